From an optimization exercise on the open Yosys and OpenROAD flow, aimed at small area, a short achievable clock period and few clock cycles; shortcuts taken in it are not production practice. Where RTL was checked, it was by simulation tests only, not by an equivalence proof against the original. Order is by start time. A run may have started before the one above it ended, and the first run may already hold edits. The series may have gaps, and a smaller design here may also do less where the tests do not look. Only the layout flow was run in runs 5 to 8 and 13 to 16; the RTL was not checked for function there.

==> flow/design.v <==
module rx_framer #(
    parameter CAP         = 128,         
    parameter IDX_W       = 7,           
    parameter MAX_PAYLOAD = 48,          
    parameter STG_AW      = 6            
) (
    input  wire             clk,
    input  wire             rst,           
    input  wire             init,          
    input  wire             rx_valid,      
    input  wire [7:0]       rx_data,
    input  wire             cfg_valid,     
    input  wire [7:0]       cfg_max_type,
    input  wire [1:0]       cfg_sel,       
    output wire [7:0]       val_type,      
    output wire [7:0]       val_len,
    input  wire             val_ok,
    output wire             disp_valid,    
    input  wire             disp_ready,
    output wire [1:0]       disp_tag,
    output wire [7:0]       disp_type,
    output wire [7:0]       disp_len,
    input  wire [STG_AW-1:0] stg_raddr,    
    output wire [7:0]       stg_rdata,
    output wire [IDX_W-1:0] rx_count,      
    output wire [15:0]      overflow_count,
    output wire             rx_fault,
    output wire             configured
);
    localparam [7:0] START1 = 8'hA5;
    localparam [7:0] START2 = 8'h5A;
    localparam [3:0] S_AWAIT1 = 4'd0,
                     S_AWAIT2 = 4'd1,
                     S_TYPE   = 4'd2,
                     S_SEQ    = 4'd3,
                     S_LEN    = 4'd4,
                     S_PAY    = 4'd5,
                     S_CKH    = 4'd6,
                     S_CKL    = 4'd7,
                     S_COPY   = 4'd8,    
                     S_DISP   = 4'd9;    
    function [15:0] crc16_update;
        input [15:0] c;
        input [7:0]  b;
        integer k;
        reg [15:0] x;
        begin
            x = c ^ {b, 8'h00};
            for (k = 0; k < 8; k = k + 1)
                x = x[15] ? ((x << 1) ^ 16'h1021) : (x << 1);
            crc16_update = x;
        end
    endfunction
    function [3:0] resync_state;
        input [7:0] first;
        input [7:0] second;
        begin
            if (first == START1 && second == START2) resync_state = S_TYPE;
            else if (second == START1)               resync_state = S_AWAIT2;
            else                                     resync_state = S_AWAIT1;
        end
    endfunction
    reg [7:0]       ring [0:CAP-1];
    reg [7:0]       stg  [0:MAX_PAYLOAD-1];
    reg [IDX_W-1:0] head, tail, cursor;
    reg [15:0]      ovf_cnt;
    reg             fault;
    reg             spec_lost;
    reg [3:0]       pstate;
    reg [7:0]       packet_type, sequence_number, payload_length, bytes_remaining;
    reg [15:0]      running_checksum, received_checksum;
    reg             cfg_done;
    reg [7:0]       max_packet_type;
    reg [1:0]       sel;
    reg [IDX_W-1:0] copy_base;      
    reg [7:0]       copy_idx;
    wire [7:0]       b      = ring[cursor];
    wire             avail  = (tail != cursor);
    wire             in_spec = (pstate == S_PAY) || (pstate == S_CKH) || (pstate == S_CKL);
    wire [15:0]      rx_ck_full = {received_checksum[15:8], b};
    reg [IDX_W-1:0] n_head, n_cursor, n_tail;
    reg [3:0]       n_pstate;
    reg [7:0]       n_type, n_seq, n_plen, n_brem, n_copy_idx;
    reg [15:0]      n_run, n_rcv, n_ovf;
    reg             n_spec_lost, n_fault;
    reg [IDX_W-1:0] n_copy_base;
    reg             stg_we;
    always @* begin
        n_head      = head;
        n_cursor    = cursor;
        n_tail      = tail;
        n_pstate    = pstate;
        n_type      = packet_type;
        n_seq       = sequence_number;
        n_plen      = payload_length;
        n_brem      = bytes_remaining;
        n_run       = running_checksum;
        n_rcv       = received_checksum;
        n_ovf       = ovf_cnt;
        n_spec_lost = spec_lost;
        n_fault     = fault;
        n_copy_base = copy_base;
        n_copy_idx  = copy_idx;
        stg_we      = 1'b0;
        if (cfg_done) begin
            if (pstate == S_COPY) begin
                stg_we = 1'b1;
                n_copy_idx = copy_idx + 8'd1;
                if (copy_idx + 8'd1 == payload_length)
                    n_pstate = S_DISP;
            end else if (pstate == S_DISP) begin
                if (disp_ready)
                    n_pstate = S_AWAIT1;
            end else if (in_spec && spec_lost) begin
                n_cursor    = head;
                n_pstate    = S_AWAIT1;
                n_spec_lost = 1'b0;
            end else if (avail) begin
                n_cursor = cursor + 1'b1;
                if (!in_spec)
                    n_head = cursor + 1'b1;
                case (pstate)
                    S_AWAIT1: n_pstate = (b == START1) ? S_AWAIT2 : S_AWAIT1;
                    S_AWAIT2: begin
                        if (b == START2)      n_pstate = S_TYPE;
                        else if (b == START1) n_pstate = S_AWAIT2;
                        else                  n_pstate = S_AWAIT1;
                    end
                    S_TYPE: begin
                        if (b <= max_packet_type) begin
                            n_type   = b;
                            n_pstate = S_SEQ;
                        end else if (b == START1) begin
                            n_pstate = S_AWAIT2;
                        end else begin
                            n_pstate = S_AWAIT1;
                        end
                    end
                    S_SEQ: begin
                        n_seq    = b;
                        n_pstate = S_LEN;
                    end
                    S_LEN: begin
                        if (b <= MAX_PAYLOAD && val_ok) begin
                            n_plen      = b;
                            n_run       = crc16_update(crc16_update(crc16_update(16'hFFFF,
                                              packet_type), sequence_number), b);
                            n_spec_lost = 1'b0;
                            if (b == 8'd0) begin
                                n_pstate = S_CKH;
                            end else begin
                                n_brem   = b;
                                n_pstate = S_PAY;
                            end
                        end else begin
                            n_pstate = resync_state(sequence_number, b);
                        end
                    end
                    S_PAY: begin
                        n_run  = crc16_update(running_checksum, b);
                        n_brem = bytes_remaining - 8'd1;
                        if (bytes_remaining == 8'd1)
                            n_pstate = S_CKH;
                    end
                    S_CKH: begin
                        n_rcv    = {b, received_checksum[7:0]};
                        n_pstate = S_CKL;
                    end
                    S_CKL: begin
                        n_rcv = rx_ck_full;
                        if (rx_ck_full == running_checksum) begin
                            n_head      = cursor + 1'b1;
                            n_copy_base = head;
                            n_copy_idx  = 8'd0;
                            n_pstate    = (payload_length == 8'd0) ? S_DISP : S_COPY;
                        end else begin
                            n_cursor = head;
                            n_pstate = resync_state(sequence_number, payload_length);
                        end
                    end
                    default: n_pstate = S_AWAIT1;
                endcase
            end
        end
        if (rx_valid) begin
            n_tail = tail + 1'b1;
            if (n_tail == n_head) begin
                if (n_cursor == n_head)
                    n_cursor = n_cursor + 1'b1;
                n_head      = n_head + 1'b1;
                n_ovf       = ovf_cnt + 16'd1;
                n_fault     = 1'b1;
                n_spec_lost = 1'b1;
            end
        end
    end
    always @(posedge clk) begin
        if (rst || init) begin
            head              <= {IDX_W{1'b0}};
            tail              <= {IDX_W{1'b0}};
            cursor            <= {IDX_W{1'b0}};
            ovf_cnt           <= 16'd0;
            fault             <= 1'b0;
            spec_lost         <= 1'b0;
            pstate            <= S_AWAIT1;
            packet_type       <= 8'd0;
            sequence_number   <= 8'd0;
            payload_length    <= 8'd0;
            bytes_remaining   <= 8'd0;
            running_checksum  <= 16'd0;
            received_checksum <= 16'd0;
            copy_base         <= {IDX_W{1'b0}};
            copy_idx          <= 8'd0;
        end else begin
            head              <= n_head;
            tail              <= n_tail;
            cursor            <= n_cursor;
            ovf_cnt           <= n_ovf;
            fault             <= n_fault;
            spec_lost         <= n_spec_lost;
            pstate            <= n_pstate;
            packet_type       <= n_type;
            sequence_number   <= n_seq;
            payload_length    <= n_plen;
            bytes_remaining   <= n_brem;
            running_checksum  <= n_run;
            received_checksum <= n_rcv;
            copy_base         <= n_copy_base;
            copy_idx          <= n_copy_idx;
        end
    end
    always @(posedge clk) begin
        if (rst) begin
            cfg_done        <= 1'b0;
            max_packet_type <= 8'd0;
            sel             <= 2'd0;
        end else if (cfg_valid && !init) begin
            cfg_done        <= 1'b1;
            max_packet_type <= cfg_max_type;
            sel             <= cfg_sel;
        end
    end
    always @(posedge clk) begin
        if (!rst && !init && rx_valid)
            ring[tail] <= rx_data;
    end
    wire [IDX_W-1:0] copy_addr = copy_base + copy_idx[IDX_W-1:0];
    always @(posedge clk) begin
        if (!rst && !init && stg_we)
            stg[copy_idx[STG_AW-1:0]] <= ring[copy_addr];
    end
    assign val_type       = packet_type;
    assign val_len        = b;
    assign disp_valid     = (pstate == S_DISP);
    assign disp_tag       = sel;
    assign disp_type      = packet_type;
    assign disp_len       = payload_length;
    assign stg_rdata      = (stg_raddr < MAX_PAYLOAD) ? stg[stg_raddr] : 8'h00;
    assign rx_count       = tail - head;
    assign overflow_count = ovf_cnt;
    assign rx_fault       = fault;
    assign configured     = cfg_done;
endmodule
==> flow/run.sh <==
#!/bin/bash
# synth_recipe.tcl (not shown) runs the flow's synth.tcl, then flattens the netlist and writes it again
# the make line also repeats each setting of config.mk as NAME=value (left out here)
make -C /OpenROAD-flow-scripts/flow DESIGN_CONFIG=/design/flow/config.mk WORK_HOME=/design/flow/orfs CLKGATE_MAP_FILE= SYNTH_SCRIPT=/design/flow/synth_recipe.tcl finish
==> flow/config.mk <==
export PLATFORM = sky130hd
export DESIGN_NAME = rx_framer
export DESIGN_NICKNAME = rx_framer
export VERILOG_FILES = /design/flow/design.v
export SDC_FILE = /design/flow/constraint.sdc
export NUM_CORES = 4
export LEC_CHECK = 0
export CAP_MARGIN = 20
export CORE_MARGIN = 2
export CORE_UTILIZATION = 40
export SLEW_MARGIN = 20
==> flow/constraint.sdc <==
create_clock -name core_clock -period 8.5 [get_ports {clk}]
set_input_delay 1.7000 -clock core_clock [delete_from_list [all_inputs] [get_ports {clk}]]
set_output_delay 1.7000 -clock core_clock [all_outputs]
set_load 0.01 [all_outputs]
==> reports/results.ini, run 1 <==
[worst_setup_path]
crit_path_cell_trace=buf_4 > or2_0 > a221oi_1 > o21ai_0 > nand4_1 > a22o_1 > a21oi_2 > inv_1 > clkdlybuf4s50_1
r2r_setup_slack_ps=1310
cp.depth=9
startpoint=cursor[3]
cp_num_buf_inv=3
r2r_end=ovf_cnt[8]
crit_path_end_kind=output port
cp-endpoint=val_len[2]
crit_family=compound AO/OA/AOI/OAI gates
r2r-start=cursor[3]
critical_path_class=reg2out
start_kind=register
arrival_ps=5650
crit_required_ps=6800
critical_path.max_fanout=22
critPathSlowestCell=or2_0
r2r_cells=15
slowest_delay_ps=930

[place]
io_buffers=98
gp_congestion=0.965
placed_area_mm2=0.0756
dp_hpwl_mm=144
dp_slack_ps=1500

[synthesis]
synth-edff-count=1408
yosysWarnings=1
synthesis.area_mm2=0.0718
synth_top_cell_by_area=edfxtp_1
synth_top_area_share_pct=58.9
synthTopCellsByArea=edfxtp_1 59%, mux4_2 20%, dfxtp_1 3.5%, mux2i_1 2.1%, nor2_1 1.8%
synth_cell_types=91
async_flop_share_pct=0
synth_cells=4243
syn_area_per_cell_um2=16.9
synth_seq_cells=1533
synth_ff_type=edfxtp_1
ys_seq_area_share_pct=62.4

[final_layout]
nFillCells=15300
area_growth_pct=12.7
utilization_pct=45.4
fin_area_mm2=0.0809
drive_gt1_share_pct=25.1
final_nets=4413

[drt]
finalWirelength_mm=220
drcViolationCount=0
ant_nets=0
via_per_inst=6.29
via_count=43000
first_pass_iters=8
drtIter0Drc=5801
wl_per_cell_um=32.2

[job]
cap_violations=0

[floorplanning]
initial_core_util_pct=40.2
dieArea_mm2=0.183
ios=99
die_w_um=428
rows=155
die_y_um=428
core_mm2=0.178

[outcome]
status=complete, no violations

[clock_network]
cts_root_buffer=clkbuf_16
numClockSinks=1533
clk_pin_slew_worst_paths_ps=60
cts_tree=done
clk-insertion-delay-late_ps=840
numCtsBuffers=160
htree_levels=4
cts_resized=0
cts_buffer_depth=3
post_cts_buffers=0
hold_buffers=0

[global_routing]
grt_pass1_wl_mm=312
grt_pass1_vias=42100
grt_max_degree=102
antenna_found_initial=5
track_usage_pct=23.9
grt_overflow=0

[sta]
fin_crit_sh_pct=86.4
slew_viol_final=0
fin_crit_ps=7350
finalSetupTns_ps=0
rsz0062_at_grt=false
hold_viol_final=0
fmax_ghz=0.136
tightest_slew_ps=1210
finalSetupViolations=0
postLayoutSetupSlackWorst_ps=1150
fin_skew_ps=36.4
relSlewSlack_pct=18.1

[min_path]
min-delay-start=sel[0]
holdCritPathClass=reg2reg

## area by class of cell
cell class | count | area, um^2 | area share [%]
antenna | 1 | 2.50 | 0.00309
clock buffer | 205 | 4210 | 5.21
clock inverter | 88 | 956 | 1.18
timing repair buffer | 245 | 2290 | 2.83
multi-input combinational | 2354 | 25500 | 31.5
inverter | 58 | 218 | 0.269
tap | 2355 | 2950 | 3.64
sequential | 1533 | 44800 | 55.4
## flip-flops by register name, summed over array words and instances (netlist names), 8 cells and up
register	cells
bytes_remaining	8
copy_idx	8
max_packet_type	8
ovf_cnt	16
packet_type	8
payload_length	8
received_checksum	8
ring	1024
running_checksum	16
sequence_number	8
stg	384
## worst reg2reg max path, delay by kind of cell, from the launching register on
| family | cells | cell delay [ps] |
|---|---|---|
| AO/OA/AOI/OAI | 5 | 1680 |
| flip-flops | 1 | 680 |
| multiplexers | 1 | 410 |
| buffers and inverters | 1 | 470 |
| AND/OR/NAND/NOR | 8 | 3810 |
## metrics by stage
step | instances | hold slack (ps)
6_report | 6839 | 455
5_1_grt | 6839 | 483
4_1_cts | 6833 | 457
3_5_place_dp | 6540 | 449
3_3_place_gp | 6533 | 442
2_1_floorplan | 4243 | 436
## synthesized netlist by cell type, drive strengths merged, types with 28 or more instances
cell / instances
inv: 58
buf: 131
xnor2: 118
mux2i: 151
nand3: 82
nand2: 224
nand4: 35
o21ai: 57
nor2: 351
mux4: 644
nor3: 38
edfxtp: 1408
a22oi: 49
a21oi: 125
o22ai: 55
xor2: 45
clkbuf: 167
ha: 28
dfxtp: 125
or3: 29
nor2b: 32
## how the worst min path moves through the flow
stage                   endpoint  cells after the start
floorplan           copy_base[0]                      2
global placement          sel[1]                      2
detailed placement        sel[0]                      2
CTS                       sel[0]                      2
global route              sel[0]                      2
finish                    sel[0]                      2
## placed cells by master (no fill, tap or decap), drive strengths merged, types with 19 or more instances in the layout
master / count
nor4: 19
edfxtp: 1408
o22ai: 55
clkbuf: 205
a22oi: 49
a21oi: 125
or3: 29
o21ai: 57
nand3: 82
dfxtp: 125
clkinv: 68
xnor2: 118
nor3: 38
buf: 159
nand4: 35
nor2b: 32
ha: 28
nor2: 351
nand2: 224
mux4: 644
mux2i: 151
inv: 64
nand2b: 22
a211oi: 22
clkdlybuf4s50: 86
xor2: 45
## layer usage
layer	track usage (%)	part of all wire, %
met1	32.3	39
met2	37.0	46
met3	6.79	11
met4	8.61	3.8
met5	0	0.044
## cells by family (layout without fill, tap and decap cells)
logic type      count (synthesis)  in the layout  share of synthesized area, %
other cells                     0              1                             0
simple gates                  890            890                          5.78
compound gates                458            458                          4.28
mux                           813            813                          22.6
flops                        1533           1533                          62.4
fa+ha+maj                      30             30                         0.544
xor+xnor                      163            163                          2.00
buf+inv                       356            596                          2.41
Testbench counts, summed over its fixed seeds: cycles 24,942.
Power of run 1 is not shown: the default activity estimate is doubtful for this run.
==> inputs of run 2 (changes only) <==
==> flow/design.v (replaced) <==
module rx_framer #(
    parameter CAP         = 128,         
    parameter IDX_W       = 7,           
    parameter MAX_PAYLOAD = 48,          
    parameter STG_AW      = 6            
) (
    input  wire             clk,
    input  wire             rst,           
    input  wire             init,          
    input  wire             rx_valid,      
    input  wire [7:0]       rx_data,
    input  wire             cfg_valid,     
    input  wire [7:0]       cfg_max_type,
    input  wire [1:0]       cfg_sel,       
    output wire [7:0]       val_type,      
    output wire [7:0]       val_len,
    input  wire             val_ok,
    output wire             disp_valid,    
    input  wire             disp_ready,
    output wire [1:0]       disp_tag,
    output wire [7:0]       disp_type,
    output wire [7:0]       disp_len,
    input  wire [STG_AW-1:0] stg_raddr,    
    output wire [7:0]       stg_rdata,
    output wire [IDX_W-1:0] rx_count,      
    output wire [15:0]      overflow_count,
    output wire             rx_fault,
    output wire             configured
);
    localparam [7:0] START1 = 8'hA5;
    localparam [7:0] START2 = 8'h5A;
    localparam [2:0] S_AWAIT1 = 3'd0,
                     S_AWAIT2 = 3'd1,
                     S_TYPE   = 3'd2,
                     S_SEQ    = 3'd3,
                     S_LEN    = 3'd4,
                     S_PAY    = 3'd5,
                     S_CKH    = 3'd6,
                     S_CKL    = 3'd7;
    function [15:0] crc16_update;
        input [15:0] c;
        input [7:0]  b;
        integer k;
        reg [15:0] x;
        begin
            x = c ^ {b, 8'h00};
            for (k = 0; k < 8; k = k + 1)
                x = x[15] ? ((x << 1) ^ 16'h1021) : (x << 1);
            crc16_update = x;
        end
    endfunction
    reg [7:0]       ring [0:CAP-1];
    reg [7:0]       stg  [0:MAX_PAYLOAD-1];
    reg [IDX_W-1:0] head, tail, cursor;
    reg [15:0]      ovf_cnt;
    reg             fault;
    reg             spec_lost;
    reg [2:0]       pstate;
    reg             disp_pend;      
    reg [7:0]       packet_type, sequence_number;
    reg [5:0]       payload_length;
    reg [5:0]       pidx;           
    reg [15:0]      running_checksum;
    reg             hi_ok;          
    reg [2:0]       sh_state;
    reg [7:0]       sh_type, sh_seq;
    reg [IDX_W-1:0] sh_pos;         
    reg             cfg_done;
    reg [7:0]       max_packet_type;
    reg [1:0]       sel;
    wire [7:0]       b       = ring[cursor];
    wire             avail   = (tail != cursor);
    wire             in_spec = pstate[2] & (pstate[1] | pstate[0]);
    wire             step_ok = cfg_done & (~disp_pend | disp_ready);
    wire             b_is_s1 = (b == START1);
    wire             b_is_s2 = (b == START2);
    wire             b_le_mt = (b <= max_packet_type);
    wire             sh_adv  = step_ok & avail & in_spec & ~spec_lost;
    reg [IDX_W-1:0] n_head, n_cursor, n_tail;
    reg [2:0]       n_pstate, n_sh_state;
    reg [7:0]       n_type, n_seq, n_sh_type, n_sh_seq;
    reg [5:0]       n_plen, n_pidx;
    reg [15:0]      n_run, n_ovf;
    reg [IDX_W-1:0] n_sh_pos;
    reg             n_spec_lost, n_fault, n_hi_ok, n_disp_pend;
    reg             stg_we;
    always @* begin
        n_head      = head;
        n_cursor    = cursor;
        n_tail      = tail;
        n_pstate    = pstate;
        n_type      = packet_type;
        n_seq       = sequence_number;
        n_plen      = payload_length;
        n_pidx      = pidx;
        n_run       = running_checksum;
        n_hi_ok     = hi_ok;
        n_ovf       = ovf_cnt;
        n_spec_lost = spec_lost;
        n_fault     = fault;
        n_disp_pend = disp_pend & ~disp_ready;
        n_sh_state  = sh_state;
        n_sh_type   = sh_type;
        n_sh_seq    = sh_seq;
        n_sh_pos    = sh_pos;
        stg_we      = 1'b0;
        if (sh_adv) begin
            case (sh_state)
                S_AWAIT1: n_sh_state = b_is_s1 ? S_AWAIT2 : S_AWAIT1;
                S_AWAIT2: n_sh_state = b_is_s2 ? S_TYPE : b_is_s1 ? S_AWAIT2 : S_AWAIT1;
                S_TYPE: begin
                    if (b_le_mt) begin
                        n_sh_type  = b;
                        n_sh_state = S_SEQ;
                    end else begin
                        n_sh_state = b_is_s1 ? S_AWAIT2 : S_AWAIT1;
                    end
                end
                S_SEQ: begin
                    n_sh_seq   = b;
                    n_sh_state = S_LEN;
                    n_sh_pos   = cursor + 1'b1;
                end
                default: ;               
            endcase
        end
        if (step_ok) begin
            if (in_spec && spec_lost) begin
                n_cursor    = head;
                n_pstate    = S_AWAIT1;
                n_spec_lost = 1'b0;
            end else if (avail) begin
                n_cursor = cursor + 1'b1;
                if (!in_spec)
                    n_head = cursor + 1'b1;
                case (pstate)
                    S_AWAIT1: n_pstate = b_is_s1 ? S_AWAIT2 : S_AWAIT1;
                    S_AWAIT2: n_pstate = b_is_s2 ? S_TYPE : b_is_s1 ? S_AWAIT2 : S_AWAIT1;
                    S_TYPE: begin
                        if (b_le_mt) begin
                            n_type   = b;
                            n_pstate = S_SEQ;
                        end else begin
                            n_pstate = b_is_s1 ? S_AWAIT2 : S_AWAIT1;
                        end
                    end
                    S_SEQ: begin
                        n_seq    = b;
                        n_pstate = S_LEN;
                    end
                    S_LEN: begin
                        if (b <= MAX_PAYLOAD && val_ok) begin
                            n_plen      = b[5:0];
                            n_pidx      = 6'd0;
                            n_run       = crc16_update(crc16_update(crc16_update(16'hFFFF,
                                              packet_type), sequence_number), b);
                            n_spec_lost = 1'b0;
                            n_pstate    = (b == 8'd0) ? S_CKH : S_PAY;
                            n_sh_state  = S_AWAIT1;    
                        end else if (sequence_number == START1 && b_is_s2) begin
                            n_pstate = S_TYPE;
                        end else begin
                            n_pstate = b_is_s1 ? S_AWAIT2 : S_AWAIT1;
                        end
                    end
                    S_PAY: begin
                        stg_we = 1'b1;
                        n_pidx = pidx + 6'd1;
                        n_run  = crc16_update(running_checksum, b);
                        if (pidx + 6'd1 == payload_length)
                            n_pstate = S_CKH;
                    end
                    S_CKH: begin
                        n_hi_ok  = (b == running_checksum[15:8]);
                        n_pstate = S_CKL;
                    end
                    default: begin       
                        if (hi_ok && b == running_checksum[7:0]) begin
                            n_head      = cursor + 1'b1;
                            n_pstate    = S_AWAIT1;
                            n_disp_pend = 1'b1;
                        end else begin
                            n_pstate = n_sh_state;
                            n_type   = n_sh_type;
                            n_seq    = n_sh_seq;
                            if (sh_state == S_LEN) begin
                                n_head   = sh_pos;
                                n_cursor = sh_pos;
                            end else begin
                                n_head   = cursor + 1'b1;
                            end
                        end
                    end
                endcase
            end
        end
        if (rx_valid) begin
            n_tail = tail + 1'b1;
            if (n_tail == n_head) begin
                if (n_cursor == n_head)
                    n_cursor = n_cursor + 1'b1;
                n_head      = n_head + 1'b1;
                n_ovf       = ovf_cnt + 16'd1;
                n_fault     = 1'b1;
                n_spec_lost = 1'b1;
            end
        end
    end
    always @(posedge clk) begin
        if (rst || init) begin
            head              <= {IDX_W{1'b0}};
            tail              <= {IDX_W{1'b0}};
            cursor            <= {IDX_W{1'b0}};
            ovf_cnt           <= 16'd0;
            fault             <= 1'b0;
            spec_lost         <= 1'b0;
            pstate            <= S_AWAIT1;
            disp_pend         <= 1'b0;
            packet_type       <= 8'd0;
            sequence_number   <= 8'd0;
            payload_length    <= 6'd0;
            pidx              <= 6'd0;
            running_checksum  <= 16'd0;
            hi_ok             <= 1'b0;
            sh_state          <= S_AWAIT1;
            sh_type           <= 8'd0;
            sh_seq            <= 8'd0;
            sh_pos            <= {IDX_W{1'b0}};
        end else begin
            head              <= n_head;
            tail              <= n_tail;
            cursor            <= n_cursor;
            ovf_cnt           <= n_ovf;
            fault             <= n_fault;
            spec_lost         <= n_spec_lost;
            pstate            <= n_pstate;
            disp_pend         <= n_disp_pend;
            packet_type       <= n_type;
            sequence_number   <= n_seq;
            payload_length    <= n_plen;
            pidx              <= n_pidx;
            running_checksum  <= n_run;
            hi_ok             <= n_hi_ok;
            sh_state          <= n_sh_state;
            sh_type           <= n_sh_type;
            sh_seq            <= n_sh_seq;
            sh_pos            <= n_sh_pos;
        end
    end
    always @(posedge clk) begin
        if (rst) begin
            cfg_done        <= 1'b0;
            max_packet_type <= 8'd0;
            sel             <= 2'd0;
        end else if (cfg_valid && !init) begin
            cfg_done        <= 1'b1;
            max_packet_type <= cfg_max_type;
            sel             <= cfg_sel;
        end
    end
    always @(posedge clk) begin
        if (!rst && !init && rx_valid)
            ring[tail] <= rx_data;
    end
    always @(posedge clk) begin
        if (!rst && !init && stg_we)
            stg[pidx] <= b;
    end
    wire [7:0] stg_lo = stg[{1'b0, stg_raddr[4:0]}];
    wire [7:0] stg_hi = stg[{2'b10, stg_raddr[3:0]}];
    assign val_type       = packet_type;
    assign val_len        = b;
    assign disp_valid     = disp_pend;
    assign disp_tag       = sel;
    assign disp_type      = packet_type;
    assign disp_len       = {2'b00, payload_length};
    assign stg_rdata      = stg_raddr[5] ? stg_hi : stg_lo;
    assign rx_count       = tail - head;
    assign overflow_count = ovf_cnt;
    assign rx_fault       = fault;
    assign configured     = cfg_done;
endmodule
==> reports/results.ini, run 2 <==
[outcome]
status=complete, no violations

[final_layout]
largest_reg_flops=1024  ; unchanged
final_cell_mix=1408 x edfxtp_1, 334 x nor2_1, 283 x mux4_2
regMostFlops=ring
area_growth_pct=13.2
drive_gt1_share_pct=17.4  ; -7.8 points
nFillCells=13500  ; -12%
instances_no_fill=6053  ; -11%
utilization_pct=45.5  ; +0.18 points
final_nets=3906  ; -11%
diodes=0  ; -1
final_common_cell=edfxtp_1

[floorplanning]
dieArea_mm2=0.162  ; -11%
initial_core_util_pct=40.2  ; about the same
ios=99  ; unchanged
core_mm2=0.158  ; -11%
die_y_um=403  ; -5.9%
rows=146  ; -5.8%
die_w_um=403  ; -5.9%

[global_routing]
track_usage_pct=19.9  ; -4.0 points
grt_overflow=0  ; unchanged
top_usage_layer=met2
antenna_found_initial=0  ; -5
use_met2_pct=31.2  ; -5.8 points
grt_use_met3_pct=3.67  ; -3.1 points
grt_max_degree=101  ; -0.98%
use_met1_pct=28.7  ; -3.5 points
grt_pass1_wl_mm=239  ; -23%
grt_pass1_vias=34500  ; -18%

[synthesis]
syn_area_per_cell_um2=17.0  ; +0.41%
synthTopCellsByArea=edfxtp_1 67%, mux4_2 10%, dfxtp_1 3.9%, mux2i_1 3.7%, nor2_1 2.0%
synth_ff_type=edfxtp_1
synthTopCellsByCount=1408 x edfxtp_1, 337 x nor2_1, 283 x mux4_2
synthAdderAreaFrac_pct=0.425  ; -0.12 points
synth_cells=3741  ; -12%
synth.most_common_cell=edfxtp_1
synth_comb_area_leader=multiplexers
synthesis.area_mm2=0.0635  ; -11%
async_flop_share_pct=0  ; unchanged
synth_top_cell_by_area=edfxtp_1
yosysWarnings=1  ; unchanged
yosys.area_share.simple_pct=5.68  ; -0.093 points
ys_seq_area_share_pct=70.5  ; +8.1 points
synth_compound_area_share_pct=4.95  ; +0.68 points
synthMuxAreaShare_pct=14.4  ; -8.2 points
synth_top_area_share_pct=66.5  ; +7.6 points
synth-edff-count=1408  ; unchanged
synth_xor_area_share_pct=1.96  ; -0.042 points
synth_cell_types=94  ; +3.3%
synth_seq_cells=1533  ; unchanged

[sta]
fin_crit_sh_pct=85.7  ; -0.76 points
fmax_ghz=0.137  ; +0.89%
fin_crit_ps=7280  ; -64.6 ps
hold_viol_final=0  ; unchanged
relSlewSlack_pct=22.6  ; +4.5 points
slew_viol_final=0  ; unchanged
fin_skew_ps=74.7  ; +38.4 ps
tightest_slew_ps=1160  ; -52.6 ps
rsz0062_at_grt=false
finalSetupTns_ps=0  ; unchanged
finalSetupViolations=0  ; unchanged

[place]
dp_cells=5761  ; -12%
io_buffers=96  ; -2.0%
gp_congestion=0.868  ; -10%
dp_hpwl_mm=99.8  ; -30%

[worst_setup_path]
critical_path.max_fanout=35  ; +59%
crit_path_cell_trace=buf_4 > mux4_2 > mux2_2 > a221o_1 > nand3_1 > nand2_1 > o21ai_2 > clkinv_1 > clkdlybuf4s50_1
critical_path_class=reg2out
critPathSlowestCell=dfxtp_4
arrival_ps=5580  ; -70 ps
crit_required_ps=6800  ; about the same
slowest_delay_ps=830  ; -100 ps
crit_path_end_kind=output port
start_kind=register

[clock_network]
cts_resized=0  ; unchanged
clk-insertion-delay-late_ps=810  ; -30 ps
htree_levels=4  ; unchanged
hold_buffers=0  ; unchanged
cts_buffer_depth=3  ; unchanged
numClockSinks=1533  ; unchanged
cts_root_buffer=clkbuf_16
cts_tree=done
clk_pin_slew_worst_paths_ps=60  ; about the same
post_cts_buffers=0  ; unchanged
numCtsBuffers=162  ; +1.3%

[job]
cap_violations=0  ; unchanged

[drt]
via_count=35000  ; -19%
drcViolationCount=0  ; unchanged
finalWirelength_mm=163  ; -26%
via_per_inst=5.78  ; -8.2%
drtIter0Drc=4052  ; -30%
wl_per_cell_um=26.9  ; -17%
first_pass_iters=6  ; -2
ant_nets=0  ; unchanged

[min_path]
holdCritPathClass=reg2reg

run 2: cell count changes in the layout (fill, tap and decap cells not counted), moves of 31 or more:
cell      previous run  this run
nand2_1            224       192
a22oi_1             47         7
o221ai_1             6        45
mux4_2             644       283
mux2i_1            151       234
o22ai_1             55        24
buf_4              134        80
run 2: worst paths after layout:
check / start / to / slack (ps) / cells after the start
max: cursor[0] / val_len[0] / 1220 / 9
min: max_packet_type[4] / max_packet_type[4] / 450 / 2
max reg2reg: cursor[0] / cursor[0] / 1270 / 15
min reg2reg: max_packet_type[4] / max_packet_type[4] / 450 / 2
run 2: final cells by class:
class | instances | area, um^2 | area share [%]
clock buffer | 207 | 4230 | 5.88
tap | 2072 | 2590 | 3.60
timing repair buffer | 177 | 1680 | 2.33
clock inverter | 84 | 1040 | 1.45
sequential | 1533 | 44800 | 62.3
multi-input combinational | 1944 | 17500 | 24.3
inverter | 36 | 136 | 0.190
run 2: per-stage QoR:
step,instance area (um^2),setup WS (ps),hold WS (ps)
2_1_floorplan,63500,2480,427
3_3_place_gp,66600,1370,436
3_5_place_dp,66600,1320,447
4_1_cts,71900,667,455
5_1_grt,72000,929,468
6_report,72000,1220,454
run 2: layer usage:
layer,part of all wire (%),vias to the layer above,routed length (um)
li1,-,15100,-
met1,43,18200,70100
met2,47,1441,76300
met3,7.7,265,12500
met4,2.4,0,3940
met5,0,-,0
run 2: worst max-delay path, delay by kind of cell (launching register included):
family	cells	cell delay, ps
buffers and inverters	3	1710
AO/OA/AOI/OAI	2	870
flip-flops	1	830
multiplexers	2	860
AND/OR/NAND/NOR	2	460
run 2: kinds of logic (layout without fill, tap and decap cells):
family          Yosys count  count (layout)
mux                     555             555
buf+inv                 265             504
fa+ha+maj                21              21
flops                  1533            1533
compound gates          440             440
other cells               1               2
xor+xnor                142             142
simple gates            784             784
Testbench counts for the RTL of run 2, summed over its fixed seeds: cycles 14,718.
Power of run 2 is not shown: the default activity estimate is doubtful for this run.
==> inputs of run 3 (changes only) <==
--- a/flow/config.mk
+++ b/flow/config.mk
@@ -8,4 +8,5 @@
 export CAP_MARGIN = 20
 export CORE_MARGIN = 2
 export CORE_UTILIZATION = 40
+export SETUP_SLACK_MARGIN = 3.0
 export SLEW_MARGIN = 20
==> reports/results.ini, run 3 <==
[outcome]
status=complete, no violations

[worst_setup_path]
crit_path_end_kind=output port
slowest_delay_ps=610  ; -220 ps
critical_path_class=reg2out
critical_path.max_fanout=8  ; -77%
cp-endpoint=val_len[1]
r2r_end=cursor[2]
cp.depth=12  ; +3
r2r-start=cursor[0]
start_kind=register
crit_family=buffers and inverters
crit_required_ps=6800  ; about the same
crit_path_cell_trace=buf_12 > buf_4 > buf_12 > buf_16 > mux4_2 > a2bb2oi_1 > a211oi_2 > nor4_2 > or4_4 > buf_6 > buf_16 > buf_6
r2r_cells=23  ; +8
critPathSlowestCell=or4_4
startpoint=cursor[0]
cp_num_buf_inv=7  ; +4
arrival_ps=3870  ; -1710 ps
r2r_setup_slack_ps=2980  ; +1710 ps

[sta]
holdWs_ps=455  ; +0.186 ps
fin_crit_sh_pct=65.5  ; -20 points
tightest_slew_ps=1110  ; -55.6 ps
postLayoutSetupSlackWorst_ps=2930  ; +1710 ps
relSlewSlack_pct=26.1  ; +3.4 points
fin_crit_ps=5570  ; -1710 ps
rsz0062_at_grt=true
slew_viol_final=0  ; unchanged
fin_skew_ps=57.8  ; -17.0 ps
finalSetupViolations=0  ; unchanged
hold_viol_final=0  ; unchanged
fmax_ghz=0.180  ; +31%
finalSetupTns_ps=0  ; unchanged

[clock_network]
htree_levels=4  ; unchanged
numClockSinks=1533  ; unchanged
clk_pin_slew_worst_paths_ps=60  ; about the same
hold_buffers=0  ; unchanged
numCtsBuffers=157  ; -3.1%
cts_buffer_depth=3  ; unchanged
cts_root_buffer=clkbuf_16
cts_tree=done
clk-insertion-delay-late_ps=810  ; about the same

[floorplanning]
initial_core_util_pct=40.2  ; unchanged
die_w_um=403  ; unchanged
dieArea_mm2=0.162  ; unchanged
ios=99  ; unchanged
rows=146  ; unchanged
core_mm2=0.158  ; unchanged
die_y_um=403  ; unchanged

[drt]
first_pass_iters=5  ; -1
ant_nets=0  ; unchanged
via_per_inst=5.83  ; +1.0%
drtIter0Drc=4275  ; +5.5%
wl_per_cell_um=28.0  ; +4.1%
drcViolationCount=0  ; unchanged
finalWirelength_mm=175  ; +7.6%
via_count=36500  ; +4.4%

[synthesis]
synth_cell_types=94  ; unchanged
synth_top_area_share_pct=66.5  ; unchanged
synth_cells=3741  ; unchanged
ys_seq_area_share_pct=70.5  ; unchanged
synthTopCellsByCount=1408 x edfxtp_1, 337 x nor2_1, 283 x mux4_2
synth.most_common_cell=edfxtp_1
synth-edff-count=1408  ; unchanged
synthesis.area_mm2=0.0635  ; unchanged
yosysWarnings=1  ; unchanged
synthTopCellsByArea=edfxtp_1 67%, mux4_2 10%, dfxtp_1 3.9%, mux2i_1 3.7%, nor2_1 2.0%
synth_seq_cells=1533  ; unchanged
synth_ff_type=edfxtp_1
async_flop_share_pct=0  ; unchanged
synth_top_cell_by_area=edfxtp_1
syn_area_per_cell_um2=17.0  ; unchanged

[global_routing]
antenna_found_initial=3  ; +3
grt_pass1_wl_mm=253  ; +5.8%
grt_overflow=0  ; unchanged
grt_max_degree=101  ; unchanged
grt_pass1_vias=35600  ; +3.2%
track_usage_pct=21.3  ; +1.3 points

[job]
cap_violations=0  ; unchanged

[final_layout]
regMostFlops=ring
nFillCells=13200  ; -2.3%
final_common_cell=edfxtp_1
largest_reg_flops=1024  ; unchanged
multi_input_area_mm2=0.0183  ; +4.9%
area_growth_pct=18.8
drive_gt1_share_pct=23.9  ; +6.5 points
register_area_mm2=0.0448  ; about the same
final_cell_mix=1408 x edfxtp_1, 332 x nor2_1, 283 x mux4_2
final_nets=4111  ; +5.2%
instances_no_fill=6258  ; +3.4%

[place]
dp_cells=5770  ; +0.16%
dp_slack_ps=1430  ; +111 ps
dp_hpwl_mm=101  ; +0.96%
io_buffers=96  ; unchanged
gp_congestion=0.883  ; +1.8%

[min_path]
hold_depth=2  ; unchanged
holdCritPathClass=reg2reg

[run 3: changes by cell type in the layout (fill, tap and decap cells not counted), moves of 8 or more]
cell,previous run,this run
a211oi_1,29,21
buf_12,9,28
buf_16,1,20
buf_4,80,206
buf_6,1,24
bufbuf_16,0,19
clkdlybuf4s50_1,85,67
clkinv_1,25,35
clkinvlp_4,10,1
mux2i_1,234,226
nor4_1,18,9
o31ai_1,13,5
[run 3: kinds of logic after synthesis]
logic type	after synthesis	synth area share (%)
other cells	1	0.00590
simple gates	784	5.68
fa+ha+maj	21	0.425
mux	555	14.4
compound gates	440	4.95
buf+inv	265	2.10
flops	1533	70.5
xor+xnor	142	1.96
[run 3: per-stage QoR]
step                      util (%)  area (um^2)
after global routing          47.8        75500
after detailed placement      42.3        66800
final                         47.8        75500
after CTS                     47.1        74400
after floorplan                  -        63600
after global placement        42.3        66800
[run 3: metal layers]
metal  part of all wire (%)  GRT usage, %  routed length [um]
met5                 0.0063             0                  11
met3                    7.5          3.54               13100
met1                     43          30.5               74700
met4                    2.3          5.67                4070
met2                     48          33.8               83300
[run 3: repair_timing]
item / in CTS / in global routing
gates resized for setup: 197 / 101
pin swaps: 39 / 55
setup buffers: 115 / 60
cloned: 24 / 3
hold endpoints to repair: 0 / 0
endpoints found under the setup margin: 104 / 71
[run 3: worst min-delay path: stages (launching register included)]
cell     delay [ps]
dfxtp_1         310
nand2_1          50
a21oi_1          50
[run 3: worst min path at each step]
stage	startpoint	end	slack, ps
after CTS	sh_pos[5]	sh_pos[5]	450
after global placement	sh_pos[5]	sh_pos[5]	440
after detailed placement	sh_pos[5]	sh_pos[5]	450
final	sh_seq[4]	sh_seq[4]	450
after floorplan	sh_pos[5]	sh_pos[5]	430
after global routing	sh_seq[3]	sh_seq[3]	470
[run 3: layout make-up]
cell class              instances  area share, %
flip-flops and latches       1533           59.4
multi-input cells            1947           24.3
repair buffers                384           5.88
clock buffers                 196           5.41
well taps                    2072           3.43
clock inverters                88           1.42
inverters                      36          0.206
diodes                          2        0.00663
Power of run 3 is not shown: the default activity estimate is doubtful for this run.
==> inputs of run 4 (changes only) <==
--- a/flow/config.mk
+++ b/flow/config.mk
@@ -5,8 +5,9 @@
 export SDC_FILE = /design/flow/constraint.sdc
 export NUM_CORES = 4
 export LEC_CHECK = 0
+export ABC_CLOCK_PERIOD_IN_PS = 5000
 export CAP_MARGIN = 20
 export CORE_MARGIN = 2
 export CORE_UTILIZATION = 40
-export SETUP_SLACK_MARGIN = 3.0
+export SETUP_SLACK_MARGIN = 3.5
 export SLEW_MARGIN = 20
==> reports/results.ini, run 4 <==
[sta]
hold_viol_final=0  ; unchanged
relSlewSlack_pct=25.0  ; -1.0 points
fin_crit_ps=5500  ; -68.6 ps
slew_viol_final=0  ; unchanged
rsz0062_at_grt=true
fmax_ghz=0.182  ; +1.2%
finalSetupViolations=0  ; unchanged
tightest_slew_ps=1110  ; +9.01 ps
fin_skew_ps=38.2  ; -19.6 ps
holdWs_ps=455  ; +0.770 ps
finalSetupTns_ps=0  ; unchanged
fin_crit_sh_pct=64.7  ; -0.81 points

[worst_setup_path]
r2r_cells=18  ; -22%
start_kind=register
critical_path.max_fanout=18  ; +10
arrival_ps=6210  ; +2340 ps
r2r_setup_slack_ps=3000  ; +20 ps
r2r_end=ovf_cnt[3]
crit_required_ps=9210  ; +2410 ps
crit_path_end_kind=register
r2r-start=cursor[1]
critical_path_class=reg2reg

[place]
dp_cells=5766  ; -0.069%
gp_congestion=0.902  ; +2.2%
io_buffers=96  ; unchanged
dp_hpwl_mm=104  ; +3.0%

[min_path]
hold_end=max_packet_type[1]
hold_depth=2  ; unchanged
min-delay-start=max_packet_type[1]
holdCritPathClass=reg2reg

[global_routing]
antenna_found_initial=5  ; +2
grt_pass1_wl_mm=262  ; +3.6%
use_met1_pct=30.1  ; -0.42 points
grt_max_degree=95  ; -5.9%
grt_pass1_vias=36000  ; +1.1%
grt_use_met3_pct=3.83  ; +0.29 points
track_usage_pct=22.3  ; +1.0 points
top_usage_layer=met2
grt_overflow=0  ; unchanged
use_met2_pct=37.0  ; +3.2 points

[drt]
via_per_inst=5.88  ; +0.79%
finalWirelength_mm=185  ; +5.4%
drtIter0Drc=4034  ; -5.6%
drcViolationCount=0  ; unchanged
first_pass_iters=6  ; +1
via_count=37000  ; +1.4%
wl_per_cell_um=29.3  ; +4.8%
ant_nets=0  ; unchanged

[floorplanning]
initial_core_util_pct=40.2  ; unchanged
die_w_um=403  ; unchanged
dieArea_mm2=0.162  ; unchanged
rows=146  ; unchanged
core_mm2=0.158  ; unchanged
die_y_um=403  ; unchanged
ios=99  ; unchanged

[final_layout]
final_nets=4155  ; +1.1%
final_cell_mix=1408 x edfxtp_1, 332 x nor2_1, 283 x mux4_2
final_common_cell=edfxtp_1
area_growth_pct=20.0
drive_gt1_share_pct=26.0  ; +2.1 points
instances_no_fill=6298  ; +0.64%
regMostFlops=ring
largest_reg_flops=1024  ; unchanged

[synthesis]
synthTopCellsByCount=1408 x edfxtp_1, 337 x nor2_1, 283 x mux4_2
synthTopCellsByArea=edfxtp_1 67%, mux4_2 10%, dfxtp_1 3.9%, mux2i_1 3.7%, nor2_1 2.0%
synthAdderAreaFrac_pct=0.425  ; unchanged
synthesis.area_mm2=0.0635  ; unchanged
synth_cell_types=94  ; unchanged
yosysWarnings=1  ; unchanged
synth_cells=3741  ; unchanged
synth_seq_cells=1533  ; unchanged
syn_area_per_cell_um2=17.0  ; unchanged
yosys.area_share.simple_pct=5.68  ; unchanged
synth_xor_area_share_pct=1.96  ; unchanged
synth_top_cell_by_area=edfxtp_1
ys_seq_area_share_pct=70.5  ; unchanged
synth_comb_area_leader=multiplexers
synthMuxAreaShare_pct=14.4  ; unchanged
synth_top_area_share_pct=66.5  ; unchanged
synth_ff_type=edfxtp_1
synth_compound_area_share_pct=4.95  ; unchanged
synth-edff-count=1408  ; unchanged
synth.most_common_cell=edfxtp_1
async_flop_share_pct=0  ; unchanged

[clock_network]
hold_buffers=0  ; unchanged
cts_buffer_depth=3  ; unchanged
numCtsBuffers=153  ; -2.5%
htree_levels=4  ; unchanged
clk_pin_slew_worst_paths_ps=60  ; about the same
cts_root_buffer=clkbuf_16
clk-insertion-delay-late_ps=810  ; about the same
cts_tree=done
numClockSinks=1533  ; unchanged

[job]
cap_violations=0  ; unchanged

[outcome]
status=complete, no violations

[run 4: changes by cell type in the layout (fill, tap and decap cells not counted), moves of 7 or more]
cell,delta
xnor2_2,+7
buf_8,+13
o21ai_1,+16
o21ai_0,-21
xnor2_1,-7
buf_6,+24
buf_16,+13
buf_2,+8
buf_4,-10
clkinv_16,-8
bufinv_16,-8
[run 4: metal layers]
layer | vias to the layer above | wire length (um) | share of wire (%)
li1 | 15600 | - | -
met1 | 19300 | 74000 | 40
met2 | 1741 | 90600 | 49
met3 | 343 | 14100 | 7.7
met4 | 4 | 5850 | 3.2
met5 | - | 149 | 0.081
[run 4: worst max-delay path: stages (launching register included)]
cell and delay (ps):
dfxtp_4 490, buf_6 220, buf_4 140, buf_8 190, buf_16 200, xnor2_1 130
nand4_1 110, nor4_1 860, or3_1 630, nor2_1 320, o32ai_1 360, xor2_1 190
nand2_1 80, mux2i_2 290, o2111a_2 370, nand4_4 190, buf_6 190, or3_4 320
a21oi_2 130
[run 4: final cells by class]
class                           count  area, um^2
Timing Repair Buffer              425        5160
Antenna cell                        3        7.51
Fill cell                       13000       81700
Clock buffer                      190        4050
Inverter                           36         158
Multi-Input combinational cell   1954       18800
Sequential cell                  1533       44800
Tap cell                         2072        2590
Clock inverter                     85         693
[run 4: timing repair]
action | 4_1_cts | 5_1_grt
gates cloned | 36 | 7
setup buffers | 159 | 52
setup endpoints to repair | 113 | 88
pin swaps | 96 | 67
gates resized for setup | 387 | 121
[run 4: kinds of logic after synthesis]
kind of cell / Yosys count
flip-flops: 1533
AND/OR/NAND/NOR: 784
multiplexers: 555
AO/OA/AOI/OAI: 440
buffers and inverters: 265
XOR/XNOR: 142
adder cells (fa/ha/maj): 21
other: 1
[run 4: how the worst max path moves through the flow]
stage / endpoint / startpoint / slack, ps / depth (start not counted)
6_report: ovf_cnt[3] / cursor[1] / 3000 / 18
5_1_grt: cursor[0] / disp_ready / 2960 / 14
3_5_place_dp: ovf_cnt[11] / cursor[0] / 1310 / 15
3_3_place_gp: ovf_cnt[14] / cursor[0] / 1400 / 15
2_1_floorplan: stg_rdata[0] / stg_raddr[0] / 3500 / 7
4_1_cts: val_len[3] / cursor[0] / 3010 / 11
[run 4: metrics by stage]
step	worst slack [ps]	utilization (%)	cell area (um^2)
2_1_floorplan	3500	-	63700
3_3_place_gp	1400	42.2	66700
3_5_place_dp	1310	42.2	66700
4_1_cts	3010	47.6	75200
5_1_grt	2960	48.3	76300
6_report	3000	48.3	76300
Power of run 4 is not shown: the default activity estimate is doubtful for this run.
==> inputs of run 5 (changes only) <==
--- a/flow/design.v
+++ b/flow/design.v
@@ -75,7 +75,20 @@
     wire             b_is_s1 = (b == START1);
     wire             b_is_s2 = (b == START2);
     wire             b_le_mt = (b <= max_packet_type);
-    wire             sh_adv  = step_ok & avail & in_spec & ~spec_lost;
+    wire             abort    = step_ok & in_spec & spec_lost;
+    wire             stepping = step_ok & avail & ~(in_spec & spec_lost);
+    wire             sh_adv   = stepping & in_spec;
+    wire             len_ok   = (b <= MAX_PAYLOAD) && val_ok;
+    wire             match    = hi_ok && (b == running_checksum[7:0]);
+    wire             is_ckl   = (pstate == S_CKL);
+    wire             jump_sh  = stepping & is_ckl & ~match & (sh_state == S_LEN);
+    wire             commit   = stepping & (~in_spec | (is_ckl & ~jump_sh));
+    wire             keep     = ~commit & ~jump_sh;
+    wire [IDX_W-1:0] tail_1   = tail + 1'b1;
+    wire [IDX_W-1:0] head_1   = head + 1'b1;
+    wire [IDX_W-1:0] cursor_1 = cursor + 1'b1;
+    wire [IDX_W-1:0] sh_pos_1 = sh_pos + 1'b1;
+    wire             ovf      = rx_valid & ((keep & (tail_1 == head)) | (jump_sh & (tail_1 == sh_pos)));
     reg [IDX_W-1:0] n_head, n_cursor, n_tail;
     reg [2:0]       n_pstate, n_sh_state;
     reg [7:0]       n_type, n_seq, n_sh_type, n_sh_seq;
@@ -85,9 +98,6 @@
     reg             n_spec_lost, n_fault, n_hi_ok, n_disp_pend;
     reg             stg_we;
     always @* begin
-        n_head      = head;
-        n_cursor    = cursor;
-        n_tail      = tail;
         n_pstate    = pstate;
         n_type      = packet_type;
         n_seq       = sequence_number;
@@ -95,9 +105,6 @@
         n_pidx      = pidx;
         n_run       = running_checksum;
         n_hi_ok     = hi_ok;
-        n_ovf       = ovf_cnt;
-        n_spec_lost = spec_lost;
-        n_fault     = fault;
         n_disp_pend = disp_pend & ~disp_ready;
         n_sh_state  = sh_state;
         n_sh_type   = sh_type;
@@ -124,87 +131,82 @@
                 default: ;               
             endcase
         end
-        if (step_ok) begin
-            if (in_spec && spec_lost) begin
-                n_cursor    = head;
-                n_pstate    = S_AWAIT1;
-                n_spec_lost = 1'b0;
-            end else if (avail) begin
-                n_cursor = cursor + 1'b1;
-                if (!in_spec)
-                    n_head = cursor + 1'b1;
-                case (pstate)
-                    S_AWAIT1: n_pstate = b_is_s1 ? S_AWAIT2 : S_AWAIT1;
-                    S_AWAIT2: n_pstate = b_is_s2 ? S_TYPE : b_is_s1 ? S_AWAIT2 : S_AWAIT1;
-                    S_TYPE: begin
-                        if (b_le_mt) begin
-                            n_type   = b;
-                            n_pstate = S_SEQ;
-                        end else begin
-                            n_pstate = b_is_s1 ? S_AWAIT2 : S_AWAIT1;
-                        end
-                    end
-                    S_SEQ: begin
-                        n_seq    = b;
-                        n_pstate = S_LEN;
-                    end
-                    S_LEN: begin
-                        if (b <= MAX_PAYLOAD && val_ok) begin
-                            n_plen      = b[5:0];
-                            n_pidx      = 6'd0;
-                            n_run       = crc16_update(crc16_update(crc16_update(16'hFFFF,
-                                              packet_type), sequence_number), b);
-                            n_spec_lost = 1'b0;
-                            n_pstate    = (b == 8'd0) ? S_CKH : S_PAY;
-                            n_sh_state  = S_AWAIT1;    
-                        end else if (sequence_number == START1 && b_is_s2) begin
-                            n_pstate = S_TYPE;
-                        end else begin
-                            n_pstate = b_is_s1 ? S_AWAIT2 : S_AWAIT1;
-                        end
-                    end
-                    S_PAY: begin
-                        stg_we = 1'b1;
-                        n_pidx = pidx + 6'd1;
-                        n_run  = crc16_update(running_checksum, b);
-                        if (pidx + 6'd1 == payload_length)
-                            n_pstate = S_CKH;
-                    end
-                    S_CKH: begin
-                        n_hi_ok  = (b == running_checksum[15:8]);
-                        n_pstate = S_CKL;
-                    end
-                    default: begin       
-                        if (hi_ok && b == running_checksum[7:0]) begin
-                            n_head      = cursor + 1'b1;
-                            n_pstate    = S_AWAIT1;
-                            n_disp_pend = 1'b1;
-                        end else begin
-                            n_pstate = n_sh_state;
-                            n_type   = n_sh_type;
-                            n_seq    = n_sh_seq;
-                            if (sh_state == S_LEN) begin
-                                n_head   = sh_pos;
-                                n_cursor = sh_pos;
-                            end else begin
-                                n_head   = cursor + 1'b1;
-                            end
-                        end
-                    end
-                endcase
-            end
-        end
-        if (rx_valid) begin
-            n_tail = tail + 1'b1;
-            if (n_tail == n_head) begin
-                if (n_cursor == n_head)
-                    n_cursor = n_cursor + 1'b1;
-                n_head      = n_head + 1'b1;
-                n_ovf       = ovf_cnt + 16'd1;
-                n_fault     = 1'b1;
-                n_spec_lost = 1'b1;
-            end
-        end
+        if (stepping) begin
+            case (pstate)
+                S_AWAIT1: n_pstate = b_is_s1 ? S_AWAIT2 : S_AWAIT1;
+                S_AWAIT2: n_pstate = b_is_s2 ? S_TYPE : b_is_s1 ? S_AWAIT2 : S_AWAIT1;
+                S_TYPE: begin
+                    if (b_le_mt) begin
+                        n_type   = b;
+                        n_pstate = S_SEQ;
+                    end else begin
+                        n_pstate = b_is_s1 ? S_AWAIT2 : S_AWAIT1;
+                    end
+                end
+                S_SEQ: begin
+                    n_seq    = b;
+                    n_pstate = S_LEN;
+                end
+                S_LEN: begin
+                    if (len_ok) begin
+                        n_plen      = b[5:0];
+                        n_pidx      = 6'd0;
+                        n_run       = crc16_update(crc16_update(crc16_update(16'hFFFF,
+                                          packet_type), sequence_number), b);
+                        n_pstate    = (b == 8'd0) ? S_CKH : S_PAY;
+                        n_sh_state  = S_AWAIT1;    
+                    end else if (sequence_number == START1 && b_is_s2) begin
+                        n_pstate = S_TYPE;
+                    end else begin
+                        n_pstate = b_is_s1 ? S_AWAIT2 : S_AWAIT1;
+                    end
+                end
+                S_PAY: begin
+                    stg_we = 1'b1;
+                    n_pidx = pidx + 6'd1;
+                    n_run  = crc16_update(running_checksum, b);
+                    if (pidx + 6'd1 == payload_length)
+                        n_pstate = S_CKH;
+                end
+                S_CKH: begin
+                    n_hi_ok  = (b == running_checksum[15:8]);
+                    n_pstate = S_CKL;
+                end
+                default: begin       
+                    if (match) begin
+                        n_pstate    = S_AWAIT1;
+                        n_disp_pend = 1'b1;
+                    end else begin
+                        n_pstate = n_sh_state;
+                        n_type   = n_sh_type;
+                        n_seq    = n_sh_seq;
+                    end
+                end
+            endcase
+        end else if (abort) begin
+            n_pstate = S_AWAIT1;
+        end
+    end
+    always @* begin
+        if (commit) begin
+            n_head   = cursor_1;
+            n_cursor = cursor_1;
+        end else if (jump_sh) begin
+            n_head   = ovf ? sh_pos_1 : sh_pos;
+            n_cursor = n_head;
+        end else begin
+            n_head   = ovf ? head_1 : head;
+            if (abort)
+                n_cursor = n_head;
+            else if (stepping || (ovf && cursor == head))
+                n_cursor = cursor_1;
+            else
+                n_cursor = cursor;
+        end
+        n_tail      = rx_valid ? tail_1 : tail;
+        n_ovf       = ovf ? ovf_cnt + 16'd1 : ovf_cnt;
+        n_fault     = fault | ovf;
+        n_spec_lost = ovf | (spec_lost & ~abort & ~(stepping & (pstate == S_LEN) & len_ok));
     end
     always @(posedge clk) begin
         if (rst || init) begin
--- a/flow/config.mk
+++ b/flow/config.mk
@@ -5,7 +5,6 @@
 export SDC_FILE = /design/flow/constraint.sdc
 export NUM_CORES = 4
 export LEC_CHECK = 0
-export ABC_CLOCK_PERIOD_IN_PS = 5000
 export CAP_MARGIN = 20
 export CORE_MARGIN = 2
 export CORE_UTILIZATION = 40
==> reports/results.ini, run 5 <==
[worst_setup_path]
crit_path_end_kind=output port
cp_num_buf_inv=6  ; +1
crit_family=buffers and inverters
crit_required_ps=6800  ; -2410 ps
start_kind=register
slowest_delay_ps=660  ; -200 ps
critical_path.max_fanout=21  ; +3
arrival_ps=3720  ; -2490 ps
crit_top_cell=buf_12
critical_path_class=reg2out
crit_path_cell_trace=buf_12 > buf_16 > buf_4 > bufbuf_16 > mux2i_1 > a22oi_1 > nand3_1 > nand4_1 > mux4_2 > buf_12 > buf_6
critPathSlowestCell=mux4_2

[drt]
via_count=37500  ; +1.2%
first_pass_iters=6  ; unchanged
wl_per_cell_um=29.8  ; +1.5%
drcViolationCount=0  ; unchanged
finalWirelength_mm=189  ; +2.5%
via_per_inst=5.89  ; +0.12%
drtIter0Drc=4712  ; +17%
ant_nets=0  ; unchanged

[clock_network]
clk-insertion-delay-late_ps=820  ; about the same
numClockSinks=1540  ; +0.46%
numCtsBuffers=155  ; +1.3%
cts_buffer_depth=3  ; unchanged
cts_tree=done
cts_root_buffer=clkbuf_16
clk_pin_slew_worst_paths_ps=60  ; about the same
htree_levels=4  ; unchanged
hold_buffers=0  ; unchanged

[place]
io_buffers=96  ; unchanged
dp_hpwl_mm=110  ; +6.1%
gp_congestion=0.873  ; -3.2%

[global_routing]
grt_max_degree=113  ; +19%
antenna_found_initial=3  ; -2
grt_overflow=0  ; unchanged
grt_pass1_wl_mm=269  ; +2.7%
grt_pass1_vias=36200  ; +0.64%
track_usage_pct=23.1  ; +0.76 points

[sta]
hold_viol_final=0  ; unchanged
fin_crit_sh_pct=63.8  ; -0.93 points
fmax_ghz=0.185  ; +1.5%
relSlewSlack_pct=18.1  ; -6.9 points
finalSetupViolations=0  ; unchanged
fin_crit_ps=5420  ; -79.4 ps
tightest_slew_ps=1220  ; +110 ps
slew_viol_final=0  ; unchanged
finalSetupTns_ps=0  ; unchanged
fin_skew_ps=45.4  ; +7.13 ps
rsz0062_at_grt=true

[floorplanning]
die_y_um=403  ; +0.12%
dieArea_mm2=0.162  ; +0.24%
rows=146  ; unchanged
ios=99  ; unchanged
initial_core_util_pct=40.3  ; +0.050 points
core_mm2=0.158  ; +0.12%
die_w_um=403  ; +0.12%

[min_path]
holdCritPathClass=reg2reg
min-delay-start=sh_seq[3]

[synthesis]
synth_cell_types=88  ; -6.4%
synth-edff-count=1408  ; unchanged
async_flop_share_pct=0  ; unchanged
synthesis.area_mm2=0.0637  ; +0.24%
synthAdderAreaFrac_pct=0.424  ; -0.0010 points
synthMuxAreaShare_pct=14.2  ; -0.20 points
synth_cells=3844  ; +2.8%
synth_seq_cells=1540  ; +0.46%
yosys.area_share.simple_pct=6.03  ; +0.35 points
synth_compound_area_share_pct=4.57  ; -0.39 points
synth_top_area_share_pct=66.4  ; -0.16 points
synthTopCellsByArea=edfxtp_1 66%, mux4_2 8.8%, mux2i_1 4.8%, dfxtp_1 4.1%, nor2_1 2.0%
ys_seq_area_share_pct=70.5  ; about the same
synth_comb_area_leader=multiplexers
synth_ff_type=edfxtp_1
synth_top_cell_by_area=edfxtp_1
yosysWarnings=1  ; unchanged
synthTopCellsByCount=1408 x edfxtp_1, 331 x nor2_1, 305 x mux2i_1
synth_xor_area_share_pct=2.34  ; +0.38 points
synth.most_common_cell=edfxtp_1
syn_area_per_cell_um2=16.6  ; -2.4%

[final_layout]
diodes=0  ; -3
largest_reg_flops=1024  ; unchanged
drive_gt1_share_pct=24.1  ; -1.9 points
nFillCells=13100  ; +0.15%
final_cell_mix=1408 x edfxtp_1, 305 x nor2_1, 285 x mux2i_1
final_nets=4216  ; +1.5%
final_common_cell=edfxtp_1
area_growth_pct=20.2
regMostFlops=ring

[job]
cap_violations=0  ; unchanged

[outcome]
status=complete, no violations

[run 5: kinds of logic after synthesis]
group | after synthesis
compound gates | 424
xor+xnor | 170
fa+ha+maj | 21
buf+inv | 270
flops | 1540
mux | 582
other cells | 1
simple gates | 836
[run 5: area by class of cell]
| cell class | instances | area, um^2 | share of cell area (%) |
|---|---|---|---|
| clock buffers | 192 | 4090 | 5.34 |
| clock inverters | 93 | 1010 | 1.32 |
| inverters | 39 | 165 | 0.216 |
| multi-input cells | 2039 | 18800 | 24.5 |
| flip-flops and latches | 1540 | 45000 | 58.7 |
| well taps | 2072 | 2590 | 3.39 |
| repair buffers | 389 | 4980 | 6.50 |
[run 5: final timing paths]
kind,slack (ps),depth (start not counted),endpoint
setup / recovery,3080,11,val_len[0]
hold reg to reg,450,2,sh_seq[3]
hold / removal,450,2,sh_seq[3]
setup reg to reg,3300,22,register
[run 5: metrics by stage]
stage | cells | area (um^2) | setup WS, ps | utilization [%] | hold slack [ps]
floorplan | 3845 | 63800 | 3500 | - | 430
global placement | 5867 | 67000 | 1820 | 42.4 | 442
detailed placement | 5871 | 67100 | 1920 | 42.4 | 447
CTS | 6342 | 76100 | 3120 | 48.1 | 456
finish | 6364 | 76600 | 3080 | 48.4 | 454
global route | 6364 | 76600 | 3050 | 48.4 | 476
[run 5: timing repair]
item | CTS | global route
setup endpoints to repair | 118 | 97
setup buffers | 142 | 16
resized for setup | 390 | 53
pin swaps | 47 | 41
gates cloned | 44 | 2
[run 5: routing by layer]
metal	global-route usage, %	vias up	wire (um)
met4	8.96	6	7330
met2	36.0	1944	88400
met1	31.7	19300	77000
met5	0	-	46
met3	4.98	379	16600
li1	-	15800	-
[run 5: worst reg2reg max path, cell delays in order, from the launching register on]
cell and delay, ps:
dfxtp_4 530, buf_8 350, nor2b_4 270, buf_12 150
a32o_2 210, a221oi_2 50, buf_4 150, buf_4 120
buf_4 130, buf_4 120, buf_4 120, a311oi_2 410
a2111oi_2 100, buf_4 160, o311ai_0 620, inv_1 90
nor3_1 190, nor4b_2 290, buf_4 250, nor2_1 180
a211oi_1 240, o21ai_0 160, a31oi_1 220
Power of run 5 is not shown: the default activity estimate is doubtful for this run.
==> inputs of run 6 (changes only) <==
--- a/flow/design.v
+++ b/flow/design.v
@@ -65,11 +65,14 @@
     reg [2:0]       sh_state;
     reg [7:0]       sh_type, sh_seq;
     reg [IDX_W-1:0] sh_pos;         
+    reg [7:0]       b_r;
+    reg             b_valid;
+    reg [IDX_W-1:0] rdptr;
     reg             cfg_done;
     reg [7:0]       max_packet_type;
     reg [1:0]       sel;
-    wire [7:0]       b       = ring[cursor];
-    wire             avail   = (tail != cursor);
+    wire [7:0]       b       = b_r;        
+    wire             avail   = b_valid;
     wire             in_spec = pstate[2] & (pstate[1] | pstate[0]);
     wire             step_ok = cfg_done & (~disp_pend | disp_ready);
     wire             b_is_s1 = (b == START1);
@@ -208,6 +211,27 @@
         n_fault     = fault | ovf;
         n_spec_lost = ovf | (spec_lost & ~abort & ~(stepping & (pstate == S_LEN) & len_ok));
     end
+    wire             seq_step = stepping & ~jump_sh;
+    wire             idle     = ~stepping & ~abort & ~(ovf & (cursor == head));
+    wire             at_tail  = (rdptr == tail);
+    wire [7:0]       f_byte   = at_tail ? rx_data : ring[rdptr];
+    wire             f_valid  = ~at_tail | rx_valid;
+    reg  [7:0]       n_b_r;
+    reg              n_b_valid;
+    reg  [IDX_W-1:0] n_rdptr;
+    always @* begin
+        n_b_r     = b_r;
+        n_b_valid = b_valid;
+        n_rdptr   = rdptr;
+        if (seq_step || (idle && !b_valid)) begin
+            n_b_r     = f_byte;
+            n_b_valid = f_valid;
+            n_rdptr   = f_valid ? rdptr + 1'b1 : rdptr;
+        end else if (!idle || jump_sh) begin
+            n_b_valid = 1'b0;
+            n_rdptr   = n_cursor;
+        end
+    end
     always @(posedge clk) begin
         if (rst || init) begin
             head              <= {IDX_W{1'b0}};
@@ -228,6 +252,9 @@
             sh_type           <= 8'd0;
             sh_seq            <= 8'd0;
             sh_pos            <= {IDX_W{1'b0}};
+            b_r               <= 8'd0;
+            b_valid           <= 1'b0;
+            rdptr             <= {IDX_W{1'b0}};
         end else begin
             head              <= n_head;
             tail              <= n_tail;
@@ -247,6 +274,9 @@
             sh_type           <= n_sh_type;
             sh_seq            <= n_sh_seq;
             sh_pos            <= n_sh_pos;
+            b_r               <= n_b_r;
+            b_valid           <= n_b_valid;
+            rdptr             <= n_rdptr;
         end
     end
     always @(posedge clk) begin
@@ -268,15 +298,22 @@
         if (!rst && !init && stg_we)
             stg[pidx] <= b;
     end
-    wire [7:0] stg_lo = stg[{1'b0, stg_raddr[4:0]}];
-    wire [7:0] stg_hi = stg[{2'b10, stg_raddr[3:0]}];
+    reg  [7:0] stg_q;
+    integer    si;
+    always @* begin
+        stg_q = 8'h00;
+        for (si = 0; si < 32; si = si + 1)
+            stg_q = stg_q | ({8{~stg_raddr[5] && stg_raddr[4:0] == si}} & stg[si]);
+        for (si = 32; si < MAX_PAYLOAD; si = si + 1)
+            stg_q = stg_q | ({8{stg_raddr[5] && stg_raddr[3:0] == si - 32}} & stg[si]);
+    end
     assign val_type       = packet_type;
     assign val_len        = b;
     assign disp_valid     = disp_pend;
     assign disp_tag       = sel;
     assign disp_type      = packet_type;
     assign disp_len       = {2'b00, payload_length};
-    assign stg_rdata      = stg_raddr[5] ? stg_hi : stg_lo;
+    assign stg_rdata      = stg_q;
     assign rx_count       = tail - head;
     assign overflow_count = ovf_cnt;
     assign rx_fault       = fault;
--- a/flow/config.mk
+++ b/flow/config.mk
@@ -8,5 +8,5 @@
 export CAP_MARGIN = 20
 export CORE_MARGIN = 2
 export CORE_UTILIZATION = 40
-export SETUP_SLACK_MARGIN = 3.5
+export SETUP_SLACK_MARGIN = 3.0
 export SLEW_MARGIN = 20
==> reports/results.ini, run 6 <==
[sta]
fin_crit_sh_pct=64.7  ; +0.98 points
tightest_slew_ps=1190  ; -37.1 ps
relSlewSlack_pct=20.6  ; +2.5 points
rsz0062_at_grt=true
fin_skew_ps=69.7  ; +24.4 ps
finalSetupViolations=0  ; unchanged
fin_crit_ps=5500  ; +83.4 ps
finalSetupTns_ps=0  ; unchanged
hold_viol_final=0  ; unchanged
postLayoutSetupSlackWorst_ps=3000  ; -83.4 ps
slew_viol_final=0  ; unchanged
fmax_ghz=0.182  ; -1.5%

[synthesis]
synth_top_area_share_pct=67.8  ; +1.4 points
async_flop_share_pct=0  ; unchanged
synth.most_common_cell=edfxtp_1
synthesis.area_mm2=0.0624  ; -2.1%
synth_seq_cells=1556  ; +1.0%
synth_cell_types=81  ; -8.0%
ys_seq_area_share_pct=72.5  ; +2.0 points
synthTopCellsByArea=edfxtp_1 68%, mux4_2 12%, dfxtp_1 4.7%, nor2_1 2.2%, xnor2_1 1.7%
synth_top_cell_by_area=edfxtp_1
synthTopCellsByCount=1408 x edfxtp_1, 359 x nor2_1, 329 x mux4_2
synth-edff-count=1408  ; unchanged
synth_cells=3470  ; -9.7%
yosysWarnings=1  ; unchanged
synth_ff_type=edfxtp_1
syn_area_per_cell_um2=18.0  ; +8.5%

[floorplanning]
rows=144  ; -1.4%
die_w_um=399  ; -1.0%
dieArea_mm2=0.159  ; -2.0%
initial_core_util_pct=40.4  ; +0.14 points
die_y_um=399  ; -1.0%
ios=99  ; unchanged
core_mm2=0.154  ; -2.4%

[place]
dp_slack_ps=1460  ; -462 ps
gp_congestion=0.942  ; +7.9%
dp_hpwl_mm=113  ; +3.0%
io_buffers=96  ; unchanged

[final_layout]
final_nets=3711  ; -12%
final_common_cell=edfxtp_1
utilization_pct=46.5  ; -1.9 points
area_growth_pct=15.2
diodes=0  ; unchanged
regMostFlops=ring
largest_reg_flops=1024  ; unchanged
drive_gt1_share_pct=21.7  ; -2.4 points
final_cell_mix=1408 x edfxtp_1, 329 x mux4_2, 320 x nor2_1

[global_routing]
grt_max_degree=94  ; -17%
grt_overflow=0  ; unchanged
grt_pass1_vias=33400  ; -7.8%
antenna_found_initial=1  ; -2
grt_pass1_wl_mm=250  ; -7.2%
track_usage_pct=22.1  ; -0.96 points

[clock_network]
clk_pin_slew_worst_paths_ps=60  ; about the same
cts_tree=done
cts_root_buffer=clkbuf_16
hold_buffers=0  ; unchanged
htree_levels=4  ; unchanged
numClockSinks=1556  ; +1.0%
clk-insertion-delay-late_ps=800  ; -20 ps
cts_buffer_depth=3  ; unchanged
numCtsBuffers=161  ; +3.9%

[worst_setup_path]
start_kind=primary input
critPathSlowestCell=or4_4
critical_path_class=in2out
slowest_delay_ps=550  ; -110 ps
critical_path.max_fanout=12  ; -43%
crit_family=simple AND/OR/NAND/NOR gates
crit_path_end_kind=output port
crit_required_ps=6800  ; about the same
crit_path_cell_trace=buf_6 > nand2b_4 > nor2_1 > buf_4 > a22o_1 > a221oi_1 > nand4_1 > or4_4 > buf_2
cp_num_buf_inv=3  ; -3
arrival_ps=3800  ; +80 ps

[drt]
via_count=33900  ; -9.6%
ant_nets=0  ; unchanged
drcViolationCount=0  ; unchanged
finalWirelength_mm=176  ; -7.3%
wl_per_cell_um=30.1  ; +1.1%
drtIter0Drc=4054  ; -14%
via_per_inst=5.80  ; -1.4%
first_pass_iters=8  ; +2

[outcome]
status=complete, no violations

[job]
cap_violations=0  ; unchanged

[min_path]
holdCritPathClass=reg2reg

==> run 6: cell types whose count changed after synthesis, sizes merged, moves of 16 or more <==
cell	previous run	this run
a21oi	95	74
a221oi	3	76
a22o	2	73
a22oi	104	52
buf	103	70
clkbuf	128	100
dfxtp	132	148
mux2	24	3
mux2i	305	53
mux4	253	329
nand2	195	113
nand3	100	55
nor2	331	361
o21ai	54	30
==> run 6: per-stage QoR <==
step	cells	hold slack, ps	cell area (um^2)
after floorplan	3471	436	62400
after global placement	5519	442	65800
after detailed placement	5519	446	65800
after CTS	5832	455	71700
after global routing	5838	468	71800
final	5838	452	71800
==> run 6: path summary, 6_finish.rpt <==
| path | startpoint | end | slack, ps | depth (start not counted) |
|---|---|---|---|---|
| worst max-delay path | stg_raddr[3] | stg_rdata[0] | 3000 | 9 |
| worst min-delay path | sel[1] | sel[1] | 450 | 2 |
| worst max register to register | tail[4] | rdptr[4] | 4060 | 9 |
| worst min register to register | sel[1] | sel[1] | 450 | 2 |
==> run 6: cell families after synthesis <==
group                    Yosys count  share of synthesized area [%]
AO/OA/AOI/OAI                    410                           5.00
XOR/XNOR                         173                           2.45
adder cells (fa/ha/maj)           22                          0.453
buffers and inverters            205                           1.44
flip-flops                      1556                           72.5
multiplexers                     385                           12.8
other                              1                        0.00601
AND/OR/NAND/NOR                  718                           5.33
==> run 6: worst register-to-register path, delay by kind of cell (launching register included) <==
kind | cells | cell delay (ps)
compound gates | 5 | 1940
simple gates | 3 | 1130
flops | 1 | 1060
xor+xnor | 1 | 70
==> run 6: cell type report <==
class / instances / area [um^2]
clock buffers: 195 / 4200
clock inverters: 104 / 1100
fillers: 13000 / 82600
inverters: 35 / 131
multi-input cells: 1710 / 16900
flip-flops and latches: 1556 / 45300
well taps: 2044 / 2560
repair buffers: 194 / 1720
==> run 6: what timing repair did <==
item | CTS | global route
setup buffers | 14 | 5
endpoints found under the setup margin | 9 | 9
pin swaps | 26 | 16
resized for setup | 179 | 27
==> run 6: routing by layer <==
layer | share of wire (%) | global-route usage (%) | up-vias
li1 | - | - | 14400
met1 | 44 | 32.0 | 17900
met2 | 47 | 34.4 | 1340
met3 | 6.5 | 3.46 | 255
met4 | 3.2 | 7.12 | 0
met5 | 0 | 0 | -
Power of run 6 is not shown: the default activity estimate is doubtful for this run.
==> inputs of run 7 (changes only) <==
--- a/flow/config.mk
+++ b/flow/config.mk
@@ -8,5 +8,5 @@
 export CAP_MARGIN = 20
 export CORE_MARGIN = 2
 export CORE_UTILIZATION = 40
-export SETUP_SLACK_MARGIN = 3.0
+export SETUP_SLACK_MARGIN = 3.6
 export SLEW_MARGIN = 20
==> reports/results.ini, run 7 <==
[drt]
drcViolationCount=0  ; unchanged
wl_per_cell_um=30.4  ; +1.1%
via_per_inst=5.84  ; +0.68%
dr_wl_met2_mm=83.6  ; +1.6%
drtIter0Drc=3688  ; -9.0%
dr_wl_met3_mm=12.4  ; +9.5%
wl_met1_mm=76.7  ; +0.38%
ant_nets=0  ; unchanged
finalWirelength_mm=178  ; +1.1%
via_count=34100  ; +0.66%
first_pass_iters=6  ; -2
top_layer_used=met4

[sta]
relSlewSlack_pct=24.5  ; +3.9 points
fin_skew_ps=78.5  ; +8.78 ps
tightest_slew_ps=1130  ; -58.5 ps
fin_crit_sh_pct=64.4  ; -0.36 points
holdWs_ps=456  ; +3.47 ps
fin_crit_ps=5470  ; -30.9 ps
slew_viol_final=0  ; unchanged
finalSetupViolations=0  ; unchanged
fmax_ghz=0.183  ; +0.56%
rsz0062_at_grt=true
finalSetupTns_ps=0  ; unchanged
hold_viol_final=0  ; unchanged

[worst_setup_path]
critical_path_class=in2out
r2r_end=b_r[4]
critical_path.max_fanout=4  ; -8
arrival_ps=3770  ; -30 ps
start_kind=primary input
r2r_setup_slack_ps=4220  ; +160 ps
crit_required_ps=6800  ; about the same
r2r_cells=7  ; -2
crit_path_end_kind=output port

[synthesis]
ys_seq_area_share_pct=72.5  ; unchanged
synth_ff_type=edfxtp_1
synth_top_area_share_pct=67.8  ; unchanged
synth_cell_types=81  ; unchanged
synthTopCellsByArea=edfxtp_1 68%, mux4_2 12%, dfxtp_1 4.7%, nor2_1 2.2%, xnor2_1 1.7%
synthesis.area_mm2=0.0624  ; unchanged
synth_cells=3470  ; unchanged
synthTopCellsByCount=1408 x edfxtp_1, 359 x nor2_1, 329 x mux4_2
yosysWarnings=1  ; unchanged
async_flop_share_pct=0  ; unchanged
synth_seq_cells=1556  ; unchanged
syn_area_per_cell_um2=18.0  ; unchanged
synth.most_common_cell=edfxtp_1
synth-edff-count=1408  ; unchanged
synth_top_cell_by_area=edfxtp_1

[global_routing]
antenna_found_initial=1  ; unchanged
grt_pass1_vias=33600  ; +0.71%
grt_overflow=0  ; unchanged
track_usage_pct=22.4  ; +0.23 points
grt_max_degree=115  ; +22%
grt_pass1_wl_mm=252  ; +0.90%

[floorplanning]
ios=99  ; unchanged
rows=144  ; unchanged
die_y_um=399  ; unchanged
core_mm2=0.154  ; unchanged
dieArea_mm2=0.159  ; unchanged
die_w_um=399  ; unchanged
initial_core_util_pct=40.4  ; unchanged

[clock_network]
numClockSinks=1556  ; unchanged
cts_buffer_depth=3  ; unchanged
htree_levels=4  ; unchanged
numCtsBuffers=161  ; unchanged
cts_tree=done
cts_root_buffer=clkbuf_16
clk_pin_slew_worst_paths_ps=60  ; about the same
clk-insertion-delay-late_ps=810  ; about the same
hold_buffers=0  ; unchanged

[final_layout]
nFillCells=13000  ; -0.038%
regMostFlops=ring
drive_gt1_share_pct=22.4  ; +0.74 points
area_growth_pct=15.7
diodes=0  ; unchanged
final_cell_mix=1408 x edfxtp_1, 329 x mux4_2, 315 x nor2_1
final_common_cell=edfxtp_1
final_nets=3721  ; +0.27%
largest_reg_flops=1024  ; unchanged

[outcome]
status=complete, no violations

[min_path]
min-delay-start=sh_seq[1]
hold_depth=2  ; unchanged
holdCritPathClass=reg2reg
hold_end=sh_seq[1]

[place]
io_buffers=96  ; unchanged
gp_congestion=0.940  ; -0.24%
dp_hpwl_mm=114  ; +0.48%

[job]
cap_violations=0  ; unchanged

run 7: stage by stage:
step,utilization [%],worst slack (ps),area (um^2),std cells
after global placement,42.7,1530,65900,5506
after detailed placement,42.7,1580,65900,5506
final,46.7,3030,72100,5837
after global routing,46.7,3030,72100,5837
after CTS,46.6,3040,71900,5828
after floorplan,-,3590,62600,3471
run 7: logic make-up (layout without fill, tap and decap cells):
group	Yosys count	in the layout	share of synthesized area, %
fa+ha+maj	22	22	0.453
xor+xnor	173	173	2.45
buf+inv	205	527	1.44
other cells	1	2	0.00601
mux	385	385	12.8
compound gates	410	410	5.00
flops	1556	1556	72.5
simple gates	718	718	5.33
run 7: area by class of cell:
| type | instances | area (um^2) | area share [%] |
|---|---|---|---|
| multi-input cells | 1710 | 17100 | 23.7 |
| well taps | 2044 | 2560 | 3.54 |
| inverters | 35 | 131 | 0.182 |
| repair buffers | 204 | 1940 | 2.69 |
| clock buffers | 197 | 4170 | 5.79 |
| clock inverters | 91 | 982 | 1.36 |
| flip-flops and latches | 1556 | 45300 | 62.8 |
run 7: critical path: stages:
cell	delay, ps
buf_8	100
nand2b_4	150
or3_4	200
nor2_4	80
a22o_1	230
a221oi_2	250
nand4_1	260
or4_4	650
buf_6	150
run 7: how the worst max path moves through the flow:
| stage | startpoint | end | cells after the start |
|---|---|---|---|
| 2_1_floorplan | stg_raddr[2] | stg_rdata[3] | 7 |
| 3_3_place_gp | stg_raddr[3] | stg_rdata[4] | 9 |
| 3_5_place_dp | stg_raddr[2] | stg_rdata[4] | 9 |
| 4_1_cts | stg_raddr[1] | stg_rdata[7] | 10 |
| 5_1_grt | stg_raddr[0] | stg_rdata[5] | 9 |
| 6_report | stg_raddr[1] | stg_rdata[6] | 9 |
run 7: what timing repair did:
item,in CTS,in global routing
setup buffers,34,8
endpoints found under the hold margin,0,0
gates resized for setup,195,35
endpoints found under the setup margin,11,24
pin swaps,36,32
run 7: per-layer routing:
layer	global-route usage, %	up-vias
li1	-	14400
met1	32.4	18000
met2	35.1	1460
met3	3.53	242
met4	6.33	0
met5	0	-
Power of run 7 is not shown: the default activity estimate is doubtful for this run.
==> inputs of run 8 (changes only) <==
--- a/flow/config.mk
+++ b/flow/config.mk
@@ -8,5 +8,7 @@
 export CAP_MARGIN = 20
 export CORE_MARGIN = 2
 export CORE_UTILIZATION = 40
+export CTS_BUF_LIST = sky130_fd_sc_hd__clkbuf_4 sky130_fd_sc_hd__clkbuf_8
+export CTS_CLUSTER_SIZE = 20
 export SETUP_SLACK_MARGIN = 3.6
 export SLEW_MARGIN = 20
==> reports/results.ini, run 8 <==
[sta]
slew_viol_final=0  ; unchanged
postLayoutSetupSlackWorst_ps=3040  ; +16.0 ps
finalSetupViolations=0  ; unchanged
fin_skew_ps=87.1  ; +8.58 ps
fmax_ghz=0.183  ; +0.29%
relSlewSlack_pct=24.6  ; +0.11 points
rsz0062_at_grt=true
finalSetupTns_ps=0  ; unchanged
hold_viol_final=0  ; unchanged
fin_crit_ps=5460  ; -16.0 ps
fin_crit_sh_pct=64.2  ; -0.19 points
tightest_slew_ps=1130  ; -1.69 ps

[synthesis]
yosys.area_share.simple_pct=5.33  ; unchanged
ys_seq_area_share_pct=72.5  ; unchanged
synth_seq_cells=1556  ; unchanged
synth_xor_area_share_pct=2.45  ; unchanged
synthTopCellsByCount=1408 x edfxtp_1, 359 x nor2_1, 329 x mux4_2
yosysWarnings=1  ; unchanged
synth_top_cell_by_area=edfxtp_1
synth_comb_area_leader=multiplexers
synthesis.area_mm2=0.0624  ; unchanged
synth_cell_types=81  ; unchanged
synth_compound_area_share_pct=5.00  ; unchanged
synth_ff_type=edfxtp_1
synth-edff-count=1408  ; unchanged
synth_cells=3470  ; unchanged
syn_area_per_cell_um2=18.0  ; unchanged
synthAdderAreaFrac_pct=0.453  ; unchanged
synthMuxAreaShare_pct=12.8  ; unchanged
synthTopCellsByArea=edfxtp_1 68%, mux4_2 12%, dfxtp_1 4.7%, nor2_1 2.2%, xnor2_1 1.7%
async_flop_share_pct=0  ; unchanged
synth.most_common_cell=edfxtp_1
synth_top_area_share_pct=67.8  ; unchanged

[final_layout]
final_cell_mix=1408 x edfxtp_1, 329 x mux4_2, 319 x nor2_1
nFillCells=13100  ; +0.55%
final_nets=3848  ; +3.4%
largest_reg_flops=1024  ; unchanged
drive_gt1_share_pct=26.9  ; +4.4 points
area_growth_pct=15.9
instances_no_fill=6025  ; +3.2%
regMostFlops=ring
final_common_cell=edfxtp_1

[worst_setup_path]
r2r_setup_slack_ps=4150  ; -70 ps
start_kind=primary input
slowest_delay_ps=510  ; -140 ps
cp_num_buf_inv=4  ; +2
r2r_cells=7  ; unchanged
crit_path_end_kind=output port
arrival_ps=3760  ; about the same
critPathSlowestCell=or4_4
r2r_end=b_r[4]
critical_path_class=in2out
critical_path.max_fanout=5  ; +1
crit_top_cell=buf_6
crit_required_ps=6800  ; about the same
crit_path_cell_trace=buf_8 > or2_4 > buf_4 > buf_6 > nor2_4 > a22o_1 > a221oi_1 > nand4_1 > or4_4 > buf_6
crit_family=simple AND/OR/NAND/NOR gates

[global_routing]
track_usage_pct=22.6  ; +0.25 points
grt_max_degree=115  ; unchanged
antenna_found_initial=2  ; +1
grt_overflow=0  ; unchanged
grt_pass1_wl_mm=256  ; +1.3%
grt_pass1_vias=34700  ; +3.2%

[min_path]
hold_end=fault
hold_depth=2  ; unchanged
min-delay-start=fault
holdCritPathClass=reg2reg

[drt]
via_per_inst=5.78  ; -1.0%
first_pass_iters=5  ; -1
via_count=34900  ; +2.2%
finalWirelength_mm=180  ; +1.3%
ant_nets=0  ; unchanged
wl_per_cell_um=29.9  ; -1.9%
drcViolationCount=0  ; unchanged
drtIter0Drc=3788  ; +2.7%

[floorplanning]
ios=99  ; unchanged
rows=144  ; unchanged
dieArea_mm2=0.159  ; unchanged
die_y_um=399  ; unchanged
die_w_um=399  ; unchanged
core_mm2=0.154  ; unchanged
initial_core_util_pct=40.4  ; unchanged

[place]
io_buffers=96  ; unchanged
dp_slack_ps=1580  ; unchanged
gp_congestion=0.940  ; unchanged
dp_hpwl_mm=114  ; unchanged
dp_cells=5506  ; unchanged

[clock_network]
numClockSinks=1556  ; unchanged
cts_root_buffer=clkbuf_8
clk_pin_slew_worst_paths_ps=60  ; about the same
htree_levels=5  ; +1
hold_buffers=0  ; unchanged
cts_buffer_depth=4  ; +1
cts_tree=done
numCtsBuffers=275  ; +71%
clk-insertion-delay-late_ps=960  ; +150 ps

[job]
cap_violations=0  ; unchanged

[outcome]
status=complete, no violations

-- run 8: worst max-delay path by stage --
stage,endpoint,depth (start not counted),from,slack (ps)
floorplan,stg_rdata[3],7,stg_raddr[2],3590
global placement,stg_rdata[4],9,stg_raddr[3],1530
detailed placement,stg_rdata[4],9,stg_raddr[2],1580
CTS,stg_rdata[2],10,stg_raddr[1],3050
global route,stg_rdata[6],10,stg_raddr[1],3020
finish,stg_rdata[7],10,stg_raddr[1],3040
-- run 8: worst register-to-register path: stages, from the launching register on --
cell      delay, ps
dfxtp_4         840
buf_4           730
mux4_2          660
mux4_2          570
mux4_2          540
nand2b_1        170
a32oi_1         480
a21oi_1         170
-- run 8: routing by layer --
layer,up-vias,share of wire (%),GRT usage (%)
met3,276,7.5,4.21
li1,14700,-,-
met5,-,0,0
met4,0,2.6,6.39
met2,1646,47,35.4
met1,18200,43,32.4
-- run 8: logic make-up after synthesis --
group	count (synthesis)
xor+xnor	173
simple gates	718
flops	1556
buf+inv	205
mux	385
fa+ha+maj	22
compound gates	410
other cells	1
-- run 8: cell type report --
| cell class | count | area [um^2] | area share (%) |
|---|---|---|---|
| clock buffer | 375 | 4590 | 6.34 |
| multi-input combinational | 1710 | 17100 | 23.6 |
| sequential | 1556 | 45300 | 62.6 |
| inverter | 35 | 131 | 0.182 |
| timing repair buffer | 217 | 2070 | 2.87 |
| clock inverter | 86 | 602 | 0.832 |
| antenna | 2 | 5.00 | 0.00692 |
| tap | 2044 | 2560 | 3.54 |
-- run 8: what timing repair did --
| item | 4_1_cts | 5_1_grt |
|---|---|---|
| setup buffers | 45 | 9 |
| pin swaps | 41 | 37 |
| gates resized for setup | 206 | 28 |
| setup endpoints to repair | 13 | 9 |
-- run 8: per-stage QoR --
step                util [%]  hold slack (ps)  area [um^2]
CTS                     46.7              457        72100
global placement        42.7              442        65900
floorplan                  -              436        62600
finish                  46.8              454        72300
detailed placement      42.7              448        65900
global route            46.8              474        72300
Power of run 8 is not shown: the default activity estimate is doubtful for this run.
==> inputs of run 9 (changes only) <==
--- a/flow/design.v
+++ b/flow/design.v
@@ -52,6 +52,7 @@
     reg [7:0]       ring [0:CAP-1];
     reg [7:0]       stg  [0:MAX_PAYLOAD-1];
     reg [IDX_W-1:0] head, tail, cursor;
+    reg [IDX_W-1:0] count;          
     reg [15:0]      ovf_cnt;
     reg             fault;
     reg             spec_lost;
@@ -74,7 +75,7 @@
     wire [7:0]       b       = b_r;        
     wire             avail   = b_valid;
     wire             in_spec = pstate[2] & (pstate[1] | pstate[0]);
-    wire             step_ok = cfg_done & (~disp_pend | disp_ready);
+    wire             step_ok = cfg_done & ((pstate != S_AWAIT1) | ~disp_pend | disp_ready);
     wire             b_is_s1 = (b == START1);
     wire             b_is_s2 = (b == START2);
     wire             b_le_mt = (b <= max_packet_type);
@@ -211,6 +212,10 @@
         n_fault     = fault | ovf;
         n_spec_lost = ovf | (spec_lost & ~abort & ~(stepping & (pstate == S_LEN) & len_ok));
     end
+    wire [IDX_W-1:0] occ_c    = tail - cursor_1;
+    wire [IDX_W-1:0] occ_s    = tail - sh_pos;
+    wire [IDX_W-1:0] occ_base = commit ? occ_c : jump_sh ? occ_s : count;
+    wire [IDX_W-1:0] n_count  = ovf ? {IDX_W{1'b1}} : occ_base + {{(IDX_W-1){1'b0}}, rx_valid};
     wire             seq_step = stepping & ~jump_sh;
     wire             idle     = ~stepping & ~abort & ~(ovf & (cursor == head));
     wire             at_tail  = (rdptr == tail);
@@ -235,6 +240,7 @@
     always @(posedge clk) begin
         if (rst || init) begin
             head              <= {IDX_W{1'b0}};
+            count             <= {IDX_W{1'b0}};
             tail              <= {IDX_W{1'b0}};
             cursor            <= {IDX_W{1'b0}};
             ovf_cnt           <= 16'd0;
@@ -257,6 +263,7 @@
             rdptr             <= {IDX_W{1'b0}};
         end else begin
             head              <= n_head;
+            count             <= n_count;
             tail              <= n_tail;
             cursor            <= n_cursor;
             ovf_cnt           <= n_ovf;
@@ -314,7 +321,7 @@
     assign disp_type      = packet_type;
     assign disp_len       = {2'b00, payload_length};
     assign stg_rdata      = stg_q;
-    assign rx_count       = tail - head;
+    assign rx_count       = count;
     assign overflow_count = ovf_cnt;
     assign rx_fault       = fault;
     assign configured     = cfg_done;
--- a/flow/config.mk
+++ b/flow/config.mk
@@ -8,7 +8,5 @@
 export CAP_MARGIN = 20
 export CORE_MARGIN = 2
 export CORE_UTILIZATION = 40
-export CTS_BUF_LIST = sky130_fd_sc_hd__clkbuf_4 sky130_fd_sc_hd__clkbuf_8
-export CTS_CLUSTER_SIZE = 20
 export SETUP_SLACK_MARGIN = 3.6
 export SLEW_MARGIN = 20
==> reports/results.ini, run 9 <==
[synthesis]
synth_comb_area_leader=multiplexers
synthTopCellsByCount=1408 x edfxtp_1, 371 x nor2_1, 336 x mux4_2
synthAdderAreaFrac_pct=0.639  ; +0.19 points
synth_top_area_share_pct=67.1  ; -0.68 points
yosysWarnings=1  ; unchanged
async_flop_share_pct=0  ; unchanged
synth_xor_area_share_pct=2.57  ; +0.12 points
synth_cells=3564  ; +2.7%
ys_seq_area_share_pct=72.0  ; -0.50 points
synthTopCellsByArea=edfxtp_1 67%, mux4_2 12%, dfxtp_1 4.9%, nor2_1 2.2%, xnor2_1 1.5%
synth_ff_type=edfxtp_1
synthesis.area_mm2=0.0630  ; +1.0%
yosys.area_share.simple_pct=5.46  ; +0.13 points
synth_top_cell_by_area=edfxtp_1
synth_cell_types=77  ; -4.9%
synth-edff-count=1408  ; unchanged
synthMuxAreaShare_pct=12.8  ; -0.024 points
syn_area_per_cell_um2=17.7  ; -1.7%
synth.most_common_cell=edfxtp_1
synth_seq_cells=1563  ; +0.45%
synth_compound_area_share_pct=4.96  ; -0.036 points

[drt]
via_per_inst=5.75  ; -0.54%
via_count=34100  ; -2.1%
ant_nets=0  ; unchanged
wl_per_cell_um=29.0  ; -2.8%
drtIter0Drc=3521  ; -7.0%
first_pass_iters=5  ; unchanged
drcViolationCount=0  ; unchanged
finalWirelength_mm=172  ; -4.3%

[sta]
rsz0062_at_grt=true
hold_viol_final=0  ; unchanged
fin_crit_ps=5430  ; -28.3 ps
holdWs_ps=454  ; -0.136 ps
finalSetupTns_ps=0  ; unchanged
fin_skew_ps=60.2  ; -27.0 ps
finalSetupViolations=0  ; unchanged
fin_crit_sh_pct=63.8  ; -0.33 points
relSlewSlack_pct=23.5  ; -1.1 points
tightest_slew_ps=1140  ; +16.0 ps
fmax_ghz=0.184  ; +0.52%
slew_viol_final=0  ; unchanged

[global_routing]
grt_pass1_vias=33600  ; -3.1%
antenna_found_initial=2  ; unchanged
grt_pass1_wl_mm=247  ; -3.5%
track_usage_pct=21.2  ; -1.4 points
grt_overflow=0  ; unchanged
grt_max_degree=102  ; -11%

[final_layout]
final_nets=3802  ; -1.2%
area_growth_pct=15.4
drive_gt1_share_pct=21.8  ; -5.1 points
final_common_cell=edfxtp_1
largest_reg_flops=1024  ; unchanged
regMostFlops=ring
nFillCells=13300  ; +1.1%
final_cell_mix=1408 x edfxtp_1, 336 x mux4_2, 319 x nor2_1

[clock_network]
cts_tree=done
clk-insertion-delay-late_ps=800  ; -160 ps
cts_root_buffer=clkbuf_16
numClockSinks=1563  ; +0.45%
htree_levels=4  ; -1
numCtsBuffers=163  ; -41%
cts_buffer_depth=3  ; -1
hold_buffers=0  ; unchanged
clk_pin_slew_worst_paths_ps=60  ; about the same

[worst_setup_path]
arrival_ps=3730  ; -30 ps
crit_path_end_kind=output port
critical_path_class=in2out
critical_path.max_fanout=8  ; +3
crit_required_ps=6800  ; about the same
critPathSlowestCell=or4_4
slowest_delay_ps=600  ; +90 ps
start_kind=primary input
crit_path_cell_trace=buf_8 > nor2b_4 > nand2_4 > buf_6 > nor2_4 > a22o_1 > a221oi_2 > nand4_1 > or4_4 > buf_6
crit_top_cell=buf_6

[floorplanning]
core_mm2=0.156  ; +1.3%
die_y_um=401  ; +0.50%
die_w_um=401  ; +0.50%
rows=145  ; +0.69%
dieArea_mm2=0.161  ; +1.0%
initial_core_util_pct=40.3  ; -0.11 points
ios=99  ; unchanged

[min_path]
holdCritPathClass=reg2reg

[place]
gp_congestion=0.984  ; +4.7%
dp_hpwl_mm=110  ; -3.1%
io_buffers=96  ; unchanged

[job]
cap_violations=0  ; unchanged

[outcome]
status=complete, no violations

-- run 9: final timing paths --
kind / startpoint / endpoint / slack (ps) / depth (start not counted)
worst max-delay path: stg_raddr[4] / stg_rdata[4] / 3070 / 10
worst max register to register: tail[1] / register / 4060 / 11
worst min-delay path: sel[1] / sel[1] / 450 / 2
worst min register to register: sel[1] / sel[1] / 450 / 2
-- run 9: cells by family (layout without fill, tap and decap cells) --
group,Yosys count,in the layout
flops,1563,1563
simple gates,757,759
compound gates,425,425
mux,383,383
buf+inv,222,526
xor+xnor,182,182
fa+ha+maj,31,31
other cells,1,3
-- run 9: metrics by stage --
step | utilization [%] | std cells | setup slack (ps) | cell area [um^2]
global route | 46.5 | 5929 | 3080 | 72700
floorplan | - | 3565 | 3590 | 63000
global placement | 42.3 | 5584 | 1780 | 66200
CTS | 46.4 | 5918 | 3100 | 72500
finish | 46.5 | 5930 | 3070 | 72700
detailed placement | 42.3 | 5584 | 1770 | 66200
-- run 9: per-layer routing --
| layer | part of all wire, % | vias up | global-route usage (%) |
|---|---|---|---|
| met3 | 5.9 | 257 | 3.15 |
| met1 | 43 | 17900 | 30.2 |
| met5 | 0 | - | 0 |
| met2 | 47 | 1257 | 33.6 |
| met4 | 3.4 | 0 | 6.90 |
| li1 | - | 14700 | - |
-- run 9: area by class of cell --
class | instances | area, um^2 | area share [%]
tap | 2058 | 2570 | 3.54
clock buffer | 208 | 4280 | 5.88
timing repair buffer | 195 | 1850 | 2.54
antenna | 1 | 2.50 | 0.00344
inverter | 35 | 131 | 0.181
clock inverter | 88 | 926 | 1.27
multi-input combinational | 1782 | 17600 | 24.2
sequential | 1563 | 45400 | 62.4
-- run 9: timing repair --
item,CTS,global route
setup endpoints to repair,8,20
pin swaps,54,16
gates resized for setup,262,26
gates cloned,2,0
setup buffers,36,11
hold endpoints to repair,0,0
-- run 9: critical path, delay by kind of cell --
kind,cells,cell delay [ps]
simple gates,5,1260
compound gates,2,400
buf+inv,3,340
Testbench counts for the RTL of run 9, summed over its fixed seeds: cycles 14,735.
Power of run 9 is not shown: the default activity estimate is doubtful for this run.
==> inputs of run 10 (changes only) <==
--- a/flow/config.mk
+++ b/flow/config.mk
@@ -7,6 +7,6 @@
 export LEC_CHECK = 0
 export CAP_MARGIN = 20
 export CORE_MARGIN = 2
-export CORE_UTILIZATION = 40
+export CORE_UTILIZATION = 60
 export SETUP_SLACK_MARGIN = 3.6
 export SLEW_MARGIN = 20
==> reports/results.ini, run 10 <==
[final_layout]
utilization_pct=69.3  ; +23 points
largest_reg_flops=1024  ; unchanged
final_nets=3816  ; +0.37%
final_common_cell=edfxtp_1
regMostFlops=ring
final_cell_mix=1408 x edfxtp_1, 336 x mux4_2, 317 x nor2_1
diodes=0  ; -1
drive_gt1_share_pct=22.2  ; +0.47 points
area_growth_pct=14.1

[floorplanning]
die_w_um=328  ; -18%
ios=99  ; unchanged
initial_core_util_pct=60.7  ; +20 points
die_y_um=328  ; -18%
core_mm2=0.104  ; -34%
dieArea_mm2=0.108  ; -33%
rows=118  ; -19%

[sta]
relSlewSlack_pct=22.4  ; -1.1 points
fin_crit_ps=5510  ; +80.7 ps
fmax_ghz=0.182  ; -1.5%
finalSetupViolations=0  ; unchanged
tightest_slew_ps=1160  ; +16.8 ps
slew_viol_final=0  ; unchanged
finalSetupTns_ps=0  ; unchanged
fin_crit_sh_pct=64.8  ; +0.95 points
rsz0062_at_grt=true
hold_viol_final=0  ; unchanged
fin_skew_ps=25.0  ; -35.2 ps

[synthesis]
synth_top_area_share_pct=67.1  ; unchanged
synthesis.area_mm2=0.0630  ; unchanged
synth.most_common_cell=edfxtp_1
synth_cells=3564  ; unchanged
synth-edff-count=1408  ; unchanged
synthTopCellsByCount=1408 x edfxtp_1, 371 x nor2_1, 336 x mux4_2
yosysWarnings=1  ; unchanged
synth_seq_cells=1563  ; unchanged
synth_cell_types=77  ; unchanged
syn_area_per_cell_um2=17.7  ; unchanged
async_flop_share_pct=0  ; unchanged
synth_ff_type=edfxtp_1
ys_seq_area_share_pct=72.0  ; unchanged
synth_top_cell_by_area=edfxtp_1
synthTopCellsByArea=edfxtp_1 67%, mux4_2 12%, dfxtp_1 4.9%, nor2_1 2.2%, xnor2_1 1.5%

[worst_setup_path]
critical_path.max_fanout=6  ; -2
r2r_setup_slack_ps=4040  ; -20 ps
crit_path_end_kind=output port
critical_path_class=in2out
r2r_cells=11  ; unchanged
arrival_ps=3810  ; +80 ps
r2r-start=b_r[0]
start_kind=primary input
crit_required_ps=6800  ; about the same

[place]
gp_congestion=0.989  ; +0.54%
io_buffers=96  ; unchanged
dp_hpwl_mm=107  ; -3.1%

[global_routing]
antenna_found_initial=0  ; -2
grt_pass1_vias=34500  ; +2.7%
grt_pass1_wl_mm=244  ; -1.1%
track_usage_pct=31.9  ; +11 points
grt_max_degree=133  ; +30%
grt_overflow=0  ; unchanged

[drt]
ant_nets=0  ; unchanged
first_pass_iters=6  ; +1
drtIter0Drc=4721  ; +34%
via_count=35300  ; +3.4%
finalWirelength_mm=169  ; -1.6%
wl_per_cell_um=32.2  ; +11%
drcViolationCount=0  ; unchanged
via_per_inst=6.71  ; +17%

[min_path]
min-delay-start=sh_seq[2]
hold_end=sh_seq[2]
holdCritPathClass=reg2reg
hold_depth=2  ; unchanged

[clock_network]
numCtsBuffers=154  ; -5.5%
numClockSinks=1563  ; unchanged
cts_buffer_depth=3  ; unchanged
htree_levels=4  ; unchanged
cts_root_buffer=clkbuf_16
cts_tree=done
hold_buffers=0  ; unchanged
clk_pin_slew_worst_paths_ps=60  ; about the same
clk-insertion-delay-late_ps=780  ; -20 ps

[outcome]
status=complete, no violations

[job]
cap_violations=0  ; unchanged

-- run 10: repair_timing --
action                                  CTS  global route
setup buffers                            47            14
endpoints found under the setup margin    8            11
gates cloned                              3             0
resized for setup                       256            26
pin swaps                                54            29
-- run 10: cell families after synthesis --
family | after synthesis | synth area share, %
adders and majority gates | 31 | 0.639
AOI/OAI and AO/OA | 425 | 4.96
buffers and inverters | 222 | 1.56
DFF | 1563 | 72.0
other | 1 | 0.00595
xor gates and xnor gates | 182 | 2.57
and+or+nand+nor | 757 | 5.46
muxes | 383 | 12.8
-- run 10: metrics by stage --
stage | instance area (um^2) | hold slack (ps) | setup slack (ps) | std cells
after CTS | 71600 | 459 | 3060 | 5244
after global placement | 65400 | 443 | 1680 | 4911
after global routing | 71900 | 468 | 2990 | 5259
after detailed placement | 65400 | 450 | 1690 | 4913
final | 71900 | 457 | 2990 | 5259
after floorplan | 63000 | 430 | 3590 | 3565
-- run 10: layout make-up --
type | instances | area [um^2]
sequential | 1563 | 45400
fill | 6525 | 31900
multi-input combinational | 1783 | 17500
clock buffer | 204 | 4190
timing repair buffer | 217 | 2080
tap | 1380 | 1730
clock inverter | 77 | 845
inverter | 35 | 131
-- run 10: critical path, stage by stage --
cell,delay [ps]
buf_12,100
nand2b_4,170
buf_12,110
nor2_4,20
buf_6,130
buf_4,160
a22o_1,240
a221oi_1,230
nand4_1,290
or4_4,510
buf_6,140
-- run 10: worst max-delay path by stage --
stage	start	endpoint	slack, ps	cells after the start
final	stg_raddr[1]	stg_rdata[1]	2990	11
after global routing	stg_raddr[1]	stg_rdata[1]	2990	10
after CTS	stg_raddr[4]	stg_rdata[5]	3060	10
after detailed placement	stg_raddr[1]	stg_rdata[3]	1690	8
after global placement	stg_raddr[1]	stg_rdata[5]	1680	9
after floorplan	stg_raddr[1]	stg_rdata[3]	3590	7
-- run 10: routing by layer --
layer | up-vias | routed length (um) | GRT usage, %
met5 | - | 0 | 0
met4 | 0 | 5610 | 10.4
met3 | 288 | 13600 | 4.81
met2 | 1891 | 82300 | 51.0
met1 | 18400 | 68000 | 46.0
li1 | 14700 | - | -
Power of run 10 is not shown: the default activity estimate is doubtful for this run.
==> inputs of run 11 (changes only) <==
--- a/flow/design.v
+++ b/flow/design.v
@@ -305,15 +305,22 @@
         if (!rst && !init && stg_we)
             stg[pidx] <= b;
     end
-    reg  [7:0] stg_q;
-    integer    si;
-    always @* begin
-        stg_q = 8'h00;
-        for (si = 0; si < 32; si = si + 1)
-            stg_q = stg_q | ({8{~stg_raddr[5] && stg_raddr[4:0] == si}} & stg[si]);
-        for (si = 32; si < MAX_PAYLOAD; si = si + 1)
-            stg_q = stg_q | ({8{stg_raddr[5] && stg_raddr[3:0] == si - 32}} & stg[si]);
-    end
+    wire [15:0] stg_row = 16'd1 << stg_raddr[3:0];
+    wire [2:0]  stg_grp = {stg_raddr[5], ~stg_raddr[5] & stg_raddr[4], ~stg_raddr[5] & ~stg_raddr[4]};
+    wire [7:0]  stg_n0, stg_n1, stg_n2;
+    rx_framer_stg16 u_stg0 (.row(stg_row), .grp(stg_grp[0]),
+        .d({stg[15], stg[14], stg[13], stg[12], stg[11], stg[10], stg[9],  stg[8],
+            stg[7],  stg[6],  stg[5],  stg[4],  stg[3],  stg[2],  stg[1],  stg[0]}),
+        .q_n(stg_n0));
+    rx_framer_stg16 u_stg1 (.row(stg_row), .grp(stg_grp[1]),
+        .d({stg[31], stg[30], stg[29], stg[28], stg[27], stg[26], stg[25], stg[24],
+            stg[23], stg[22], stg[21], stg[20], stg[19], stg[18], stg[17], stg[16]}),
+        .q_n(stg_n1));
+    rx_framer_stg16 u_stg2 (.row(stg_row), .grp(stg_grp[2]),
+        .d({stg[47], stg[46], stg[45], stg[44], stg[43], stg[42], stg[41], stg[40],
+            stg[39], stg[38], stg[37], stg[36], stg[35], stg[34], stg[33], stg[32]}),
+        .q_n(stg_n2));
+    wire [7:0] stg_q = ~(stg_n0 & stg_n1 & stg_n2);
     assign val_type       = packet_type;
     assign val_len        = b;
     assign disp_valid     = disp_pend;
@@ -326,3 +333,18 @@
     assign rx_fault       = fault;
     assign configured     = cfg_done;
 endmodule
+module rx_framer_stg16 (
+    input  wire [15:0]  row,
+    input  wire         grp,
+    input  wire [127:0] d,
+    output wire [7:0]   q_n
+);
+    reg [7:0] q;
+    integer i;
+    always @* begin
+        q = 8'h00;
+        for (i = 0; i < 16; i = i + 1)
+            q = q | ({8{row[i]}} & d[8*i +: 8]);
+    end
+    assign q_n = ~({8{grp}} & q);
+endmodule
--- a/flow/config.mk
+++ b/flow/config.mk
@@ -7,6 +7,8 @@
 export LEC_CHECK = 0
 export CAP_MARGIN = 20
 export CORE_MARGIN = 2
-export CORE_UTILIZATION = 60
-export SETUP_SLACK_MARGIN = 3.6
+export CORE_UTILIZATION = 40
+export SETUP_SLACK_MARGIN = 3.9
 export SLEW_MARGIN = 20
+export SYNTH_HIERARCHICAL = 1
+export SYNTH_MINIMUM_KEEP_SIZE = 0
==> reports/results.ini, run 11 <==
[floorplanning]
dieArea_mm2=0.162  ; +50%
core_mm2=0.158  ; +52%
die_y_um=402  ; +23%
initial_core_util_pct=40.2  ; -21 points
die_w_um=402  ; +23%
rows=146  ; +24%
ios=99  ; unchanged

[global_routing]
grt_overflow=0  ; unchanged
antenna_found_initial=1  ; +1
grt_pass1_wl_mm=232  ; -4.8%
grt_pass1_vias=33600  ; -2.7%
track_usage_pct=19.4  ; -13 points
grt_max_degree=145  ; +9.0%

[min_path]
holdCritPathClass=reg2reg

[sta]
rsz0062_at_grt=true
fin_skew_ps=63.0  ; +38.0 ps
finalSetupViolations=0  ; unchanged
finalSetupTns_ps=0  ; unchanged
fin_crit_sh_pct=59.7  ; -5.1 points
holdWs_ps=451  ; -5.94 ps
hold_viol_final=0  ; unchanged
fin_crit_ps=5070  ; -437 ps
fmax_ghz=0.197  ; +8.6%
tightest_slew_ps=1090  ; -69.1 ps
relSlewSlack_pct=27.2  ; +4.8 points
slew_viol_final=0  ; unchanged

[clock_network]
clk_pin_slew_worst_paths_ps=50  ; about the same
clk-insertion-delay-late_ps=810  ; +30 ps
cts_buffer_depth=3  ; unchanged
cts_tree=done
numClockSinks=1563  ; unchanged
numCtsBuffers=164  ; +6.5%
htree_levels=4  ; unchanged
cts_root_buffer=clkbuf_16

[place]
dp_hpwl_mm=94.7  ; -11%
placed_area_mm2=0.0665  ; +1.7%
io_buffers=96  ; unchanged
gp_congestion=0.918  ; -7.2%

[final_layout]
fin_area_mm2=0.0731  ; +1.6%
final_common_cell=edfxtp_1
drive_gt1_share_pct=21.9  ; -0.28 points
diodes=0  ; unchanged
largest_reg_flops=1024  ; unchanged
regMostFlops=ring
area_growth_pct=15.3
nFillCells=13300  ; +100%
final_cell_mix=1408 x edfxtp_1, 336 x mux4_2, 319 x nor2_1
final_nets=3817  ; +0.026%

[synthesis]
synth_cell_types=79  ; +2.6%
synthTopCellsByArea=edfxtp_1 67%, mux4_2 12%, dfxtp_1 4.9%, nor2_1 2.0%, xnor2_1 1.4%
synth-edff-count=1408  ; unchanged
synth_seq_cells=1563  ; unchanged
yosysWarnings=8  ; +7
async_flop_share_pct=0  ; unchanged
synth.most_common_cell=edfxtp_1
synth_ff_type=edfxtp_1
syn_area_per_cell_um2=17.4  ; -1.4%
synth_cells=3636  ; +2.0%
synthesis.area_mm2=0.0634  ; +0.63%
synth_top_cell_by_area=edfxtp_1
ys_seq_area_share_pct=71.6  ; -0.45 points
synthTopCellsByCount=1408 x edfxtp_1, 336 x mux4_2, 334 x nor2_1
synth_top_area_share_pct=66.7  ; -0.42 points

[worst_setup_path]
arrival_ps=3370  ; -440 ps
start_kind=primary input
crit_path_end_kind=output port
critical_path_class=in2out
crit_top_cell=buf_6
critPathSlowestCell=a221oi_1
crit_required_ps=6800  ; about the same
slowest_delay_ps=320  ; -190 ps
crit_path_cell_trace=buf_12 > nand2b_4 > nor2_2 > buf_6 > a22o_1 > a221oi_1 > nand3_1 > o21ai_2 > nand3_2 > buf_6
critical_path.max_fanout=6  ; unchanged

[drt]
drtIter0Drc=3976  ; -16%
wl_per_cell_um=26.6  ; -17%
ant_nets=0  ; unchanged
via_per_inst=5.75  ; -14%
via_count=34300  ; -2.8%
first_pass_iters=6  ; unchanged
finalWirelength_mm=159  ; -6.3%
drcViolationCount=0  ; unchanged

[job]
cap_violations=0  ; unchanged

[outcome]
status=complete, no violations

## run 11: cell count changes in the layout (fill, tap and decap cells not counted), sizes merged, moves of 18 or more
| cell | change |
|---|---|
| a22oi | +47 |
| a22o | -23 |
| o21ai | +25 |
| nand4 | -33 |
| a21oi | +18 |
| o211ai | +18 |
| nand3 | +62 |
| buf | -34 |
| a221oi | -21 |
| nor2 | -35 |
## run 11: final cells by class
class	count	area, um^2	area share [%]
timing repair buffer	185	1770	2.42
clock buffer	197	4290	5.87
sequential	1563	45400	62.1
tap	2072	2590	3.55
clock inverter	106	1410	1.93
inverter	31	116	0.159
multi-input combinational	1810	17500	23.9
## run 11: through the flow
stage | worst slack [ps] | util, % | instances
final | 3430 | 46.3 | 5964
after global routing | 3380 | 46.3 | 5964
after CTS | 3520 | 46.2 | 5959
after detailed placement | 2050 | 42.1 | 5636
after global placement | 2050 | 42.1 | 5636
after floorplan | 3940 | - | 3637
## run 11: path summary, 6_finish.rpt
check | startpoint | end | slack (ps) | depth (start not counted)
worst min register to register | sel[1] | sel[1] | 450 | 2
worst min-delay path | sel[1] | sel[1] | 450 | 2
worst max-delay path | stg_raddr[1] | stg_rdata[1] | 3430 | 10
worst max register to register | register | b_r[2] | 4260 | 8
## run 11: critical path: cells and delay by family
family / cells / cell delay (ps)
AOI/OAI and AO/OA: 3 / 690
and+or+nand+nor: 4 / 560
buffers and inverters: 3 / 410
## run 11: modules after synthesis, one instance, submodules excluded
module	cell area, um^2	copies in the design	flip-flops and latches
rx_framer	61100	1	1563
rx_framer_stg16	766	3	0
## run 11: kinds of logic (layout without fill, tap and decap cells)
logic type	Yosys count	count (layout)	share of synthesized area, %
AND/OR/NAND/NOR	746	748	5.40
buffers and inverters	266	519	1.90
AO/OA/AOI/OAI	473	473	5.41
XOR/XNOR	179	179	2.49
multiplexers	377	377	12.6
flip-flops	1563	1563	71.6
adder cells (fa/ha/maj)	31	31	0.635
other	1	2	0.00591
## run 11: routing by layer
metal / up-vias / routed length (um) / global-route usage [%]
li1: 14800 / - / -
met1: 17800 / 67200 / 27.5
met2: 1497 / 75100 / 30.3
met3: 246 / 12200 / 3.84
met4: 0 / 4350 / 6.11
met5: - / 0 / 0
## run 11: what timing repair did
item                                    in CTS  in global routing
pin swaps                                   61                 38
endpoints found under the setup margin     102                 96
setup buffers                               10                  2
cloned                                      10                  3
hold buffers                                 0                  0
resized for setup                          182                 46
Testbench counts for the RTL of run 11, summed over its fixed seeds: cycles 14,735.
Power of run 11 is not shown: the default activity estimate is doubtful for this run.
==> inputs of run 12 (changes only) <==
--- a/flow/config.mk
+++ b/flow/config.mk
@@ -8,7 +8,7 @@
 export CAP_MARGIN = 20
 export CORE_MARGIN = 2
 export CORE_UTILIZATION = 40
-export SETUP_SLACK_MARGIN = 3.9
+export SETUP_SLACK_MARGIN = 4.3
 export SLEW_MARGIN = 20
 export SYNTH_HIERARCHICAL = 1
 export SYNTH_MINIMUM_KEEP_SIZE = 0
==> reports/results.ini, run 12 <==
[outcome]
status=complete, no violations

[sta]
rsz0062_at_grt=true
holdWs_ps=457  ; +6.55 ps
tightest_slew_ps=1120  ; +31.0 ps
fin_crit_sh_pct=60.2  ; +0.50 points
hold_viol_final=0  ; unchanged
slew_viol_final=0  ; unchanged
relSlewSlack_pct=25.0  ; -2.2 points
fin_crit_ps=5110  ; +42.2 ps
fmax_ghz=0.196  ; -0.83%
finalSetupTns_ps=0  ; unchanged
finalSetupViolations=0  ; unchanged
postLayoutSetupSlackWorst_ps=3390  ; -42.2 ps
fin_skew_ps=60.6  ; -2.43 ps

[synthesis]
synthMuxAreaShare_pct=12.6  ; unchanged
synth_cells=3636  ; unchanged
synth_seq_cells=1563  ; unchanged
async_flop_share_pct=0  ; unchanged
synth_top_area_share_pct=66.7  ; unchanged
ys_seq_area_share_pct=71.6  ; unchanged
yosys.area_share.simple_pct=5.40  ; unchanged
synthTopCellsByArea=edfxtp_1 67%, mux4_2 12%, dfxtp_1 4.9%, nor2_1 2.0%, xnor2_1 1.4%
synth.most_common_cell=edfxtp_1
synth-edff-count=1408  ; unchanged
synth_cell_types=79  ; unchanged
synth_xor_area_share_pct=2.49  ; unchanged
yosysWarnings=8  ; unchanged
synth_ff_type=edfxtp_1
syn_area_per_cell_um2=17.4  ; unchanged
synthTopCellsByCount=1408 x edfxtp_1, 336 x mux4_2, 334 x nor2_1
synthAdderAreaFrac_pct=0.635  ; unchanged
synthesis.area_mm2=0.0634  ; unchanged
synth_top_cell_by_area=edfxtp_1
synth_compound_area_share_pct=5.41  ; unchanged
synth_comb_area_leader=multiplexers

[final_layout]
drive_gt1_share_pct=23.3  ; +1.4 points
final_cell_mix=1408 x edfxtp_1, 336 x mux4_2, 278 x nor2_1
area_growth_pct=15.4
instances_no_fill=5989  ; +0.42%
final_nets=3843  ; +0.68%
final_common_cell=edfxtp_1
regMostFlops=ring
largest_reg_flops=1024  ; unchanged

[place]
dp_slack_ps=1810  ; -244 ps
io_buffers=96  ; unchanged
dp_cells=5634  ; -0.035%
gp_congestion=0.878  ; -4.4%
dp_hpwl_mm=93.6  ; -1.1%

[job]
cap_violations=0  ; unchanged

[floorplanning]
ios=99  ; unchanged
initial_core_util_pct=40.2  ; unchanged
die_y_um=402  ; unchanged
rows=146  ; unchanged
core_mm2=0.158  ; unchanged
dieArea_mm2=0.162  ; unchanged
die_w_um=402  ; unchanged

[drt]
ant_nets=0  ; unchanged
first_pass_iters=5  ; -1
finalWirelength_mm=156  ; -1.5%
drcViolationCount=0  ; unchanged
wl_per_cell_um=26.1  ; -1.9%
via_count=34000  ; -0.83%
drtIter0Drc=3912  ; -1.6%
via_per_inst=5.68  ; -1.2%

[min_path]
holdCritPathClass=reg2reg
min-delay-start=sh_seq[1]

[clock_network]
cts_tree=done
numClockSinks=1563  ; unchanged
clk-insertion-delay-late_ps=780  ; -30 ps
clk_pin_slew_worst_paths_ps=60  ; about the same
hold_buffers=0  ; unchanged
htree_levels=4  ; unchanged
numCtsBuffers=160  ; -2.4%
cts_buffer_depth=3  ; unchanged
cts_root_buffer=clkbuf_16

[global_routing]
grt_max_degree=102  ; -30%
grt_pass1_wl_mm=231  ; -0.67%
grt_overflow=0  ; unchanged
antenna_found_initial=2  ; +1
track_usage_pct=19.1  ; -0.24 points
grt_pass1_vias=33800  ; +0.71%

[worst_setup_path]
crit_path_end_kind=output port
startpoint=stg_raddr[1]
arrival_ps=3410  ; +40 ps
r2r_setup_slack_ps=4460  ; +200 ps
critical_path_class=in2out
start_kind=primary input
crit_required_ps=6800  ; about the same
critical_path.max_fanout=6  ; unchanged

## run 12: cell counts after synthesis
No cell type changed its count.
## run 12: per-module statistics from Yosys (local to each module, per instance)
module	flip-flops and latches	cell area [um^2]
rx_framer	1563	61100
rx_framer_stg16	0	766
## run 12: cell families after synthesis
kind of cell / after synthesis
AOI/OAI and AO/OA: 473
xor gates and xnor gates: 179
adders and majority gates: 31
buffers and inverters: 266
DFF: 1563
muxes: 377
other: 1
and+or+nand+nor: 746
## run 12: per-layer routing
layer,GRT usage [%],vias to the layer above,share of wire [%]
met5,0,-,0
met4,5.01,0,2.2
met3,3.34,208,6.3
met2,30.0,1252,47
met1,27.7,17700,44
li1,-,14800,-
## run 12: layout make-up
| cell class | count | area (um^2) |
|---|---|---|
| Antenna cell | 2 | 5.00 |
| Fill cell | 13300 | 84700 |
| Tap cell | 2072 | 2590 |
| Sequential cell | 1563 | 45400 |
| Clock buffer | 192 | 4170 |
| Clock inverter | 104 | 1110 |
| Inverter | 31 | 116 |
| Timing Repair Buffer | 211 | 2060 |
| Multi-Input combinational cell | 1814 | 17700 |
## run 12: path summary, 6_finish.rpt
kind / to / cells past startpoint
min: sh_seq[1] / 2
max: stg_rdata[2] / 12
max reg2reg: b_r[0] / 8
min reg2reg: sh_seq[1] / 2
## run 12: through the flow
step,cell area (um^2),utilization (%)
3_3_place_gp,66700,42.3
4_1_cts,72700,46.1
5_1_grt,73200,46.4
6_report,73200,46.4
2_1_floorplan,63700,-
3_5_place_dp,66700,42.3
## run 12: repair_timing
item / in CTS / in global routing
setup buffers: 32 / 14
setup endpoints to repair: 323 / 383
cloned: 8 / 2
pin swaps: 58 / 33
gates resized for setup: 153 / 69
## run 12: worst max-delay path: stages
cell,delay [ps]
buf_12,90
nand2b_4,160
buf_6,110
buf_12,100
nor2_4,50
buf_12,130
a22o_1,180
a221oi_2,200
nand3_1,190
o21ai_1,160
nand3_1,150
buf_2,180
Power of run 12 is not shown: the default activity estimate is doubtful for this run.
==> inputs of run 13 (changes only) <==
--- a/flow/design.v
+++ b/flow/design.v
@@ -219,7 +219,15 @@
     wire             seq_step = stepping & ~jump_sh;
     wire             idle     = ~stepping & ~abort & ~(ovf & (cursor == head));
     wire             at_tail  = (rdptr == tail);
-    wire [7:0]       f_byte   = at_tail ? rx_data : ring[rdptr];
+    wire [127:0]     rd_sel   = 128'd1 << rdptr;
+    wire [1023:0]    ring_flat;
+    genvar           gr;
+    generate for (gr = 0; gr < CAP; gr = gr + 1) begin : g_rf
+        assign ring_flat[8*gr +: 8] = ring[gr];
+    end endgenerate
+    wire [7:0]       ring_q;
+    rx_framer_rd128 u_rd (.sel(rd_sel), .d(ring_flat), .q(ring_q));
+    wire [7:0]       f_byte   = at_tail ? rx_data : ring_q;
     wire             f_valid  = ~at_tail | rx_valid;
     reg  [7:0]       n_b_r;
     reg              n_b_valid;
@@ -348,3 +356,15 @@
     end
     assign q_n = ~({8{grp}} & q);
 endmodule
+module rx_framer_rd128 (
+    input  wire [127:0]  sel,
+    input  wire [1023:0] d,
+    output reg  [7:0]    q
+);
+    integer i;
+    always @* begin
+        q = 8'h00;
+        for (i = 0; i < 128; i = i + 1)
+            q = q | ({8{sel[i]}} & d[8*i +: 8]);
+    end
+endmodule
--- a/flow/config.mk
+++ b/flow/config.mk
@@ -8,7 +8,7 @@
 export CAP_MARGIN = 20
 export CORE_MARGIN = 2
 export CORE_UTILIZATION = 40
-export SETUP_SLACK_MARGIN = 4.3
+export SETUP_SLACK_MARGIN = 3.9
 export SLEW_MARGIN = 20
 export SYNTH_HIERARCHICAL = 1
 export SYNTH_MINIMUM_KEEP_SIZE = 0
==> reports/results.ini, run 13 <==
[place]
io_buffers=96  ; unchanged
dp_slack_ps=1960  ; +152 ps
gp_congestion=0.919  ; +4.6%
dp_cells=6051  ; +7.4%
dp_hpwl_mm=109  ; +16%
placed_area_mm2=0.0644  ; -3.5%

[worst_setup_path]
critical_path.max_fanout=7  ; +1
crit_required_ps=6800  ; about the same
crit_path_end_kind=output port
r2r_setup_slack_ps=3940  ; -520 ps
start_kind=primary input
r2r-start=rdptr[2]
arrival_ps=3340  ; -70 ps
startpoint=stg_raddr[3]
r2r_cells=11  ; +3
critical_path_class=in2out
r2r_end=b_r[2]

[global_routing]
antenna_found_initial=3  ; +1
grt_pass1_vias=36400  ; +7.8%
track_usage_pct=21.2  ; +2.1 points
grt_overflow=0  ; unchanged
grt_pass1_wl_mm=249  ; +8.0%
grt_max_degree=88  ; -14%

[final_layout]
final_nets=4279  ; +11%
largest_reg_flops=1024  ; unchanged
instances_no_fill=6390  ; +6.7%
area_growth_pct=14.6
drive_gt1_share_pct=12.3  ; -11 points
final_cell_mix=1408 x edfxtp_1, 452 x nor2_1, 254 x a22oi_1
fin_area_mm2=0.0708  ; -3.2%
regMostFlops=ring
final_common_cell=edfxtp_1

[synthesis]
yosysWarnings=9  ; +1
synth_top_area_share_pct=68.4  ; +1.7 points
synth_top_cell_by_area=edfxtp_1
synthTopCellsByArea=edfxtp_1 68%, dfxtp_1 4.8%, a22oi_1 3.1%, a22o_1 3.1%, nor2_1 2.9%
ys_seq_area_share_pct=73.2  ; +1.6 points
synth_cell_types=84  ; +6.3%
syn_area_per_cell_um2=14.9  ; -15%
synth.most_common_cell=edfxtp_1
async_flop_share_pct=0  ; unchanged
synth_cells=4148  ; +14%
synth-edff-count=1408  ; unchanged
synth_ff_type=edfxtp_1
synthTopCellsByCount=1408 x edfxtp_1, 472 x nor2_1, 256 x a22oi_1
synth_seq_cells=1556  ; -0.45%
synthesis.area_mm2=0.0618  ; -2.5%

[drt]
finalWirelength_mm=171  ; +9.4%
drtIter0Drc=4699  ; +20%
via_per_inst=5.93  ; +4.4%
wl_per_cell_um=26.8  ; +2.6%
first_pass_iters=6  ; +1
ant_nets=0  ; unchanged
via_count=37900  ; +11%
drcViolationCount=0  ; unchanged

[outcome]
status=complete, no violations

[clock_network]
cts_buffer_depth=3  ; unchanged
clk_pin_slew_worst_paths_ps=60  ; about the same
numCtsBuffers=162  ; +1.3%
cts_tree=done
numClockSinks=1556  ; -0.45%
hold_buffers=0  ; unchanged
cts_root_buffer=clkbuf_16
htree_levels=4  ; unchanged
clk-insertion-delay-late_ps=820  ; +40 ps

[floorplanning]
dieArea_mm2=0.158  ; -2.5%
die_w_um=397  ; -1.2%
die_y_um=397  ; -1.2%
rows=144  ; -1.4%
core_mm2=0.154  ; -2.5%
ios=99  ; unchanged
initial_core_util_pct=40.2  ; about the same

[sta]
hold_viol_final=0  ; unchanged
fin_crit_sh_pct=59.3  ; -0.81 points
finalSetupViolations=0  ; unchanged
relSlewSlack_pct=15.5  ; -9.4 points
finalSetupTns_ps=0  ; unchanged
fmax_ghz=0.198  ; +1.4%
postLayoutSetupSlackWorst_ps=3460  ; +68.7 ps
fin_skew_ps=58.1  ; -2.48 ps
rsz0062_at_grt=true
tightest_slew_ps=1260  ; +142 ps
slew_viol_final=0  ; unchanged
fin_crit_ps=5040  ; -68.7 ps

[job]
cap_violations=0  ; unchanged

[min_path]
min-delay-start=sel[0]
hold_end=sel[0]
holdCritPathClass=reg2reg
hold_depth=2  ; unchanged

## run 13: cell types whose count changed after synthesis, sizes merged, moves of 13 or more
| cell | delta |
|---|---|
| mux4 | -336 |
| a221oi | +178 |
| a22o | +175 |
| a22oi | +158 |
| nor2 | +141 |
| nand4 | +78 |
| buf | +43 |
| nand2 | +25 |
| nand3 | +23 |
| clkbuf | +17 |
| nor3 | +13 |
| nor4 | +13 |
## run 13: worst max-delay path by stage
stage | end | slack (ps) | cells past startpoint
6_report | stg_rdata[3] | 3460 | 10
5_1_grt | stg_rdata[7] | 3400 | 10
3_5_place_dp | stg_rdata[0] | 1960 | 9
4_1_cts | stg_rdata[6] | 3480 | 10
2_1_floorplan | stg_rdata[6] | 3940 | 8
3_3_place_gp | stg_rdata[0] | 2040 | 9
## run 13: kinds of logic after synthesis
logic type,after synthesis,synth area share [%]
other cells,1,0.00606
flops,1556,73.2
mux,42,0.682
simple gates,1029,7.65
xor+xnor,180,2.56
fa+ha+maj,36,0.753
buf+inv,328,2.51
compound gates,976,12.7
## run 13: Yosys stat by module (local to each module, per instance)
module	times used	cells	flip-flops and latches	cell area, um^2
rx_framer	1	3076	1556	53800
rx_framer_rd128	1	760	0	5720
rx_framer_stg16	3	104	0	766
## run 13: cell type report
cell class | instances | area (um^2)
Fill cell | 13300 | 83000
Sequential cell | 1556 | 45300
Multi-Input combinational cell | 2269 | 15700
Clock buffer | 210 | 4310
Tap cell | 2044 | 2560
Timing Repair Buffer | 190 | 1860
Clock inverter | 87 | 1030
Inverter | 33 | 124
Antenna cell | 1 | 2.50
## run 13: timing repair
| action | in CTS | in global routing |
|---|---|---|
| setup endpoints to repair | 16 | 152 |
| resized for setup | 158 | 57 |
| gates cloned | 8 | 1 |
| pin swaps | 49 | 36 |
| setup buffers | 22 | 8 |
## run 13: metal layers
layer | share of wire, % | track usage, % | up-vias
met3 | 8.5 | 4.02 | 310
met2 | 46 | 32.7 | 1879
li1 | - | - | 16500
met5 | 0.017 | 0 | -
met1 | 42 | 30.0 | 19200
met4 | 3.5 | 8.10 | 4
## run 13: critical path, cell delays in order
cell	delay, ps
buf_12	100
nand2b_4	190
buf_4	150
nor2_2	90
a22o_2	250
a221oi_2	200
nand3_1	160
o21ai_2	200
nand3_2	130
buf_2	160
## run 13: through the flow
stage          hold WS (ps)  util, %
2_1_floorplan           430        -
3_3_place_gp            443     41.9
3_5_place_dp            447     41.9
4_1_cts                 456     45.8
5_1_grt                 470     46.0
6_report                453     46.0
Power of run 13 is not shown: the default activity estimate is doubtful for this run.
==> inputs of run 14 (changes only) <==
--- a/flow/design.v
+++ b/flow/design.v
@@ -313,22 +313,28 @@
         if (!rst && !init && stg_we)
             stg[pidx] <= b;
     end
-    wire [15:0] stg_row = 16'd1 << stg_raddr[3:0];
-    wire [2:0]  stg_grp = {stg_raddr[5], ~stg_raddr[5] & stg_raddr[4], ~stg_raddr[5] & ~stg_raddr[4]};
-    wire [7:0]  stg_n0, stg_n1, stg_n2;
-    rx_framer_stg16 u_stg0 (.row(stg_row), .grp(stg_grp[0]),
-        .d({stg[15], stg[14], stg[13], stg[12], stg[11], stg[10], stg[9],  stg[8],
-            stg[7],  stg[6],  stg[5],  stg[4],  stg[3],  stg[2],  stg[1],  stg[0]}),
-        .q_n(stg_n0));
-    rx_framer_stg16 u_stg1 (.row(stg_row), .grp(stg_grp[1]),
-        .d({stg[31], stg[30], stg[29], stg[28], stg[27], stg[26], stg[25], stg[24],
-            stg[23], stg[22], stg[21], stg[20], stg[19], stg[18], stg[17], stg[16]}),
-        .q_n(stg_n1));
-    rx_framer_stg16 u_stg2 (.row(stg_row), .grp(stg_grp[2]),
-        .d({stg[47], stg[46], stg[45], stg[44], stg[43], stg[42], stg[41], stg[40],
-            stg[39], stg[38], stg[37], stg[36], stg[35], stg[34], stg[33], stg[32]}),
-        .q_n(stg_n2));
-    wire [7:0] stg_q = ~(stg_n0 & stg_n1 & stg_n2);
+    wire [MAX_PAYLOAD-1:0] stg_sel;
+    genvar gs;
+    rx_framer_stgdec u_dec (.a(stg_raddr), .sel(stg_sel));
+    wire [7:0] stg_t1 [0:23];
+    wire [7:0] stg_t2 [0:5];
+    wire [7:0] stg_t3 [0:2];
+    wire [7:0] stg_q;
+    genvar gb;
+    generate for (gs = 0; gs < 24; gs = gs + 1) begin : g_s1
+        for (gb = 0; gb < 8; gb = gb + 1) begin : g_b
+            rx_framer_aoi22 u (.a(stg_sel[2*gs]), .da(stg[2*gs][gb]), .b(stg_sel[2*gs+1]),
+                               .db(stg[2*gs+1][gb]), .y(stg_t1[gs][gb]));
+        end
+    end endgenerate
+    generate for (gs = 0; gs < 6; gs = gs + 1) begin : g_s2
+        rx_framer_nand48 u (.a(stg_t1[4*gs]), .b(stg_t1[4*gs+1]), .c(stg_t1[4*gs+2]), .d(stg_t1[4*gs+3]),
+                           .y(stg_t2[gs]));
+    end endgenerate
+    generate for (gs = 0; gs < 3; gs = gs + 1) begin : g_s3
+        rx_framer_nor28 u (.a(stg_t2[2*gs]), .b(stg_t2[2*gs+1]), .y(stg_t3[gs]));
+    end endgenerate
+    rx_framer_nand38 u_s4 (.a(stg_t3[0]), .b(stg_t3[1]), .c(stg_t3[2]), .y(stg_q));
     assign val_type       = packet_type;
     assign val_len        = b;
     assign disp_valid     = disp_pend;
@@ -341,20 +347,32 @@
     assign rx_fault       = fault;
     assign configured     = cfg_done;
 endmodule
-module rx_framer_stg16 (
-    input  wire [15:0]  row,
-    input  wire         grp,
-    input  wire [127:0] d,
-    output wire [7:0]   q_n
+module rx_framer_aoi22 (
+    input  wire a,
+    input  wire da,
+    input  wire b,
+    input  wire db,
+    output wire y
 );
-    reg [7:0] q;
-    integer i;
-    always @* begin
-        q = 8'h00;
-        for (i = 0; i < 16; i = i + 1)
-            q = q | ({8{row[i]}} & d[8*i +: 8]);
-    end
-    assign q_n = ~({8{grp}} & q);
+    assign y = ~((a & da) | (b & db));
+endmodule
+module rx_framer_nand48 (
+    input  wire [7:0] a, b, c, d,
+    output wire [7:0] y
+);
+    assign y = ~(a & b & c & d);
+endmodule
+module rx_framer_nor28 (
+    input  wire [7:0] a, b,
+    output wire [7:0] y
+);
+    assign y = ~(a | b);
+endmodule
+module rx_framer_nand38 (
+    input  wire [7:0] a, b, c,
+    output wire [7:0] y
+);
+    assign y = ~(a & b & c);
 endmodule
 module rx_framer_rd128 (
     input  wire [127:0]  sel,
@@ -368,3 +386,45 @@
             q = q | ({8{sel[i]}} & d[8*i +: 8]);
     end
 endmodule
+module rx_framer_stgdec (
+    input  wire [5:0]  a,
+    output wire [47:0] sel
+);
+    wire [5:0]  an;
+    wire [3:0]  lo_n;
+    wire [11:0] hi_n;
+    genvar i;
+    generate for (i = 0; i < 6; i = i + 1) begin : g_i
+        rx_framer_inv1 u (.a(a[i]), .y(an[i]));
+    end endgenerate
+    generate for (i = 0; i < 4; i = i + 1) begin : g_lo
+        rx_framer_nand2 u (.a(((i / 2) % 2) ? a[1] : an[1]), .b((i % 2) ? a[0] : an[0]), .y(lo_n[i]));
+    end endgenerate
+    generate for (i = 0; i < 12; i = i + 1) begin : g_hi
+        if (i < 8) begin : g_a
+            rx_framer_nand4 u (.a(an[5]), .b(((i / 4) % 2) ? a[4] : an[4]), .c(((i / 2) % 2) ? a[3] : an[3]),
+                               .d((i % 2) ? a[2] : an[2]), .y(hi_n[i]));
+        end else begin : g_b
+            rx_framer_nand3 u (.a(a[5]), .b(((i / 2) % 2) ? a[3] : an[3]), .c((i % 2) ? a[2] : an[2]),
+                               .y(hi_n[i]));
+        end
+    end endgenerate
+    generate for (i = 0; i < 48; i = i + 1) begin : g_s
+        rx_framer_nor2 u (.a(hi_n[i/4]), .b(lo_n[i%4]), .y(sel[i]));
+    end endgenerate
+endmodule
+module rx_framer_inv1 (input wire a, output wire y);
+    assign y = ~a;
+endmodule
+module rx_framer_nand2 (input wire a, input wire b, output wire y);
+    assign y = ~(a & b);
+endmodule
+module rx_framer_nand3 (input wire a, input wire b, input wire c, output wire y);
+    assign y = ~(a & b & c);
+endmodule
+module rx_framer_nand4 (input wire a, input wire b, input wire c, input wire d, output wire y);
+    assign y = ~(a & b & c & d);
+endmodule
+module rx_framer_nor2 (input wire a, input wire b, output wire y);
+    assign y = ~(a | b);
+endmodule
--- a/flow/config.mk
+++ b/flow/config.mk
@@ -8,7 +8,7 @@
 export CAP_MARGIN = 20
 export CORE_MARGIN = 2
 export CORE_UTILIZATION = 40
-export SETUP_SLACK_MARGIN = 3.9
+export SETUP_SLACK_MARGIN = 4.1
 export SLEW_MARGIN = 20
 export SYNTH_HIERARCHICAL = 1
 export SYNTH_MINIMUM_KEEP_SIZE = 0
==> reports/results.ini, run 14 <==
[final_layout]
regMostFlops=ring
area_growth_pct=15.1
final_common_cell=edfxtp_1
largest_reg_flops=1024  ; unchanged
final_nets=4308  ; +0.68%
final_cell_mix=1408 x edfxtp_1, 403 x nor2_1, 192 x a22oi_2
drive_gt1_share_pct=17.4  ; +5.1 points

[worst_setup_path]
cp.depth=10  ; unchanged
slowest_delay_ps=240  ; about the same
start_kind=primary input
crit_path_cell_trace=buf_12 > clkinvlp_4 > nand4_1 > buf_12 > nor2_4 > a22oi_2 > nand4_1 > nor2_2 > nand3_2 > buf_6
crit_path_end_kind=output port
arrival_ps=3280  ; -60 ps
crit_required_ps=6800  ; about the same
r2r_cells=11  ; unchanged
cp_num_buf_inv=4  ; +1
critPathSlowestCell=nor2_2
critical_path_class=in2out
crit_family=simple AND/OR/NAND/NOR gates
critical_path.max_fanout=8  ; +1

[drt]
first_pass_iters=6  ; unchanged
finalWirelength_mm=175  ; +2.4%
ant_nets=0  ; unchanged
wl_per_cell_um=27.3  ; +1.8%
via_per_inst=5.89  ; -0.65%
drtIter0Drc=4667  ; -0.68%
drcViolationCount=0  ; unchanged
via_count=37900  ; -0.045%

[floorplanning]
dieArea_mm2=0.159  ; +1.0%
die_w_um=399  ; +0.51%
rows=145  ; +0.69%
initial_core_util_pct=40.1  ; -0.048 points
die_y_um=399  ; +0.51%
ios=99  ; unchanged
core_mm2=0.156  ; +1.2%

[sta]
finalSetupTns_ps=0  ; unchanged
relSlewSlack_pct=16.6  ; +1.0 points
tightest_slew_ps=1250  ; -15.1 ps
rsz0062_at_grt=true
hold_viol_final=0  ; unchanged
fmax_ghz=0.201  ; +1.3%
finalSetupViolations=0  ; unchanged
slew_viol_final=0  ; unchanged
fin_crit_ps=4980  ; -63.2 ps
fin_skew_ps=31.0  ; -27.1 ps
fin_crit_sh_pct=58.6  ; -0.74 points

[global_routing]
grt_max_degree=77  ; -13%
track_usage_pct=21.7  ; +0.45 points
antenna_found_initial=4  ; +1
grt_overflow=0  ; unchanged
grt_pass1_wl_mm=255  ; +2.1%
grt_pass1_vias=36800  ; +1.1%

[synthesis]
synth.most_common_cell=edfxtp_1
synthesis.area_mm2=0.0625  ; +1.0%
yosysWarnings=8  ; -1
synth_ff_type=edfxtp_1
syn_area_per_cell_um2=15.0  ; +0.95%
synth_cell_types=83  ; -1.2%
synth_cells=4152  ; +0.096%
ys_seq_area_share_pct=72.4  ; -0.76 points
synth_top_cell_by_area=edfxtp_1
synth_top_area_share_pct=67.7  ; -0.71 points
synthTopCellsByArea=edfxtp_1 68%, dfxtp_1 4.7%, a22oi_2 3.8%, nor2_1 3.2%, a22o_1 2.5%
synth-edff-count=1408  ; unchanged
synthTopCellsByCount=1408 x edfxtp_1, 533 x nor2_1, 192 x a22oi_2
async_flop_share_pct=0  ; unchanged
synth_seq_cells=1556  ; unchanged

[clock_network]
numCtsBuffers=161  ; -0.62%
cts_tree=done
numClockSinks=1556  ; unchanged
clk_pin_slew_worst_paths_ps=50  ; about the same
hold_buffers=0  ; unchanged
cts_buffer_depth=3  ; unchanged
clk-insertion-delay-late_ps=800  ; -20 ps
cts_root_buffer=clkbuf_16
htree_levels=4  ; unchanged

[place]
dp_hpwl_mm=111  ; +2.3%
io_buffers=96  ; unchanged
gp_congestion=0.886  ; -3.6%

[job]
cap_violations=0  ; unchanged

[outcome]
status=complete, no violations

[min_path]
holdCritPathClass=reg2reg
hold_depth=2  ; unchanged

## run 14: metal layers
layer,track usage [%],up-vias,part of all wire [%]
li1,-,16600,-
met1,30.3,19300,42
met2,34.2,1681,47
met3,4.17,295,7.9
met4,6.99,8,2.9
met5,0,-,0.034
## run 14: worst paths after layout
| kind | slack (ps) | endpoint | startpoint |
|---|---|---|---|
| setup / recovery | 3520 | stg_rdata[1] | stg_raddr[5] |
| hold / removal | 450 | sh_seq[5] | sh_seq[5] |
| setup reg to reg | 4130 | b_r[0] | rdptr[4] |
| hold reg to reg | 450 | sh_seq[5] | sh_seq[5] |
## run 14: per-module statistics from Yosys, one instance, submodules excluded, excerpt
module / area (um^2) / flip-flops and latches
rx_framer_nand2: 3.75 / 0
rx_framer_inv1: 3.75 / 0
rx_framer_nand38: 40.0 / 0
rx_framer_rd128: 5720 / 0
rx_framer_aoi22: 12.5 / 0
rx_framer_nor28: 30.0 / 0
## run 14: through the flow
step	utilization, %	std cells	hold slack [ps]	setup slack (ps)	instance area [um^2]
after floorplan	-	4153	430	3960	62800
after detailed placement	42.1	6098	447	2180	65600
after global placement	42.1	6097	442	2220	65600
after global routing	46.2	6428	478	3470	71900
final	46.2	6429	450	3520	71900
after CTS	46.0	6427	455	3600	71700
## run 14: area by class of cell
cell class | count | area (um^2)
inverters | 48 | 195
diodes | 1 | 2.50
flip-flops and latches | 1556 | 45300
clock buffers | 197 | 4310
fillers | 13400 | 83700
clock inverters | 95 | 970
well taps | 2058 | 2570
multi-input cells | 2293 | 16900
repair buffers | 181 | 1730
## run 14: logic make-up (layout without fill, tap and decap cells)
family,after synthesis,after routing,share of synthesized area [%]
other cells,1,3,0.00600
compound gates,935,935,13.2
simple gates,1090,1094,8.08
buf+inv,308,521,2.19
mux,48,48,0.771
xor+xnor,178,178,2.56
fa+ha+maj,36,36,0.745
flops,1556,1556,72.4
## run 14: what timing repair did
action                                  4_1_cts  5_1_grt
endpoints found under the setup margin      367      416
setup buffers                                33        1
cloned                                        4        0
gates resized for setup                     186       71
endpoints found under the hold margin         0        0
pin swaps                                    67       31
## run 14: worst min-delay path, delay by kind of cell, from the launching register on
family	cells	cell delay, ps
simple gates	1	50
flops	1	300
compound gates	1	50
Power of run 14 is not shown: the default activity estimate is doubtful for this run.
==> inputs of run 15 (changes only) <==
--- a/flow/design.v
+++ b/flow/design.v
@@ -219,14 +219,33 @@
     wire             seq_step = stepping & ~jump_sh;
     wire             idle     = ~stepping & ~abort & ~(ovf & (cursor == head));
     wire             at_tail  = (rdptr == tail);
-    wire [127:0]     rd_sel   = 128'd1 << rdptr;
-    wire [1023:0]    ring_flat;
-    genvar           gr;
-    generate for (gr = 0; gr < CAP; gr = gr + 1) begin : g_rf
-        assign ring_flat[8*gr +: 8] = ring[gr];
+    wire [CAP-1:0]   rd_sel;
+    rx_framer_rddec u_rddec (.a(rdptr), .sel(rd_sel));
+    wire [7:0]       rd_t1 [0:63];
+    wire [7:0]       rd_t2 [0:15];
+    wire [7:0]       rd_t3 [0:7];
+    wire [7:0]       rd_t4 [0:1];
+    wire [7:0]       ring_qn;
+    genvar           gr, grb;
+    generate for (gr = 0; gr < 64; gr = gr + 1) begin : g_r1
+        for (grb = 0; grb < 8; grb = grb + 1) begin : g_b
+            rx_framer_aoi22 u (.a(rd_sel[2*gr]), .da(ring[2*gr][grb]), .b(rd_sel[2*gr+1]),
+                               .db(ring[2*gr+1][grb]), .y(rd_t1[gr][grb]));
+        end
+    end endgenerate
+    generate for (gr = 0; gr < 16; gr = gr + 1) begin : g_r2
+        rx_framer_nand48 u (.a(rd_t1[4*gr]), .b(rd_t1[4*gr+1]), .c(rd_t1[4*gr+2]), .d(rd_t1[4*gr+3]),
+                            .y(rd_t2[gr]));
+    end endgenerate
+    generate for (gr = 0; gr < 8; gr = gr + 1) begin : g_r3
+        rx_framer_nor28 u (.a(rd_t2[2*gr]), .b(rd_t2[2*gr+1]), .y(rd_t3[gr]));
     end endgenerate
-    wire [7:0]       ring_q;
-    rx_framer_rd128 u_rd (.sel(rd_sel), .d(ring_flat), .q(ring_q));
+    generate for (gr = 0; gr < 2; gr = gr + 1) begin : g_r4
+        rx_framer_nand48 u (.a(rd_t3[4*gr]), .b(rd_t3[4*gr+1]), .c(rd_t3[4*gr+2]), .d(rd_t3[4*gr+3]),
+                            .y(rd_t4[gr]));
+    end endgenerate
+    rx_framer_nor28 u_r5 (.a(rd_t4[0]), .b(rd_t4[1]), .y(ring_qn));
+    wire [7:0]       ring_q = ~ring_qn;
     wire [7:0]       f_byte   = at_tail ? rx_data : ring_q;
     wire             f_valid  = ~at_tail | rx_valid;
     reg  [7:0]       n_b_r;
@@ -306,11 +325,11 @@
         end
     end
     always @(posedge clk) begin
-        if (!rst && !init && rx_valid)
+        if (rx_valid)
             ring[tail] <= rx_data;
     end
     always @(posedge clk) begin
-        if (!rst && !init && stg_we)
+        if (stg_we)
             stg[pidx] <= b;
     end
     wire [MAX_PAYLOAD-1:0] stg_sel;
@@ -374,17 +393,29 @@
 );
     assign y = ~(a & b & c);
 endmodule
-module rx_framer_rd128 (
-    input  wire [127:0]  sel,
-    input  wire [1023:0] d,
-    output reg  [7:0]    q
+module rx_framer_rddec (
+    input  wire [6:0]   a,
+    output wire [127:0] sel
 );
-    integer i;
-    always @* begin
-        q = 8'h00;
-        for (i = 0; i < 128; i = i + 1)
-            q = q | ({8{sel[i]}} & d[8*i +: 8]);
-    end
+    wire [6:0]  an;
+    wire [7:0]  lo_n;
+    wire [15:0] hi_n;
+    genvar i;
+    generate for (i = 0; i < 7; i = i + 1) begin : g_i
+        rx_framer_inv1 u (.a(a[i]), .y(an[i]));
+    end endgenerate
+    generate for (i = 0; i < 8; i = i + 1) begin : g_lo
+        rx_framer_nand3 u (.a(((i / 4) % 2) ? a[2] : an[2]), .b(((i / 2) % 2) ? a[1] : an[1]),
+                           .c((i % 2) ? a[0] : an[0]), .y(lo_n[i]));
+    end endgenerate
+    generate for (i = 0; i < 16; i = i + 1) begin : g_hi
+        rx_framer_nand4 u (.a(((i / 8) % 2) ? a[6] : an[6]), .b(((i / 4) % 2) ? a[5] : an[5]),
+                           .c(((i / 2) % 2) ? a[4] : an[4]), .d((i % 2) ? a[3] : an[3]),
+                           .y(hi_n[i]));
+    end endgenerate
+    generate for (i = 0; i < 128; i = i + 1) begin : g_s
+        rx_framer_nor2 u (.a(hi_n[i/8]), .b(lo_n[i%8]), .y(sel[i]));
+    end endgenerate
 endmodule
 module rx_framer_stgdec (
     input  wire [5:0]  a,
==> reports/results.ini, run 15 <==
[global_routing]
grt_pass1_vias=37300  ; +1.2%
grt_overflow=0  ; unchanged
grt_pass1_wl_mm=256  ; +0.64%
antenna_found_initial=1  ; -3
grt_max_degree=89  ; +16%
track_usage_pct=21.2  ; -0.51 points

[floorplanning]
initial_core_util_pct=40.4  ; +0.22 points
core_mm2=0.159  ; +2.0%
rows=146  ; +0.69%
dieArea_mm2=0.163  ; +2.5%
ios=99  ; unchanged
die_y_um=404  ; +1.2%
die_w_um=404  ; +1.2%

[worst_setup_path]
crit_path_end_kind=output port
crit_family=buffers and inverters
critical_path.max_fanout=5  ; -3
critPathSlowestCell=nand4_1
cp_num_buf_inv=6  ; +2
crit_required_ps=6800  ; about the same
slowest_delay_ps=220  ; -20 ps
critical_path_class=in2out
crit_top_cell=buf_12
crit_path_cell_trace=buf_12 > clkinvlp_4 > buf_6 > nand4_1 > buf_12 > nor2_4 > buf_12 > a22oi_2 > nand4_1 > nor2_1 > nand3_1 > buf_2
arrival_ps=3340  ; +60 ps
start_kind=primary input

[synthesis]
synth_ff_type=edfxtp_1
ys_seq_area_share_pct=70.6  ; -1.8 points
synthTopCellsByArea=edfxtp_1 66%, a22oi_2 14%, dfxtp_1 4.6%, nor2_1 3.5%, nand4_1 2.3%
synth_seq_cells=1556  ; unchanged
syn_area_per_cell_um2=15.7  ; +4.6%
synth_top_cell_by_area=edfxtp_1
synthTopCellsByCount=1408 x edfxtp_1, 704 x a22oi_2, 599 x nor2_1
synth.most_common_cell=edfxtp_1
synth_top_area_share_pct=66.0  ; -1.7 points
yosysWarnings=7  ; -1
synth_cells=4069  ; -2.0%
synth_cell_types=76  ; -8.4%
async_flop_share_pct=0  ; unchanged
synth-edff-count=1408  ; unchanged
synthesis.area_mm2=0.0641  ; +2.5%

[sta]
finalSetupTns_ps=0  ; unchanged
hold_viol_final=0  ; unchanged
fmax_ghz=0.198  ; -1.2%
fin_skew_ps=52.8  ; +21.9 ps
finalSetupViolations=0  ; unchanged
fin_crit_sh_pct=59.3  ; +0.72 points
relSlewSlack_pct=22.3  ; +5.7 points
fin_crit_ps=5040  ; +61.3 ps
slew_viol_final=0  ; unchanged
tightest_slew_ps=1160  ; -85.4 ps
rsz0062_at_grt=true

[drt]
dr_wl_met2_mm=82.5  ; +0.48%
via_per_inst=5.76  ; -2.2%
top_layer_used=met4
ant_nets=0  ; unchanged
finalWirelength_mm=175  ; -0.33%
wl_per_cell_um=26.7  ; -2.1%
dr_wl_met3_mm=11.9  ; -14%
drtIter0Drc=4195  ; -10%
via_count=37700  ; -0.37%
first_pass_iters=5  ; -1
drcViolationCount=0  ; unchanged
wl_met1_mm=76.5  ; +3.1%

[clock_network]
clk_pin_slew_worst_paths_ps=60  ; about the same
htree_levels=4  ; unchanged
numCtsBuffers=163  ; +1.2%
numClockSinks=1556  ; unchanged
cts_root_buffer=clkbuf_16
hold_buffers=0  ; unchanged
cts_tree=done
cts_buffer_depth=3  ; unchanged
clk-insertion-delay-late_ps=800  ; about the same

[place]
dp_hpwl_mm=111  ; about the same
io_buffers=96  ; unchanged
gp_congestion=0.901  ; +1.8%
dp_cells=6195  ; +1.6%

[final_layout]
area_growth_pct=16.0
final_nets=4402  ; +2.2%
final_common_cell=edfxtp_1
instances_no_fill=6548  ; +1.9%
utilization_pct=46.8  ; +0.62 points
largest_reg_flops=1024  ; unchanged
regMostFlops=ring
multi_input_area_mm2=0.0188  ; +11%
register_area_mm2=0.0453  ; about the same
nFillCells=13500  ; +0.83%
drive_gt1_share_pct=27.2  ; +9.8 points
final_cell_mix=1408 x edfxtp_1, 704 x a22oi_2, 516 x nor2_1

[job]
cap_violations=0  ; unchanged

[min_path]
holdCritPathClass=reg2reg

[outcome]
status=complete, no violations

[run 15: cell count changes after synthesis, moves of 16 or more]
cell | previous run | this run
a21oi_1 | 79 | 104
clkbuf_1 | 148 | 69
a221oi_2 | 16 | 0
nand3_1 | 95 | 61
a22oi_1 | 161 | 5
nor4_1 | 21 | 4
nor2_1 | 533 | 599
a22o_1 | 176 | 0
a221oi_1 | 163 | 5
buf_2 | 30 | 10
a22oi_2 | 192 | 704
nand2_1 | 146 | 128
nand4_1 | 154 | 235
buf_1 | 48 | 11
[run 15: logic make-up (layout without fill, tap and decap cells)]
logic type	count (synthesis)	after routing	synth area share, %
flip-flops	1556	1556	70.6
AND/OR/NAND/NOR	1145	1145	8.35
multiplexers	42	42	0.662
other	1	3	0.00585
adder cells (fa/ha/maj)	31	31	0.629
XOR/XNOR	178	178	2.45
AO/OA/AOI/OAI	962	962	16.3
buffers and inverters	154	559	1.01
[run 15: through the flow]
step                      area (um^2)  hold WS [ps]  setup slack (ps)
after global routing            74300           477              3430
after detailed placement        68000           449              2270
final                           74300           456              3460
after floorplan                 64400           430              3960
after CTS                       74300           457              3540
after global placement          68000           441              2260
[run 15: worst paths after layout]
kind | start | end | slack [ps] | cells after the start
worst min-delay path | max_packet_type[1] | max_packet_type[1] | 460 | 2
worst max-delay path | stg_raddr[5] | stg_rdata[5] | 3460 | 12
worst min register to register | max_packet_type[1] | max_packet_type[1] | 460 | 2
worst max register to register | rdptr[0] | b_r[3] | 4220 | 12
[run 15: what timing repair did]
item	4_1_cts	5_1_grt
endpoints found under the setup margin	13	184
setup buffers	50	2
resized for setup	140	19
gates cloned	0	0
pin swaps	93	9
[run 15: final cells by class]
type | instances | share of cell area, %
sequential | 1556 | 60.9
multi-input combinational | 2360 | 25.2
clock buffer | 198 | 5.78
tap | 2072 | 3.49
timing repair buffer | 211 | 2.85
clock inverter | 102 | 1.50
inverter | 48 | 0.252
antenna | 1 | 0.00337
[run 15: modules after synthesis, one instance, submodules excluded, a selection]
module | flops+latches | area, um^2 | cells | times used
rx_framer_nand3 | 0 | 5.00 | 1 | 12
rx_framer_inv1 | 0 | 3.75 | 1 | 13
rx_framer_aoi22 | 0 | 12.5 | 1 | 704
rx_framer_nand2 | 0 | 3.75 | 1 | 4
rx_framer_nor28 | 0 | 30.0 | 8 | 12
rx_framer_nand48 | 0 | 50.0 | 8 | 24
rx_framer | 1556 | 52700 | 2840 | 1
rx_framer_nand38 | 0 | 40.0 | 8 | 1
rx_framer_nor2 | 0 | 3.75 | 1 | 176
rx_framer_nand4 | 0 | 6.26 | 1 | 24
[run 15: tightest hold or removal path, stage by stage (launching register included)]
cell and delay, ps:
dfxtp_1 310, nand2_1 50, a21oi_1 50
[run 15: metal layers]
metal	track usage, %	vias up
met3	3.63	235
met2	33.6	1357
met4	5.45	0
met5	0	-
met1	30.2	19300
li1	-	16800
Power of run 15 is not shown: the default activity estimate is doubtful for this run.
==> inputs of run 16 (changes only) <==
==> flow/design.v: back to that of run 14 <==
--- a/flow/config.mk
+++ b/flow/config.mk
@@ -7,7 +7,7 @@
 export LEC_CHECK = 0
 export CAP_MARGIN = 20
 export CORE_MARGIN = 2
-export CORE_UTILIZATION = 40
+export CORE_UTILIZATION = 55
 export SETUP_SLACK_MARGIN = 4.1
 export SLEW_MARGIN = 20
 export SYNTH_HIERARCHICAL = 1
==> reports/results.ini, run 16 <==
[drt]
wl_met1_mm=70.6  ; -7.6%
first_pass_iters=6  ; +1
ant_nets=0  ; unchanged
drcViolationCount=0  ; unchanged
dr_wl_met2_mm=80.8  ; -2.0%
via_count=37300  ; -1.0%
finalWirelength_mm=171  ; -2.3%
drtIter0Drc=4076  ; -2.8%
via_per_inst=6.37  ; +11%
dr_wl_met3_mm=12.6  ; +5.4%
top_layer_used=met4
wl_per_cell_um=29.2  ; +9.2%

[final_layout]
nFillCells=8309  ; -38%
utilization_pct=62.9  ; +16 points
final_common_cell=edfxtp_1
area_growth_pct=13.4
final_cell_mix=1408 x edfxtp_1, 404 x nor2_1, 192 x a22oi_2
largest_reg_flops=1024  ; unchanged
regMostFlops=ring
diodes=0  ; -1
fin_area_mm2=0.0708  ; -4.7%
drive_gt1_share_pct=16.9  ; -10 points
final_nets=4302  ; -2.3%
instances_no_fill=5859  ; -11%

[synthesis]
synth_cell_types=83  ; +9.2%
yosysWarnings=8  ; +1
synthTopCellsByCount=1408 x edfxtp_1, 533 x nor2_1, 192 x a22oi_2
synthesis.area_mm2=0.0625  ; -2.5%
synth.most_common_cell=edfxtp_1
syn_area_per_cell_um2=15.0  ; -4.4%
synth_top_cell_by_area=edfxtp_1
synth_cells=4152  ; +2.0%
synth_ff_type=edfxtp_1
synth-edff-count=1408  ; unchanged
ys_seq_area_share_pct=72.4  ; +1.8 points
async_flop_share_pct=0  ; unchanged
synthTopCellsByArea=edfxtp_1 68%, dfxtp_1 4.7%, a22oi_2 3.8%, nor2_1 3.2%, a22o_1 2.5%
synth_top_area_share_pct=67.7  ; +1.7 points
synth_seq_cells=1556  ; unchanged

[worst_setup_path]
crit_path_end_kind=output port
crit_path_cell_trace=buf_12 > clkinvlp_4 > nand4_1 > buf_12 > nor2_4 > buf_12 > a22oi_2 > nand4_1 > nor2_4 > nand3_2 > buf_6
start_kind=primary input
crit_family=simple AND/OR/NAND/NOR gates
cp_num_buf_inv=5  ; -1
critical_path_class=in2out
critPathSlowestCell=nor2_4
critical_path.max_fanout=8  ; +3
arrival_ps=3310  ; -30 ps
slowest_delay_ps=240  ; +20 ps
crit_required_ps=6800  ; about the same
crit_top_cell=buf_12

[place]
dp_cells=5535  ; -11%
dp_hpwl_mm=109  ; -1.9%
placed_area_mm2=0.0648  ; -4.7%
io_buffers=96  ; unchanged
gp_congestion=0.907  ; +0.67%

[sta]
relSlewSlack_pct=25.7  ; +3.4 points
hold_viol_final=0  ; unchanged
fin_crit_ps=5010  ; -28.0 ps
slew_viol_final=0  ; unchanged
tightest_slew_ps=1110  ; -51.2 ps
fin_skew_ps=31.2  ; -21.7 ps
fin_crit_sh_pct=59.0  ; -0.33 points
rsz0062_at_grt=true
finalSetupViolations=0  ; unchanged
finalSetupTns_ps=0  ; unchanged
fmax_ghz=0.199  ; +0.56%

[floorplanning]
rows=123  ; -16%
core_mm2=0.113  ; -29%
dieArea_mm2=0.116  ; -29%
die_w_um=341  ; -16%
ios=99  ; unchanged
initial_core_util_pct=55.5  ; +15 points
die_y_um=341  ; -16%

[global_routing]
grt_max_degree=92  ; +3.4%
track_usage_pct=29.4  ; +8.2 points
grt_overflow=0  ; unchanged
grt_pass1_vias=36500  ; -2.1%
grt_pass1_wl_mm=250  ; -2.5%
antenna_found_initial=0  ; -1

[outcome]
status=complete, no violations

[clock_network]
numCtsBuffers=159  ; -2.5%
cts_buffer_depth=3  ; unchanged
cts_root_buffer=clkbuf_16
clk_pin_slew_worst_paths_ps=50  ; about the same
cts_tree=done
clk-insertion-delay-late_ps=790  ; about the same
htree_levels=4  ; unchanged
numClockSinks=1556  ; unchanged

[min_path]
holdCritPathClass=reg2reg

[job]
cap_violations=0  ; unchanged

==> run 16: changes by cell type after synthesis, sizes merged, moves of 14 or more <==
cell / change
a22oi: -356
a221oi: +174
nor4: +17
nor2: -66
a22o: +176
buf: +73
a21oi: -25
clkbuf: +81
nand3: +33
nand2: +19
nor3: +14
nand4: -84
==> run 16: worst reg2reg max path: cells and delay by family (launching register included) <==
family / cells / cell delay [ps]
compound gates: 3 / 770
mux: 1 / 330
simple gates: 6 / 2330
flops: 1 / 690
==> run 16: path summary, 6_finish.rpt <==
path                                     end  slack, ps  cells after the start          from
worst max register to register        b_r[2]       4220                     10      rdptr[2]
worst max-delay path            stg_rdata[4]       3490                     11  stg_raddr[5]
worst min-delay path               sh_seq[3]        450                      2     sh_seq[3]
worst min register to register     sh_seq[3]        450                      2     sh_seq[3]
==> run 16: area by class of cell <==
cell class,count,area (um^2),share of cell area (%)
Clock buffer,205,4290,6.05
Clock inverter,80,699,0.987
Inverter,48,194,0.274
Multi-Input combinational cell,2290,16700,23.6
Sequential cell,1556,45300,63.9
Tap cell,1500,1880,2.65
Timing Repair Buffer,180,1780,2.52
==> run 16: cells by family after synthesis <==
kind of cell             after synthesis  synth area share [%]
flip-flops                          1556                  72.4
AO/OA/AOI/OAI                        935                  13.2
XOR/XNOR                             178                  2.56
other                                  1               0.00600
multiplexers                          48                 0.771
adder cells (fa/ha/maj)               36                 0.745
buffers and inverters                308                  2.19
AND/OR/NAND/NOR                     1090                  8.08
==> run 16: routing by layer <==
layer	up-vias	GRT usage, %
met5	-	0
met4	0	12.0
met3	311	4.95
met2	1615	46.5
met1	18800	40.7
li1	16600	-
==> run 16: per-module statistics from Yosys, one instance, submodules excluded, a selection <==
module / cells inside / cell area, um^2
rx_framer_nand38: 8 / 40.0
rx_framer: 3050 / 53600
rx_framer_nand4: 1 / 6.26
rx_framer_nand2: 1 / 3.75
rx_framer_nand48: 8 / 50.0
rx_framer_nor28: 8 / 30.0
rx_framer_inv1: 1 / 3.75
==> run 16: through the flow <==
stage	worst slack [ps]	hold slack, ps
after CTS	3580	455
after global routing	3440	471
after detailed placement	2130	448
final	3490	452
after floorplan	3960	430
after global placement	2180	441
==> run 16: repair_timing <==
action / 4_1_cts / 5_1_grt
hold buffers: 0 / 0
pin swaps: 49 / 0
setup buffers: 34 / 3
resized for setup: 168 / 59
cloned: 1 / 0
setup endpoints to repair: 324 / 582
Power of run 16 is not shown: the default activity estimate is doubtful for this run.
==> inputs of run 17 (changes only) <==
--- a/flow/design.v
+++ b/flow/design.v
@@ -100,7 +100,7 @@
     reg [15:0]      n_run, n_ovf;
     reg [IDX_W-1:0] n_sh_pos;
     reg             n_spec_lost, n_fault, n_hi_ok, n_disp_pend;
-    reg             stg_we;
+    wire            stg_we = cfg_done & b_valid & (pstate == S_PAY) & ~spec_lost;
     always @* begin
         n_pstate    = pstate;
         n_type      = packet_type;
@@ -114,7 +114,6 @@
         n_sh_type   = sh_type;
         n_sh_seq    = sh_seq;
         n_sh_pos    = sh_pos;
-        stg_we      = 1'b0;
         if (sh_adv) begin
             case (sh_state)
                 S_AWAIT1: n_sh_state = b_is_s1 ? S_AWAIT2 : S_AWAIT1;
@@ -166,7 +165,6 @@
                     end
                 end
                 S_PAY: begin
-                    stg_we = 1'b1;
                     n_pidx = pidx + 6'd1;
                     n_run  = crc16_update(running_checksum, b);
                     if (pidx + 6'd1 == payload_length)
@@ -306,30 +304,24 @@
         end
     end
     always @(posedge clk) begin
-        if (!rst && !init && rx_valid)
+        if (rx_valid)
             ring[tail] <= rx_data;
     end
     always @(posedge clk) begin
-        if (!rst && !init && stg_we)
+        if (stg_we)
             stg[pidx] <= b;
     end
     wire [MAX_PAYLOAD-1:0] stg_sel;
     genvar gs;
     rx_framer_stgdec u_dec (.a(stg_raddr), .sel(stg_sel));
-    wire [7:0] stg_t1 [0:23];
     wire [7:0] stg_t2 [0:5];
     wire [7:0] stg_t3 [0:2];
     wire [7:0] stg_q;
-    genvar gb;
-    generate for (gs = 0; gs < 24; gs = gs + 1) begin : g_s1
-        for (gb = 0; gb < 8; gb = gb + 1) begin : g_b
-            rx_framer_aoi22 u (.a(stg_sel[2*gs]), .da(stg[2*gs][gb]), .b(stg_sel[2*gs+1]),
-                               .db(stg[2*gs+1][gb]), .y(stg_t1[gs][gb]));
-        end
-    end endgenerate
     generate for (gs = 0; gs < 6; gs = gs + 1) begin : g_s2
-        rx_framer_nand48 u (.a(stg_t1[4*gs]), .b(stg_t1[4*gs+1]), .c(stg_t1[4*gs+2]), .d(stg_t1[4*gs+3]),
-                           .y(stg_t2[gs]));
+        rx_framer_ao8 u (.sel(stg_sel[8*gs +: 8]),
+                         .d({stg[8*gs+7], stg[8*gs+6], stg[8*gs+5], stg[8*gs+4],
+                             stg[8*gs+3], stg[8*gs+2], stg[8*gs+1], stg[8*gs]}),
+                         .y(stg_t2[gs]));
     end endgenerate
     generate for (gs = 0; gs < 3; gs = gs + 1) begin : g_s3
         rx_framer_nor28 u (.a(stg_t2[2*gs]), .b(stg_t2[2*gs+1]), .y(stg_t3[gs]));
@@ -347,14 +339,17 @@
     assign rx_fault       = fault;
     assign configured     = cfg_done;
 endmodule
-module rx_framer_aoi22 (
-    input  wire a,
-    input  wire da,
-    input  wire b,
-    input  wire db,
-    output wire y
+module rx_framer_ao8 (
+    input  wire [7:0]  sel,
+    input  wire [63:0] d,
+    output reg  [7:0]  y
 );
-    assign y = ~((a & da) | (b & db));
+    integer i;
+    always @* begin
+        y = 8'h00;
+        for (i = 0; i < 8; i = i + 1)
+            y = y | ({8{sel[i]}} & d[8*i +: 8]);
+    end
 endmodule
 module rx_framer_nand48 (
     input  wire [7:0] a, b, c, d,
==> reports/results.ini, run 17 <==
[place]
placed_area_mm2=0.0636  ; -1.9%
io_buffers=96  ; unchanged
gp_congestion=0.909  ; +0.19%
dp_hpwl_mm=111  ; +1.5%

[worst_setup_path]
crit_path_cell_trace=buf_12 > clkinvlp_4 > buf_6 > nand2_8 > nor2_4 > buf_6 > a22oi_2 > nand4_1 > nor2_4 > nand3_2 > buf_6
crit_top_cell=buf_6
cp_num_buf_inv=5  ; unchanged
critical_path_class=in2out
slowest_delay_ps=200  ; -40 ps
critPathSlowestCell=nand4_1
start_kind=primary input
crit_path_end_kind=output port
crit_required_ps=6800  ; about the same
critical_path.max_fanout=6  ; -2
arrival_ps=3230  ; -80 ps
crit_family=simple AND/OR/NAND/NOR gates

[global_routing]
grt_max_degree=86  ; -6.5%
grt_pass1_vias=36400  ; -0.39%
grt_overflow=0  ; unchanged
track_usage_pct=29.6  ; +0.27 points
antenna_found_initial=0  ; unchanged
grt_pass1_wl_mm=250  ; +0.23%

[synthesis]
synth-edff-count=1408  ; unchanged
yosysWarnings=9  ; +1
synthTopCellsByCount=1408 x edfxtp_1, 545 x nor2_1, 335 x a22oi_1
synth_top_area_share_pct=68.2  ; +0.55 points
synth_cells=4169  ; +0.41%
synthesis.area_mm2=0.0620  ; -0.80%
ys_seq_area_share_pct=73.0  ; +0.58 points
synth_cell_types=77  ; -7.2%
synthTopCellsByArea=edfxtp_1 68%, dfxtp_1 4.8%, a22oi_1 4.1%, nor2_1 3.3%, a22o_1 2.5%
async_flop_share_pct=0  ; unchanged
syn_area_per_cell_um2=14.9  ; -1.2%
synth_ff_type=edfxtp_1
synth_seq_cells=1556  ; unchanged
synth_top_cell_by_area=edfxtp_1
synth.most_common_cell=edfxtp_1

[final_layout]
utilization_pct=62.5  ; -0.38 points
largest_reg_flops=1024  ; unchanged
fin_area_mm2=0.0701  ; -1.0%
regMostFlops=ring
final_common_cell=edfxtp_1
diodes=0  ; unchanged
final_cell_mix=1408 x edfxtp_1, 475 x nor2_1, 297 x a22oi_1
area_growth_pct=13.1
final_nets=4289  ; -0.30%
drive_gt1_share_pct=12.5  ; -4.4 points

[sta]
slew_viol_final=0  ; unchanged
finalSetupViolations=0  ; unchanged
fin_crit_ps=4930  ; -87.6 ps
tightest_slew_ps=1120  ; +3.70 ps
fin_crit_sh_pct=58.0  ; -1.0 points
relSlewSlack_pct=25.4  ; -0.25 points
finalSetupTns_ps=0  ; unchanged
fmax_ghz=0.203  ; +1.8%
fin_skew_ps=33.0  ; +1.78 ps
hold_viol_final=0  ; unchanged
rsz0062_at_grt=true

[drt]
ant_nets=0  ; unchanged
via_count=37600  ; +0.63%
drcViolationCount=0  ; unchanged
finalWirelength_mm=172  ; +0.45%
via_per_inst=6.42  ; +0.80%
drtIter0Drc=3873  ; -5.0%
first_pass_iters=6  ; unchanged
wl_per_cell_um=29.3  ; +0.62%

[clock_network]
clk_pin_slew_worst_paths_ps=60  ; about the same
clk-insertion-delay-late_ps=810  ; +20 ps
cts_tree=done
cts_root_buffer=clkbuf_16
hold_buffers=0  ; unchanged
numCtsBuffers=158  ; -0.63%
cts_buffer_depth=3  ; unchanged
htree_levels=4  ; unchanged
numClockSinks=1556  ; unchanged

[floorplanning]
dieArea_mm2=0.115  ; -0.79%
die_w_um=340  ; -0.39%
rows=123  ; unchanged
core_mm2=0.112  ; -0.41%
initial_core_util_pct=55.2  ; -0.22 points
ios=99  ; unchanged
die_y_um=340  ; -0.39%

[outcome]
status=complete, no violations

[min_path]
holdCritPathClass=reg2reg

[job]
cap_violations=0  ; unchanged

## run 17: cell types whose count changed after synthesis, sizes merged, moves of 6 or more
cell    delta
o21ai      +8
nor2      +12
nand3b     +6
inv       -10
nand2     -27
nand4      -8
buf       +41
or2        -7
mux2i     +11
## run 17: per-stage QoR
step | cells | setup slack [ps] | hold WS [ps]
floorplan | 4170 | 4130 | 430
CTS | 5841 | 3610 | 456
finish | 5849 | 3570 | 455
global placement | 5519 | 2310 | 442
global route | 5849 | 3490 | 478
detailed placement | 5520 | 2200 | 448
## run 17: kinds of logic after synthesis
family	after synthesis	share of synthesized area, %
adders and majority gates	36	0.751
xor gates and xnor gates	183	2.63
muxes	58	0.937
other	1	0.00605
and+or+nand+nor	1063	7.94
DFF	1556	73.0
AOI/OAI and AO/OA	938	11.9
buffers and inverters	334	2.80
## run 17: final timing paths
kind,from,to,slack (ps),depth (start not counted)
max reg2reg,rdptr[5],b_r[4],4120,10
max,stg_raddr[1],stg_rdata[2],3570,11
min,sel[1],sel[1],450,2
min reg2reg,sel[1],sel[1],450,2
## run 17: layout make-up
cell class / instances / area [um^2]
Sequential cell: 1556 / 45300
Fill cell: 8343 / 42100
Clock inverter: 92 / 876
Multi-Input combinational cell: 2283 / 15900
Inverter: 38 / 158
Timing Repair Buffer: 185 / 1770
Tap cell: 1500 / 1880
Clock buffer: 195 / 4250
## run 17: modules after synthesis, one instance, submodules excluded, a selection
| module | times used | cells |
|---|---|---|
| rx_framer | 1 | 3019 |
| rx_framer_rd128 | 1 | 760 |
| rx_framer_ao8 | 6 | 48 |
| rx_framer_nand38 | 1 | 8 |
| rx_framer_nor28 | 3 | 8 |
| rx_framer_nand4 | 8 | 1 |
| rx_framer_nand3 | 4 | 1 |
| rx_framer_inv1 | 6 | 1 |
| rx_framer_nand2 | 4 | 1 |
| rx_framer_nor2 | 48 | 1 |
## run 17: metal layers
layer  track usage (%)  vias to the layer above  share of wire, %
met5                 0                        -                 0
met4              11.0                        0               3.9
met3              4.84                      374               7.4
met2              48.0                     1748                48
met1              40.8                    18900                41
li1                  -                    16500                 -
## run 17: worst min-delay path, delay by kind of cell, from the launching register on
kind / cells / cell delay, ps
simple gates: 1 / 50
flops: 1 / 310
compound gates: 1 / 50
## run 17: what timing repair did
action | 4_1_cts | 5_1_grt
pin swaps | 85 | 29
gates cloned | 3 | 0
gates resized for setup | 294 | 21
endpoints found under the hold margin | 0 | 0
setup endpoints to repair | 19 | 22
setup buffers | 31 | 8
Testbench counts for the RTL of run 17, summed over its fixed seeds: cycles 14,735.
Power of run 17 is not shown: the default activity estimate is doubtful for this run.
==> inputs of run 18 (changes only) <==
--- a/flow/config.mk
+++ b/flow/config.mk
@@ -8,7 +8,7 @@
 export CAP_MARGIN = 20
 export CORE_MARGIN = 2
 export CORE_UTILIZATION = 55
-export SETUP_SLACK_MARGIN = 4.1
+export SETUP_SLACK_MARGIN = 4.4
 export SLEW_MARGIN = 20
 export SYNTH_HIERARCHICAL = 1
 export SYNTH_MINIMUM_KEEP_SIZE = 0
==> reports/results.ini, run 18 <==
[synthesis]
synth_top_cell_by_area=edfxtp_1
syn_area_per_cell_um2=14.9  ; unchanged
synth.most_common_cell=edfxtp_1
synth_cell_types=77  ; unchanged
synthTopCellsByArea=edfxtp_1 68%, dfxtp_1 4.8%, a22oi_1 4.1%, nor2_1 3.3%, a22o_1 2.5%
async_flop_share_pct=0  ; unchanged
synthesis.area_mm2=0.0620  ; unchanged
synthTopCellsByCount=1408 x edfxtp_1, 545 x nor2_1, 335 x a22oi_1
synth-edff-count=1408  ; unchanged
synth_seq_cells=1556  ; unchanged
synth_top_area_share_pct=68.2  ; unchanged
yosysWarnings=9  ; unchanged
ys_seq_area_share_pct=73.0  ; unchanged
synth_ff_type=edfxtp_1
synth_cells=4169  ; unchanged

[global_routing]
antenna_found_initial=2  ; +2
track_usage_pct=29.8  ; +0.14 points
grt_overflow=0  ; unchanged
grt_pass1_wl_mm=252  ; +0.53%
grt_max_degree=84  ; -2.3%
grt_pass1_vias=36600  ; +0.56%

[place]
dp_cells=5522  ; +0.036%
dp_hpwl_mm=110  ; -0.36%
gp_congestion=0.909  ; about the same
io_buffers=96  ; unchanged

[worst_setup_path]
crit_path_end_kind=output port
critical_path_class=in2out
cp_num_buf_inv=4  ; -1
start_kind=primary input
slowest_delay_ps=240  ; +40 ps
r2r-start=rdptr[2]
crit_required_ps=6800  ; about the same
arrival_ps=3120  ; -110 ps
startpoint=stg_raddr[5]
crit_path_cell_trace=buf_12 > inv_8 > nand4_1 > buf_6 > nor2_4 > a22oi_2 > nand4_1 > nor2_4 > nand3_2 > buf_6
critical_path.max_fanout=8  ; +2
r2r_end=b_r[7]
cp.depth=10  ; -1
r2r_cells=11  ; +1
cp-endpoint=stg_rdata[6]
crit_family=simple AND/OR/NAND/NOR gates
critPathSlowestCell=nor2_4
r2r_setup_slack_ps=4370  ; +250 ps

[final_layout]
diodes=0  ; unchanged
final_nets=4274  ; -0.35%
largest_reg_flops=1024  ; unchanged
multi_input_area_mm2=0.0162  ; +1.5%
instances_no_fill=5831  ; -0.31%
drive_gt1_share_pct=13.0  ; +0.42 points
area_growth_pct=13.3
regMostFlops=ring
final_common_cell=edfxtp_1
nFillCells=8310  ; -0.40%
final_cell_mix=1408 x edfxtp_1, 478 x nor2_1, 288 x a22oi_1
register_area_mm2=0.0453  ; about the same

[floorplanning]
dieArea_mm2=0.115  ; unchanged
die_y_um=340  ; unchanged
core_mm2=0.112  ; unchanged
initial_core_util_pct=55.2  ; unchanged
die_w_um=340  ; unchanged
ios=99  ; unchanged
rows=123  ; unchanged

[clock_network]
cts_root_buffer=clkbuf_16
clk_pin_slew_worst_paths_ps=50  ; about the same
numClockSinks=1556  ; unchanged
cts_tree=done
hold_buffers=0  ; unchanged
clk-insertion-delay-late_ps=800  ; about the same
numCtsBuffers=159  ; +0.63%
cts_buffer_depth=3  ; unchanged
htree_levels=4  ; unchanged

[drt]
drtIter0Drc=4611  ; +19%
drcViolationCount=0  ; unchanged
finalWirelength_mm=173  ; +0.98%
via_count=37600  ; +0.0080%
via_per_inst=6.44  ; +0.32%
ant_nets=0  ; unchanged
first_pass_iters=6  ; unchanged
wl_per_cell_um=29.7  ; +1.3%

[min_path]
min-delay-start=sel[1]
hold_depth=2  ; unchanged
holdCritPathClass=reg2reg

[sta]
fmax_ghz=0.208  ; +2.3%
hold_viol_final=0  ; unchanged
holdWs_ps=456  ; +0.657 ps
slew_viol_final=0  ; unchanged
fin_crit_ps=4820  ; -108 ps
fin_skew_ps=41.0  ; +8.08 ps
fin_crit_sh_pct=56.7  ; -1.3 points
tightest_slew_ps=1210  ; +91.2 ps
finalSetupViolations=0  ; unchanged
rsz0062_at_grt=true
relSlewSlack_pct=19.4  ; -6.1 points
finalSetupTns_ps=0  ; unchanged

[outcome]
status=complete, no violations

[job]
cap_violations=0  ; unchanged

## run 18: cell counts after synthesis
Identical to the previous run, type by type.
## run 18: worst reg2reg max path, cell delays in order (launching register included)
cell and delay (ps):
dfxtp_2 520, inv_1 230, ha_1 350, nand2_2 360, nor2_1 280, a22o_1 270, a221oi_1 380, nand4_1 380
nor4_4 490, nand3_1 240, mux2i_1 350, a211oi_1 120
## run 18: final cells by class
cell class              instances  area share, %
flip-flops and latches       1556           64.5
multi-input cells            2284           23.0
clock buffers                 205           5.98
well taps                    1500           2.67
repair buffers                168           2.26
clock inverters                80           1.33
inverters                      38          0.267
## run 18: routing by layer
layer,part of all wire [%],GRT usage [%]
met5,0.013,0
met4,4.2,12.3
met3,7.2,4.65
met2,47,47.1
met1,41,41.6
## run 18: repair_timing
item	CTS	global route
gates cloned	4	0
resized for setup	323	53
pin swaps	64	42
endpoints found under the hold margin	0	0
setup buffers	15	5
endpoints found under the setup margin	44	45
## run 18: cell families (layout without fill, tap and decap cells)
kind of cell,after synthesis,count (layout),share of synthesized area (%)
fa+ha+maj,36,36,0.751
compound gates,938,938,11.9
xor+xnor,183,183,2.63
mux,58,58,0.937
buf+inv,334,491,2.80
other cells,1,2,0.00605
simple gates,1063,1067,7.94
flops,1556,1556,73.0
## run 18: Yosys stat by module, one instance, submodules excluded, a selection
module / times used / area [um^2]
rx_framer_nand4: 8 / 6.26
rx_framer_nand38: 1 / 40.0
rx_framer_nor2: 48 / 3.75
rx_framer_ao8: 6 / 379
rx_framer_nand3: 4 / 5.00
rx_framer_inv1: 6 / 3.75
rx_framer_nand2: 4 / 3.75
rx_framer: 1 / 53600
rx_framer_rd128: 1 / 5720
rx_framer_nor28: 3 / 30.0
## run 18: per-stage QoR
stage | instance area [um^2] | utilization (%) | setup WS (ps)
finish | 70200 | 62.6 | 3680
floorplan | 62000 | - | 4200
detailed placement | 63600 | 56.7 | 2280
global route | 70200 | 62.6 | 3660
CTS | 69900 | 62.3 | 3720
global placement | 63600 | 56.7 | 2320
## run 18: how the worst min path moves through the flow
stage	endpoint
floorplan	max_packet_type[7]
global placement	sel[1]
detailed placement	sel[0]
CTS	sel[0]
global route	sel[1]
finish	sel[1]
Power of run 18 is not shown: the default activity estimate is doubtful for this run.
==> inputs of run 19 (changes only) <==
--- a/flow/design.v
+++ b/flow/design.v
@@ -58,13 +58,13 @@
     reg             spec_lost;
     reg [2:0]       pstate;
     reg             disp_pend;      
-    reg [7:0]       packet_type, sequence_number;
+    reg [7:0]       packet_type;
+    reg             seq_a5;         
     reg [5:0]       payload_length;
     reg [5:0]       pidx;           
     reg [15:0]      running_checksum;
     reg             hi_ok;          
-    reg [2:0]       sh_state;
-    reg [7:0]       sh_type, sh_seq;
+    reg [1:0]       sh_state;
     reg [IDX_W-1:0] sh_pos;         
     reg [7:0]       b_r;
     reg             b_valid;
@@ -85,7 +85,7 @@
     wire             len_ok   = (b <= MAX_PAYLOAD) && val_ok;
     wire             match    = hi_ok && (b == running_checksum[7:0]);
     wire             is_ckl   = (pstate == S_CKL);
-    wire             jump_sh  = stepping & is_ckl & ~match & (sh_state == S_LEN);
+    wire             jump_sh  = stepping & is_ckl & ~match & (sh_state == 2'd2);
     wire             commit   = stepping & (~in_spec | (is_ckl & ~jump_sh));
     wire             keep     = ~commit & ~jump_sh;
     wire [IDX_W-1:0] tail_1   = tail + 1'b1;
@@ -94,41 +94,32 @@
     wire [IDX_W-1:0] sh_pos_1 = sh_pos + 1'b1;
     wire             ovf      = rx_valid & ((keep & (tail_1 == head)) | (jump_sh & (tail_1 == sh_pos)));
     reg [IDX_W-1:0] n_head, n_cursor, n_tail;
-    reg [2:0]       n_pstate, n_sh_state;
-    reg [7:0]       n_type, n_seq, n_sh_type, n_sh_seq;
+    reg [2:0]       n_pstate;
+    reg [1:0]       n_sh_state;
+    reg [7:0]       n_type;
+    reg             n_seq_a5;
     reg [5:0]       n_plen, n_pidx;
     reg [15:0]      n_run, n_ovf;
     reg [IDX_W-1:0] n_sh_pos;
     reg             n_spec_lost, n_fault, n_hi_ok, n_disp_pend;
+    wire [15:0]     crc_b  = crc16_update((pstate == S_TYPE) ? 16'hFFFF : running_checksum, b);
     wire            stg_we = cfg_done & b_valid & (pstate == S_PAY) & ~spec_lost;
     always @* begin
         n_pstate    = pstate;
         n_type      = packet_type;
-        n_seq       = sequence_number;
+        n_seq_a5    = seq_a5;
         n_plen      = payload_length;
         n_pidx      = pidx;
         n_run       = running_checksum;
         n_hi_ok     = hi_ok;
         n_disp_pend = disp_pend & ~disp_ready;
         n_sh_state  = sh_state;
-        n_sh_type   = sh_type;
-        n_sh_seq    = sh_seq;
         n_sh_pos    = sh_pos;
         if (sh_adv) begin
             case (sh_state)
-                S_AWAIT1: n_sh_state = b_is_s1 ? S_AWAIT2 : S_AWAIT1;
-                S_AWAIT2: n_sh_state = b_is_s2 ? S_TYPE : b_is_s1 ? S_AWAIT2 : S_AWAIT1;
-                S_TYPE: begin
-                    if (b_le_mt) begin
-                        n_sh_type  = b;
-                        n_sh_state = S_SEQ;
-                    end else begin
-                        n_sh_state = b_is_s1 ? S_AWAIT2 : S_AWAIT1;
-                    end
-                end
-                S_SEQ: begin
-                    n_sh_seq   = b;
-                    n_sh_state = S_LEN;
+                2'd0: n_sh_state = b_is_s1 ? 2'd1 : 2'd0;
+                2'd1: begin
+                    n_sh_state = b_is_s2 ? 2'd2 : b_is_s1 ? 2'd1 : 2'd0;
                     n_sh_pos   = cursor + 1'b1;
                 end
                 default: ;               
@@ -141,24 +132,25 @@
                 S_TYPE: begin
                     if (b_le_mt) begin
                         n_type   = b;
+                        n_run    = crc_b;
                         n_pstate = S_SEQ;
                     end else begin
                         n_pstate = b_is_s1 ? S_AWAIT2 : S_AWAIT1;
                     end
                 end
                 S_SEQ: begin
-                    n_seq    = b;
+                    n_seq_a5 = b_is_s1;
+                    n_run    = crc_b;
                     n_pstate = S_LEN;
                 end
                 S_LEN: begin
                     if (len_ok) begin
                         n_plen      = b[5:0];
                         n_pidx      = 6'd0;
-                        n_run       = crc16_update(crc16_update(crc16_update(16'hFFFF,
-                                          packet_type), sequence_number), b);
+                        n_run       = crc_b;
                         n_pstate    = (b == 8'd0) ? S_CKH : S_PAY;
-                        n_sh_state  = S_AWAIT1;    
-                    end else if (sequence_number == START1 && b_is_s2) begin
+                        n_sh_state  = 2'd0;        
+                    end else if (seq_a5 && b_is_s2) begin
                         n_pstate = S_TYPE;
                     end else begin
                         n_pstate = b_is_s1 ? S_AWAIT2 : S_AWAIT1;
@@ -166,7 +158,7 @@
                 end
                 S_PAY: begin
                     n_pidx = pidx + 6'd1;
-                    n_run  = crc16_update(running_checksum, b);
+                    n_run  = crc_b;
                     if (pidx + 6'd1 == payload_length)
                         n_pstate = S_CKH;
                 end
@@ -179,9 +171,7 @@
                         n_pstate    = S_AWAIT1;
                         n_disp_pend = 1'b1;
                     end else begin
-                        n_pstate = n_sh_state;
-                        n_type   = n_sh_type;
-                        n_seq    = n_sh_seq;
+                        n_pstate = {1'b0, n_sh_state};
                     end
                 end
             endcase
@@ -210,10 +200,11 @@
         n_fault     = fault | ovf;
         n_spec_lost = ovf | (spec_lost & ~abort & ~(stepping & (pstate == S_LEN) & len_ok));
     end
-    wire [IDX_W-1:0] occ_c    = tail - cursor_1;
-    wire [IDX_W-1:0] occ_s    = tail - sh_pos;
-    wire [IDX_W-1:0] occ_base = commit ? occ_c : jump_sh ? occ_s : count;
-    wire [IDX_W-1:0] n_count  = ovf ? {IDX_W{1'b1}} : occ_base + {{(IDX_W-1){1'b0}}, rx_valid};
+    wire [IDX_W-1:0] tail_n   = rx_valid ? tail_1 : tail;
+    wire [IDX_W-1:0] occ_c    = tail_n - cursor_1;
+    wire [IDX_W-1:0] occ_s    = tail_n - sh_pos;
+    wire [IDX_W-1:0] occ_h    = count + {{(IDX_W-1){1'b0}}, rx_valid};
+    wire [IDX_W-1:0] n_count  = ovf ? {IDX_W{1'b1}} : commit ? occ_c : jump_sh ? occ_s : occ_h;
     wire             seq_step = stepping & ~jump_sh;
     wire             idle     = ~stepping & ~abort & ~(ovf & (cursor == head));
     wire             at_tail  = (rdptr == tail);
@@ -255,14 +246,12 @@
             pstate            <= S_AWAIT1;
             disp_pend         <= 1'b0;
             packet_type       <= 8'd0;
-            sequence_number   <= 8'd0;
+            seq_a5            <= 1'b0;
             payload_length    <= 6'd0;
             pidx              <= 6'd0;
             running_checksum  <= 16'd0;
             hi_ok             <= 1'b0;
-            sh_state          <= S_AWAIT1;
-            sh_type           <= 8'd0;
-            sh_seq            <= 8'd0;
+            sh_state          <= 2'd0;
             sh_pos            <= {IDX_W{1'b0}};
             b_r               <= 8'd0;
             b_valid           <= 1'b0;
@@ -278,14 +267,12 @@
             pstate            <= n_pstate;
             disp_pend         <= n_disp_pend;
             packet_type       <= n_type;
-            sequence_number   <= n_seq;
+            seq_a5            <= n_seq_a5;
             payload_length    <= n_plen;
             pidx              <= n_pidx;
             running_checksum  <= n_run;
             hi_ok             <= n_hi_ok;
             sh_state          <= n_sh_state;
-            sh_type           <= n_sh_type;
-            sh_seq            <= n_sh_seq;
             sh_pos            <= n_sh_pos;
             b_r               <= n_b_r;
             b_valid           <= n_b_valid;
--- a/flow/config.mk
+++ b/flow/config.mk
@@ -8,6 +8,8 @@
 export CAP_MARGIN = 20
 export CORE_MARGIN = 2
 export CORE_UTILIZATION = 55
+export CTS_CLUSTER_DIAMETER = 120
+export CTS_CLUSTER_SIZE = 30
 export SETUP_SLACK_MARGIN = 4.4
 export SLEW_MARGIN = 20
 export SYNTH_HIERARCHICAL = 1
==> reports/results.ini, run 19 <==
[outcome]
status=complete, no violations

[drt]
via_per_inst=6.72  ; +4.4%
wl_per_cell_um=31.0  ; +4.4%
drtIter0Drc=4232  ; -8.2%
finalWirelength_mm=166  ; -4.1%
via_count=36000  ; -4.1%
ant_nets=0  ; unchanged
drcViolationCount=0  ; unchanged
first_pass_iters=6  ; unchanged

[synthesis]
synth_ff_type=edfxtp_1
ys_seq_area_share_pct=74.0  ; +0.97 points
async_flop_share_pct=0  ; unchanged
yosysWarnings=9  ; unchanged
synth_top_area_share_pct=69.9  ; +1.6 points
synth_seq_cells=1532  ; -1.5%
synthTopCellsByArea=edfxtp_1 70%, a22oi_1 4.2%, dfxtp_1 4.1%, nor2_1 3.1%, a22o_1 2.5%
synth_top_cell_by_area=edfxtp_1
synth-edff-count=1408  ; unchanged
synthesis.area_mm2=0.0605  ; -2.4%
synthTopCellsByCount=1408 x edfxtp_1, 501 x nor2_1, 335 x a22oi_1
synth.most_common_cell=edfxtp_1
synth_cell_types=74  ; -3.9%
synth_cells=3995  ; -4.2%
syn_area_per_cell_um2=15.1  ; +1.9%

[global_routing]
grt_overflow=0  ; unchanged
antenna_found_initial=0  ; -2
grt_pass1_vias=34600  ; -5.5%
track_usage_pct=29.2  ; -0.58 points
grt_pass1_wl_mm=240  ; -4.8%
grt_max_degree=84  ; unchanged

[clock_network]
clk_pin_slew_worst_paths_ps=120  ; +70 ps
cts_root_buffer=clkbuf_16
htree_levels=2  ; -2
hold_buffers=0  ; unchanged
cts_tree=done
numClockSinks=1532  ; -1.5%
clk-insertion-delay-late_ps=730  ; -70 ps
cts_buffer_depth=3  ; unchanged
numCtsBuffers=57  ; -64%

[place]
placed_area_mm2=0.0620  ; -2.5%
gp_congestion=0.956  ; +5.2%
dp_cells=5265  ; -4.7%
dp_hpwl_mm=109  ; -1.2%
io_buffers=96  ; unchanged

[worst_setup_path]
critical_path_class=in2out
arrival_ps=3110  ; about the same
start_kind=primary input
critical_path.max_fanout=8  ; unchanged
crit_required_ps=6800  ; about the same
crit_path_end_kind=output port

[sta]
fin_crit_ps=4810  ; -12.5 ps
fmax_ghz=0.208  ; +0.26%
finalSetupTns_ps=0  ; unchanged
hold_viol_final=0  ; unchanged
finalSetupViolations=0  ; unchanged
relSlewSlack_pct=8.30  ; -11 points
rsz0062_at_grt=true
tightest_slew_ps=1370  ; +166 ps
fin_skew_ps=55.8  ; +14.7 ps
fin_crit_sh_pct=56.5  ; -0.15 points
slew_viol_final=0  ; unchanged

[floorplanning]
ios=99  ; unchanged
die_y_um=336  ; -1.2%
die_w_um=336  ; -1.2%
rows=121  ; -1.6%
initial_core_util_pct=55.5  ; +0.27 points
core_mm2=0.109  ; -2.8%
dieArea_mm2=0.113  ; -2.3%

[final_layout]
fin_area_mm2=0.0650  ; -7.4%
diodes=0  ; unchanged
largest_reg_flops=1024  ; unchanged
final_nets=4001  ; -6.4%
area_growth_pct=7.43
regMostFlops=ring
final_common_cell=edfxtp_1
drive_gt1_share_pct=10.7  ; -2.3 points
instances_no_fill=5357  ; -8.1%
final_cell_mix=1408 x edfxtp_1, 415 x nor2_1, 281 x a22oi_1

[min_path]
holdCritPathClass=reg2reg

[job]
cap_violations=0  ; unchanged

run 19: critical path, cell delays in order:
cell	delay [ps]
buf_4	130
nand4_1	110
buf_6	170
nor2_4	70
a22oi_2	180
nand4_1	250
nor2_4	220
nand3_2	120
buf_6	140
run 19: modules after synthesis, one instance, submodules excluded, excerpt:
module | cell area [um^2] | cells inside | copies in the design
rx_framer_nand38 | 40.0 | 8 | 1
rx_framer | 52100 | 2845 | 1
rx_framer_inv1 | 3.75 | 1 | 6
rx_framer_nand3 | 5.00 | 1 | 4
rx_framer_nand4 | 6.26 | 1 | 8
rx_framer_ao8 | 379 | 48 | 6
rx_framer_rd128 | 5720 | 760 | 1
run 19: cell type report:
cell class                 count  area [um^2]
sequential                  1532        44800
fill                        8209        44000
multi-input combinational   2138        15100
tap                         1414         1770
timing repair buffer         165         1630
clock buffer                  64         1450
inverter                      40          185
clock inverter                 4         75.1
run 19: final timing paths:
| check | startpoint | endpoint | slack (ps) | cells past startpoint |
|---|---|---|---|---|
| hold reg to reg | fault | fault | 460 | 2 |
| hold / removal | fault | fault | 460 | 2 |
| setup reg to reg | rdptr[0] | b_r[7] | 4480 | 11 |
| setup / recovery | stg_raddr[4] | stg_rdata[6] | 3690 | 9 |
run 19: cells by family (layout without fill, tap and decap cells):
logic type                 Yosys count  in the layout  synth area share, %
DFF                               1532           1532                 74.0
and+or+nand+nor                   1033           1035                 7.95
AOI/OAI and AO/OA                  888            888                 11.8
buffers and inverters              328            273                 2.87
xor gates and xnor gates           138            138                 2.00
muxes                               38             38                0.643
adders and majority gates           37             37                0.786
other                                1              2              0.00620
run 19: stage by stage:
step | util, % | worst slack (ps) | hold slack (ps)
finish | 59.6 | 3690 | 457
global placement | 56.9 | 2360 | 433
global route | 59.6 | 3640 | 484
detailed placement | 56.9 | 2320 | 439
CTS | 59.4 | 3720 | 459
floorplan | - | 4200 | 430
run 19: timing repair:
| action | CTS | global route |
|---|---|---|
| endpoints found under the setup margin | 31 | 156 |
| pin swaps | 60 | 36 |
| gates resized for setup | 317 | 57 |
| setup buffers | 18 | 3 |
| endpoints found under the hold margin | 0 | 0 |
| gates cloned | 2 | 0 |
run 19: routing by layer:
layer  global-route usage (%)  up-vias  part of all wire, %
met3                     3.57      314                  7.2
met1                     40.6    18400                   41
li1                         -    15500                    -
met2                     47.4     1759                   48
met4                     11.4        0                  4.5
met5                        0        -                    0
Testbench counts for the RTL of run 19, summed over its fixed seeds: cycles 14,796.
Power of run 19 is not shown: the default activity estimate is doubtful for this run.
==> inputs of run 20 (changes only) <==
--- a/flow/config.mk
+++ b/flow/config.mk
@@ -8,8 +8,6 @@
 export CAP_MARGIN = 20
 export CORE_MARGIN = 2
 export CORE_UTILIZATION = 55
-export CTS_CLUSTER_DIAMETER = 120
-export CTS_CLUSTER_SIZE = 30
 export SETUP_SLACK_MARGIN = 4.4
 export SLEW_MARGIN = 20
 export SYNTH_HIERARCHICAL = 1
==> reports/results.ini, run 20 <==
[worst_setup_path]
crit_path_end_kind=output port
arrival_ps=3140  ; +30 ps
slowest_delay_ps=250  ; about the same
critical_path.max_fanout=8  ; unchanged
r2r_cells=11  ; unchanged
cp.depth=9  ; unchanged
crit_path_cell_trace=buf_16 > buf_4 > nand2_8 > nor2_4 > a22oi_2 > nand4_1 > nor2_4 > nand3_2 > buf_6
crit_required_ps=6800  ; about the same
crit_family=simple AND/OR/NAND/NOR gates
critical_path_class=in2out
critPathSlowestCell=nand4_1
crit_top_cell=nor2_4
cp_num_buf_inv=3  ; unchanged
start_kind=primary input

[place]
io_buffers=96  ; unchanged
dp_slack_ps=2320  ; unchanged
gp_congestion=0.956  ; unchanged
dp_cells=5265  ; unchanged
dp_hpwl_mm=109  ; unchanged

[synthesis]
yosysWarnings=9  ; unchanged
synthTopCellsByArea=edfxtp_1 70%, a22oi_1 4.2%, dfxtp_1 4.1%, nor2_1 3.1%, a22o_1 2.5%
syn_area_per_cell_um2=15.1  ; unchanged
synth_seq_cells=1532  ; unchanged
ys_seq_area_share_pct=74.0  ; unchanged
synthTopCellsByCount=1408 x edfxtp_1, 501 x nor2_1, 335 x a22oi_1
synth_ff_type=edfxtp_1
synth.most_common_cell=edfxtp_1
synth_top_cell_by_area=edfxtp_1
synth-edff-count=1408  ; unchanged
async_flop_share_pct=0  ; unchanged
synth_cells=3995  ; unchanged
synthesis.area_mm2=0.0605  ; unchanged
synth_top_area_share_pct=69.9  ; unchanged
synth_cell_types=74  ; unchanged

[sta]
slew_viol_final=0  ; unchanged
tightest_slew_ps=1390  ; +18.0 ps
hold_viol_final=0  ; unchanged
fmax_ghz=0.207  ; -0.62%
finalSetupViolations=0  ; unchanged
rsz0062_at_grt=true
fin_skew_ps=23.3  ; -32.5 ps
postLayoutSetupSlackWorst_ps=3660  ; -29.9 ps
finalSetupTns_ps=0  ; unchanged
fin_crit_ps=4840  ; +29.9 ps
fin_crit_sh_pct=56.9  ; +0.35 points
relSlewSlack_pct=7.10  ; -1.2 points

[final_layout]
drive_gt1_share_pct=13.7  ; +3.0 points
final_common_cell=edfxtp_1
area_growth_pct=13.2
final_cell_mix=1408 x edfxtp_1, 418 x nor2_1, 283 x a22oi_1
instances_no_fill=5580  ; +4.2%
final_nets=4099  ; +2.4%
largest_reg_flops=1024  ; unchanged
regMostFlops=ring
utilization_pct=62.9  ; +3.2 points

[floorplanning]
rows=121  ; unchanged
dieArea_mm2=0.113  ; unchanged
initial_core_util_pct=55.5  ; unchanged
core_mm2=0.109  ; unchanged
die_w_um=336  ; unchanged
die_y_um=336  ; unchanged
ios=99  ; unchanged

[drt]
first_pass_iters=6  ; unchanged
finalWirelength_mm=169  ; +1.6%
ant_nets=0  ; unchanged
drtIter0Drc=4483  ; +5.9%
wl_per_cell_um=30.3  ; -2.5%
drcViolationCount=0  ; unchanged
via_per_inst=6.61  ; -1.7%
via_count=36900  ; +2.4%

[global_routing]
use_met2_pct=47.5  ; +0.14 points
grt_overflow=0  ; unchanged
top_usage_layer=met2
grt_pass1_wl_mm=244  ; +1.9%
grt_max_degree=84  ; unchanged
antenna_found_initial=2  ; +2
grt_use_met3_pct=4.66  ; +1.1 points
track_usage_pct=29.9  ; +0.67 points
use_met1_pct=41.0  ; +0.35 points
grt_pass1_vias=35800  ; +3.4%

[clock_network]
cts_root_buffer=clkbuf_16
clk_pin_slew_worst_paths_ps=50  ; -70 ps
htree_levels=4  ; +2
cts_tree=done
numClockSinks=1532  ; unchanged
clk-insertion-delay-late_ps=780  ; +50 ps
hold_buffers=0  ; unchanged
cts_buffer_depth=3  ; unchanged
numCtsBuffers=157  ; +180%

[outcome]
status=complete, no violations

[min_path]
hold_depth=2  ; unchanged
holdCritPathClass=reg2reg

[job]
cap_violations=0  ; unchanged

## run 20: cell count changes in the layout (fill, tap and decap cells not counted), sizes merged, moves of 4 or more
cell | before | now
inv | 42 | 46
clkinv | 2 | 70
bufinv | 0 | 13
clkbuf | 64 | 198
clkinvlp | 0 | 4
## run 20: worst register-to-register path, stage by stage (launching register included)
cell and delay, ps:
dfxtp_1 630, nor2b_1 170, nand2b_2 370, buf_4 340
nor2_1 200, a22o_1 270, a221oi_1 300, nand4_1 430
nor4_2 690, nand3_1 210, mux2i_1 210, a211oi_1 100
## run 20: what timing repair did
action	in CTS	in global routing
hold endpoints to repair	0	0
resized for setup	314	51
cloned	2	0
pin swaps	58	39
setup buffers	15	4
endpoints found under the setup margin	29	135
## run 20: per-module statistics from Yosys, one instance, submodules excluded, a selection
module            times used  area [um^2]
rx_framer_nand4            8         6.26
rx_framer_nand38           1         40.0
rx_framer_inv1             6         3.75
rx_framer_nor2            48         3.75
rx_framer_ao8              6          379
rx_framer                  1        52100
rx_framer_nand2            4         3.75
rx_framer_rd128            1         5720
rx_framer_nand3            4         5.00
rx_framer_nor28            3         30.0
## run 20: path summary, 6_finish.rpt
path,to,start,slack [ps]
worst max-delay path,stg_rdata[6],stg_raddr[0],3660
worst min-delay path,fault,fault,450
worst max register to register,b_r[1],rdptr[6],4420
worst min register to register,fault,fault,450
## run 20: layer usage
layer  share of wire (%)  routed length [um]
met1                  41               68600
met2                  47               79900
met3                 7.6               12800
met4                 4.5                7660
met5              0.0071                  12
## run 20: area by class of cell
class	instances	area, um^2
antenna	2	5.00
clock buffer	198	4200
clock inverter	93	893
fill	7916	40500
inverter	40	183
multi-input combinational	2138	15100
sequential	1532	44800
tap	1414	1770
timing repair buffer	163	1610
## run 20: kinds of logic after synthesis
family | Yosys count | share of synthesized area [%]
other | 1 | 0.00620
flip-flops | 1532 | 74.0
XOR/XNOR | 138 | 2.00
adder cells (fa/ha/maj) | 37 | 0.786
AND/OR/NAND/NOR | 1033 | 7.95
buffers and inverters | 328 | 2.87
AO/OA/AOI/OAI | 888 | 11.8
multiplexers | 38 | 0.643
## run 20: stage by stage
stage	cell area, um^2	hold WS [ps]
floorplan	60500	430
global placement	62000	433
detailed placement	62000	439
CTS	68300	449
global route	68500	474
finish	68500	447
Power of run 20 is not shown: the default activity estimate is doubtful for this run.
==> inputs of run 21 (changes only) <==
--- a/flow/design.v
+++ b/flow/design.v
@@ -245,15 +245,7 @@
             spec_lost         <= 1'b0;
             pstate            <= S_AWAIT1;
             disp_pend         <= 1'b0;
-            packet_type       <= 8'd0;
-            seq_a5            <= 1'b0;
-            payload_length    <= 6'd0;
-            pidx              <= 6'd0;
-            running_checksum  <= 16'd0;
-            hi_ok             <= 1'b0;
             sh_state          <= 2'd0;
-            sh_pos            <= {IDX_W{1'b0}};
-            b_r               <= 8'd0;
             b_valid           <= 1'b0;
             rdptr             <= {IDX_W{1'b0}};
         end else begin
@@ -266,20 +258,22 @@
             spec_lost         <= n_spec_lost;
             pstate            <= n_pstate;
             disp_pend         <= n_disp_pend;
-            packet_type       <= n_type;
-            seq_a5            <= n_seq_a5;
-            payload_length    <= n_plen;
-            pidx              <= n_pidx;
-            running_checksum  <= n_run;
-            hi_ok             <= n_hi_ok;
             sh_state          <= n_sh_state;
-            sh_pos            <= n_sh_pos;
-            b_r               <= n_b_r;
             b_valid           <= n_b_valid;
             rdptr             <= n_rdptr;
         end
     end
     always @(posedge clk) begin
+        packet_type       <= n_type;
+        seq_a5            <= n_seq_a5;
+        payload_length    <= n_plen;
+        pidx              <= n_pidx;
+        running_checksum  <= n_run;
+        hi_ok             <= n_hi_ok;
+        sh_pos            <= n_sh_pos;
+        b_r               <= n_b_r;
+    end
+    always @(posedge clk) begin
         if (rst) begin
             cfg_done        <= 1'b0;
             max_packet_type <= 8'd0;
--- a/flow/config.mk
+++ b/flow/config.mk
@@ -8,6 +8,8 @@
 export CAP_MARGIN = 20
 export CORE_MARGIN = 2
 export CORE_UTILIZATION = 55
+export CTS_CLUSTER_DIAMETER = 120
+export CTS_CLUSTER_SIZE = 30
 export SETUP_SLACK_MARGIN = 4.4
 export SLEW_MARGIN = 20
 export SYNTH_HIERARCHICAL = 1
==> reports/results.ini, run 21 <==
[sta]
relSlewSlack_pct=11.7  ; +4.6 points
finalSetupTns_ps=0  ; unchanged
fin_crit_sh_pct=58.0  ; +1.1 points
rsz0062_at_grt=true
fin_skew_ps=55.9  ; +32.6 ps
fmax_ghz=0.203  ; -1.9%
postLayoutSetupSlackWorst_ps=3570  ; -94.0 ps
finalSetupViolations=0  ; unchanged
fin_crit_ps=4930  ; +94.0 ps
tightest_slew_ps=1320  ; -69.7 ps
slew_viol_final=0  ; unchanged
hold_viol_final=0  ; unchanged

[clock_network]
htree_levels=2  ; -2
cts_root_buffer=clkbuf_16
clk_pin_slew_worst_paths_ps=120  ; +70 ps
clk-insertion-delay-late_ps=760  ; -20 ps
numClockSinks=1532  ; unchanged
hold_buffers=0  ; unchanged
cts_tree=done
cts_buffer_depth=3  ; unchanged
numCtsBuffers=57  ; -64%

[final_layout]
utilization_pct=59.6  ; -3.3 points
final_nets=3892  ; -5.1%
instances_no_fill=5251  ; -5.9%
largest_reg_flops=1024  ; unchanged
nFillCells=8152  ; +3.0%
drive_gt1_share_pct=11.1  ; -2.6 points
area_growth_pct=7.42
regMostFlops=ring
final_cell_mix=1461 x edfxtp_1, 357 x nor2_1, 301 x a22oi_1
final_common_cell=edfxtp_1

[synthesis]
synth_cell_types=83  ; +12%
yosysWarnings=9  ; unchanged
synthTopCellsByCount=1461 x edfxtp_1, 468 x nor2_1, 334 x a22oi_1
synth_top_cell_by_area=edfxtp_1
syn_area_per_cell_um2=15.6  ; +2.9%
ys_seq_area_share_pct=75.1  ; +1.1 points
async_flop_share_pct=0  ; unchanged
synth.most_common_cell=edfxtp_1
synth-edff-count=1461  ; +3.8%
synth_top_area_share_pct=72.7  ; +2.8 points
synth_seq_cells=1532  ; unchanged
synth_ff_type=edfxtp_1
synthesis.area_mm2=0.0603  ; -0.28%
synthTopCellsByArea=edfxtp_1 73%, a22oi_1 4.2%, nor2_1 2.9%, a22o_1 2.6%, dfxtp_1 2.4%
synth_cells=3871  ; -3.1%

[drt]
wl_met1_mm=70.3  ; +2.5%
ant_nets=0  ; unchanged
wl_per_cell_um=32.1  ; +5.9%
first_pass_iters=6  ; unchanged
dr_wl_met2_mm=79.0  ; -1.1%
dr_wl_met3_mm=14.8  ; +16%
via_count=35500  ; -3.7%
top_layer_used=met4
drtIter0Drc=5070  ; +13%
drcViolationCount=0  ; unchanged
finalWirelength_mm=168  ; -0.31%
via_per_inst=6.76  ; +2.3%

[worst_setup_path]
slowest_delay_ps=250  ; about the same
start_kind=primary input
crit_required_ps=6800  ; about the same
crit_top_cell=buf_12
crit_path_end_kind=output port
cp_num_buf_inv=4  ; +1
arrival_ps=3230  ; +90 ps
crit_path_cell_trace=buf_12 > clkinvlp_4 > buf_12 > nand2_8 > nor2_4 > a22oi_2 > nand4_1 > nor2_2 > nand3_2 > buf_6
critPathSlowestCell=nor2_2
crit_family=simple AND/OR/NAND/NOR gates
critical_path_class=in2out
critical_path.max_fanout=8  ; unchanged

[global_routing]
grt_pass1_vias=35000  ; -2.2%
grt_overflow=0  ; unchanged
antenna_found_initial=3  ; +1
grt_max_degree=87  ; +3.6%
grt_pass1_wl_mm=242  ; -1.1%
track_usage_pct=29.7  ; -0.22 points

[min_path]
holdCritPathClass=reg2reg

[place]
dp_slack_ps=2350  ; +22.1 ps
dp_cells=5159  ; -2.0%
io_buffers=96  ; unchanged
gp_congestion=0.981  ; +2.5%
dp_hpwl_mm=110  ; +0.79%

[floorplanning]
initial_core_util_pct=55.4  ; -0.080 points
dieArea_mm2=0.112  ; -0.28%
rows=121  ; unchanged
die_y_um=335  ; -0.14%
core_mm2=0.109  ; -0.14%
die_w_um=335  ; -0.14%
ios=99  ; unchanged

[outcome]
status=complete, no violations

[job]
cap_violations=0  ; unchanged

run 21: cell types whose count changed after synthesis, moves of 21 or more:
cell | previous run | this run
dfxtp_1 | 124 | 71
edfxtp_1 | 1408 | 1461
nor2_1 | 501 | 468
mux2i_1 | 31 | 7
nand2_1 | 139 | 116
a21oi_1 | 69 | 48
run 21: timing repair:
item	4_1_cts	5_1_grt
setup buffers	11	7
pin swaps	52	34
endpoints found under the hold margin	0	0
gates cloned	3	0
endpoints found under the setup margin	378	394
resized for setup	271	93
run 21: per-module statistics from Yosys (local to each module, per instance), excerpt:
module            cells  copies in the design
rx_framer_nand4       1                     8
rx_framer_nor2        1                    48
rx_framer_nand2       1                     4
rx_framer_ao8        48                     6
rx_framer_inv1        1                     6
rx_framer_rd128     760                     1
rx_framer_nand38      8                     1
rx_framer          2721                     1
rx_framer_nand3       1                     4
rx_framer_nor28       8                     3
run 21: cell families (layout without fill, tap and decap cells):
group,count (synthesis),in the layout,share of synthesized area [%]
simple gates,973,976,7.51
buf+inv,316,277,2.77
other cells,1,3,0.00621
flops,1532,1532,75.1
xor+xnor,147,147,2.13
compound gates,847,847,11.4
mux,19,19,0.340
fa+ha+maj,36,36,0.771
run 21: tightest hold or removal path, cell delays in order (launching register included):
cell,delay (ps)
dfxtp_1,330
nand2_1,50
a21oi_1,50
run 21: cell type report:
type	count	area (um^2)	area share, %
diodes	1	2.50	0.00386
repair buffers	164	1530	2.36
flip-flops and latches	1532	45300	69.9
clock inverters	5	75.1	0.116
clock buffers	65	1460	2.25
multi-input cells	2027	14500	22.4
inverters	43	173	0.266
well taps	1414	1770	2.73
run 21: through the flow:
step	hold slack [ps]	instance area [um^2]
6_report	470	64800
5_1_grt	502	64800
4_1_cts	473	64400
3_5_place_dp	455	61900
3_3_place_gp	442	61900
2_1_floorplan	430	60400
run 21: per-layer routing:
metal,GRT usage [%],vias up
li1,-,15200
met1,42.7,18300
met2,47.1,1800
met3,5.31,222
met4,7.87,0
met5,0,-
run 21: worst paths after layout:
| kind | startpoint | endpoint | slack [ps] | cells past startpoint |
|---|---|---|---|---|
| worst max-delay path | stg_raddr[1] | stg_rdata[6] | 3570 | 10 |
| worst max register to register | rdptr[0] | b_r[5] | 4410 | 10 |
| worst min register to register | max_packet_type[4] | max_packet_type[4] | 470 | 2 |
| worst min-delay path | max_packet_type[4] | max_packet_type[4] | 470 | 2 |
Testbench counts for the RTL of run 21, summed over its fixed seeds: cycles 14,796.
Power of run 21 is not shown: the default activity estimate is doubtful for this run.
==> inputs of run 22 (changes only) <==
--- a/flow/config.mk
+++ b/flow/config.mk
@@ -8,8 +8,8 @@
 export CAP_MARGIN = 20
 export CORE_MARGIN = 2
 export CORE_UTILIZATION = 55
-export CTS_CLUSTER_DIAMETER = 120
-export CTS_CLUSTER_SIZE = 30
+export CTS_CLUSTER_DIAMETER = 100
+export CTS_CLUSTER_SIZE = 24
 export SETUP_SLACK_MARGIN = 4.4
 export SLEW_MARGIN = 20
 export SYNTH_HIERARCHICAL = 1
==> reports/results.ini, run 22 <==
[outcome]
status=complete, no violations

[global_routing]
track_usage_pct=29.8  ; +0.15 points
antenna_found_initial=4  ; +1
grt_pass1_vias=35000  ; +0.22%
grt_pass1_wl_mm=243  ; +0.39%
grt_overflow=0  ; unchanged
grt_max_degree=87  ; unchanged

[clock_network]
clk-insertion-delay-late_ps=690  ; -70 ps
cts_tree=done
cts_root_buffer=clkbuf_16
htree_levels=3  ; +1
cts_buffer_depth=3  ; unchanged
hold_buffers=0  ; unchanged
numCtsBuffers=74  ; +30%
numClockSinks=1532  ; unchanged
clk_pin_slew_worst_paths_ps=100  ; -20 ps

[worst_setup_path]
r2r-start=rdptr[1]
arrival_ps=3260  ; +30 ps
start_kind=primary input
crit_path_end_kind=output port
r2r_cells=10  ; unchanged
critical_path_class=in2out
crit_required_ps=6800  ; about the same
critical_path.max_fanout=8  ; unchanged
startpoint=stg_raddr[1]
r2r_setup_slack_ps=4370  ; -40 ps
cp-endpoint=stg_rdata[2]
r2r_end=b_r[6]

[synthesis]
synth_cell_types=83  ; unchanged
yosysWarnings=9  ; unchanged
synthesis.area_mm2=0.0603  ; unchanged
synth_top_cell_by_area=edfxtp_1
synth.most_common_cell=edfxtp_1
synthTopCellsByArea=edfxtp_1 73%, a22oi_1 4.2%, nor2_1 2.9%, a22o_1 2.6%, dfxtp_1 2.4%
async_flop_share_pct=0  ; unchanged
synth_ff_type=edfxtp_1
synth_cells=3871  ; unchanged
synth_seq_cells=1532  ; unchanged
ys_seq_area_share_pct=75.1  ; unchanged
synth_top_area_share_pct=72.7  ; unchanged
synthTopCellsByCount=1461 x edfxtp_1, 468 x nor2_1, 334 x a22oi_1
syn_area_per_cell_um2=15.6  ; unchanged
synth-edff-count=1461  ; unchanged

[drt]
via_count=35800  ; +0.82%
via_per_inst=6.79  ; +0.49%
ant_nets=0  ; unchanged
drtIter0Drc=4897  ; -3.4%
wl_per_cell_um=32.0  ; about the same
first_pass_iters=6  ; unchanged
finalWirelength_mm=169  ; +0.23%
drcViolationCount=0  ; unchanged

[floorplanning]
rows=121  ; unchanged
dieArea_mm2=0.112  ; unchanged
ios=99  ; unchanged
core_mm2=0.109  ; unchanged
die_y_um=335  ; unchanged
die_w_um=335  ; unchanged
initial_core_util_pct=55.4  ; unchanged

[final_layout]
regMostFlops=ring
final_common_cell=edfxtp_1
final_nets=3904  ; +0.31%
area_growth_pct=8.28
fin_area_mm2=0.0653  ; +0.80%
drive_gt1_share_pct=11.8  ; +0.75 points
diodes=0  ; -1
largest_reg_flops=1024  ; unchanged
final_cell_mix=1461 x edfxtp_1, 355 x nor2_1, 289 x a22oi_1

[sta]
fin_crit_sh_pct=58.3  ; +0.31 points
relSlewSlack_pct=16.6  ; +4.9 points
rsz0062_at_grt=true
finalSetupTns_ps=0  ; unchanged
finalSetupViolations=0  ; unchanged
fmax_ghz=0.202  ; -0.54%
tightest_slew_ps=1250  ; -73.1 ps
hold_viol_final=0  ; unchanged
fin_crit_ps=4960  ; +26.7 ps
fin_skew_ps=36.8  ; -19.1 ps
slew_viol_final=0  ; unchanged

[min_path]
holdCritPathClass=reg2reg
min-delay-start=max_packet_type[4]
hold_depth=2  ; unchanged

[place]
io_buffers=96  ; unchanged
gp_congestion=0.981  ; unchanged
placed_area_mm2=0.0619  ; unchanged
dp_hpwl_mm=110  ; unchanged

[job]
cap_violations=0  ; unchanged

-- run 22: cell counts after synthesis --
No cell type changed its count.
-- run 22: critical path, cell delays in order --
cell and delay (ps):
buf_12 100, buf_4 190, nand2_4 190, nor2_4 110, a22oi_1 200, nand4_1 260, nor2_2 210, nand3_2 140
buf_6 150
-- run 22: timing repair --
action,in CTS,in global routing
endpoints found under the setup margin,377,495
gates cloned,3,0
pin swaps,52,50
setup buffers,11,2
resized for setup,309,76
-- run 22: metrics by stage --
step | hold slack, ps | instances | setup WS, ps | utilization [%]
detailed placement | 455 | 5159 | 2350 | 56.9
floorplan | 430 | 3872 | 4200 | -
global route | 500 | 5268 | 3540 | 60.0
global placement | 442 | 5159 | 2370 | 56.9
CTS | 470 | 5266 | 3580 | 59.7
finish | 468 | 5268 | 3540 | 60.0
-- run 22: worst min path at each step --
stage / endpoint / slack, ps
floorplan: max_packet_type[7] / 430
global placement: sel[1] / 440
detailed placement: max_packet_type[7] / 460
CTS: max_packet_type[7] / 470
global route: max_packet_type[4] / 500
finish: max_packet_type[4] / 470
-- run 22: final cells by class --
| class | instances | area, um^2 |
|---|---|---|
| Sequential cell | 1532 | 45300 |
| Fill cell | 8083 | 43500 |
| Multi-Input combinational cell | 2027 | 14600 |
| Clock buffer | 88 | 1970 |
| Tap cell | 1414 | 1770 |
| Timing Repair Buffer | 159 | 1470 |
| Inverter | 43 | 175 |
| Clock inverter | 5 | 53.8 |
-- run 22: cells by family after synthesis --
logic type      synth area share [%]
fa+ha+maj                      0.771
simple gates                    7.51
xor+xnor                        2.13
other cells                  0.00621
mux                            0.340
buf+inv                         2.77
compound gates                  11.4
flops                           75.1
-- run 22: Yosys stat by module, one instance, submodules excluded, a selection --
module	area (um^2)	times used
rx_framer_nand4	6.26	8
rx_framer_nor28	30.0	3
rx_framer_rd128	5720	1
rx_framer_inv1	3.75	6
rx_framer_nand3	5.00	4
rx_framer_nand2	3.75	4
rx_framer_nor2	3.75	48
rx_framer_ao8	379	6
rx_framer	51900	1
rx_framer_nand38	40.0	1
-- run 22: metal layers --
metal / vias up / global-route usage (%) / part of all wire (%)
met4: 2 / 7.80 / 2.8
li1: 15200 / - / -
met1: 18500 / 43.1 / 42
met2: 1869 / 47.2 / 47
met5: - / 0 / 0.0053
met3: 242 / 5.24 / 8.8
Power of run 22 is not shown: the default activity estimate is doubtful for this run.
==> inputs of run 23 (changes only) <==
--- a/flow/config.mk
+++ b/flow/config.mk
@@ -8,9 +8,9 @@
 export CAP_MARGIN = 20
 export CORE_MARGIN = 2
 export CORE_UTILIZATION = 55
-export CTS_CLUSTER_DIAMETER = 100
-export CTS_CLUSTER_SIZE = 24
-export SETUP_SLACK_MARGIN = 4.4
+export CTS_CLUSTER_DIAMETER = 110
+export CTS_CLUSTER_SIZE = 28
+export SETUP_SLACK_MARGIN = 4.7
 export SLEW_MARGIN = 20
 export SYNTH_HIERARCHICAL = 1
 export SYNTH_MINIMUM_KEEP_SIZE = 0
==> reports/results.ini, run 23 <==
[synthesis]
synth_cell_types=83  ; unchanged
yosysWarnings=9  ; unchanged
synth_ff_type=edfxtp_1
synthTopCellsByCount=1461 x edfxtp_1, 468 x nor2_1, 334 x a22oi_1
synthTopCellsByArea=edfxtp_1 73%, a22oi_1 4.2%, nor2_1 2.9%, a22o_1 2.6%, dfxtp_1 2.4%
ys_seq_area_share_pct=75.1  ; unchanged
synth.most_common_cell=edfxtp_1
synth_seq_cells=1532  ; unchanged
async_flop_share_pct=0  ; unchanged
synth_top_area_share_pct=72.7  ; unchanged
synth_cells=3871  ; unchanged
synth-edff-count=1461  ; unchanged
synthesis.area_mm2=0.0603  ; unchanged
synth_top_cell_by_area=edfxtp_1
syn_area_per_cell_um2=15.6  ; unchanged

[drt]
first_pass_iters=7  ; +1
drtIter0Drc=4972  ; +1.5%
drcViolationCount=0  ; unchanged
ant_nets=0  ; unchanged
finalWirelength_mm=170  ; +0.88%
via_count=35700  ; -0.26%
wl_per_cell_um=32.3  ; +0.77%
via_per_inst=6.77  ; -0.38%

[place]
gp_congestion=0.932  ; -4.9%
io_buffers=96  ; unchanged
dp_hpwl_mm=110  ; +0.36%

[floorplanning]
initial_core_util_pct=55.4  ; unchanged
ios=99  ; unchanged
die_y_um=335  ; unchanged
dieArea_mm2=0.112  ; unchanged
core_mm2=0.109  ; unchanged
rows=121  ; unchanged
die_w_um=335  ; unchanged

[final_layout]
final_common_cell=edfxtp_1
nFillCells=8105  ; +0.27%
final_cell_mix=1461 x edfxtp_1, 368 x nor2_1, 309 x a22oi_1
diodes=0  ; unchanged
largest_reg_flops=1024  ; unchanged
final_nets=3914  ; +0.26%
drive_gt1_share_pct=12.2  ; +0.34 points
area_growth_pct=8.39
regMostFlops=ring

[sta]
fin_skew_ps=28.0  ; -8.79 ps
tightest_slew_ps=1210  ; -38.6 ps
fmax_ghz=0.202  ; about the same
slew_viol_final=0  ; unchanged
rsz0062_at_grt=true
hold_viol_final=0  ; unchanged
finalSetupViolations=0  ; unchanged
finalSetupTns_ps=0  ; unchanged
fin_crit_ps=4960  ; +4.07 ps
relSlewSlack_pct=19.2  ; +2.5 points
fin_crit_sh_pct=58.4  ; about the same

[worst_setup_path]
crit_required_ps=6800  ; about the same
crit_path_end_kind=output port
critical_path.max_fanout=8  ; unchanged
startpoint=stg_raddr[1]
arrival_ps=3260  ; about the same
start_kind=primary input
critical_path_class=in2out
r2r-start=rdptr[6]

[global_routing]
grt_max_degree=86  ; -1.1%
grt_pass1_vias=34900  ; -0.37%
track_usage_pct=30.0  ; +0.23 points
antenna_found_initial=5  ; +1
grt_pass1_wl_mm=244  ; +0.61%
grt_overflow=0  ; unchanged

[clock_network]
numClockSinks=1532  ; unchanged
clk_pin_slew_worst_paths_ps=110  ; about the same
cts_root_buffer=clkbuf_16
clk-insertion-delay-late_ps=760  ; +70 ps
htree_levels=2  ; -1
cts_buffer_depth=3  ; unchanged
hold_buffers=0  ; unchanged
numCtsBuffers=61  ; -18%
cts_tree=done

[outcome]
status=complete, no violations

[min_path]
min-delay-start=sel[1]
holdCritPathClass=reg2reg

[job]
cap_violations=0  ; unchanged

run 23: cell count changes in the layout (fill, tap and decap cells not counted), sizes merged:
| cell | change |
|---|---|
| bufbuf | +3 |
| buf | +18 |
| clkdlybuf4s50 | -2 |
| clkbuf | -14 |
| inv | -1 |
| dlymetal6s2s | +2 |
| clkinvlp | +1 |
| clkinv | -1 |
run 23: metrics by stage:
| step | setup slack (ps) | instance area, um^2 | util, % | hold WS [ps] | std cells |
|---|---|---|---|---|---|
| final | 3540 | 65400 | 60.1 | 460 | 5274 |
| after global routing | 3510 | 65400 | 60.1 | 493 | 5274 |
| after CTS | 3590 | 65000 | 59.8 | 462 | 5262 |
| after detailed placement | 2300 | 62000 | 56.9 | 446 | 5156 |
| after global placement | 2380 | 62000 | 56.9 | 441 | 5156 |
| after floorplan | 4200 | 60400 | - | 430 | 3872 |
run 23: layout make-up:
class / instances / area [um^2] / area share (%)
clock buffers: 72 / 1610 / 2.46
multi-input cells: 2027 / 14700 / 22.5
flip-flops and latches: 1532 / 45300 / 69.3
well taps: 1414 / 1770 / 2.70
repair buffers: 182 / 1790 / 2.74
inverters: 43 / 171 / 0.262
clock inverters: 4 / 68.8 / 0.105
run 23: repair_timing:
| action | in CTS | in global routing |
|---|---|---|
| setup endpoints to repair | 659 | 231 |
| pin swaps | 55 | 34 |
| cloned | 6 | 2 |
| setup buffers | 24 | 10 |
| gates resized for setup | 341 | 52 |
run 23: kinds of logic (layout without fill, tap and decap cells):
group,Yosys count,after routing,synth area share [%]
other,1,2,0.00621
AO/OA/AOI/OAI,847,847,11.4
multiplexers,19,19,0.340
flip-flops,1532,1532,75.1
XOR/XNOR,147,147,2.13
AND/OR/NAND/NOR,973,976,7.51
adder cells (fa/ha/maj),36,36,0.771
buffers and inverters,316,301,2.77
run 23: metal layers:
metal	routed length [um]	GRT usage, %
met2	79700	47.5
met1	71100	43.9
met4	4570	7.38
met5	0	0
met3	14900	4.93
run 23: final timing paths:
kind	end	slack, ps	cells after the start
max	stg_rdata[1]	3540	10
min	sel[1]	460	2
max reg2reg	b_r[2]	4630	10
min reg2reg	sel[1]	460	2
run 23: worst max-delay path, stage by stage:
cell	delay, ps
buf_12	80
clkinvlp_4	140
buf_12	180
nand2_8	130
nor2_4	90
a22oi_1	190
nand4_1	230
nor2_2	240
nand3_2	100
buf_2	150
run 23: per-module statistics from Yosys, one instance, submodules excluded, excerpt:
module | copies in the design | cells | area, um^2 | flops+latches
rx_framer_ao8 | 6 | 48 | 379 | 0
rx_framer_nand2 | 4 | 1 | 3.75 | 0
rx_framer_nand4 | 8 | 1 | 6.26 | 0
rx_framer | 1 | 2721 | 51900 | 1532
rx_framer_rd128 | 1 | 760 | 5720 | 0
rx_framer_nor28 | 3 | 8 | 30.0 | 0
rx_framer_nand3 | 4 | 1 | 5.00 | 0
rx_framer_inv1 | 6 | 1 | 3.75 | 0
rx_framer_nand38 | 1 | 8 | 40.0 | 0
rx_framer_nor2 | 48 | 1 | 3.75 | 0
Power of run 23 is not shown: the default activity estimate is doubtful for this run.
==> inputs of run 24 (changes only) <==
--- a/flow/config.mk
+++ b/flow/config.mk
@@ -7,10 +7,10 @@
 export LEC_CHECK = 0
 export CAP_MARGIN = 20
 export CORE_MARGIN = 2
-export CORE_UTILIZATION = 55
-export CTS_CLUSTER_DIAMETER = 110
-export CTS_CLUSTER_SIZE = 28
-export SETUP_SLACK_MARGIN = 4.7
+export CORE_UTILIZATION = 65
+export CTS_CLUSTER_DIAMETER = 120
+export CTS_CLUSTER_SIZE = 30
+export SETUP_SLACK_MARGIN = 4.4
 export SLEW_MARGIN = 20
 export SYNTH_HIERARCHICAL = 1
 export SYNTH_MINIMUM_KEEP_SIZE = 0
==> reports/results.ini, run 24 <==
[drt]
via_per_inst=7.11  ; +5.1%
finalWirelength_mm=160  ; -6.0%
ant_nets=0  ; unchanged
via_count=36100  ; +1.1%
drcViolationCount=0  ; unchanged
top_layer_used=met5
first_pass_iters=6  ; -1
dr_wl_met3_mm=17.1  ; +14%
drtIter0Drc=5316  ; +6.9%
dr_wl_met2_mm=72.6  ; -8.8%
wl_met1_mm=64.8  ; -8.9%
wl_per_cell_um=31.5  ; -2.4%

[clock_network]
hold_buffers=0  ; unchanged
numClockSinks=1532  ; unchanged
cts_tree=done
numCtsBuffers=57  ; -6.6%
htree_levels=2  ; unchanged
cts_buffer_depth=3  ; unchanged
cts_root_buffer=clkbuf_16
clk_pin_slew_worst_paths_ps=120  ; about the same
clk-insertion-delay-late_ps=720  ; -40 ps

[outcome]
status=complete, no violations

[final_layout]
utilization_pct=70.5  ; +10 points
final_cell_mix=1461 x edfxtp_1, 368 x nor2_1, 278 x a22oi_1
regMostFlops=ring
diodes=0  ; unchanged
final_nets=3889  ; -0.64%
final_common_cell=edfxtp_1
drive_gt1_share_pct=11.4  ; -0.78 points
largest_reg_flops=1024  ; unchanged
area_growth_pct=7.32

[synthesis]
synth.most_common_cell=edfxtp_1
synthTopCellsByArea=edfxtp_1 73%, a22oi_1 4.2%, nor2_1 2.9%, a22o_1 2.6%, dfxtp_1 2.4%
syn_area_per_cell_um2=15.6  ; unchanged
yosysWarnings=9  ; unchanged
synth_top_area_share_pct=72.7  ; unchanged
synthTopCellsByCount=1461 x edfxtp_1, 468 x nor2_1, 334 x a22oi_1
synthesis.area_mm2=0.0603  ; unchanged
synth_cell_types=83  ; unchanged
synth_ff_type=edfxtp_1
ys_seq_area_share_pct=75.1  ; unchanged
synth-edff-count=1461  ; unchanged
synth_seq_cells=1532  ; unchanged
synth_cells=3871  ; unchanged
async_flop_share_pct=0  ; unchanged
synth_top_cell_by_area=edfxtp_1

[sta]
relSlewSlack_pct=19.1  ; -0.052 points
fin_crit_sh_pct=56.4  ; -2.0 points
slew_viol_final=0  ; unchanged
fin_skew_ps=53.5  ; +25.5 ps
fin_crit_ps=4790  ; -170 ps
hold_viol_final=0  ; unchanged
fmax_ghz=0.209  ; +3.5%
finalSetupTns_ps=0  ; unchanged
finalSetupViolations=0  ; unchanged
tightest_slew_ps=1210  ; +1.23 ps
postLayoutSetupSlackWorst_ps=3710  ; +170 ps
rsz0062_at_grt=true

[worst_setup_path]
crit_path_cell_trace=buf_12 > inv_6 > nand3_2 > nor2_2 > a22oi_1 > nand4_1 > nor2_4 > nand3_2 > buf_2
critical_path.max_fanout=8  ; unchanged
r2r_cells=10  ; unchanged
start_kind=primary input
critPathSlowestCell=nor2_2
crit_required_ps=6800  ; about the same
critical_path_class=in2out
crit_path_end_kind=output port
crit_top_cell=nand3_2
arrival_ps=3090  ; -170 ps
slowest_delay_ps=340  ; +100 ps

[floorplanning]
die_y_um=309  ; -7.9%
dieArea_mm2=0.0953  ; -15%
ios=99  ; unchanged
initial_core_util_pct=65.7  ; +10 points
core_mm2=0.0918  ; -16%
rows=111  ; -8.3%
die_w_um=309  ; -7.9%

[global_routing]
track_usage_pct=33.6  ; +3.5 points
grt_overflow=0  ; unchanged
antenna_found_initial=3  ; -2
grt_pass1_vias=34500  ; -1.2%
grt_max_degree=90  ; +4.7%
grt_pass1_wl_mm=232  ; -4.9%

[min_path]
holdCritPathClass=reg2reg
hold_depth=2  ; unchanged

[job]
cap_violations=0  ; unchanged

[place]
dp_slack_ps=2390  ; +93.2 ps
io_buffers=96  ; unchanged
gp_congestion=0.974  ; +4.4%
dp_hpwl_mm=105  ; -5.0%

==> run 24: changes by cell type in the layout (fill, tap and decap cells not counted), sizes merged, moves of 2 or more <==
cell and delta:
bufbuf -3, dlymetal6s2s -2, clkdlybuf4s50 +2, buf -16, clkbuf -5, clkinvlp -2
==> run 24: cells by family after synthesis <==
family	share of synthesized area [%]
flip-flops	75.1
buffers and inverters	2.77
other	0.00621
multiplexers	0.340
adder cells (fa/ha/maj)	0.771
AO/OA/AOI/OAI	11.4
AND/OR/NAND/NOR	7.51
XOR/XNOR	2.13
==> run 24: final timing paths <==
| check | startpoint | end | slack (ps) |
|---|---|---|---|
| setup reg to reg | rdptr[6] | b_r[1] | 4220 |
| hold reg to reg | sel[1] | sel[1] | 470 |
| setup / recovery | stg_raddr[2] | stg_rdata[2] | 3710 |
| hold / removal | sel[1] | sel[1] | 470 |
==> run 24: layout make-up <==
cell class / instances / area (um^2)
Sequential cell: 1532 / 45300
Fill cell: 5897 / 27000
Multi-Input combinational cell: 2026 / 14600
Timing Repair Buffer: 162 / 1580
Tap cell: 1243 / 1560
Clock buffer: 68 / 1490
Inverter: 43 / 196
Clock inverter: 3 / 66.3
==> run 24: per-stage QoR <==
stage / instances / instance area [um^2] / hold WS (ps)
floorplan: 3872 / 60400 / 430
global placement: 4983 / 61700 / 442
detailed placement: 4983 / 61700 / 456
CTS: 5071 / 64400 / 472
global route: 5077 / 64800 / 494
finish: 5077 / 64800 / 474
==> run 24: Yosys stat by module (local to each module, per instance), a selection <==
module            cells inside  times used  area [um^2]  flip-flops and latches
rx_framer                 2721           1        51900                    1532
rx_framer_ao8               48           6          379                       0
rx_framer_inv1               1           6         3.75                       0
rx_framer_nand2              1           4         3.75                       0
rx_framer_nand3              1           4         5.00                       0
rx_framer_nand38             8           1         40.0                       0
rx_framer_nand4              1           8         6.26                       0
rx_framer_nor2               1          48         3.75                       0
rx_framer_nor28              8           3         30.0                       0
rx_framer_rd128            760           1         5720                       0
==> run 24: timing repair <==
action | in CTS | in global routing
resized for setup | 339 | 66
setup endpoints to repair | 408 | 493
cloned | 2 | 0
pin swaps | 67 | 40
setup buffers | 15 | 6
==> run 24: worst max-delay path: cells and delay by family <==
kind / cells / cell delay [ps]
AND/OR/NAND/NOR: 5 / 880
buffers and inverters: 3 / 320
AO/OA/AOI/OAI: 1 / 170
==> run 24: per-layer routing <==
layer  track usage [%]  vias up
li1                  -    15200
met5                 0        -
met1              50.2    18300
met2              50.6     2282
met3              6.76      322
met4              10.0        4
Power of run 24 is not shown: the default activity estimate is doubtful for this run.
==> inputs of run 25 (changes only) <==
--- a/flow/config.mk
+++ b/flow/config.mk
@@ -8,8 +8,8 @@
 export CAP_MARGIN = 20
 export CORE_MARGIN = 2
 export CORE_UTILIZATION = 65
-export CTS_CLUSTER_DIAMETER = 120
-export CTS_CLUSTER_SIZE = 30
+export CTS_CLUSTER_DIAMETER = 100
+export CTS_CLUSTER_SIZE = 24
 export SETUP_SLACK_MARGIN = 4.4
 export SLEW_MARGIN = 20
 export SYNTH_HIERARCHICAL = 1
==> reports/results.ini, run 25 <==
[sta]
finalSetupTns_ps=0  ; unchanged
fin_crit_sh_pct=56.5  ; +0.093 points
tightest_slew_ps=1260  ; +51.5 ps
slew_viol_final=0  ; unchanged
fmax_ghz=0.208  ; -0.17%
finalSetupViolations=0  ; unchanged
fin_crit_ps=4800  ; +7.93 ps
hold_viol_final=0  ; unchanged
rsz0062_at_grt=true
holdWs_ps=471  ; -3.05 ps
relSlewSlack_pct=15.7  ; -3.4 points
fin_skew_ps=35.3  ; -18.2 ps

[worst_setup_path]
startpoint=stg_raddr[1]
r2r_setup_slack_ps=4190  ; -30 ps
r2r_cells=10  ; unchanged
crit_path_end_kind=output port
critical_path_class=in2out
r2r-start=rdptr[6]
start_kind=primary input
critical_path.max_fanout=8  ; unchanged
r2r_end=b_r[1]
critPathSlowestCell=nand4_1
crit_required_ps=6800  ; about the same
arrival_ps=3100  ; about the same
crit_path_cell_trace=buf_16 > inv_12 > nand2_8 > buf_12 > nor2_4 > a22oi_2 > nand4_1 > nor2_2 > nand3_2 > buf_6
slowest_delay_ps=200  ; -140 ps

[synthesis]
synth_top_area_share_pct=72.7  ; unchanged
synth_cell_types=83  ; unchanged
ys_seq_area_share_pct=75.1  ; unchanged
synth_cells=3871  ; unchanged
synth_seq_cells=1532  ; unchanged
synth.most_common_cell=edfxtp_1
synthesis.area_mm2=0.0603  ; unchanged
syn_area_per_cell_um2=15.6  ; unchanged
synth_top_cell_by_area=edfxtp_1
async_flop_share_pct=0  ; unchanged
synth-edff-count=1461  ; unchanged
synthTopCellsByCount=1461 x edfxtp_1, 468 x nor2_1, 334 x a22oi_1
synth_ff_type=edfxtp_1
synthTopCellsByArea=edfxtp_1 73%, a22oi_1 4.2%, nor2_1 2.9%, a22o_1 2.6%, dfxtp_1 2.4%
yosysWarnings=9  ; unchanged

[final_layout]
area_growth_pct=8.14
nFillCells=5837  ; -1.0%
final_common_cell=edfxtp_1
final_nets=3901  ; +0.31%
final_cell_mix=1461 x edfxtp_1, 350 x nor2_1, 273 x a22oi_1
diodes=0  ; unchanged
largest_reg_flops=1024  ; unchanged
drive_gt1_share_pct=12.3  ; +0.94 points
regMostFlops=ring
utilization_pct=71.1  ; +0.54 points
instances_no_fill=5094  ; +0.33%

[floorplanning]
initial_core_util_pct=65.7  ; unchanged
die_y_um=309  ; unchanged
rows=111  ; unchanged
core_mm2=0.0918  ; unchanged
ios=99  ; unchanged
dieArea_mm2=0.0953  ; unchanged
die_w_um=309  ; unchanged

[global_routing]
grt_pass1_vias=34900  ; +1.1%
track_usage_pct=33.8  ; +0.20 points
antenna_found_initial=2  ; -1
grt_max_degree=90  ; unchanged
grt_pass1_wl_mm=233  ; +0.45%
grt_overflow=0  ; unchanged

[drt]
wl_per_cell_um=31.6  ; +0.21%
ant_nets=0  ; unchanged
via_count=36200  ; +0.16%
via_per_inst=7.10  ; -0.18%
drtIter0Drc=5408  ; +1.7%
first_pass_iters=6  ; unchanged
drcViolationCount=0  ; unchanged
finalWirelength_mm=161  ; +0.54%

[min_path]
hold_end=sel[1]
hold_depth=2  ; unchanged
holdCritPathClass=reg2reg
min-delay-start=sel[1]

[outcome]
status=complete, no violations

[clock_network]
numCtsBuffers=73  ; +28%
cts_buffer_depth=3  ; unchanged
cts_tree=done
numClockSinks=1532  ; unchanged
clk-insertion-delay-late_ps=690  ; -30 ps
cts_root_buffer=clkbuf_16
clk_pin_slew_worst_paths_ps=110  ; about the same
htree_levels=3  ; +1

[place]
dp_hpwl_mm=105  ; unchanged
dp_cells=4983  ; unchanged
io_buffers=96  ; unchanged
gp_congestion=0.974  ; unchanged

[job]
cap_violations=0  ; unchanged

## run 25: layout make-up
cell class              count  area, um^2  area share (%)
repair buffers            158        1520            2.33
clock inverters             6         100           0.153
multi-input cells        2026       14700            22.5
well taps                1243        1560            2.38
clock buffers              86        1920            2.94
inverters                  43         196           0.301
flip-flops and latches   1532       45300            69.4
## run 25: routing by layer
metal  track usage [%]  share of wire, %
met5             0.455              0.10
met4              10.2               3.2
met3              7.56                11
met2              51.0                46
met1              49.8                40
## run 25: cell families after synthesis
| logic type | count (synthesis) | synth area share [%] |
|---|---|---|
| AO/OA/AOI/OAI | 847 | 11.4 |
| XOR/XNOR | 147 | 2.13 |
| adder cells (fa/ha/maj) | 36 | 0.771 |
| buffers and inverters | 316 | 2.77 |
| flip-flops | 1532 | 75.1 |
| multiplexers | 19 | 0.340 |
| other | 1 | 0.00621 |
| AND/OR/NAND/NOR | 973 | 7.51 |
## run 25: critical path: cells and delay by family
kind | cells | cell delay, ps
and+or+nand+nor | 5 | 730
AOI/OAI and AO/OA | 1 | 160
buffers and inverters | 4 | 490
## run 25: worst max path at each step
| stage | endpoint | slack (ps) |
|---|---|---|
| floorplan | stg_rdata[6] | 4200 |
| global placement | stg_rdata[4] | 2380 |
| detailed placement | stg_rdata[4] | 2390 |
| CTS | stg_rdata[4] | 3740 |
| global route | stg_rdata[4] | 3680 |
| finish | stg_rdata[4] | 3700 |
## run 25: Yosys stat by module, one instance, submodules excluded, a selection
module	area [um^2]	copies in the design	flops+latches
rx_framer	51900	1	1532
rx_framer_ao8	379	6	0
rx_framer_inv1	3.75	6	0
rx_framer_nand2	3.75	4	0
rx_framer_nand3	5.00	4	0
rx_framer_nand38	40.0	1	0
rx_framer_nand4	6.26	8	0
rx_framer_nor2	3.75	48	0
rx_framer_nor28	30.0	3	0
rx_framer_rd128	5720	1	0
## run 25: stage by stage
step	cell area [um^2]	setup slack, ps
2_1_floorplan	60400	4200
3_3_place_gp	61700	2380
3_5_place_dp	61700	2390
4_1_cts	65000	3740
5_1_grt	65300	3680
6_report	65300	3700
## run 25: timing repair
item,4_1_cts,5_1_grt
gates cloned,2,0
gates resized for setup,366,60
pin swaps,65,55
setup buffers,15,2
endpoints found under the setup margin,462,419
hold buffers,0,0
Power of run 25 is not shown: the default activity estimate is doubtful for this run.
==> inputs of run 26 (changes only) <==
--- a/flow/config.mk
+++ b/flow/config.mk
@@ -7,7 +7,7 @@
 export LEC_CHECK = 0
 export CAP_MARGIN = 20
 export CORE_MARGIN = 2
-export CORE_UTILIZATION = 65
+export CORE_UTILIZATION = 75
 export CTS_CLUSTER_DIAMETER = 100
 export CTS_CLUSTER_SIZE = 24
 export SETUP_SLACK_MARGIN = 4.4
==> reports/results.ini, run 26 <==
[outcome]
status=complete, no violations

[synthesis]
synthesis.area_mm2=0.0603  ; unchanged
syn_area_per_cell_um2=15.6  ; unchanged
synth_seq_cells=1532  ; unchanged
synthTopCellsByCount=1461 x edfxtp_1, 468 x nor2_1, 334 x a22oi_1
yosysWarnings=9  ; unchanged
synth-edff-count=1461  ; unchanged
synth.most_common_cell=edfxtp_1
async_flop_share_pct=0  ; unchanged
synth_top_cell_by_area=edfxtp_1
synth_cell_types=83  ; unchanged
synthTopCellsByArea=edfxtp_1 73%, a22oi_1 4.2%, nor2_1 2.9%, a22o_1 2.6%, dfxtp_1 2.4%
synth_cells=3871  ; unchanged
synth_ff_type=edfxtp_1
synth_top_area_share_pct=72.7  ; unchanged
ys_seq_area_share_pct=75.1  ; unchanged

[clock_network]
cts_buffer_depth=3  ; unchanged
numCtsBuffers=73  ; unchanged
cts_root_buffer=clkbuf_16
htree_levels=3  ; unchanged
cts_tree=done
clk-insertion-delay-late_ps=670  ; -20 ps
numClockSinks=1532  ; unchanged
clk_pin_slew_worst_paths_ps=100  ; about the same

[sta]
finalSetupTns_ps=0  ; unchanged
slew_viol_final=0  ; unchanged
fin_crit_sh_pct=56.6  ; +0.15 points
rsz0062_at_grt=true
finalSetupViolations=0  ; unchanged
fmax_ghz=0.208  ; -0.27%
fin_skew_ps=31.4  ; -3.89 ps
fin_crit_ps=4810  ; +12.9 ps
hold_viol_final=0  ; unchanged
relSlewSlack_pct=15.7  ; +0.037 points
tightest_slew_ps=1260  ; -1.04 ps

[worst_setup_path]
critPathSlowestCell=nor2_2
startpoint=stg_raddr[1]
r2r-start=rdptr[6]
slowest_delay_ps=210  ; about the same
crit_path_cell_trace=buf_16 > inv_12 > nand2_8 > buf_6 > nor2_4 > a22oi_2 > nand4_1 > nor2_2 > nand3_2 > buf_6
cp_num_buf_inv=4  ; unchanged
start_kind=primary input
crit_family=simple AND/OR/NAND/NOR gates
critical_path_class=in2out
crit_top_cell=buf_6
crit_required_ps=6800  ; about the same
critical_path.max_fanout=8  ; unchanged
crit_path_end_kind=output port
arrival_ps=3110  ; about the same

[floorplanning]
die_y_um=288  ; -6.8%
die_w_um=288  ; -6.8%
core_mm2=0.0802  ; -13%
rows=104  ; -6.3%
initial_core_util_pct=75.3  ; +9.5 points
dieArea_mm2=0.0827  ; -13%
ios=99  ; unchanged

[drt]
wl_per_cell_um=33.0  ; +4.6%
via_count=37500  ; +3.7%
via_per_inst=7.64  ; +7.6%
finalWirelength_mm=162  ; +0.89%
ant_nets=0  ; unchanged
first_pass_iters=9  ; +3
drtIter0Drc=6991  ; +29%
drcViolationCount=0  ; unchanged

[final_layout]
drive_gt1_share_pct=11.6  ; -0.67 points
final_common_cell=edfxtp_1
area_growth_pct=7.69
final_nets=3900  ; -0.026%
nFillCells=3952  ; -32%
instances_no_fill=4912  ; -3.6%
final_cell_mix=1461 x edfxtp_1, 356 x nor2_1, 291 x a22oi_1
largest_reg_flops=1024  ; unchanged
regMostFlops=ring

[global_routing]
grt_pass1_wl_mm=235  ; +0.60%
grt_overflow=0  ; unchanged
grt_pass1_vias=35600  ; +1.9%
track_usage_pct=39.1  ; +5.4 points
grt_max_degree=83  ; -7.8%
antenna_found_initial=3  ; +1

[place]
dp_cells=4795  ; -3.8%
dp_hpwl_mm=103  ; -1.3%
io_buffers=96  ; unchanged
gp_congestion=0.987  ; +1.4%

[job]
cap_violations=0  ; unchanged

[min_path]
holdCritPathClass=reg2reg
min-delay-start=max_packet_type[7]

==> run 26: what timing repair did <==
item	CTS	global route
cloned	3	3
endpoints found under the setup margin	406	380
hold buffers	0	0
gates resized for setup	315	100
setup buffers	15	2
pin swaps	61	42
==> run 26: logic make-up after synthesis <==
kind of cell	count (synthesis)	share of synthesized area, %
other	1	0.00621
and+or+nand+nor	973	7.51
xor gates and xnor gates	147	2.13
AOI/OAI and AO/OA	847	11.4
DFF	1532	75.1
muxes	19	0.340
adders and majority gates	36	0.771
buffers and inverters	316	2.77
==> run 26: modules after synthesis (local to each module, per instance), excerpt <==
module,area (um^2),copies in the design
rx_framer,51900,1
rx_framer_nand38,40.0,1
rx_framer_nand2,3.75,4
rx_framer_rd128,5720,1
rx_framer_nand3,5.00,4
rx_framer_nand4,6.26,8
rx_framer_nor2,3.75,48
rx_framer_nor28,30.0,3
rx_framer_inv1,3.75,6
rx_framer_ao8,379,6
==> run 26: per-layer routing <==
metal	global-route usage, %	wire [um]	up-vias
met2	60.8	75900	3498
li1	-	-	15200
met5	0	56	-
met3	9.50	22600	542
met1	55.0	56800	18300
met4	14.5	6970	8
==> run 26: cell type report <==
cell class | count | area (um^2) | share of cell area (%)
inverter | 43 | 209 | 0.322
tap | 1060 | 1330 | 2.04
sequential | 1532 | 45300 | 69.7
timing repair buffer | 154 | 1530 | 2.36
clock buffer | 87 | 1940 | 2.99
clock inverter | 5 | 98.8 | 0.152
multi-input combinational | 2029 | 14600 | 22.4
antenna | 2 | 5.00 | 0.00770
==> run 26: final timing paths <==
path	to	slack, ps	depth (start not counted)
max	stg_rdata[4]	3690	10
max reg2reg	b_r[2]	4370	9
min	max_packet_type[7]	460	2
min reg2reg	max_packet_type[7]	460	2
==> run 26: worst register-to-register path: cells and delay by family, from the launching register on <==
family	cells	cell delay, ps
AO/OA/AOI/OAI	2	810
flip-flops	1	720
multiplexers	1	360
AND/OR/NAND/NOR	6	1990
==> run 26: through the flow <==
stage	utilization, %	worst slack [ps]	instance area, um^2	hold slack [ps]
after floorplan	-	4200	60400	430
after global placement	76.6	2420	61400	443
after detailed placement	76.6	2380	61400	451
after CTS	80.5	3760	64600	465
after global routing	81.1	3680	65000	494
final	81.1	3690	65000	463
Power of run 26 is not shown: the default activity estimate is doubtful for this run.
==> inputs of run 27 (changes only) <==
--- a/flow/config.mk
+++ b/flow/config.mk
@@ -7,10 +7,10 @@
 export LEC_CHECK = 0
 export CAP_MARGIN = 20
 export CORE_MARGIN = 2
-export CORE_UTILIZATION = 75
-export CTS_CLUSTER_DIAMETER = 100
-export CTS_CLUSTER_SIZE = 24
-export SETUP_SLACK_MARGIN = 4.4
+export CORE_UTILIZATION = 65
+export CTS_CLUSTER_DIAMETER = 110
+export CTS_CLUSTER_SIZE = 26
+export SETUP_SLACK_MARGIN = 4.1
 export SLEW_MARGIN = 20
 export SYNTH_HIERARCHICAL = 1
 export SYNTH_MINIMUM_KEEP_SIZE = 0
==> reports/results.ini, run 27 <==
[global_routing]
grt_pass1_vias=34300  ; -3.4%
grt_pass1_wl_mm=232  ; -1.3%
grt_max_degree=77  ; -7.2%
antenna_found_initial=4  ; +1
track_usage_pct=33.5  ; -5.6 points
grt_overflow=0  ; unchanged

[synthesis]
synthTopCellsByArea=edfxtp_1 73%, a22oi_1 4.2%, nor2_1 2.9%, a22o_1 2.6%, dfxtp_1 2.4%
synth-edff-count=1461  ; unchanged
synth_ff_type=edfxtp_1
synth_cell_types=83  ; unchanged
syn_area_per_cell_um2=15.6  ; unchanged
synth_top_area_share_pct=72.7  ; unchanged
synth_cells=3871  ; unchanged
synth_top_cell_by_area=edfxtp_1
synthesis.area_mm2=0.0603  ; unchanged
ys_seq_area_share_pct=75.1  ; unchanged
synth_seq_cells=1532  ; unchanged
yosysWarnings=9  ; unchanged
async_flop_share_pct=0  ; unchanged
synthTopCellsByCount=1461 x edfxtp_1, 468 x nor2_1, 334 x a22oi_1
synth.most_common_cell=edfxtp_1

[worst_setup_path]
critical_path_class=in2out
start_kind=primary input
crit_path_end_kind=output port
crit_required_ps=6800  ; about the same
critical_path.max_fanout=8  ; unchanged
arrival_ps=3140  ; +30 ps

[sta]
holdWs_ps=464  ; +1.13 ps
relSlewSlack_pct=18.9  ; +3.1 points
fin_skew_ps=37.6  ; +6.22 ps
fin_crit_ps=4840  ; +31.0 ps
hold_viol_final=0  ; unchanged
fmax_ghz=0.206  ; -0.64%
slew_viol_final=0  ; unchanged
rsz0062_at_grt=true
fin_crit_sh_pct=57.0  ; +0.36 points
finalSetupViolations=0  ; unchanged
finalSetupTns_ps=0  ; unchanged
tightest_slew_ps=1210  ; -46.9 ps

[final_layout]
largest_reg_flops=1024  ; unchanged
final_nets=3899  ; -0.026%
diodes=0  ; -2
final_cell_mix=1461 x edfxtp_1, 383 x nor2_1, 273 x a22oi_1
nFillCells=5909  ; +50%
final_common_cell=edfxtp_1
multi_input_area_mm2=0.0145  ; -0.62%
regMostFlops=ring
drive_gt1_share_pct=10.8  ; -0.79 points
register_area_mm2=0.0453  ; about the same
area_growth_pct=7.52

[drt]
first_pass_iters=6  ; -3
wl_per_cell_um=31.5  ; -4.6%
via_per_inst=7.11  ; -6.9%
via_count=36200  ; -3.6%
drcViolationCount=0  ; unchanged
drtIter0Drc=5446  ; -22%
finalWirelength_mm=160  ; -1.2%
ant_nets=0  ; unchanged

[floorplanning]
rows=111  ; +6.7%
die_y_um=309  ; +7.3%
core_mm2=0.0918  ; +15%
initial_core_util_pct=65.7  ; -9.5 points
die_w_um=309  ; +7.3%
ios=99  ; unchanged
dieArea_mm2=0.0953  ; +15%

[clock_network]
htree_levels=3  ; unchanged
hold_buffers=0  ; unchanged
clk-insertion-delay-late_ps=690  ; +20 ps
numCtsBuffers=68  ; -6.8%
cts_buffer_depth=3  ; unchanged
clk_pin_slew_worst_paths_ps=100  ; about the same
numClockSinks=1532  ; unchanged
cts_root_buffer=clkbuf_16
cts_tree=done

[min_path]
holdCritPathClass=reg2reg

[place]
gp_congestion=1.11  ; +12%
dp_hpwl_mm=104  ; +0.72%
io_buffers=96  ; unchanged

[outcome]
status=complete, no violations

[job]
cap_violations=0  ; unchanged

-- run 27: cell counts after synthesis --
No cell type changed its count.
-- run 27: logic make-up (layout without fill, tap and decap cells) --
family / count (synthesis) / in the layout / synth area share (%)
flops: 1532 / 1532 / 75.1
simple gates: 973 / 977 / 7.51
compound gates: 847 / 847 / 11.4
buf+inv: 316 / 285 / 2.77
xor+xnor: 147 / 147 / 2.13
fa+ha+maj: 36 / 36 / 0.771
mux: 19 / 19 / 0.340
other cells: 1 / 2 / 0.00621
-- run 27: repair_timing --
| action | in CTS | in global routing |
|---|---|---|
| setup buffers | 9 | 2 |
| setup endpoints to repair | 21 | 190 |
| resized for setup | 311 | 59 |
| pin swaps | 67 | 37 |
| gates cloned | 4 | 0 |
-- run 27: cell type report --
cell class	count	share of cell area, %
flip-flops and latches	1532	69.8
multi-input cells	2028	22.3
clock buffers	78	2.75
well taps	1243	2.40
repair buffers	159	2.31
inverters	43	0.320
clock inverters	5	0.0887
-- run 27: per-module statistics from Yosys (local to each module, per instance), excerpt --
| module | cells | times used |
|---|---|---|
| rx_framer | 2721 | 1 |
| rx_framer_ao8 | 48 | 6 |
| rx_framer_inv1 | 1 | 6 |
| rx_framer_nand2 | 1 | 4 |
| rx_framer_nand3 | 1 | 4 |
| rx_framer_nand38 | 8 | 1 |
| rx_framer_nand4 | 1 | 8 |
| rx_framer_nor2 | 1 | 48 |
| rx_framer_nor28 | 8 | 3 |
| rx_framer_rd128 | 760 | 1 |
-- run 27: path summary, 6_finish.rpt --
| check | start | end | slack [ps] | cells after the start |
|---|---|---|---|---|
| hold / removal | max_packet_type[5] | max_packet_type[5] | 460 | 2 |
| setup reg to reg | rdptr[0] | b_r[1] | 4130 | 10 |
| setup / recovery | stg_raddr[0] | stg_rdata[4] | 3660 | 9 |
| hold reg to reg | max_packet_type[5] | max_packet_type[5] | 460 | 2 |
-- run 27: through the flow --
| step | instances | instance area [um^2] | worst slack (ps) | util, % |
|---|---|---|---|---|
| finish | 5088 | 64900 | 3660 | 70.7 |
| CTS | 5086 | 64600 | 3750 | 70.4 |
| global route | 5088 | 64900 | 3650 | 70.7 |
| global placement | 4990 | 61700 | 2510 | 67.2 |
| detailed placement | 4990 | 61700 | 2370 | 67.2 |
| floorplan | 3872 | 60400 | 4130 | - |
-- run 27: metal layers --
layer	track usage, %	vias up	part of all wire (%)
li1	-	15200	-
met1	49.9	18200	40
met2	50.8	2479	45
met3	7.20	340	12
met4	9.60	4	3.1
met5	0	-	0.017
-- run 27: critical path, stage by stage --
cell,delay (ps)
buf_16,150
inv_16,70
nand2_8,140
nor2_4,100
a22oi_1,250
nand4_1,230
nor2_4,210
nand3_2,130
buf_6,140
Power of run 27 is not shown: the default activity estimate is doubtful for this run.
==> inputs of run 28 (changes only) <==
--- a/flow/design.v
+++ b/flow/design.v
@@ -52,7 +52,6 @@
     reg [7:0]       ring [0:CAP-1];
     reg [7:0]       stg  [0:MAX_PAYLOAD-1];
     reg [IDX_W-1:0] head, tail, cursor;
-    reg [IDX_W-1:0] count;          
     reg [15:0]      ovf_cnt;
     reg             fault;
     reg             spec_lost;
@@ -200,11 +199,6 @@
         n_fault     = fault | ovf;
         n_spec_lost = ovf | (spec_lost & ~abort & ~(stepping & (pstate == S_LEN) & len_ok));
     end
-    wire [IDX_W-1:0] tail_n   = rx_valid ? tail_1 : tail;
-    wire [IDX_W-1:0] occ_c    = tail_n - cursor_1;
-    wire [IDX_W-1:0] occ_s    = tail_n - sh_pos;
-    wire [IDX_W-1:0] occ_h    = count + {{(IDX_W-1){1'b0}}, rx_valid};
-    wire [IDX_W-1:0] n_count  = ovf ? {IDX_W{1'b1}} : commit ? occ_c : jump_sh ? occ_s : occ_h;
     wire             seq_step = stepping & ~jump_sh;
     wire             idle     = ~stepping & ~abort & ~(ovf & (cursor == head));
     wire             at_tail  = (rdptr == tail);
@@ -237,7 +231,6 @@
     always @(posedge clk) begin
         if (rst || init) begin
             head              <= {IDX_W{1'b0}};
-            count             <= {IDX_W{1'b0}};
             tail              <= {IDX_W{1'b0}};
             cursor            <= {IDX_W{1'b0}};
             ovf_cnt           <= 16'd0;
@@ -250,7 +243,6 @@
             rdptr             <= {IDX_W{1'b0}};
         end else begin
             head              <= n_head;
-            count             <= n_count;
             tail              <= n_tail;
             cursor            <= n_cursor;
             ovf_cnt           <= n_ovf;
@@ -315,7 +307,7 @@
     assign disp_type      = packet_type;
     assign disp_len       = {2'b00, payload_length};
     assign stg_rdata      = stg_q;
-    assign rx_count       = count;
+    assign rx_count       = tail - head;
     assign overflow_count = ovf_cnt;
     assign rx_fault       = fault;
     assign configured     = cfg_done;
--- a/flow/config.mk
+++ b/flow/config.mk
@@ -8,9 +8,9 @@
 export CAP_MARGIN = 20
 export CORE_MARGIN = 2
 export CORE_UTILIZATION = 65
-export CTS_CLUSTER_DIAMETER = 110
-export CTS_CLUSTER_SIZE = 26
-export SETUP_SLACK_MARGIN = 4.1
+export CTS_CLUSTER_DIAMETER = 100
+export CTS_CLUSTER_SIZE = 24
+export SETUP_SLACK_MARGIN = 4.4
 export SLEW_MARGIN = 20
 export SYNTH_HIERARCHICAL = 1
 export SYNTH_MINIMUM_KEEP_SIZE = 0
==> reports/results.ini, run 28 <==
[floorplanning]
rows=111  ; unchanged
ios=99  ; unchanged
dieArea_mm2=0.0949  ; -0.40%
initial_core_util_pct=65.6  ; -0.17 points
die_y_um=308  ; -0.20%
core_mm2=0.0917  ; -0.15%
die_w_um=308  ; -0.20%

[place]
dp_hpwl_mm=104  ; +0.19%
dp_slack_ps=2340  ; -29.3 ps
gp_congestion=0.958  ; -13%
io_buffers=96  ; unchanged

[clock_network]
cts_root_buffer=clkbuf_16
clk-insertion-delay-late_ps=680  ; about the same
numClockSinks=1525  ; -0.46%
cts_tree=done
cts_buffer_depth=3  ; unchanged
hold_buffers=0  ; unchanged
numCtsBuffers=74  ; +8.8%
htree_levels=3  ; unchanged
clk_pin_slew_worst_paths_ps=90  ; about the same

[worst_setup_path]
r2r-start=rdptr[0]
arrival_ps=3170  ; +30 ps
start_kind=primary input
crit_path_end_kind=output port
startpoint=stg_raddr[1]
critical_path.max_fanout=8  ; unchanged
critical_path_class=in2out
crit_required_ps=6800  ; about the same

[sta]
postLayoutSetupSlackWorst_ps=3630  ; -29.4 ps
slew_viol_final=0  ; unchanged
finalSetupTns_ps=0  ; unchanged
relSlewSlack_pct=21.1  ; +2.3 points
fin_crit_sh_pct=57.3  ; +0.35 points
rsz0062_at_grt=true
fin_skew_ps=21.7  ; -15.9 ps
finalSetupViolations=0  ; unchanged
fmax_ghz=0.205  ; -0.60%
fin_crit_ps=4870  ; +29.4 ps
tightest_slew_ps=1180  ; -33.7 ps
hold_viol_final=0  ; unchanged

[global_routing]
grt_overflow=0  ; unchanged
grt_pass1_vias=34800  ; +1.4%
grt_max_degree=81  ; +5.2%
grt_pass1_wl_mm=232  ; +0.18%
track_usage_pct=33.7  ; +0.21 points
antenna_found_initial=5  ; +1

[synthesis]
synth_seq_cells=1525  ; -0.46%
synth_top_area_share_pct=73.0  ; +0.30 points
yosysWarnings=9  ; unchanged
synth.most_common_cell=edfxtp_1
synth_ff_type=edfxtp_1
async_flop_share_pct=0  ; unchanged
synthTopCellsByArea=edfxtp_1 73%, a22oi_1 4.2%, nor2_1 2.8%, a22o_1 2.6%, a221oi_1 2.3%
synth_top_cell_by_area=edfxtp_1
synth_cell_types=86  ; +3.6%
syn_area_per_cell_um2=15.6  ; +0.32%
ys_seq_area_share_pct=75.1  ; about the same
synthesis.area_mm2=0.0601  ; -0.40%
synth_cells=3843  ; -0.72%
synthTopCellsByCount=1461 x edfxtp_1, 456 x nor2_1, 335 x a22oi_1
synth-edff-count=1461  ; unchanged

[drt]
ant_nets=0  ; unchanged
first_pass_iters=6  ; unchanged
via_per_inst=7.18  ; +0.94%
drtIter0Drc=5907  ; +8.5%
drcViolationCount=0  ; unchanged
via_count=36100  ; -0.25%
finalWirelength_mm=161  ; +0.34%
wl_per_cell_um=32.0  ; +1.5%

[final_layout]
multi_input_area_mm2=0.0145  ; +0.23%
nFillCells=5857  ; -0.88%
largest_reg_flops=1024  ; unchanged
regMostFlops=ring
drive_gt1_share_pct=12.6  ; +1.8 points
utilization_pct=71.0  ; +0.31 points
diodes=0  ; unchanged
area_growth_pct=8.26
final_nets=3881  ; -0.46%
final_cell_mix=1461 x edfxtp_1, 370 x nor2_1, 282 x a22oi_1
final_common_cell=edfxtp_1
register_area_mm2=0.0452  ; -0.25%

[min_path]
min-delay-start=max_packet_type[4]
holdCritPathClass=reg2reg

[outcome]
status=complete, no violations

[job]
cap_violations=0  ; unchanged

-- run 28: final cells by class --
cell class,instances,area share (%)
inverter,38,0.260
clock buffer,87,3.02
sequential,1525,69.4
timing repair buffer,174,2.54
clock inverter,8,0.154
tap,1186,2.28
multi-input combinational,2010,22.3
-- run 28: timing repair --
item	in CTS	in global routing
setup buffers	23	11
cloned	3	1
pin swaps	59	52
resized for setup	327	95
endpoints found under the setup margin	171	169
-- run 28: path summary, 6_finish.rpt --
check	endpoint	slack, ps	cells past startpoint
min reg2reg	max_packet_type[4]	480	2
min	max_packet_type[4]	480	2
max reg2reg	b_r[1]	4460	9
max	stg_rdata[1]	3630	10
-- run 28: critical path: stages --
cell and delay, ps:
buf_12 100, clkinvlp_4 90, buf_12 160, nand2_8 150, nor2_4 90, a22oi_1 180, nand4_1 220, nor2_1 190
nand3_2 120, buf_2 160
-- run 28: cells by family (layout without fill, tap and decap cells) --
logic type	after synthesis	count (layout)	share of synthesized area [%]
and+or+nand+nor	975	978	7.64
muxes	29	29	0.502
buffers and inverters	312	307	2.85
DFF	1525	1525	75.1
other	1	2	0.00624
AOI/OAI and AO/OA	850	850	11.5
xor gates and xnor gates	124	124	1.82
adders and majority gates	27	27	0.575
-- run 28: Yosys stat by module (local to each module, per instance), excerpt --
module	times used	cells	flip-flops and latches	area [um^2]
rx_framer	1	2693	1525	51700
rx_framer_rd128	1	760	0	5720
rx_framer_nand4	8	1	0	6.26
rx_framer_nand3	4	1	0	5.00
rx_framer_inv1	6	1	0	3.75
rx_framer_nand2	4	1	0	3.75
rx_framer_nor2	48	1	0	3.75
-- run 28: metrics by stage --
stage               cells  area (um^2)  hold WS, ps
floorplan            3844        60100          436
global placement     4895        61300          441
detailed placement   4895        61300          461
CTS                  5016        64500          475
global route         5028        65100          487
finish               5028        65100          475
-- run 28: metal layers --
| metal | up-vias | GRT usage [%] | wire (um) |
|---|---|---|---|
| met3 | 329 | 6.76 | 16900 |
| met2 | 2358 | 52.5 | 75000 |
| met1 | 18200 | 49.1 | 63900 |
| met5 | - | 0 | 26 |
| met4 | 4 | 10.0 | 4990 |
| li1 | 15200 | - | - |
Testbench counts for the RTL of run 28, summed over its fixed seeds: cycles 14,796.
Power of run 28 is not shown: the default activity estimate is doubtful for this run.

afterwards: timing with drivers on the ports:
The flow's constraints put no driver on any port. The routed layouts listed below were extracted and timed again, unchanged, in two steps. Step 1: set_driving_cell puts a clkbuf_16 on clk and a buf_2 on each other input, an assumption about the parent block. Step 2 moves the port delays by t, midway between the first and last clock arrival at a register: inputs arrive t later, outputs are due t later. That takes back most of the time a late clock gives input paths. a / b / c = no drivers / after step 1 / after step 2; a / b = the first two.
run	t, ns	setup WS [ns]	worst setup path after step 2	worst register clock-pin slew, ns	worst data-port slew with drivers (ns)
run 1	0.912	1.155 / 1.061 / 1.308	register to register	0.07 / 0.07	0.14
run 2	0.857	1.219 / 1.138 / 1.268	register to register	0.07 / 0.07	0.05
run 3	0.860	2.933 / 2.758 / 2.498	input to register	0.07 / 0.07	0.27
run 4	0.866	3.002 / 2.809 / 2.226	input to register	0.07 / 0.07	0.51
run 5	0.878	3.081 / 2.796 / 2.719	input to register	0.07 / 0.07	0.46
run 6	0.850	2.998 / 2.949 / 2.764	input to register	0.07 / 0.07	0.05
run 7	0.843	3.029 / 2.965 / 2.942	input to register	0.07 / 0.07	0.07
run 8	1.008	3.045 / 2.980 / 2.911	input to register	0.07 / 0.07	0.07
run 9	0.851	3.073 / 2.952 / 2.952	input to output	0.07 / 0.07	0.13
run 10	0.837	2.992 / 2.920 / 2.920	input to output	0.07 / 0.07	0.08
run 11	0.859	3.429 / 3.365 / 3.155	input to register	0.07 / 0.07	0.06
run 12	0.839	3.387 / 3.323 / 3.323	input to output	0.07 / 0.07	0.08
run 13	0.863	3.455 / 3.388 / 3.204	input to register	0.06 / 0.06	0.07
run 14	0.853	3.519 / 3.398 / 3.366	input to register	0.07 / 0.07	0.12
run 15	0.861	3.457 / 3.381 / 3.278	input to register	0.07 / 0.07	0.08
run 16	0.857	3.485 / 3.333 / 3.333	input to output	0.07 / 0.07	0.15
run 17	0.868	3.573 / 3.503 / 3.503	input to output	0.07 / 0.07	0.07
run 18	0.863	3.681 / 3.601 / 3.601	input to output	0.07 / 0.07	0.09
run 19	0.782	3.694 / 3.612 / 3.612	input to output	0.12 / 0.12	0.09
run 20	0.845	3.664 / 3.586 / 3.575	input to register	0.06 / 0.06	0.09
run 21	0.801	3.570 / 3.506 / 3.506	input to output	0.12 / 0.12	0.06
run 22	0.751	3.543 / 3.488 / 3.488	input to output	0.11 / 0.11	0.06
run 23	0.817	3.539 / 3.476 / 3.476	input to output	0.12 / 0.12	0.11
run 24	0.767	3.709 / 3.629 / 3.629	input to output	0.12 / 0.12	0.10
run 25	0.748	3.701 / 3.601 / 3.601	input to output	0.11 / 0.11	0.10
run 26	0.728	3.688 / 3.584 / 3.584	input to output	0.10 / 0.10	0.10
run 27	0.744	3.657 / 3.569 / 3.405	input to register	0.11 / 0.11	0.09
run 28	0.742	3.628 / 3.556 / 3.556	input to output	0.10 / 0.10	0.09
After both steps every run listed still meets setup and hold. The setup slack of run 4, which loses most, moves by -0.193 ns with the drivers and by -0.776 ns with both steps.
